From an optimization exercise on the open Yosys and OpenROAD flow, aimed at small area, a short achievable clock period and few clock cycles; shortcuts taken in it are not production practice. At most, simulation tests tie the RTL to the original design; equivalence was not proved. Runs are listed by start time; runs that overlapped did not see each other's results, and the first one shown may already differ from the original design. Not every run is shown, and edits may drop behaviour that the tests do not exercise. Only the layout flow was run in runs 3 to 8 and 14; the RTL was not checked for function there. No activity file was given, so power comes from the tool's default toggle rates.

--- design/flow/design.v ---
module lcde_div (
    input  wire        clk,
    input  wire        start,
    input  wire [33:0] dividend,
    input  wire [31:0] divisor,
    output wire        busy,
    output wire [33:0] quotient
);
    reg [31:0] rem_q;
    reg [33:0] dq_q;       
    reg [5:0]  cnt_q;
    wire [32:0] sh   = {rem_q, dq_q[33]};
    wire [33:0] diff = {1'b0, sh} - {2'b00, divisor};
    wire        ge   = ~diff[33];
    assign busy     = (cnt_q != 6'd0);
    assign quotient = dq_q;
    always @(posedge clk) begin
        if (start) begin
            rem_q <= 32'd0;
            dq_q  <= dividend;
            cnt_q <= 6'd34;
        end else if (busy) begin
            rem_q <= ge ? diff[31:0] : sh[31:0];
            dq_q  <= {dq_q[32:0], ge};
            cnt_q <= cnt_q - 6'd1;
        end
    end
endmodule
module lcde (
    input  wire        clk,
    input  wire        rst,           
    input  wire        csr_we,
    input  wire [3:0]  csr_addr,
    input  wire [31:0] csr_wdata,
    output reg  [31:0] csr_rdata,
    output wire [2:0]  status,        
    output reg         pt_req,
    output reg  [16:0] pt_addr,
    input  wire        pt_ack,
    input  wire [31:0] pt_rdata,
    output reg         snk_valid,
    output reg  [1:0]  snk_cmd,
    output reg         cb_req,
    input  wire        cb_ack,
    input  wire [31:0] cb_count,
    output reg         diag
);
    localparam [1:0] ST_IDLE = 2'd0, ST_BUSY = 2'd1, ST_DONE = 2'd2;
    localparam [2:0] SCH_PCM = 3'd0, SCH_PPM = 3'd1, SCH_PWM = 3'd2,
                     SCH_PWMP = 3'd3, SCH_PWMT = 3'd4, SCH_MANZ = 3'd5;
    localparam [1:0] CMD_B0 = 2'b00, CMD_B1 = 2'b01, CMD_ROW = 2'b10, CMD_CLR = 2'b11;
    localparam [4:0] S_IDLE     = 5'd0,
                     S_CLR      = 5'd1,    
                     S_MANZ0    = 5'd2,    
                     S_MAXZ     = 5'd3,    
                     S_MAXZ_W   = 5'd4,
                     S_LOOP     = 5'd5,    
                     S_FETCH_P  = 5'd6,
                     S_FETCH_G  = 5'd7,
                     S_PULSE    = 5'd8,    
                     S_GAP      = 5'd9,    
                     S_PCM_H    = 5'd10,   
                     S_PCM_H_W  = 5'd11,
                     S_PCM_P    = 5'd12,   
                     S_PCM_P_W  = 5'd13,
                     S_PCM_Z    = 5'd14,   
                     S_PCM_ONES = 5'd15,
                     S_PCM_ZER  = 5'd16,
                     S_PCM_BAD  = 5'd17,
                     S_PCM_EOM  = 5'd18,
                     S_FLUSH    = 5'd19,   
                     S_FLUSH_C  = 5'd20,   
                     S_MANZ_B0  = 5'd21,   
                     S_NEXT     = 5'd22,
                     S_ABORT    = 5'd23;   
    reg [4:0]  mode_q;
    reg [31:0] short_q, long_q, reset_q, tol_q, syncw_q;
    reg [1:0]  arg_q;
    reg [15:0] num_q;
    reg [1:0]  state_q;
    reg        abort_q;
    reg [31:0] events_q;
    reg [15:0] n_q;
    reg        sbd_q;
    reg [32:0] tsl_q;
    reg        row0ne_q;      
    reg        multirow_q;    
    reg [4:0]  fsm_q;
    reg [31:0] p_q, g_q;
    reg [31:0] maxz_q;
    reg [33:0] highs_q, periods_q;
    reg [33:0] cnt_q;
    reg        cpos_q;        
    wire [2:0] scheme = mode_q[2:0];
    wire       cben   = mode_q[3];
    wire       verb   = mode_q[4];
    assign status = {abort_q, state_q};
    always @(*) begin
        case (csr_addr)
            4'd1:    csr_rdata = {29'd0, abort_q, state_q};
            4'd2:    csr_rdata = {27'd0, mode_q};
            4'd3:    csr_rdata = short_q;
            4'd4:    csr_rdata = long_q;
            4'd5:    csr_rdata = reset_q;
            4'd6:    csr_rdata = {30'd0, arg_q};
            4'd7:    csr_rdata = tol_q;
            4'd8:    csr_rdata = syncw_q;
            4'd9:    csr_rdata = {16'd0, num_q};
            4'd10:   csr_rdata = events_q;
            4'd11:   csr_rdata = {16'd0, n_q};
            default: csr_rdata = 32'd0;
        endcase
    end
    wire start_wr = csr_we && (csr_addr == 4'd0) && csr_wdata[0] && (state_q != ST_BUSY);
    reg        div_start;
    reg [33:0] div_dividend;
    reg [31:0] div_divisor;
    wire       div_busy;
    wire [33:0] div_q;
    lcde_div u_div (
        .clk      (clk),
        .start    (div_start),
        .dividend (div_dividend),
        .divisor  (div_divisor),
        .busy     (div_busy),
        .quotient (div_q)
    );
    wire [32:0] pcm_ptol   = {3'd0, long_q[31:2]};
    wire [31:0] pcm_dev    = (p_q >= short_q) ? (p_q - short_q) : (short_q - p_q);
    wire        pcm_bad    = (short_q != long_q) && ({1'b0, pcm_dev} > pcm_ptol);
    wire        last_elt   = ({16'd0, n_q} + 32'd1) == {16'd0, num_q};
    wire        gap_over   = g_q > reset_q;
    wire [31:0] dev_s  = (p_q >= short_q) ? (p_q - short_q) : (short_q - p_q);
    wire [31:0] dev_l  = (p_q >= long_q)  ? (p_q - long_q)  : (long_q  - p_q);
    wire [31:0] dev_y  = (p_q >= syncw_q) ? (p_q - syncw_q) : (syncw_q - p_q);
    wire        win_s  = dev_s < tol_q;
    wire        win_l  = dev_l < tol_q;
    wire        win_y  = (syncw_q != 32'd0) && (dev_y < tol_q);
    wire [33:0] tsl_p      = {1'b0, tsl_q} + {2'b00, p_q};
    wire [33:0] tsl_g      = {1'b0, tsl_q} + {2'b00, g_q};
    wire [34:0] short_x3   = {3'b000, short_q} + {2'b00, short_q, 1'b0};
    wire        manz_fall  = {tsl_p, 1'b0} > short_x3;
    wire        manz_rise  = {tsl_g, 1'b0} > short_x3;
    wire [1:0]  band = (p_q < short_q) ? 2'd0 : (p_q < long_q) ? 2'd1 : 2'd2;
    task automatic emit(input [1:0] cmd);
        begin
            snk_valid <= 1'b1;
            snk_cmd   <= cmd;
            case (cmd)
                CMD_CLR: begin row0ne_q <= 1'b0; multirow_q <= 1'b0; end
                CMD_ROW: multirow_q <= 1'b1;
                default: if (!multirow_q) row0ne_q <= 1'b1;
            endcase
        end
    endtask
    always @(posedge clk) begin
        snk_valid <= 1'b0;
        diag      <= 1'b0;
        div_start <= 1'b0;
        if (rst) begin
            state_q    <= ST_IDLE;
            abort_q    <= 1'b0;
            events_q   <= 32'd0;
            n_q        <= 16'd0;
            sbd_q      <= 1'b0;
            tsl_q      <= 33'd0;
            row0ne_q   <= 1'b0;
            multirow_q <= 1'b0;
            fsm_q      <= S_IDLE;
            pt_req     <= 1'b0;
            cb_req     <= 1'b0;
        end else begin
            if (csr_we) begin
                case (csr_addr)
                    4'd2: mode_q  <= csr_wdata[4:0];
                    4'd3: short_q <= csr_wdata;
                    4'd4: long_q  <= csr_wdata;
                    4'd5: reset_q <= csr_wdata;
                    4'd6: arg_q   <= csr_wdata[1:0];
                    4'd7: tol_q   <= csr_wdata;
                    4'd8: syncw_q <= csr_wdata;
                    4'd9: num_q   <= csr_wdata[15:0];
                    default: ;
                endcase
            end
            case (fsm_q)
                S_IDLE: begin
                    if (start_wr) begin
                        state_q  <= ST_BUSY;
                        abort_q  <= 1'b0;
                        events_q <= 32'd0;
                        n_q      <= 16'd0;
                        sbd_q    <= 1'b0;
                        tsl_q    <= 33'd0;
                        fsm_q    <= S_CLR;
                    end
                end
                S_CLR: begin
                    emit(CMD_CLR);
                    if (scheme == SCH_MANZ)     fsm_q <= S_MANZ0;
                    else if (scheme == SCH_PCM) fsm_q <= S_MAXZ;
                    else                        fsm_q <= S_LOOP;
                end
                S_MANZ0: begin
                    emit(CMD_B0);
                    fsm_q <= S_LOOP;
                end
                S_MAXZ: begin
                    div_start    <= 1'b1;
                    div_dividend <= {2'b00, reset_q};
                    div_divisor  <= long_q;
                    fsm_q        <= S_MAXZ_W;
                end
                S_MAXZ_W: begin
                    if (!div_start && !div_busy) begin
                        maxz_q <= div_q[31:0];
                        fsm_q  <= S_LOOP;
                    end
                end
                S_LOOP: begin
                    if (n_q == num_q) begin
                        state_q <= ST_DONE;
                        fsm_q   <= S_IDLE;
                    end else begin
                        pt_req  <= 1'b1;
                        pt_addr <= {n_q, 1'b0};
                        fsm_q   <= S_FETCH_P;
                    end
                end
                S_FETCH_P: begin
                    if (pt_ack) begin
                        p_q     <= pt_rdata;
                        pt_addr <= {n_q, 1'b1};
                        fsm_q   <= S_FETCH_G;
                    end
                end
                S_FETCH_G: begin
                    if (pt_ack) begin
                        g_q    <= pt_rdata;
                        pt_req <= 1'b0;
                        case (scheme)
                            SCH_PCM: fsm_q <= S_PCM_H;
                            SCH_PPM: fsm_q <= S_GAP;
                            default: fsm_q <= S_PULSE;
                        endcase
                    end
                end
                S_PULSE: begin
                    fsm_q <= S_GAP;
                    case (scheme)
                        SCH_PWM: begin
                            if (arg_q == 2'd1 && !sbd_q) sbd_q <= 1'b1;
                            else if (p_q <= short_q)     emit(CMD_B1);
                            else                         emit(CMD_B0);
                        end
                        SCH_PWMP: begin
                            if (win_s)      emit(CMD_B1);
                            else if (win_l) emit(CMD_B0);
                            else if (win_y) emit(CMD_ROW);
                            else begin
                                emit(CMD_CLR);
                                fsm_q <= S_ABORT;
                            end
                        end
                        SCH_PWMT: begin
                            if (band == arg_q)      emit(CMD_ROW);
                            else if (band == 2'd0)  emit(CMD_B0);
                            else if (band == 2'd2)  emit(CMD_B1);
                            else if (arg_q == 2'd0) emit(CMD_B0);   
                            else                    emit(CMD_B1);   
                        end
                        default: begin  
                            if (manz_fall) begin
                                emit(CMD_B0);
                                tsl_q <= 33'd0;
                            end else begin
                                tsl_q <= tsl_p[32:0];
                            end
                        end
                    endcase
                end
                S_GAP: begin
                    fsm_q <= S_NEXT;
                    case (scheme)
                        SCH_PPM: begin
                            if (g_q < short_q)      emit(CMD_B0);
                            else if (g_q < long_q)  emit(CMD_B1);
                            else if (g_q < reset_q) emit(CMD_ROW);
                            else                    fsm_q <= S_FLUSH;
                        end
                        SCH_PWM: begin
                            if (gap_over) begin
                                sbd_q <= 1'b0;
                                fsm_q <= S_FLUSH;
                            end else if (g_q > long_q) begin
                                sbd_q <= 1'b0;
                                emit(CMD_ROW);
                            end
                        end
                        SCH_MANZ: begin
                            if (gap_over) begin
                                tsl_q <= 33'd0;
                                fsm_q <= S_FLUSH;
                            end else if (manz_rise) begin
                                emit(CMD_B1);
                                tsl_q <= 33'd0;
                            end else begin
                                tsl_q <= tsl_g[32:0];
                            end
                        end
                        default: begin  
                            if (gap_over) fsm_q <= S_FLUSH;
                        end
                    endcase
                end
                S_PCM_H: begin
                    div_start    <= 1'b1;
                    div_dividend <= {2'b00, p_q} + {3'b000, short_q[31:1]};
                    div_divisor  <= short_q;
                    fsm_q        <= S_PCM_H_W;
                end
                S_PCM_H_W: begin
                    if (!div_start && !div_busy) begin
                        highs_q <= div_q;
                        fsm_q   <= S_PCM_P;
                    end
                end
                S_PCM_P: begin
                    div_start    <= 1'b1;
                    div_dividend <= {2'b00, p_q} + {2'b00, g_q} + {3'b000, long_q[31:1]};
                    div_divisor  <= long_q;
                    fsm_q        <= S_PCM_P_W;
                end
                S_PCM_P_W: begin
                    if (!div_start && !div_busy) begin
                        periods_q <= div_q;
                        fsm_q     <= S_PCM_Z;
                    end
                end
                S_PCM_Z: begin
                    cnt_q <= highs_q;
                    if (periods_q <= highs_q)
                        periods_q <= 34'd0;
                    else if ((periods_q - highs_q) < {2'b00, maxz_q})
                        periods_q <= periods_q - highs_q;
                    else
                        periods_q <= {2'b00, maxz_q};
                    fsm_q <= S_PCM_ONES;
                end
                S_PCM_ONES: begin
                    if (cnt_q != 34'd0) begin
                        emit(CMD_B1);
                        cnt_q <= cnt_q - 34'd1;
                    end else begin
                        cnt_q <= periods_q;
                        fsm_q <= S_PCM_ZER;
                    end
                end
                S_PCM_ZER: begin
                    if (cnt_q != 34'd0) begin
                        emit(CMD_B0);
                        cnt_q <= cnt_q - 34'd1;
                    end else begin
                        fsm_q <= S_PCM_BAD;
                    end
                end
                S_PCM_BAD: begin
                    if (pcm_bad) emit(CMD_CLR);
                    fsm_q <= S_PCM_EOM;
                end
                S_PCM_EOM: begin
                    if ((last_elt || gap_over) && row0ne_q) fsm_q <= S_FLUSH;
                    else                                   fsm_q <= S_NEXT;
                end
                S_FLUSH: begin
                    if (!cben) begin
                        fsm_q <= S_FLUSH_C;
                    end else if (cb_req && cb_ack) begin
                        cb_req   <= 1'b0;
                        events_q <= events_q + cb_count;
                        cpos_q   <= (cb_count != 32'd0);
                        fsm_q    <= S_FLUSH_C;
                    end else begin
                        cb_req <= 1'b1;
                    end
                end
                S_FLUSH_C: begin
                    if (!cben || (verb && cpos_q)) diag <= 1'b1;
                    emit(CMD_CLR);
                    fsm_q <= (scheme == SCH_MANZ) ? S_MANZ_B0 : S_NEXT;
                end
                S_MANZ_B0: begin
                    emit(CMD_B0);
                    fsm_q <= S_NEXT;
                end
                S_ABORT: begin
                    events_q <= 32'd0;
                    abort_q  <= 1'b1;
                    state_q  <= ST_DONE;
                    fsm_q    <= S_IDLE;
                end
                S_NEXT: begin
                    n_q   <= n_q + 16'd1;
                    fsm_q <= S_LOOP;
                end
                default: fsm_q <= S_IDLE;
            endcase
        end
    end
endmodule
--- design/flow/run.sh ---
#!/bin/bash
# synth_recipe.tcl (not shown) runs the flow's synth.tcl, then flattens the netlist and writes it again
# the make line also repeats each setting of config.mk as NAME=value (left out here)
make -C /OpenROAD-flow-scripts/flow DESIGN_CONFIG=/design/flow/config.mk WORK_HOME=/design/flow/orfs CLKGATE_MAP_FILE= SYNTH_SCRIPT=/design/flow/synth_recipe.tcl finish
--- design/flow/config.mk ---
export PLATFORM = sky130hd
export DESIGN_NAME = lcde
export DESIGN_NICKNAME = lcde
export VERILOG_FILES = /design/flow/design.v
export SDC_FILE = /design/flow/constraint.sdc
export NUM_CORES = 4
export LEC_CHECK = 0
export CAP_MARGIN = 20
export CORE_MARGIN = 2
export CORE_UTILIZATION = 40
export SLEW_MARGIN = 20
--- design/flow/constraint.sdc ---
create_clock -name core_clock -period 10.0 [get_ports {clk}]
set_input_delay 2.0000 -clock core_clock [delete_from_list [all_inputs] [get_ports {clk}]]
set_output_delay 2.0000 -clock core_clock [all_outputs]
set_load 0.01 [all_outputs]
==> out/metrics.csv, run 1 <==
stage,metric,value,unit
setup_path,critPathLaunchType,flop,
synthesis,synth_async_sr_flop_share,0,%
detailed_routing,met1Wirelength,105100,µm
synthesis,yosys.area_share.simple,13.64,%
setup_path,path_delay_family,compound AO/OA/AOI/OAI gates,
grt,grt_max_degree,69,
synthesis,ys_seq_elements,636,
setup_path,path_class,reg2reg,
detailed_routing,drtIter0Drc,6148,
grt,gr-total-overflow,0,
grt,antenna_found_initial,22,
power,power.share.clock,35.0,%
synthesis,synth_comb_area_leader,compound AO/OA/AOI/OAI gates,
floorplanning,num_io_pins,163,
synthesis,synth_seq_area_share,30.89,%
cells_and_area,stdcell_count,8496,
setup_path,arrival,8.80,ns
cts,clk_latency,0.72,ns
timing,report.final.setup_viol,0,
synthesis,ys.flop_type,edfxtp_1,
timing,hold_viol,0,
cts,root_buffer,clkbuf_16,
synthesis,syn_area,57450,µm²
cells_and_area,num-fill-cells,13927,
timing,fmax,120.0,MHz
cells_and_area,drive_gt1_share,5.908,%
cts,cts_max_level,3,
placement,dp_hpwl,207000,µm
detailed_routing,drtAntennaViolNets,0,
grt,grt_pass1_wl,366700,µm
flow_run,drv_cap,0,
cells_and_area,utilization,44.86,%
cts,cts-resized-gates,0,
floorplanning,die_w,383.0,µm
timing,hold_slack,0.4595,ns
detailed_routing,drc,0,
cells_and_area,multi_input_area,37290,µm²
power,seqPwrFrac,39.6,%
setup_path,path_max_fanout,34,
cells_and_area,register_area,17750,µm²
timing,tightest_slew,1.178,ns
timing,rsz0062_at_grt,no,
floorplanning,die_y,383.0,µm
cts,clock_path_buffers,3,
synthesis,syn_inst,6399,
power,p_int,0.005851,W
floorplanning,rows,139,
timing,fin_skew,0.04648,ns
setup_path,end_kind,flop,
placement,dp_slack,1.986,ns
cts,post_cts_buffers,0,
placement,port-buffer-count,162,
timing,post-route-period-util,83.31,%
run_status,status,"complete, no violations",
timing,layout_setup_ws,1.669,ns
timing,fin_crit,8.331,ns
detailed_routing,first_pass_iters,6,
detailed_routing,wl_met2,113200,µm
min_path,hold_class,reg2reg,
power,power.density,135.2,nW/µm²
placement,dp_cells,8339,
power,combinationalPowerShare,25.5,%
power,ir_drop,137.9,µV
detailed_routing,highest_layer,met5,
power,p_leak,26.83,nW
setup_path,critical-path-slowest-cell,a2111oi_0,
cts,cts_made_buffers,80,
setup_path,path_buf_inv,2,
floorplanning,dieArea,146700,µm²
power,p_sw,0.002834,W
setup_path,required,10.47,ns
detailed_routing,drt_wl_total,258500,µm
floorplanning,core_area,143100,µm²
timing,setup_tns,0,ns
synthesis,syn-num-nets,7316,
synthesis,syn_area_per_cell,8.978,µm²
placement,gp_congestion,1.054,
timing,slew_headroom,20.63,%
timing,slew_violations,0,
synthesis,synth_fa_ha_area_share,18.27,%
grt,grt_use_total,34.27,%
synthesis,synth_cell_types,99,
cells_and_area,area_growth,11.77,%
cts,ctsHoldBuffers,0,
synthesis,synth_compound_area_share,24.39,%
detailed_routing,routedWlPerCell,30.42,µm
synthesis,yosysWarningCount,2,
grt,grt_pass1_vias,51811,
cts,cts_tree,built,
synthesis,synth_edf_count,501,
detailed_routing,wl_met3,23840,µm
setup_path,slowest_delay,0.89,ns
cts,cts.sinks,636,
cells_and_area,fin_nets,7435,
setup_path,path_cells,"inv_1, ha_1, nand4_1, or4_1, or3_1, o211ai_2, nand2b_1, buf_4, mux2i_1, nand4_1, o211ai_1, a31oi_1, xnor2_1, ha_1, a21oi_1, nor2b_1, o21ai_0, nand2_1, a2111oi_0, o21ai_0, a21o_1, o31a_1, o21ai_1, and4b_1",
floorplanning,initial_core_util,40.14,%
synthesis,synth_xor_area_share,5.946,%
power,swShare,32.63,%
detailed_routing,num_vias,54367,
detailed_routing,via_per_inst,6.399,
synthesis,synth_mux_area_share,2.361,%
cts,cts.clk_slew.worst_paths,0.06,ns
-- cell type report --
| class | count | share of cell area (%) |
|---|---|---|
| multi-input cells | 5095 | 58.06 |
| inverters | 429 | 2.508 |
| diodes | 9 | 0.03507 |
| well taps | 1903 | 3.708 |
| clock inverters | 46 | 0.8359 |
| flip-flops and latches | 636 | 27.64 |
| clock buffers | 102 | 3.357 |
| repair buffers | 276 | 3.854 |
-- through the flow --
step | total power, W | cell area, µm²
after CTS | 0.008684 | 64190
after floorplan | 0.004929 | 57450
after global routing | 0.009075 | 64200
final | 0.008684 | 64220
after global placement | 0.005630 | 61480
after detailed placement | 0.005656 | 61490
-- placed cells by master (no fill, tap or decap), drive strengths merged, types with 52 or more instances in the layout --
| cell type | count |
|---|---|
| nor2b | 62 |
| ha | 767 |
| o21a | 61 |
| mux2i | 77 |
| o211ai | 69 |
| xnor2 | 226 |
| dfxtp | 135 |
| edfxtp | 501 |
| xor2 | 164 |
| o21bai | 86 |
| buf | 115 |
| a21o | 253 |
| a221oi | 80 |
| nand2b | 55 |
| a21oi | 553 |
| nor3 | 130 |
| a31oi | 76 |
| clkdlybuf4s50 | 161 |
| a22oi | 143 |
| nand3 | 109 |
| and3 | 52 |
| inv | 436 |
| o21ai | 456 |
| nor4 | 57 |
| nor2 | 434 |
| clkbuf | 102 |
| nand4 | 134 |
| a211oi | 101 |
| nand2 | 431 |
-- cell usage after synthesis, types with 26 or more instances --
| library cell | n | area (µm²) |
|---|---|---|
| a211oi_1 | 99 | 743.2 |
| a21o_1 | 253 | 1899 |
| a21oi_1 | 551 | 2758 |
| a221oi_1 | 79 | 691.9 |
| a22o_1 | 28 | 245.2 |
| a22oi_1 | 143 | 1074 |
| a31oi_1 | 75 | 469.2 |
| and2_1 | 29 | 181.4 |
| and3_1 | 52 | 325.3 |
| buf_2 | 27 | 135.1 |
| clkbuf_1 | 190 | 713.2 |
| dfxtp_1 | 135 | 2703 |
| edfxtp_1 | 501 | 15040 |
| fa_1 | 45 | 900.9 |
| ha_1 | 767 | 9597 |
| inv_1 | 429 | 1610 |
| mux2_2 | 45 | 506.7 |
| mux2i_1 | 75 | 750.7 |
| nand2_1 | 431 | 1618 |
| nand2b_1 | 55 | 344.1 |
| nand3_1 | 109 | 545.5 |
| nand4_1 | 133 | 832.1 |
| nor2_1 | 434 | 1629 |
| nor2b_1 | 62 | 387.9 |
| nor3_1 | 130 | 650.6 |
| nor4_1 | 56 | 350.3 |
| o211ai_1 | 68 | 510.5 |
| o21a_1 | 61 | 457.9 |
| o21ai_0 | 440 | 2202 |
| o21bai_1 | 86 | 645.6 |
| o221ai_1 | 28 | 245.2 |
| o31ai_1 | 31 | 232.7 |
| or3_1 | 26 | 162.7 |
| xnor2_1 | 226 | 1979 |
| xor2_1 | 164 | 1436 |
-- registers in the layout (all words and copies together), names as in the netlist, 17 cells and up --
| name | cells |
|---|---|
| div_divisor | 32 |
| tol_q | 32 |
| p_q | 32 |
| div_dividend | 34 |
| g_q | 32 |
| u_div.rem_q | 32 |
| tsl_q | 33 |
| periods_q | 34 |
| pt_addr | 17 |
| reset_q | 32 |
| maxz_q | 32 |
| long_q | 32 |
| events_q | 32 |
| u_div.dq_q | 34 |
| short_q | 32 |
| highs_q | 34 |
| cnt_q | 34 |
| syncw_q | 32 |
-- routing by layer --
| metal | up-vias | GRT usage (%) |
|---|---|---|
| li1 | 24293 | - |
| met1 | 26595 | 44.95 |
| met2 | 2856 | 53.06 |
| met3 | 613 | 6.826 |
| met4 | 10 | 18.32 |
| met5 | - | 0 |
-- final timing paths --
| kind | startpoint | to | slack (ns) | depth (start not counted) |
|---|---|---|---|---|
| max | short_q[25] | snk_cmd[1] | 1.67 | 24 |
| max reg2reg | short_q[25] | snk_cmd[1] | 1.67 | 24 |
| min reg2reg | sbd_q | sbd_q | 0.46 | 2 |
| min | sbd_q | sbd_q | 0.46 | 2 |
-- kinds of logic after synthesis --
group,Yosys count
adders and majority gates,812
buffers and inverters,668
and+or+nand+nor,1618
muxes,127
xor gates and xnor gates,390
DFF,636
AOI/OAI and AO/OA,2148
-- power by group through the flow --
stage / Combinational (W) / Sequential, W / Clock [W]
4_1_cts: 0.00218 / 0.00344 / 0.00307
2_1_floorplan: 0.00155 / 0.00338 / 0
3_5_place_dp: 0.00217 / 0.00349 / 0
3_3_place_gp: 0.00214 / 0.00349 / 0
6_report: 0.00221 / 0.00344 / 0.00304
5_1_grt: 0.00244 / 0.00347 / 0.00317
-- worst reg2reg max path: stages (launching register included) --
cell and delay (ns):
edfxtp_1 0.74, inv_1 0.23, ha_1 0.67, nand4_1 0.23
or4_1 0.70, or3_1 0.43, o211ai_2 0.09, nand2b_1 0.16
buf_4 0.42, mux2i_1 0.35, nand4_1 0.13, o211ai_1 0.21
a31oi_1 0.19, xnor2_1 0.39, ha_1 0.33, a21oi_1 0.13
nor2b_1 0.05, o21ai_0 0.20, nand2_1 0.15, a2111oi_0 0.89
o21ai_0 0.23, a21o_1 0.21, o31a_1 0.41, o21ai_1 0.25
and4b_1 0.29
Testbench counts, summed over its fixed seeds: cycles 223,653.
==> run 2, diff against run 1 <==
==> design/flow/design.v (replaced) <==
module lcde (
    input  wire        clk,
    input  wire        rst,           
    input  wire        csr_we,
    input  wire [3:0]  csr_addr,
    input  wire [31:0] csr_wdata,
    output reg  [31:0] csr_rdata,
    output wire [2:0]  status,        
    output reg         pt_req,
    output reg  [16:0] pt_addr,
    input  wire        pt_ack,
    input  wire [31:0] pt_rdata,
    output reg         snk_valid,
    output reg  [1:0]  snk_cmd,
    output reg         cb_req,
    input  wire        cb_ack,
    input  wire [31:0] cb_count,
    output reg         diag
);
    localparam [1:0] ST_IDLE = 2'd0, ST_BUSY = 2'd1, ST_DONE = 2'd2;
    localparam [2:0] SCH_PCM = 3'd0, SCH_PPM = 3'd1, SCH_PWM = 3'd2,
                     SCH_PWMP = 3'd3, SCH_PWMT = 3'd4, SCH_MANZ = 3'd5;
    localparam [1:0] CMD_B0 = 2'b00, CMD_B1 = 2'b01, CMD_ROW = 2'b10, CMD_CLR = 2'b11;
    localparam [2:0] C_IDLE  = 3'd0,
                     C_MZ0   = 3'd1,    
                     C_RUN   = 3'd2,    
                     C_EMIT  = 3'd3,    
                     C_FLCB  = 3'd4,    
                     C_FLB0  = 3'd5,    
                     C_ABORT = 3'd6;    
    reg [4:0]  mode_q;
    reg [31:0] short_q, long_q, reset_q, tol_q, syncw_q;
    reg [1:0]  arg_q;
    reg [15:0] num_q;
    reg [1:0]  state_q;
    reg        abort_q;
    reg [31:0] events_q;
    reg [15:0] n_q;
    reg [2:0]  cs_q;
    reg        ph_q;          
    reg        pv_q, gv_q;    
    reg [31:0] p_q, g_q;
    reg        sbd_q;
    reg [32:0] tsl_q;         
    reg        row0ne_q;
    reg [32:0] y_q;           
    reg [33:0] x_q;           
    reg        xok_q, bad_q, gov_q, fl_q;
    wire [2:0] scheme = mode_q[2:0];
    wire       cben   = mode_q[3];
    wire       verb   = mode_q[4];
    wire       is_pcm = (scheme == SCH_PCM);
    wire       is_ppm = (scheme == SCH_PPM);
    wire       is_manz = (scheme == SCH_MANZ);
    assign status = {abort_q, state_q};
    always @(*) begin
        case (csr_addr)
            4'd1:    csr_rdata = {29'd0, abort_q, state_q};
            4'd2:    csr_rdata = {27'd0, mode_q};
            4'd3:    csr_rdata = short_q;
            4'd4:    csr_rdata = long_q;
            4'd5:    csr_rdata = reset_q;
            4'd6:    csr_rdata = {30'd0, arg_q};
            4'd7:    csr_rdata = tol_q;
            4'd8:    csr_rdata = syncw_q;
            4'd9:    csr_rdata = {16'd0, num_q};
            4'd10:   csr_rdata = events_q;
            4'd11:   csr_rdata = {16'd0, n_q};
            default: csr_rdata = 32'd0;
        endcase
    end
    wire start_wr = csr_we && (csr_addr == 4'd0) && csr_wdata[0] && (state_q != ST_BUSY);
    wire        p_le_s = p_q <= short_q;
    wire        p_lt_s = p_q <  short_q;
    wire        p_lt_l = p_q <  long_q;
    wire [31:0] dev_s  = (p_q >= short_q) ? (p_q - short_q) : (short_q - p_q);
    wire [31:0] dev_l  = (p_q >= long_q)  ? (p_q - long_q)  : (long_q  - p_q);
    wire [31:0] dev_y  = (p_q >= syncw_q) ? (p_q - syncw_q) : (syncw_q - p_q);
    wire        win_s  = dev_s < tol_q;
    wire        win_l  = dev_l < tol_q;
    wire        win_y  = (syncw_q != 32'd0) && (dev_y < tol_q);
    wire [1:0]  band   = p_lt_s ? 2'd0 : p_lt_l ? 2'd1 : 2'd2;
    wire [32:0] s_x15     = {1'b0, short_q} + {2'b00, short_q[31:1]};
    wire [33:0] tsl_p     = {1'b0, tsl_q} + {2'b00, p_q};
    wire [33:0] tsl_g     = {1'b0, tsl_q} + {2'b00, g_q};
    wire        manz_fall = tsl_p > {1'b0, s_x15};
    wire        manz_rise = tsl_g > {1'b0, s_x15};
    wire        g_lt_s = g_q < short_q;
    wire        g_lt_l = g_q < long_q;
    wire        g_gt_l = g_q > long_q;
    wire        g_lt_r = g_q < reset_q;
    wire        g_gt_r = g_q > reset_q;
    wire [32:0] y_load   = {1'b0, p_q} + {2'b00, short_q[31:1]};
    wire [33:0] x_load   = {2'b00, p_q} + {2'b00, g_q} + {3'b000, long_q[31:1]};
    wire        bad_load = (short_q != long_q) && (dev_s > {2'b00, long_q[31:2]});
    wire [33:0] y_sub = {1'b0, y_q} - {2'b00, short_q};
    wire        y_ge  = ~y_sub[33];
    wire [34:0] x_sub = {1'b0, x_q} - {3'b000, long_q};
    wire        x_ge  = ~x_sub[34];
    wire [33:0] r_sub = {1'b0, tsl_q} - {2'b00, long_q};
    wire        r_ge  = ~r_sub[33];
    wire [15:0] n_inc   = n_q + 16'd1;
    wire        n_end   = (n_q == num_q);
    wire        n_last  = (n_inc == num_q);
    reg  [1:0]  state_d;
    reg         abort_d;
    reg  [31:0] events_d;
    reg  [15:0] n_d;
    reg  [2:0]  cs_d;
    reg         ph_d, pv_d, gv_d, sbd_d, row0ne_d;
    reg  [32:0] tsl_d;
    reg  [32:0] y_d;
    reg  [33:0] x_d;
    reg         xok_d, bad_d, gov_d, fl_d;
    reg         snk_valid_d, diag_d, cb_req_d, pt_req_d;
    reg  [1:0]  snk_cmd_d;
    reg  [16:0] pt_addr_d;
    reg         fetch_on;
    task automatic emit(input [1:0] cmd);
        begin
            snk_valid_d = 1'b1;
            snk_cmd_d   = cmd;
        end
    endtask
    task automatic pcm_load;
        begin
            y_d   = y_load;
            x_d   = x_load;
            tsl_d = {1'b0, reset_q};
            xok_d = 1'b1;
            bad_d = bad_load;
            gov_d = g_gt_r;
            fl_d  = 1'b1;
            pv_d  = 1'b0;
            gv_d  = 1'b0;
        end
    endtask
    task automatic flush;
        begin
            if (cben) begin
                cb_req_d = 1'b1;
                cs_d     = C_FLCB;
            end else begin
                diag_d = 1'b1;
                emit(CMD_CLR);
                if (is_manz) cs_d = C_FLB0;
            end
        end
    endtask
    always @(*) begin
        state_d   = state_q;
        abort_d   = abort_q;
        events_d  = events_q;
        n_d       = n_q;
        cs_d      = cs_q;
        ph_d      = ph_q;
        pv_d      = pv_q;
        gv_d      = gv_q;
        sbd_d     = sbd_q;
        tsl_d     = tsl_q;
        row0ne_d  = row0ne_q;
        y_d       = y_q;
        x_d       = x_q;
        xok_d     = xok_q;
        bad_d     = bad_q;
        gov_d     = gov_q;
        fl_d      = fl_q;
        snk_valid_d = 1'b0;
        snk_cmd_d   = snk_cmd;
        diag_d      = 1'b0;
        cb_req_d    = 1'b0;
        pt_addr_d   = pt_addr;
        if (pt_req && pt_ack) begin
            if (pt_addr[0]) gv_d = 1'b1;
            else            pv_d = 1'b1;
            pt_addr_d = pt_addr + (is_ppm ? 17'd2 : 17'd1);
        end
        case (cs_q)
            C_IDLE: begin
                if (start_wr) begin
                    state_d  = ST_BUSY;
                    abort_d  = 1'b0;
                    events_d = 32'd0;
                    n_d      = 16'd0;
                    sbd_d    = 1'b0;
                    tsl_d    = 33'd0;
                    ph_d     = is_ppm;
                    pv_d     = 1'b0;
                    gv_d     = 1'b0;
                    pt_addr_d = {16'd0, is_ppm};
                    emit(CMD_CLR);
                    cs_d     = is_manz ? C_MZ0 : C_RUN;
                end
            end
            C_MZ0, C_FLB0: begin
                emit(CMD_B0);
                cs_d = C_RUN;
            end
            C_RUN: begin
                if (n_end) begin
                    state_d = ST_DONE;
                    cs_d    = C_IDLE;
                end else if (is_pcm) begin
                    if (pv_q && gv_q) begin
                        pcm_load;
                        cs_d = C_EMIT;
                    end
                end else if (!ph_q) begin
                    if (pv_q) begin
                        pv_d = 1'b0;
                        ph_d = 1'b1;
                        case (scheme)
                            SCH_PWM: begin
                                if (arg_q == 2'd1 && !sbd_q) sbd_d = 1'b1;
                                else if (p_le_s)             emit(CMD_B1);
                                else                         emit(CMD_B0);
                            end
                            SCH_PWMP: begin
                                if (win_s)      emit(CMD_B1);
                                else if (win_l) emit(CMD_B0);
                                else if (win_y) emit(CMD_ROW);
                                else begin
                                    emit(CMD_CLR);
                                    cs_d = C_ABORT;
                                end
                            end
                            SCH_PWMT: begin
                                if (band == arg_q)      emit(CMD_ROW);
                                else if (band == 2'd0)  emit(CMD_B0);
                                else if (band == 2'd2)  emit(CMD_B1);
                                else if (arg_q == 2'd0) emit(CMD_B0);
                                else                    emit(CMD_B1);
                            end
                            default: begin  
                                if (manz_fall) begin
                                    emit(CMD_B0);
                                    tsl_d = 33'd0;
                                end else begin
                                    tsl_d = tsl_p[32:0];
                                end
                            end
                        endcase
                    end
                end else begin
                    if (gv_q) begin
                        gv_d = 1'b0;
                        ph_d = is_ppm;
                        n_d  = n_inc;
                        case (scheme)
                            SCH_PPM: begin
                                if (g_lt_s)      emit(CMD_B0);
                                else if (g_lt_l) emit(CMD_B1);
                                else if (g_lt_r) emit(CMD_ROW);
                                else             flush;
                            end
                            SCH_PWM: begin
                                if (g_gt_r) begin
                                    sbd_d = 1'b0;
                                    flush;
                                end else if (g_gt_l) begin
                                    sbd_d = 1'b0;
                                    emit(CMD_ROW);
                                end
                            end
                            SCH_MANZ: begin
                                if (g_gt_r) begin
                                    tsl_d = 33'd0;
                                    flush;
                                end else if (manz_rise) begin
                                    emit(CMD_B1);
                                    tsl_d = 33'd0;
                                end else begin
                                    tsl_d = tsl_g[32:0];
                                end
                            end
                            default: begin  
                                if (g_gt_r) flush;
                            end
                        endcase
                    end
                end
            end
            C_EMIT: begin
                if (y_ge) begin
                    emit(CMD_B1);
                    y_d = y_sub[32:0];
                    if (x_ge) x_d = x_sub[33:0];
                    else      xok_d = 1'b0;
                end else if (xok_q && x_ge && r_ge) begin
                    emit(CMD_B0);
                    x_d   = x_sub[33:0];
                    tsl_d = r_sub[32:0];
                end else if (bad_q) begin
                    emit(CMD_CLR);
                    bad_d = 1'b0;
                end else if (fl_q && (gov_q || n_last) && row0ne_q) begin
                    fl_d = 1'b0;
                    flush;
                end else begin
                    n_d = n_inc;
                    if (n_last) begin
                        state_d = ST_DONE;
                        cs_d    = C_IDLE;
                    end else if (pv_q && gv_q) begin
                        pcm_load;
                    end else begin
                        cs_d = C_RUN;
                    end
                end
            end
            C_FLCB: begin
                if (cb_ack) begin
                    events_d = events_q + cb_count;
                    diag_d   = verb && (cb_count != 32'd0);
                    emit(CMD_CLR);
                    cs_d = is_manz ? C_FLB0 : is_pcm ? C_EMIT : C_RUN;
                end else begin
                    cb_req_d = 1'b1;
                end
            end
            C_ABORT: begin
                events_d = 32'd0;
                abort_d  = 1'b1;
                state_d  = ST_DONE;
                cs_d     = C_IDLE;
            end
            default: cs_d = C_IDLE;
        endcase
        if (snk_valid_d) row0ne_d = (snk_cmd_d != CMD_CLR);
        fetch_on = (state_d == ST_BUSY) && (cs_d != C_ABORT);
        pt_req_d = fetch_on && (pt_addr_d[16:1] < num_q) &&
                   !(pt_addr_d[0] ? gv_d : pv_d);
    end
    always @(posedge clk) begin
        if (csr_we) begin
            case (csr_addr)
                4'd2: mode_q  <= csr_wdata[4:0];
                4'd3: short_q <= csr_wdata;
                4'd4: long_q  <= csr_wdata;
                4'd5: reset_q <= csr_wdata;
                4'd6: arg_q   <= csr_wdata[1:0];
                4'd7: tol_q   <= csr_wdata;
                4'd8: syncw_q <= csr_wdata;
                4'd9: num_q   <= csr_wdata[15:0];
                default: ;
            endcase
        end
        if (pt_req && pt_ack) begin
            if (pt_addr[0]) g_q <= pt_rdata;
            else            p_q <= pt_rdata;
        end
        pt_addr  <= pt_addr_d;
        snk_cmd  <= snk_cmd_d;
        sbd_q    <= sbd_d;
        tsl_q    <= tsl_d;
        row0ne_q <= row0ne_d;
        y_q      <= y_d;
        x_q      <= x_d;
        xok_q    <= xok_d;
        bad_q    <= bad_d;
        gov_q    <= gov_d;
        fl_q     <= fl_d;
        ph_q     <= ph_d;
        if (rst) begin
            state_q   <= ST_IDLE;
            abort_q   <= 1'b0;
            events_q  <= 32'd0;
            n_q       <= 16'd0;
            cs_q      <= C_IDLE;
            pv_q      <= 1'b0;
            gv_q      <= 1'b0;
            snk_valid <= 1'b0;
            diag      <= 1'b0;
            cb_req    <= 1'b0;
            pt_req    <= 1'b0;
        end else begin
            state_q   <= state_d;
            abort_q   <= abort_d;
            events_q  <= events_d;
            n_q       <= n_d;
            cs_q      <= cs_d;
            pv_q      <= pv_d;
            gv_q      <= gv_d;
            snk_valid <= snk_valid_d;
            diag      <= diag_d;
            cb_req    <= cb_req_d;
            pt_req    <= pt_req_d;
        end
    end
endmodule
==> run 2 against run 1 <==
Effect of this change:
- final cell count shrank 8.7%
- clock skew grew 0.041 ns
- setup slack gained 0.16 ns
- first-iteration DRC count shrank 9.2%
- critical path type unchanged
- core utilization shrank 0.091 points
- clock-buffer cell count shrank 32
- highest routed layer unchanged
- register-to-register slack gained 0.16 ns
- synthesized area shrank 12%
- still clean
- die area shrank 12%
- final area shrank 12%
==> out/metrics.csv, run 2 <==
stage,metric,value,unit,change
timing,setup_tns,0,ns,unchanged
synthesis,synth_edf_count,354,,was 501
power,power.density,88.81,nW/µm²,was 135.2 nW/µm²
floorplanning,dieArea,129500,µm²,"was 146,700 µm²"
run_status,status,"complete, no violations",,unchanged
synthesis,synth_seq_area_share,24.11,%,was 30.89%
flow_run,drv_cap,0,,unchanged
detailed_routing,num_vias,49185,,"was 54,367"
cts,cts_made_buffers,54,,was 80
synthesis,yosys.area.top_type_share,20.99,%,was 26.19%
timing,fmax,122.4,MHz,was 120.0 MHz
synthesis,syn_inst,5944,,"was 6,399"
cts,clk_latency,0.74,ns,was 0.72 ns
synthesis,syn_area_per_cell,8.520,µm²,was 8.978 µm²
detailed_routing,routedWlPerCell,29.69,µm,was 30.42 µm
cts,cts.sinks,433,,was 636
detailed_routing,first_pass_iters,7,,was 6
synthesis,ys.flop_type,edfxtp_1,,unchanged
setup_path,end_kind,flop,,unchanged
synthesis,synth_most_common_cell,ha_1,,unchanged
power,ir_drop,146.2,µV,was 137.9 µV
power,p_sw,0.001489,W,was 0.002834 W
cells_and_area,num-fill-cells,12499,,"was 13,927"
power,p_int,0.003504,W,was 0.005851 W
placement,dp_hpwl,189400,µm,"was 207,000 µm"
detailed_routing,drt_wl_total,230200,µm,"was 258,500 µm"
setup_path,path_cells,"inv_1, ha_1, nand4_1, nor4_2, nand3_1, nand2_1, mux2i_1, a211o_1, a22oi_1, o31a_1, o22ai_1, xor2_1, ha_1, nand4_1, nor3_1, nand4_1, nor4_1, a2111oi_1, buf_4, o21ai_0, a21oi_1, nor4b_1, o32a_1, nand2_1",,"was inv_1, ha_1, nand4_1, or4_1, or3_1, o211ai_2, nand2b_1, buf_4, mux2i_1, nand4_1, o211ai_1, a31oi_1, xnor2_1, ha_1, a21oi_1, nor2b_1, o21ai_0, nand2_1, a2111oi_0, o21ai_0, a21o_1, o31a_1, o21ai_1, and4b_1"
detailed_routing,via_per_inst,6.344,,was 6.399
cells_and_area,drive_gt1_share,4.805,%,was 5.908%
setup_path,slowest_delay,0.67,ns,was 0.89 ns
timing,slew_violations,0,,unchanged
cells_and_area,stdcell_count,7753,,"was 8,496"
detailed_routing,drc,0,,unchanged
setup_path,critPathLaunchType,flop,,unchanged
cts,cts-resized-gates,0,,unchanged
floorplanning,core_area,125600,µm²,"was 143,100 µm²"
setup_path,path_class,reg2reg,,unchanged
detailed_routing,drtAntennaViolNets,0,,unchanged
power,total_power,0.004993,W,was 0.008684 W
synthesis,synthTopCellsByCount,"781 x ha_1, 665 x a21oi_1, 430 x nand2_1",,"was 767 x ha_1, 551 x a21oi_1, 501 x edfxtp_1"
grt,grt_pass1_wl,325500,µm,"was 366,700 µm"
cells_and_area,fin_nets,6985,,"was 7,435"
grt,gr-total-overflow,0,,unchanged
cells_and_area,largest_reg_flops,34,,
cts,cts_max_level,2,,was 3
cts,post_cts_buffers,0,,unchanged
detailed_routing,drtIter0Drc,5583,,"was 6,148"
setup_path,path_max_fanout,17,,was 34
synthesis,yosysWarningCount,1,,was 2
power,power.share.clock,43.3,%,was 35.0%
power,combinationalPowerShare,16.5,%,was 25.5%
power,swShare,29.83,%,was 32.63%
setup_path,cp_common_cell,nand4_1,,
floorplanning,initial_core_util,40.33,%,was 40.14%
synthesis,synth.area.top_cells,"edfxtp_1 21%, ha_1 19%, a21oi_1 6.6%",,"was edfxtp_1 26%, ha_1 17%, a21oi_1 4.8%"
cells_and_area,layout_commonest_cell,ha_1,,unchanged
timing,hold_viol,0,,unchanged
setup_path,arrival,8.61,ns,was 8.80 ns
cells_and_area,regMostFlops,x_q,,
cts,cts.clk_slew.worst_paths,0.06,ns,about the same
placement,port-buffer-count,162,,unchanged
floorplanning,die_w,359.8,µm,was 383.0 µm
setup_path,required,10.45,ns,was 10.47 ns
cells_and_area,top_regs,"x_q: 34 flops, tsl_q: 33 flops, y_q: 33 flops",,
synthesis,synth_async_sr_flop_share,0,%,unchanged
grt,grt_use_total,34.13,%,was 34.27%
floorplanning,rows,130,,was 139
cells_and_area,area_growth,11.02,%,was 11.77%
timing,fin_crit,8.167,ns,was 8.331 ns
cells_and_area,final_cell_mix,"781 x ha_1, 662 x a21oi_1, 429 x nand2_1, 399 x nor2_1, 354 x edfxtp_1",,"was 767 x ha_1, 548 x a21oi_1, 501 x edfxtp_1, 439 x o21ai_0, 431 x nand2_1"
placement,gp_congestion,1.024,,was 1.054
floorplanning,die_y,359.8,µm,was 383.0 µm
timing,tightest_slew,1.171,ns,was 1.178 ns
synthesis,ys_seq_elements,433,,was 636
grt,antenna_found_initial,13,,was 22
cts,root_buffer,clkbuf_16,,unchanged
floorplanning,num_io_pins,163,,unchanged
setup_path,path_delay_family,simple AND/OR/NAND/NOR gates,,was compound AO/OA/AOI/OAI gates
timing,slew_headroom,21.66,%,was 20.63%
synthesis,syn-num-nets,6877,,"was 7,316"
timing,report.final.setup_viol,0,,unchanged
min_path,hold_class,reg2reg,,unchanged
cts,cts_tree,built,,unchanged
setup_path,path_buf_inv,2,,unchanged
placement,dp_cells,7644,,"was 8,339"
timing,fin_skew,0.08744,ns,was 0.04648 ns
timing,post-route-period-util,81.67,%,was 83.31%
grt,grt_pass1_vias,45849,,"was 51,811"
synthesis,synth_cell_types,112,,was 99
grt,grt_max_degree,80,,was 69
power,seqPwrFrac,40.2,%,was 39.6%
synthesis,syn_area,50640,µm²,"was 57,450 µm²"
timing,rsz0062_at_grt,no,,unchanged
cts,clock_path_buffers,3,,unchanged
setup_path,critical-path-slowest-cell,edfxtp_1,,was a2111oi_0
cts,ctsHoldBuffers,0,,unchanged
synthesis,synth_area_leader_cell,edfxtp_1,,unchanged
power,p_leak,23.59,nW,was 26.83 nW
## run 2: cell count changes after synthesis, sizes merged, moves of 45 or more
cell    previous run  this run
clkbuf           191       138
edfxtp           501       354
inv              429       346
dfxtp            135        79
o21ai            456       357
a21oi            553       668
a221oi            80        35
## run 2: worst register-to-register path: cells and delay by family, from the launching register on
family / cells / cell delay [ns]
AND/OR/NAND/NOR: 10 / 3.63
buffers and inverters: 2 / 0.40
AO/OA/AOI/OAI: 8 / 1.96
XOR/XNOR: 1 / 0.18
flip-flops: 1 / 0.67
multiplexers: 1 / 0.20
adder cells (fa/ha/maj): 2 / 0.85
## run 2: cell families (layout without fill, tap and decap cells)
logic type / count (synthesis) / count (layout) / share of synthesized area [%]
compound gates: 2106 / 2106 / 27.20
xor+xnor: 413 / 413 / 7.143
fa+ha+maj: 828 / 828 / 21.15
buf+inv: 560 / 714 / 4.410
flops: 433 / 433 / 24.11
mux: 58 / 58 / 1.174
other cells: 0 / 5 / 0
simple gates: 1546 / 1546 / 14.81
## run 2: cell type report
type / count / area (µm²) / area share (%)
Tap cell: 1650 / 2064 / 3.672
Clock inverter: 32 / 436.7 / 0.7767
Antenna cell: 5 / 12.51 / 0.02225
Timing Repair Buffer: 265 / 2420 / 4.304
Sequential cell: 433 / 12210 / 21.72
Multi-Input combinational cell: 4951 / 36320 / 64.60
Clock buffer: 70 / 1456 / 2.590
Inverter: 347 / 1303 / 2.317
## run 2: power by group through the flow
stage	Clock, W	Sequential (W)	Combinational (W)
3_3_place_gp	0	0.00204	0.000791
2_1_floorplan	0	0.00203	0.000482
6_report	0.00216	0.00201	0.000824
4_1_cts	0.00219	0.00201	0.000800
5_1_grt	0.00224	0.00201	0.000885
3_5_place_dp	0	0.00204	0.000793
## run 2: worst paths after layout
kind,startpoint,endpoint,slack [ns],depth (start not counted)
hold reg to reg,events_q[11],events_q[11],0.50,2
setup reg to reg,short_q[16],row0ne_q,1.83,24
setup / recovery,short_q[16],row0ne_q,1.83,24
hold / removal,events_q[11],events_q[11],0.50,2
## run 2: per-layer routing
metal  track usage (%)  part of all wire, %  up-vias  routed length (µm)
li1                  -                    -    22587                   -
met4             20.46                  7.1        6               16250
met3             6.375                  8.0      541               18510
met2             52.12                   43     2453               98480
met1             44.63                   42    23598               96720
met5            0.8879                0.083        -                 191
## run 2: per-stage QoR
step | area (µm²) | worst slack [ns] | hold slack [ns] | utilization, %
2_1_floorplan | 50640 | 4.104 | 0.4490 | -
4_1_cts | 56190 | 2.066 | 0.4922 | 44.74
3_3_place_gp | 54260 | 2.130 | 0.4829 | 43.21
6_report | 56220 | 1.833 | 0.4978 | 44.77
5_1_grt | 56210 | 1.377 | 0.5222 | 44.76
3_5_place_dp | 54290 | 2.128 | 0.4846 | 43.24
Testbench counts for the RTL of run 2, summed over its fixed seeds: cycles 35,620.
==> run 3, diff against run 2 <==
==> design/flow/design.v (replaced) <==
module lcde_add #(parameter W = 34) (
    input  wire [W-1:0] a,
    input  wire [W-1:0] b,
    input  wire         cin,
    output reg  [W-1:0] s,
    output reg          co
);
    reg [W:0] g, p, gn, pn;
    integer i, d;
    always @(*) begin
        g = {a & b, cin};
        p = {a ^ b, 1'b0};
        for (d = 1; d <= W; d = d * 2) begin
            gn = g;
            pn = p;
            for (i = 0; i <= W; i = i + 1)
                if ((i / d) % 2 == 1) begin
                    gn[i] = g[i] | (p[i] & g[(i / d) * d - 1]);
                    pn[i] = p[i] & p[(i / d) * d - 1];
                end
            g = gn;
            p = pn;
        end
        for (i = 0; i < W; i = i + 1)
            s[i] = a[i] ^ b[i] ^ g[i];
        co = g[W];
    end
endmodule
module lcde (
    input  wire        clk,
    input  wire        rst,           
    input  wire        csr_we,
    input  wire [3:0]  csr_addr,
    input  wire [31:0] csr_wdata,
    output reg  [31:0] csr_rdata,
    output wire [2:0]  status,        
    output reg         pt_req,
    output reg  [16:0] pt_addr,
    input  wire        pt_ack,
    input  wire [31:0] pt_rdata,
    output reg         snk_valid,
    output reg  [1:0]  snk_cmd,
    output reg         cb_req,
    input  wire        cb_ack,
    input  wire [31:0] cb_count,
    output reg         diag
);
    localparam [1:0] ST_IDLE = 2'd0, ST_BUSY = 2'd1, ST_DONE = 2'd2;
    localparam [2:0] SCH_PCM = 3'd0, SCH_PPM = 3'd1, SCH_PWM = 3'd2,
                     SCH_PWMP = 3'd3, SCH_PWMT = 3'd4, SCH_MANZ = 3'd5;
    localparam [1:0] CMD_B0 = 2'b00, CMD_B1 = 2'b01, CMD_ROW = 2'b10, CMD_CLR = 2'b11;
    localparam [2:0] C_IDLE  = 3'd0,
                     C_MZ0   = 3'd1,    
                     C_RUN   = 3'd2,    
                     C_EMIT  = 3'd3,    
                     C_FLCB  = 3'd4,    
                     C_FLB0  = 3'd5,    
                     C_ABORT = 3'd6;    
    reg [4:0]  mode_q;
    reg [31:0] short_q, long_q, reset_q, tol_q, syncw_q;
    reg [1:0]  arg_q;
    reg [15:0] num_q;
    reg [1:0]  state_q;
    reg        abort_q;
    reg [31:0] events_q;
    reg [15:0] n_q;
    reg [2:0]  cs_q;
    reg        ph_q;          
    reg        pv_q, gv_q;    
    reg [31:0] p_q, g_q;
    reg        sbd_q;
    reg        row0ne_q;
    reg [33:0] u_q;           
    reg [34:0] qm_q;          
    reg [32:0] rm_q;          
    reg        bad_q, gov_q, fl_q;
    wire [2:0] scheme  = mode_q[2:0];
    wire       cben    = mode_q[3];
    wire       verb    = mode_q[4];
    wire       is_pcm  = (scheme == SCH_PCM);
    wire       is_ppm  = (scheme == SCH_PPM);
    wire       is_pwm  = (scheme == SCH_PWM);
    wire       is_pwmp = (scheme == SCH_PWMP);
    wire       is_manz = (scheme == SCH_MANZ);
    assign status = {abort_q, state_q};
    always @(*) begin
        case (csr_addr)
            4'd1:    csr_rdata = {29'd0, abort_q, state_q};
            4'd2:    csr_rdata = {27'd0, mode_q};
            4'd3:    csr_rdata = short_q;
            4'd4:    csr_rdata = long_q;
            4'd5:    csr_rdata = reset_q;
            4'd6:    csr_rdata = {30'd0, arg_q};
            4'd7:    csr_rdata = tol_q;
            4'd8:    csr_rdata = syncw_q;
            4'd9:    csr_rdata = {16'd0, num_q};
            4'd10:   csr_rdata = events_q;
            4'd11:   csr_rdata = {16'd0, n_q};
            default: csr_rdata = 32'd0;
        endcase
    end
    wire start_wr = csr_we && (csr_addr == 4'd0) && csr_wdata[0] && (state_q != ST_BUSY);
    function automatic lt35(input [34:0] a, input [34:0] b, input strict);
        reg [36:0] s;
        begin
            s = {a[34], a, strict} + {~b[34], ~b, strict};
            lt35 = s[36];
        end
    endfunction
    wire g_lt_s  = lt35({3'd0, g_q}, {3'd0, short_q}, 1'b1);             
    wire g_cmp_l = lt35({3'd0, g_q}, {3'd0, long_q},  !is_pwm);          
    wire g_cmp_r = lt35({3'd0, g_q}, {3'd0, reset_q}, is_ppm);           
    wire g_gt_r  = !g_cmp_r;
    wire [31:0] hw    = is_pwmp ? tol_q : is_pcm ? {2'b00, long_q[31:2]} :
                        is_manz ? {1'b0, short_q[31:1]} : 32'd0;
    wire [31:0] qa    = is_manz ? short_q : p_q;
    wire [34:0] q_w, r_w;
    wire        q_co, r_co;
    lcde_add #(.W(35)) u_qw (.a({3'd0, qa}),  .b({3'd0, hw}),  .cin(1'b0), .s(q_w), .co(q_co));
    lcde_add #(.W(35)) u_rw (.a({3'd0, p_q}), .b(~{3'd0, hw}), .cin(1'b1), .s(r_w), .co(r_co));
    wire        wstr  = !is_pcm;    
    wire        s_lt_q = lt35({3'd0, short_q}, q_w, wstr);
    wire        r_lt_s = lt35(r_w, {3'd0, short_q}, wstr);
    wire        l_lt_q = lt35({3'd0, long_q}, q_w, 1'b1);
    wire        r_lt_l = lt35(r_w, {3'd0, long_q}, 1'b1);
    wire        y_lt_q = lt35({3'd0, syncw_q}, q_w, 1'b1);
    wire        r_lt_y = lt35(r_w, {3'd0, syncw_q}, 1'b1);
    wire        win_s  = r_lt_s && s_lt_q;
    wire        win_l  = r_lt_l && l_lt_q;
    wire        win_y  = (syncw_q != 32'd0) && r_lt_y && y_lt_q;
    wire        p_le_s = !s_lt_q;
    wire        p_lt_s = r_lt_s;
    wire        p_lt_l = r_lt_l;
    wire [1:0]  band   = p_lt_s ? 2'd0 : p_lt_l ? 2'd1 : 2'd2;
    wire [33:0] k15    = {1'b0, q_w[32:0]};           
    wire [31:0] ub     = is_pcm ? short_q : ph_q ? g_q : p_q;
    wire [33:0] u_sub;
    wire        u_co;
    lcde_add #(.W(34)) u_us (.a(u_q), .b(~{2'b00, ub}), .cin(1'b1), .s(u_sub), .co(u_co));
    wire        mz_hit = u_sub[33];                   
    wire [33:0] ym_load;                              
    wire [34:0] pg_sum, qm_load;                      
    wire [32:0] rm_load;                              
    wire        c1, c2, c3, c4;
    lcde_add #(.W(34)) u_yl (.a({2'b00, p_q}), .b({3'b111, ~short_q[31:1]}), .cin(~short_q[0]), .s(ym_load), .co(c1));
    lcde_add #(.W(35)) u_pg (.a({3'b000, p_q}), .b({3'b000, g_q}), .cin(1'b0), .s(pg_sum), .co(c2));
    lcde_add #(.W(35)) u_ql (.a(pg_sum), .b({4'b1111, ~long_q[31:1]}), .cin(~long_q[0]), .s(qm_load), .co(c3));
    lcde_add #(.W(33)) u_rl (.a({1'b0, reset_q}), .b(~{1'b0, long_q}), .cin(1'b1), .s(rm_load), .co(c4));
    wire        bad_load = (short_q != long_q) && !(s_lt_q && r_lt_s);
    wire [33:0] ym_sub = u_sub;
    wire [34:0] qm_sub;
    wire [32:0] rm_sub;
    wire        c5, c6;
    lcde_add #(.W(35)) u_qs (.a(qm_q), .b(~{3'b000, long_q}), .cin(1'b1), .s(qm_sub), .co(c5));
    lcde_add #(.W(33)) u_rs (.a(rm_q), .b(~{1'b0, long_q}), .cin(1'b1), .s(rm_sub), .co(c6));
    wire        e_b1   = !u_q[33];
    wire [31:0] ev_sum;
    wire        c7;
    lcde_add #(.W(32)) u_ev (.a(events_q), .b(cb_count), .cin(1'b0), .s(ev_sum), .co(c7));
    wire        e_qp   = !qm_q[34];
    wire        e_b0   = e_qp && !rm_q[32];
    wire [15:0] n_inc   = n_q + 16'd1;
    wire        n_end   = (n_q == num_q);
    wire        n_last  = (n_inc == num_q);
    wire        run_ok   = (cs_q == C_RUN) && !n_end;
    wire        p_run    = run_ok && pv_q && (is_pcm ? gv_q : !ph_q);
    wire        g_run    = run_ok && gv_q && (is_pcm ? pv_q :  ph_q);
    wire [16:0] addr_inc  = pt_addr + (is_ppm ? 17'd2 : 17'd1);
    wire        more_cur  = (pt_addr[16:1]  < num_q);
    wire        more_inc  = (addr_inc[16:1] < num_q);
    reg  [1:0]  state_d;
    reg         abort_d;
    reg  [31:0] events_d;
    reg  [15:0] n_d;
    reg  [2:0]  cs_d;
    reg         ph_d, pv_d, gv_d, sbd_d, row0ne_d;
    reg  [33:0] u_d;
    reg  [34:0] qm_d;
    reg  [32:0] rm_d;
    reg         bad_d, gov_d, fl_d;
    reg         snk_valid_d, diag_d, cb_req_d, pt_req_d;
    reg  [1:0]  snk_cmd_d;
    reg  [16:0] pt_addr_d;
    reg         p_use, g_use, acc, fetch_on;
    reg         fcond, last;
    task automatic emit(input [1:0] cmd);
        begin
            snk_valid_d = 1'b1;
            snk_cmd_d   = cmd;
        end
    endtask
    task automatic pcm_load;
        begin
            u_d   = ym_load;
            qm_d  = qm_load;
            rm_d  = rm_load;
            bad_d = bad_load;
            gov_d = g_gt_r;
            fl_d  = 1'b1;
            p_use = 1'b1;
            g_use = 1'b1;
            cs_d  = C_EMIT;
        end
    endtask
    task automatic pcm_finish;
        begin
            n_d = n_inc;
            if (!n_last && pv_q && gv_q) pcm_load;
            else                         cs_d = C_RUN;
        end
    endtask
    task automatic flush;
        begin
            if (cben) begin
                cb_req_d = 1'b1;
                cs_d     = C_FLCB;
            end else begin
                diag_d = 1'b1;
                emit(CMD_CLR);
                if (is_manz) cs_d = C_FLB0;
            end
        end
    endtask
    always @(*) begin
        state_d   = state_q;
        abort_d   = abort_q;
        events_d  = events_q;
        n_d       = n_q;
        cs_d      = cs_q;
        ph_d      = ph_q;
        sbd_d     = sbd_q;
        row0ne_d  = row0ne_q;
        u_d       = u_q;
        qm_d      = qm_q;
        rm_d      = rm_q;
        bad_d     = bad_q;
        gov_d     = gov_q;
        fl_d      = fl_q;
        snk_valid_d = 1'b0;
        snk_cmd_d   = snk_cmd;
        diag_d      = 1'b0;
        cb_req_d    = 1'b0;
        p_use       = 1'b0;
        g_use       = 1'b0;
        fcond       = fl_q && (gov_q || n_last);
        last        = 1'b0;
        case (cs_q)
            C_IDLE: begin
                if (start_wr) begin
                    state_d  = ST_BUSY;
                    abort_d  = 1'b0;
                    events_d = 32'd0;
                    n_d      = 16'd0;
                    sbd_d    = 1'b0;
                    u_d      = k15;
                    ph_d     = is_ppm;
                    emit(CMD_CLR);
                    cs_d     = is_manz ? C_MZ0 : C_RUN;
                end
            end
            C_MZ0, C_FLB0: begin
                emit(CMD_B0);
                cs_d = C_RUN;
            end
            C_RUN: begin
                if (n_end) begin
                    state_d = ST_DONE;
                    cs_d    = C_IDLE;
                end else if (is_pcm) begin
                    if (pv_q && gv_q) pcm_load;
                end else if (!ph_q) begin
                    if (pv_q) begin
                        p_use = 1'b1;
                        ph_d  = 1'b1;
                        case (scheme)
                            SCH_PWM: begin
                                if (arg_q == 2'd1 && !sbd_q) sbd_d = 1'b1;
                                else if (p_le_s)             emit(CMD_B1);
                                else                         emit(CMD_B0);
                            end
                            SCH_PWMP: begin
                                if (win_s)      emit(CMD_B1);
                                else if (win_l) emit(CMD_B0);
                                else if (win_y) emit(CMD_ROW);
                                else begin
                                    emit(CMD_CLR);
                                    cs_d = C_ABORT;
                                end
                            end
                            SCH_PWMT: begin
                                if (band == arg_q)      emit(CMD_ROW);
                                else if (band == 2'd0)  emit(CMD_B0);
                                else if (band == 2'd2)  emit(CMD_B1);
                                else if (arg_q == 2'd0) emit(CMD_B0);
                                else                    emit(CMD_B1);
                            end
                            default: begin  
                                if (mz_hit) begin
                                    emit(CMD_B0);
                                    u_d = k15;
                                end else begin
                                    u_d = u_sub;
                                end
                            end
                        endcase
                    end
                end else begin
                    if (gv_q) begin
                        g_use = 1'b1;
                        ph_d  = is_ppm;
                        n_d   = n_inc;
                        case (scheme)
                            SCH_PPM: begin
                                if (g_lt_s)       emit(CMD_B0);
                                else if (g_cmp_l) emit(CMD_B1);
                                else if (g_cmp_r) emit(CMD_ROW);
                                else              flush;
                            end
                            SCH_PWM: begin
                                if (g_gt_r) begin
                                    sbd_d = 1'b0;
                                    flush;
                                end else if (!g_cmp_l) begin
                                    sbd_d = 1'b0;
                                    emit(CMD_ROW);
                                end
                            end
                            SCH_MANZ: begin
                                u_d = k15;
                                if (g_gt_r)      flush;
                                else if (mz_hit) emit(CMD_B1);
                                else             u_d = u_sub;
                            end
                            default: begin  
                                if (g_gt_r) flush;
                            end
                        endcase
                    end
                end
            end
            C_EMIT: begin
                if (e_b1) begin
                    emit(CMD_B1);
                    u_d = ym_sub;
                    if (e_qp) qm_d = qm_sub;
                    last = ym_sub[33] && !(e_qp && !qm_sub[34] && !rm_q[32]) && !bad_q && !fcond;
                end else if (e_b0) begin
                    emit(CMD_B0);
                    qm_d = qm_sub;
                    rm_d = rm_sub;
                    last = !(!qm_sub[34] && !rm_sub[32]) && !bad_q && !fcond;
                end else if (bad_q) begin
                    emit(CMD_CLR);
                    bad_d = 1'b0;
                    last  = 1'b1;
                end else if (fcond && row0ne_q) begin
                    fl_d = 1'b0;
                    flush;
                    last = !cben;
                end else begin
                    last = 1'b1;
                end
                if (last) pcm_finish;
            end
            C_FLCB: begin
                if (cb_ack) begin
                    events_d = ev_sum;
                    diag_d   = verb && (cb_count != 32'd0);
                    emit(CMD_CLR);
                    if (is_pcm)       pcm_finish;
                    else if (is_manz) cs_d = C_FLB0;
                    else              cs_d = C_RUN;
                end else begin
                    cb_req_d = 1'b1;
                end
            end
            C_ABORT: begin
                events_d = 32'd0;
                abort_d  = 1'b1;
                state_d  = ST_DONE;
                cs_d     = C_IDLE;
            end
            default: cs_d = C_IDLE;
        endcase
        if (snk_valid_d) row0ne_d = (snk_cmd_d != CMD_CLR);
        acc = pt_req && pt_ack && (pt_addr[0] ? (!gv_q || g_run) : (!pv_q || p_run));
        pv_d = (pv_q && !p_use) || (acc && !pt_addr[0]);
        gv_d = (gv_q && !g_use) || (acc &&  pt_addr[0]);
        pt_addr_d = acc ? addr_inc : pt_addr;
        fetch_on  = (cs_q != C_IDLE);
        pt_req_d  = fetch_on && (acc ? more_inc : more_cur);
        if (cs_q == C_IDLE) begin
            pv_d      = 1'b0;
            gv_d      = 1'b0;
            pt_addr_d = {16'd0, is_ppm};
            pt_req_d  = start_wr && (num_q != 16'd0);
        end
    end
    always @(posedge clk) begin
        if (csr_we) begin
            case (csr_addr)
                4'd2: mode_q  <= csr_wdata[4:0];
                4'd3: short_q <= csr_wdata;
                4'd4: long_q  <= csr_wdata;
                4'd5: reset_q <= csr_wdata;
                4'd6: arg_q   <= csr_wdata[1:0];
                4'd7: tol_q   <= csr_wdata;
                4'd8: syncw_q <= csr_wdata;
                4'd9: num_q   <= csr_wdata[15:0];
                default: ;
            endcase
        end
        if (acc) begin
            if (pt_addr[0]) g_q <= pt_rdata;
            else            p_q <= pt_rdata;
        end
        pt_addr  <= pt_addr_d;
        snk_cmd  <= snk_cmd_d;
        sbd_q    <= sbd_d;
        row0ne_q <= row0ne_d;
        u_q      <= u_d;
        qm_q     <= qm_d;
        rm_q     <= rm_d;
        bad_q    <= bad_d;
        gov_q    <= gov_d;
        fl_q     <= fl_d;
        ph_q     <= ph_d;
        if (rst) begin
            state_q   <= ST_IDLE;
            abort_q   <= 1'b0;
            events_q  <= 32'd0;
            n_q       <= 16'd0;
            cs_q      <= C_IDLE;
            pv_q      <= 1'b0;
            gv_q      <= 1'b0;
            snk_valid <= 1'b0;
            diag      <= 1'b0;
            cb_req    <= 1'b0;
            pt_req    <= 1'b0;
        end else begin
            state_q   <= state_d;
            abort_q   <= abort_d;
            events_q  <= events_d;
            n_q       <= n_d;
            cs_q      <= cs_d;
            pv_q      <= pv_d;
            gv_q      <= gv_d;
            snk_valid <= snk_valid_d;
            diag      <= diag_d;
            cb_req    <= cb_req_d;
            pt_req    <= pt_req_d;
        end
    end
endmodule
==> run 3 against run 2 <==
Effect of this change:
- first-iteration DRC count down 41%
- core utilization up 0.31 points
- final cell count decreased by 23%
- die area shrank 19%
- worst hold slack better by 0.013 ns
- sequential cell count increased by 1
- sequential power rose by 4%
- total power rose by 0.98%
- still clean on timing, DRC and antenna
- setup slack got worse by 0.063 ns
- global-route usage decreased by 5.7 points
- non-clock buffer count decreased by 46
- clock-buffer cell count fell by 12
- critical path type unchanged
==> out/metrics.csv, run 3 <==
stage,metric,value,unit,change
synthesis,yosys.area.top_type_share,26.13,%,was 20.99%
timing,fmax,121.5,MHz,was 122.4 MHz
cts,cts_tree,built,,unchanged
timing,slew_headroom,18.00,%,was 21.66%
setup_path,end_kind,flop,,unchanged
timing,slew_violations,0,,unchanged
cells_and_area,drive_gt1_share,4.509,%,was 4.805%
cts,ctsHoldBuffers,0,,unchanged
timing,tightest_slew,1.221,ns,was 1.171 ns
cts,post_cts_buffers,0,,unchanged
setup_path,path_class,reg2reg,,unchanged
setup_path,required,10.54,ns,was 10.45 ns
timing,setup_tns,0,ns,unchanged
power,power.density,110.1,nW/µm²,was 88.81 nW/µm²
placement,gp_congestion,0.9691,,was 1.024
min_path,hold_end,events_q[17],,was events_q[11]
cells_and_area,top_regs,"qm_q: 35 flops, u_q: 34 flops, rm_q: 33 flops",,"was x_q: 34 flops, tsl_q: 33 flops, y_q: 33 flops"
timing,hold_viol,0,,unchanged
detailed_routing,first_pass_iters,6,,was 7
cells_and_area,multi_input_area,27070,µm²,"was 36,320 µm²"
cells_and_area,layout_commonest_cell,ha_1,,unchanged
detailed_routing,routedWlPerCell,25.38,µm,was 29.69 µm
synthesis,ys_seq_elements,434,,was 433
synthesis,synth.area.top_cells,"edfxtp_1 26%, ha_1 19%, a21oi_1 4.4%",,"was edfxtp_1 21%, ha_1 19%, a21oi_1 6.6%"
timing,report.final.setup_viol,0,,unchanged
cells_and_area,stdcell_count,5981,,"was 7,753"
setup_path,critPathLaunchType,flop,,unchanged
cts,root_buffer,clkbuf_16,,unchanged
synthesis,syn_area,40920,µm²,"was 50,640 µm²"
synthesis,syn_inst,4451,,"was 5,944"
synthesis,synth_seq_area_share,29.94,%,was 24.11%
synthesis,synth_area_leader_cell,edfxtp_1,,unchanged
cells_and_area,fin_nets,5355,,"was 6,985"
synthesis,yosysWarningCount,5,,was 1
detailed_routing,drtAntennaViolNets,0,,unchanged
cts,cts.sinks,434,,was 433
detailed_routing,drc,0,,unchanged
setup_path,reg2reg_to,cs_q[2],,was row0ne_q
setup_path,rrSetupSlack,1.77,ns,was 1.83 ns
power,ir_drop,104.3,µV,was 146.2 µV
cells_and_area,diodes,0,,was 5
placement,dp_cells,5885,,"was 7,644"
floorplanning,rows,117,,was 130
cells_and_area,final_cell_mix,"632 x ha_1, 360 x a21oi_1, 356 x edfxtp_1, 330 x nor2_1, 284 x inv_1",,"was 781 x ha_1, 662 x a21oi_1, 429 x nand2_1, 399 x nor2_1, 354 x edfxtp_1"
floorplanning,initial_core_util,40.27,%,was 40.33%
grt,grt_pass1_wl,224100,µm,"was 325,500 µm"
setup_path,path_max_fanout,50,,was 17
placement,place_area,44150,µm²,"was 54,290 µm²"
min_path,min_path_cells,2,,unchanged
setup_path,critical-path-slowest-cell,nor4_1,,was edfxtp_1
cells_and_area,area_growth,11.95,%,was 11.02%
timing,fin_crit,8.229,ns,was 8.167 ns
synthesis,synthTopCellsByCount,"632 x ha_1, 362 x a21oi_1, 356 x edfxtp_1",,"was 781 x ha_1, 665 x a21oi_1, 430 x nand2_1"
cts,cts-resized-gates,0,,unchanged
power,total_power,0.005042,W,was 0.004993 W
run_status,status,"complete, no violations",,unchanged
detailed_routing,num_vias,36613,,"was 49,185"
synthesis,synth_most_common_cell,ha_1,,unchanged
grt,grt_max_degree,69,,was 80
cts,cts_made_buffers,51,,was 54
detailed_routing,via_per_inst,6.122,,was 6.344
synthesis,synth_async_sr_flop_share,0,%,unchanged
cts,clk_latency,0.64,ns,was 0.74 ns
setup_path,cp_common_cell,a21oi_1,,was nand4_1
grt,grt_pass1_vias,35474,,"was 45,849"
timing,rsz0062_at_grt,no,,unchanged
setup_path,slowest_delay,0.61,ns,was 0.67 ns
timing,hold_slack,0.5103,ns,was 0.4978 ns
cells_and_area,register_area,12250,µm²,"was 12,210 µm²"
setup_path,rr_worst_depth,32,,was 24
setup_path,rr_startpoint,mode_q[1],,was short_q[16]
setup_path,startpoint,mode_q[1],,was short_q[16]
synthesis,syn-num-nets,5236,,"was 6,877"
power,p_leak,19.21,nW,was 23.59 nW
grt,antenna_found_initial,3,,was 13
floorplanning,num_io_pins,163,,unchanged
cts,clock_path_buffers,3,,unchanged
setup_path,arrival,8.77,ns,was 8.61 ns
synthesis,ys.flop_type,edfxtp_1,,unchanged
placement,port-buffer-count,162,,unchanged
flow_run,drv_cap,0,,unchanged
grt,grt_use_total,28.46,%,was 34.13%
cts,cts.clk_slew.worst_paths,0.07,ns,was 0.06 ns
synthesis,syn_area_per_cell,9.192,µm²,was 8.520 µm²
cts,cts_max_level,2,,unchanged
cells_and_area,regMostFlops,qm_q,,was x_q
synthesis,synth_cell_types,101,,was 112
detailed_routing,drtIter0Drc,3280,,"was 5,583"
floorplanning,die_w,323.8,µm,was 359.8 µm
cells_and_area,design_area,45810,µm²,"was 56,220 µm²"
floorplanning,core_area,101600,µm²,"was 125,600 µm²"
synthesis,synth_edf_count,356,,was 354
min_path,min_from,events_q[17],,was events_q[11]
min_path,hold_class,reg2reg,,unchanged
placement,dp_hpwl,121600,µm,"was 189,400 µm"
timing,fin_skew,0.03386,ns,was 0.08744 ns
floorplanning,die_y,323.8,µm,was 359.8 µm
cells_and_area,largest_reg_flops,35,,was 34
floorplanning,dieArea,104900,µm²,"was 129,500 µm²"
detailed_routing,drt_wl_total,151800,µm,"was 230,200 µm"
timing,post-route-period-util,82.29,%,was 81.67%
grt,gr-total-overflow,0,,unchanged
cells_and_area,num-fill-cells,9968,,"was 12,499"
run 3: cell count changes after synthesis, sizes merged, moves of 61 or more:
cell | previous run | this run
a21oi | 668 | 364
o21ai | 357 | 245
xnor2 | 232 | 157
inv | 346 | 285
o21bai | 81 | 16
nand2 | 430 | 254
nor2 | 405 | 335
ha | 781 | 632
nand4 | 129 | 57
a21o | 257 | 166
run 3: final cells by class:
cell class / instances / share of cell area, %
sequential: 434 / 26.75
multi-input combinational: 3578 / 59.11
inverter: 286 / 2.344
tap: 1368 / 3.737
timing repair buffer: 219 / 4.463
clock buffer: 58 / 2.887
clock inverter: 38 / 0.7157
run 3: logic make-up after synthesis:
kind of cell               after synthesis  share of synthesized area [%]
adders and majority gates              682                          21.73
and+or+nand+nor                       1131                          13.57
AOI/OAI and AO/OA                     1395                          22.53
muxes                                   54                          1.336
buffers and inverters                  439                          4.128
DFF                                    434                          29.94
xor gates and xnor gates               316                          6.764
run 3: critical path, delay by kind of cell (launching register included):
kind	cells	cell delay, ns
AOI/OAI and AO/OA	18	3.94
adders and majority gates	3	0.89
buffers and inverters	4	0.99
DFF	1	0.36
and+or+nand+nor	7	1.94
run 3: worst max path at each step:
stage               endpoint  cells past startpoint
global placement     cs_q[2]                     32
global route        row0ne_q                     32
detailed placement   cs_q[2]                     32
floorplan              gov_q                      5
finish               cs_q[2]                     32
CTS                  cs_q[2]                     32
run 3: metal layers:
| metal | vias to the layer above | track usage [%] | share of wire [%] |
|---|---|---|---|
| met5 | - | 0 | 0.016 |
| met4 | 4 | 11.34 | 4.4 |
| met3 | 295 | 4.564 | 8.0 |
| met2 | 1485 | 45.17 | 44 |
| met1 | 17855 | 38.63 | 43 |
| li1 | 16974 | - | - |
run 3: through the flow:
| stage | util, % | setup WS [ns] |
|---|---|---|
| 3_5_place_dp | 43.46 | 1.860 |
| 4_1_cts | 45.08 | 1.847 |
| 3_3_place_gp | 43.46 | 1.957 |
| 5_1_grt | 45.09 | 1.089 |
| 2_1_floorplan | - | 1.552 |
| 6_report | 45.09 | 1.771 |
run 3: power breakdown:
part / internal [W] / leakage, nW / switching, W
logic: 0.000433 / 14.6 / 0.000635
registers: 0.00202 / 3.84 / 0.0000744
clock network: 0.00104 / 0.802 / 0.000844
==> run 4, diff against run 3 <==
--- a/design/flow/config.mk
+++ b/design/flow/config.mk
@@ -8,4 +8,5 @@
 export CAP_MARGIN = 20
 export CORE_MARGIN = 2
 export CORE_UTILIZATION = 40
+export SETUP_SLACK_MARGIN = 4
 export SLEW_MARGIN = 20
==> run 4 against run 3 <==
Effect of this change:
- first-iteration DRC count grew 22%
- critical endpoint unchanged
- die area stayed put
- wire length up 12%
- via count is 5.0% higher
- largest cell class unchanged
==> out/metrics.csv, run 4 <==
stage,metric,value,unit,change
run_status,status,"complete, no violations",,unchanged
floorplanning,dieArea,104900,µm²,unchanged
timing,slew_violations,0,,unchanged
timing,slew_headroom,20.85,%,was 18.00%
power,power.density,108.0,nW/µm²,was 110.1 nW/µm²
cells_and_area,drive_gt1_share,13.40,%,was 4.509%
synthesis,synth_edf_count,356,,unchanged
detailed_routing,drt_wl_total,169300,µm,"was 151,800 µm"
floorplanning,rows,117,,unchanged
cts,cts.sinks,434,,unchanged
setup_path,arrival,7.29,ns,was 8.77 ns
placement,port-buffer-count,162,,unchanged
synthesis,ys_seq_elements,434,,unchanged
cells_and_area,fin_nets,5571,,"was 5,355"
grt,grt_pass1_vias,36797,,"was 35,474"
grt,gr-total-overflow,0,,unchanged
detailed_routing,routedWlPerCell,27.32,µm,was 25.38 µm
cts,cts_max_level,2,,unchanged
synthesis,syn_area_per_cell,9.192,µm²,unchanged
synthesis,synth_cell_types,101,,unchanged
setup_path,critical-path-slowest-cell,edfxtp_1,,was nor4_1
synthesis,synth_most_common_cell,ha_1,,unchanged
cells_and_area,area_growth,21.34,%,was 11.95%
synthesis,ys.flop_type,edfxtp_1,,unchanged
setup_path,critPathLaunchType,flop,,unchanged
cells_and_area,largest_reg_flops,35,,unchanged
floorplanning,die_w,323.8,µm,unchanged
cts,cts_tree,built,,unchanged
cts,cts.clk_slew.worst_paths,0.07,ns,about the same
cells_and_area,regMostFlops,qm_q,,unchanged
cts,root_buffer,clkbuf_16,,unchanged
power,ir_drop,134.9,µV,was 104.3 µV
timing,fin_crit,6.717,ns,was 8.229 ns
timing,fmax,148.9,MHz,was 121.5 MHz
setup_path,required,10.57,ns,was 10.54 ns
cells_and_area,layout_commonest_cell,ha_1,,unchanged
grt,grt_use_total,31.09,%,was 28.46%
cts,clk_latency,0.67,ns,was 0.64 ns
placement,place_area,44280,µm²,"was 44,150 µm²"
floorplanning,initial_core_util,40.27,%,unchanged
timing,report.final.setup_viol,0,,unchanged
power,p_leak,20.95,nW,was 19.21 nW
cells_and_area,design_area,49650,µm²,"was 45,810 µm²"
detailed_routing,drc,0,,unchanged
synthesis,yosys.area.top_type_share,26.13,%,unchanged
timing,fin_skew,0.04138,ns,was 0.03386 ns
timing,rsz0062_at_grt,yes,,was no
detailed_routing,drtIter0Drc,4003,,"was 3,280"
grt,antenna_found_initial,2,,was 3
grt,grt_pass1_wl,240900,µm,"was 224,100 µm"
grt,grt_max_degree,56,,was 69
detailed_routing,drtAntennaViolNets,0,,unchanged
placement,dp_hpwl,126100,µm,"was 121,600 µm"
synthesis,syn-num-nets,5236,,unchanged
floorplanning,num_io_pins,163,,unchanged
synthesis,synth_area_leader_cell,edfxtp_1,,unchanged
detailed_routing,num_vias,38439,,"was 36,613"
timing,tightest_slew,1.186,ns,was 1.221 ns
setup_path,path_max_fanout,4,,was 50
timing,setup_tns,0,ns,unchanged
cts,cts_made_buffers,52,,was 51
cells_and_area,diodes,0,,unchanged
setup_path,path_class,reg2reg,,unchanged
timing,hold_viol,0,,unchanged
synthesis,synth_async_sr_flop_share,0,%,unchanged
timing,post-route-period-util,67.17,%,was 82.29%
placement,gp_congestion,1.045,,was 0.9691
synthesis,synthTopCellsByCount,"632 x ha_1, 362 x a21oi_1, 356 x edfxtp_1",,unchanged
cells_and_area,num-fill-cells,9520,,"was 9,968"
floorplanning,die_y,323.8,µm,unchanged
synthesis,yosysWarningCount,5,,unchanged
detailed_routing,via_per_inst,6.202,,was 6.122
floorplanning,core_area,101600,µm²,unchanged
synthesis,synth.area.top_cells,"edfxtp_1 26%, ha_1 19%, a21oi_1 4.4%",,unchanged
flow_run,drv_cap,0,,unchanged
detailed_routing,first_pass_iters,6,,unchanged
synthesis,synth_seq_area_share,29.94,%,unchanged
setup_path,end_kind,flop,,unchanged
min_path,hold_class,reg2reg,,unchanged
cells_and_area,register_area,12250,µm²,unchanged
cells_and_area,top_regs,"qm_q: 35 flops, u_q: 34 flops, rm_q: 33 flops",,unchanged
cts,clock_path_buffers,3,,unchanged
cts,ctsHoldBuffers,0,,unchanged
setup_path,slowest_delay,0.50,ns,was 0.61 ns
setup_path,rrSetupSlack,3.28,ns,was 1.77 ns
cells_and_area,final_cell_mix,"616 x ha_1, 356 x edfxtp_1, 329 x a21oi_1, 322 x nor2_1, 265 x inv_1",,"was 632 x ha_1, 360 x a21oi_1, 356 x edfxtp_1, 330 x nor2_1, 284 x inv_1"
cells_and_area,multi_input_area,28480,µm²,"was 27,070 µm²"
synthesis,syn_area,40920,µm²,unchanged
synthesis,syn_inst,4451,,unchanged
[run 4: cell counts after synthesis]
Identical to the previous run, type by type.
[run 4: layout make-up]
cell class | instances | share of cell area [%]
multi-input combinational | 3586 | 57.35
sequential | 434 | 24.68
timing repair buffer | 426 | 8.649
tap | 1368 | 3.447
clock buffer | 63 | 2.787
inverter | 286 | 2.223
clock inverter | 35 | 0.8619
[run 4: cells by family (layout without fill, tap and decap cells)]
| family | after synthesis | in the layout | share of synthesized area, % |
|---|---|---|---|
| DFF | 434 | 434 | 29.94 |
| and+or+nand+nor | 1131 | 1138 | 13.57 |
| buffers and inverters | 439 | 810 | 4.128 |
| adders and majority gates | 682 | 682 | 21.73 |
| AOI/OAI and AO/OA | 1395 | 1396 | 22.53 |
| xor gates and xnor gates | 316 | 316 | 6.764 |
| muxes | 54 | 54 | 1.336 |
[run 4: timing repair]
| item | 4_1_cts | 5_1_grt |
|---|---|---|
| gates cloned | 13 | 10 |
| pin swaps | 87 | 79 |
| setup buffers | 119 | 72 |
| resized for setup | 206 | 187 |
| setup endpoints to repair | 163 | 136 |
[run 4: report_power, final]
part / leakage [nW] / switching [W] / internal, W
Clock: 0.858 / 0.000893 / 0.00116
Sequential: 3.84 / 0.0000741 / 0.00202
Combinational: 16.2 / 0.000713 / 0.000505
Total: 20.9 / 0.00168 / 0.00368
[run 4: critical path: cells and delay by family (launching register included)]
kind,cells,cell delay [ns]
compound gates,19,3.06
fa+ha+maj,3,0.99
buf+inv,4,0.53
flops,1,0.50
simple gates,7,1.54
[run 4: per-stage QoR]
step                      power [W]  cells  hold WS, ns  utilization (%)  worst slack (ns)
after floorplan            0.002781   4451       0.4490                -             3.782
after global placement     0.003175   5886       0.5059            43.59             2.389
after detailed placement   0.003178   5886       0.5058            43.59             2.264
after CTS                  0.005288   6116       0.5160            47.26             3.272
after global routing       0.005536   6198       0.5321            48.87             3.027
final                      0.005363   6198       0.5101            48.87             3.283
[run 4: final timing paths]
path | from | end | depth (start not counted)
hold reg to reg | events_q[17] | events_q[17] | 2
setup reg to reg | mode_q[0] | cs_q[2] | 33
setup / recovery | mode_q[0] | cs_q[2] | 33
hold / removal | events_q[17] | events_q[17] | 2
[run 4: layer usage]
metal	vias up	track usage (%)	share of wire [%]
met3	409	6.674	10
li1	17440	-	-
met2	2020	47.30	43
met1	18570	41.95	41
met5	-	0	0
met4	0	14.69	5.7
==> run 5, diff against run 4 <==
--- a/design/flow/design.v
+++ b/design/flow/design.v
@@ -67,6 +67,8 @@
     reg [2:0]  cs_q;
     reg        ph_q;          
     reg        pv_q, gv_q;    
+    reg        pfv_q;         
+    reg        pf_ws, pf_wl, pf_wy, pf_les, pf_lts, pf_ltl, pf_bad;
     reg [31:0] p_q, g_q;
     reg        sbd_q;
     reg        row0ne_q;
@@ -111,13 +113,17 @@
     wire g_cmp_l = lt35({3'd0, g_q}, {3'd0, long_q},  !is_pwm);          
     wire g_cmp_r = lt35({3'd0, g_q}, {3'd0, reset_q}, is_ppm);           
     wire g_gt_r  = !g_cmp_r;
-    wire [31:0] hw    = is_pwmp ? tol_q : is_pcm ? {2'b00, long_q[31:2]} :
+    wire        pcm_ld = is_pcm && pfv_q;
+    wire [31:0] hw    = is_pwmp ? tol_q :
+                        is_pcm  ? (pfv_q ? g_q : {2'b00, long_q[31:2]}) :
                         is_manz ? {1'b0, short_q[31:1]} : 32'd0;
+    wire [31:0] hr    = pcm_ld ? {1'b0, short_q[31:1]} : hw;
+    wire        rcin  = pcm_ld ? ~short_q[0] : 1'b1;
     wire [31:0] qa    = is_manz ? short_q : p_q;
     wire [34:0] q_w, r_w;
     wire        q_co, r_co;
     lcde_add #(.W(35)) u_qw (.a({3'd0, qa}),  .b({3'd0, hw}),  .cin(1'b0), .s(q_w), .co(q_co));
-    lcde_add #(.W(35)) u_rw (.a({3'd0, p_q}), .b(~{3'd0, hw}), .cin(1'b1), .s(r_w), .co(r_co));
+    lcde_add #(.W(35)) u_rw (.a({3'd0, p_q}), .b(~{3'd0, hr}), .cin(rcin), .s(r_w), .co(r_co));
     wire        wstr  = !is_pcm;    
     wire        s_lt_q = lt35({3'd0, short_q}, q_w, wstr);
     wire        r_lt_s = lt35(r_w, {3'd0, short_q}, wstr);
@@ -131,19 +137,18 @@
     wire        p_le_s = !s_lt_q;
     wire        p_lt_s = r_lt_s;
     wire        p_lt_l = r_lt_l;
-    wire [1:0]  band   = p_lt_s ? 2'd0 : p_lt_l ? 2'd1 : 2'd2;
+    wire [1:0]  band   = pf_lts ? 2'd0 : pf_ltl ? 2'd1 : 2'd2;
     wire [33:0] k15    = {1'b0, q_w[32:0]};           
     wire [31:0] ub     = is_pcm ? short_q : ph_q ? g_q : p_q;
     wire [33:0] u_sub;
     wire        u_co;
     lcde_add #(.W(34)) u_us (.a(u_q), .b(~{2'b00, ub}), .cin(1'b1), .s(u_sub), .co(u_co));
     wire        mz_hit = u_sub[33];                   
-    wire [33:0] ym_load;                              
-    wire [34:0] pg_sum, qm_load;                      
+    wire [33:0] ym_load = r_w[33:0];                  
+    wire [34:0] pg_sum  = q_w;
+    wire [34:0] qm_load;                              
     wire [32:0] rm_load;                              
-    wire        c1, c2, c3, c4;
-    lcde_add #(.W(34)) u_yl (.a({2'b00, p_q}), .b({3'b111, ~short_q[31:1]}), .cin(~short_q[0]), .s(ym_load), .co(c1));
-    lcde_add #(.W(35)) u_pg (.a({3'b000, p_q}), .b({3'b000, g_q}), .cin(1'b0), .s(pg_sum), .co(c2));
+    wire        c3, c4;
     lcde_add #(.W(35)) u_ql (.a(pg_sum), .b({4'b1111, ~long_q[31:1]}), .cin(~long_q[0]), .s(qm_load), .co(c3));
     lcde_add #(.W(33)) u_rl (.a({1'b0, reset_q}), .b(~{1'b0, long_q}), .cin(1'b1), .s(rm_load), .co(c4));
     wire        bad_load = (short_q != long_q) && !(s_lt_q && r_lt_s);
@@ -163,8 +168,8 @@
     wire        n_end   = (n_q == num_q);
     wire        n_last  = (n_inc == num_q);
     wire        run_ok   = (cs_q == C_RUN) && !n_end;
-    wire        p_run    = run_ok && pv_q && (is_pcm ? gv_q : !ph_q);
-    wire        g_run    = run_ok && gv_q && (is_pcm ? pv_q :  ph_q);
+    wire        p_run    = run_ok && pfv_q && (is_pcm ? gv_q : !ph_q);
+    wire        g_run    = run_ok && gv_q && (is_pcm ? pfv_q :  ph_q);
     wire [16:0] addr_inc  = pt_addr + (is_ppm ? 17'd2 : 17'd1);
     wire        more_cur  = (pt_addr[16:1]  < num_q);
     wire        more_inc  = (addr_inc[16:1] < num_q);
@@ -194,7 +199,7 @@
             u_d   = ym_load;
             qm_d  = qm_load;
             rm_d  = rm_load;
-            bad_d = bad_load;
+            bad_d = pf_bad;
             gov_d = g_gt_r;
             fl_d  = 1'b1;
             p_use = 1'b1;
@@ -205,7 +210,7 @@
     task automatic pcm_finish;
         begin
             n_d = n_inc;
-            if (!n_last && pv_q && gv_q) pcm_load;
+            if (!n_last && pfv_q && gv_q) pcm_load;
             else                         cs_d = C_RUN;
         end
     endtask
@@ -267,21 +272,21 @@
                     state_d = ST_DONE;
                     cs_d    = C_IDLE;
                 end else if (is_pcm) begin
-                    if (pv_q && gv_q) pcm_load;
+                    if (pfv_q && gv_q) pcm_load;
                 end else if (!ph_q) begin
-                    if (pv_q) begin
+                    if (pfv_q) begin
                         p_use = 1'b1;
                         ph_d  = 1'b1;
                         case (scheme)
                             SCH_PWM: begin
                                 if (arg_q == 2'd1 && !sbd_q) sbd_d = 1'b1;
-                                else if (p_le_s)             emit(CMD_B1);
+                                else if (pf_les)             emit(CMD_B1);
                                 else                         emit(CMD_B0);
                             end
                             SCH_PWMP: begin
-                                if (win_s)      emit(CMD_B1);
-                                else if (win_l) emit(CMD_B0);
-                                else if (win_y) emit(CMD_ROW);
+                                if (pf_ws)      emit(CMD_B1);
+                                else if (pf_wl) emit(CMD_B0);
+                                else if (pf_wy) emit(CMD_ROW);
                                 else begin
                                     emit(CMD_CLR);
                                     cs_d = C_ABORT;
@@ -424,6 +429,15 @@
         bad_q    <= bad_d;
         gov_q    <= gov_d;
         fl_q     <= fl_d;
+        if (!pfv_q) begin
+            pf_ws  <= win_s;
+            pf_wl  <= win_l;
+            pf_wy  <= win_y;
+            pf_les <= p_le_s;
+            pf_lts <= p_lt_s;
+            pf_ltl <= p_lt_l;
+            pf_bad <= bad_load;
+        end
         ph_q     <= ph_d;
         if (rst) begin
             state_q   <= ST_IDLE;
@@ -432,6 +446,7 @@
             n_q       <= 16'd0;
             cs_q      <= C_IDLE;
             pv_q      <= 1'b0;
+            pfv_q     <= 1'b0;
             gv_q      <= 1'b0;
             snk_valid <= 1'b0;
             diag      <= 1'b0;
@@ -444,6 +459,7 @@
             n_q       <= n_d;
             cs_q      <= cs_d;
             pv_q      <= pv_d;
+            pfv_q     <= pv_q && !p_use && !(acc && !pt_addr[0]) && (cs_q != C_IDLE);
             gv_q      <= gv_d;
             snk_valid <= snk_valid_d;
             diag      <= diag_d;
==> run 5 against run 4 <==
Effect of this change:
- via count is 1.4% lower
- register-to-register slack better by 0.57 ns
- combinational power is 31% lower
- sequential share of layout area is 0.50 points higher
==> out/metrics.csv, run 5 <==
stage,metric,value,unit,change
cts,clock_path_buffers,3,,unchanged
setup_path,path_cells,"clkdlybuf4s15_2, inv_2, ha_4, and3b_2, bufbuf_16, a22o_1, a221oi_1, a31oi_2, dlygate4sd2_1",,
cells_and_area,fin_nets,5400,,"was 5,571"
detailed_routing,wl_met3,17270,µm,"was 17,420 µm"
setup_path,end_kind,output pin,,was flop
flow_run,drv_cap,0,,unchanged
synthesis,synth_mux_area_share,1.989,%,was 1.336%
floorplanning,die_w,318.8,µm,was 323.8 µm
synthesis,synth_cell_types,105,,was 101
timing,hold_viol,0,,unchanged
synthesis,synth_fa_ha_area_share,20.09,%,was 21.73%
timing,report.final.setup_viol,0,,unchanged
run_status,status,"complete, no violations",,unchanged
cts,root_buffer,clkbuf_16,,unchanged
power,ir_drop,124.0,µV,was 134.9 µV
cts,cts_made_buffers,54,,was 52
placement,place_area,42750,µm²,"was 44,280 µm²"
synthesis,syn-num-nets,5028,,"was 5,236"
cells_and_area,layout_commonest_cell,ha_1,,unchanged
power,power.density,100.8,nW/µm²,was 108.0 nW/µm²
detailed_routing,drtAntennaViolNets,0,,unchanged
cts,cts.sinks,442,,was 434
power,p_leak,20.73,nW,was 20.95 nW
synthesis,synth_most_common_cell,ha_1,,unchanged
setup_path,required,8.00,ns,was 10.57 ns
detailed_routing,wl_met2,74620,µm,"was 72,540 µm"
setup_path,path_max_fanout,15,,was 4
cts,ctsHoldBuffers,0,,unchanged
cts,cts_tree,built,,unchanged
min_path,hold_class,reg2reg,,unchanged
synthesis,synth_xor_area_share,5.898,%,was 6.764%
timing,tightest_slew,1.238,ns,was 1.186 ns
cells_and_area,multi_input_area,27750,µm²,"was 28,480 µm²"
cells_and_area,design_area,49600,µm²,"was 49,650 µm²"
cells_and_area,top_regs,"qm_q: 35 flops, u_q: 34 flops, rm_q: 33 flops",,unchanged
floorplanning,dieArea,101600,µm²,"was 104,900 µm²"
cells_and_area,largest_reg_flops,35,,unchanged
setup_path,path_class,in2out,,was reg2reg
synthesis,synth.area.top_cells,"edfxtp_1 28%, ha_1 18%, o21ai_0 4.1%",,"was edfxtp_1 26%, ha_1 19%, a21oi_1 4.4%"
grt,antenna_found_initial,12,,was 2
detailed_routing,highest_layer,met5,,was met4
detailed_routing,met1Wirelength,67360,µm,"was 69,660 µm"
grt,grt_pass1_vias,35607,,"was 36,797"
cells_and_area,drive_gt1_share,17.24,%,was 13.40%
cts,clk_latency,0.68,ns,was 0.67 ns
detailed_routing,drc,0,,unchanged
setup_path,arrival,4.25,ns,was 7.29 ns
cells_and_area,register_area,12490,µm²,"was 12,250 µm²"
timing,fin_skew,0.02388,ns,was 0.04138 ns
timing,slew_violations,0,,unchanged
setup_path,path_buf_inv,4,,unchanged
detailed_routing,first_pass_iters,8,,was 6
cells_and_area,regMostFlops,qm_q,,unchanged
timing,setup_tns,0,ns,unchanged
synthesis,ys_seq_elements,442,,was 434
synthesis,ys.flop_type,edfxtp_1,,unchanged
timing,rsz0062_at_grt,yes,,unchanged
timing,fmax,160.0,MHz,was 148.9 MHz
cells_and_area,final_cell_mix,"544 x ha_1, 363 x edfxtp_1, 295 x nand2_1, 266 x inv_1, 265 x a21oi_1",,"was 616 x ha_1, 356 x edfxtp_1, 329 x a21oi_1, 322 x nor2_1, 265 x inv_1"
floorplanning,die_y,318.8,µm,was 323.8 µm
synthesis,syn_area_per_cell,9.190,µm²,was 9.192 µm²
grt,grt_pass1_wl,244400,µm,"was 240,900 µm"
floorplanning,core_area,98280,µm²,"was 101,600 µm²"
grt,grt_use_total,32.70,%,was 31.09%
grt,grt_max_degree,52,,was 56
synthesis,syn_area,39630,µm²,"was 40,920 µm²"
cts,cts.clk_slew.worst_paths,0.06,ns,was 0.07 ns
cells_and_area,num-fill-cells,8990,,"was 9,520"
setup_path,critPathLaunchType,primary input,,was flop
placement,dp_hpwl,125500,µm,"was 126,100 µm"
timing,fin_crit,6.250,ns,was 6.717 ns
floorplanning,num_io_pins,163,,unchanged
synthesis,synth_edf_count,363,,was 356
cells_and_area,area_growth,25.16,%,was 21.34%
setup_path,slowest_delay,0.33,ns,was 0.50 ns
floorplanning,initial_core_util,40.32,%,was 40.27%
floorplanning,rows,115,,was 117
synthesis,synth_async_sr_flop_share,0,%,unchanged
timing,post-route-period-util,62.50,%,was 67.17%
detailed_routing,drtIter0Drc,4723,,"was 4,003"
synthesis,syn_inst,4312,,"was 4,451"
synthesis,synth_seq_area_share,31.50,%,was 29.94%
synthesis,synthTopCellsByCount,"570 x ha_1, 363 x edfxtp_1, 321 x o21ai_0",,"was 632 x ha_1, 362 x a21oi_1, 356 x edfxtp_1"
grt,gr-total-overflow,0,,unchanged
detailed_routing,drt_wl_total,174300,µm,"was 169,300 µm"
synthesis,yosys.area.top_type_share,27.51,%,was 26.13%
setup_path,path_delay_family,buffers and inverters,,was compound AO/OA/AOI/OAI gates
synthesis,yosysWarningCount,5,,unchanged
placement,gp_congestion,0.9898,,was 1.045
synthesis,synth_compound_area_share,23.11,%,was 22.53%
synthesis,synth_comb_area_leader,compound AO/OA/AOI/OAI gates,,unchanged
cts,cts_max_level,2,,unchanged
setup_path,critical-path-slowest-cell,dlygate4sd2_1,,was edfxtp_1
detailed_routing,routedWlPerCell,28.96,µm,was 27.32 µm
synthesis,synth_area_leader_cell,edfxtp_1,,unchanged
detailed_routing,via_per_inst,6.295,,was 6.202
placement,port-buffer-count,162,,unchanged
synthesis,yosys.area_share.simple,13.00,%,was 13.57%
timing,slew_headroom,17.19,%,was 20.85%
detailed_routing,num_vias,37897,,"was 38,439"
run 5: through the flow:
| step | total power [W] | hold slack (ns) | cells | setup slack, ns | util (%) |
|---|---|---|---|---|---|
| 3_5_place_dp | 0.002782 | 0.4846 | 5651 | 2.033 | 43.50 |
| 5_1_grt | 0.005134 | 0.5293 | 6019 | 3.629 | 50.47 |
| 4_1_cts | 0.004932 | 0.5010 | 5914 | 3.800 | 48.39 |
| 2_1_floorplan | 0.002501 | 0.4520 | 4312 | 4.006 | - |
| 6_report | 0.005001 | 0.4994 | 6020 | 3.750 | 50.47 |
| 3_3_place_gp | 0.002777 | 0.4723 | 5651 | 2.160 | 43.50 |
run 5: cells by family (layout without fill, tap and decap cells):
kind of cell,after synthesis,in the layout
AOI/OAI and AO/OA,1396,1397
xor gates and xnor gates,266,266
buffers and inverters,452,857
muxes,78,78
adders and majority gates,612,612
and+or+nand+nor,1066,1076
other,0,5
DFF,442,442
run 5: routing by layer:
layer / global-route usage (%) / vias up
li1: - / 16975
met1: 40.54 / 18199
met2: 49.68 / 2136
met3: 7.944 / 577
met4: 23.55 / 10
met5: 0 / -
run 5: where the power goes:
group	internal [W]	leakage (nW)	switching [W]
Clock	0.00121	0.903	0.000886
Sequential	0.00202	3.92	0.0000473
Combinational	0.000355	15.9	0.000482
run 5: tightest hold or removal path: cells and delay by family (launching register included):
kind	cells	cell delay, ns
flip-flops	1	0.31
AND/OR/NAND/NOR	1	0.06
AO/OA/AOI/OAI	1	0.09
run 5: final cells by class:
type,instances,share of cell area (%)
clock inverter,27,0.6332
multi-input combinational,3429,55.94
inverter,284,2.187
clock buffer,73,3.030
tap,1287,3.247
antenna,5,0.02523
sequential,442,25.17
timing repair buffer,473,9.767
run 5: final timing paths:
kind / slack (ns) / to / cells after the start / start
worst min register to register: 0.50 / pfv_q / 2 / pv_q
worst max register to register: 3.85 / u_q[25] / 22 / long_q[9]
worst min-delay path: 0.50 / pfv_q / 2 / pv_q
worst max-delay path: 3.75 / csr_rdata[1] / 9 / csr_addr[3]
run 5: repair_timing:
| action | CTS | global route |
|---|---|---|
| gates cloned | 20 | 10 |
| pin swaps | 144 | 133 |
| setup buffers | 143 | 90 |
| gates resized for setup | 392 | 293 |
| setup endpoints to repair | 171 | 149 |
==> run 6, diff against run 5 <==
--- a/design/flow/config.mk
+++ b/design/flow/config.mk
@@ -8,5 +8,5 @@
 export CAP_MARGIN = 20
 export CORE_MARGIN = 2
 export CORE_UTILIZATION = 40
-export SETUP_SLACK_MARGIN = 4
+export SETUP_SLACK_MARGIN = 5
 export SLEW_MARGIN = 20
==> run 6 against run 5 <==
Effect of this change:
- still clean
- first-iteration DRC count is 1.6% lower
- via count rose by 3.4%
- register-to-register slack got worse by 0.05 ns
- clock power up 5%
- clock-buffer cell count decreased by 7
- worst hold slack worse by 0.017 ns
- critical path depth increased by 24
- synthesized area did not move
- total power grew 4.3%
==> out/metrics.csv, run 6 <==
stage,metric,value,unit,change
floorplanning,rows,115,,unchanged
floorplanning,die_y,318.8,µm,unchanged
timing,post-route-period-util,61.96,%,was 62.50%
grt,grt_pass1_wl,254100,µm,"was 244,400 µm"
setup_path,required,10.41,ns,was 8.00 ns
placement,place_area,43260,µm²,"was 42,750 µm²"
cts,ctsHoldBuffers,0,,unchanged
timing,hold_viol,0,,unchanged
synthesis,synth_seq_area_share,31.50,%,unchanged
setup_path,path_max_fanout,6,,was 15
setup_path,cp_common_cell,a21o_1,,
cts,root_buffer,clkbuf_16,,unchanged
setup_path,critPathLaunchType,flop,,was primary input
timing,tightest_slew,1.177,ns,was 1.238 ns
synthesis,synth.area.top_cells,"edfxtp_1 28%, ha_1 18%, o21ai_0 4.1%",,unchanged
synthesis,ys.flop_type,edfxtp_1,,unchanged
timing,report.final.setup_viol,0,,unchanged
placement,dp_cells,5647,,"was 5,651"
detailed_routing,via_per_inst,6.319,,was 6.295
power,p_leak,21.96,nW,was 20.73 nW
flow_run,drv_cap,0,,unchanged
setup_path,slowest_delay,0.47,ns,was 0.33 ns
min_path,hold_class,reg2reg,,unchanged
cells_and_area,final_cell_mix,"536 x ha_1, 363 x edfxtp_1, 287 x nand2_1, 279 x buf_4, 263 x inv_1",,"was 544 x ha_1, 363 x edfxtp_1, 295 x nand2_1, 266 x inv_1, 265 x a21oi_1"
placement,dp_hpwl,125100,µm,"was 125,500 µm"
synthesis,synth_async_sr_flop_share,0,%,unchanged
grt,grt_max_degree,57,,was 52
cts,cts.clk_slew.worst_paths,0.07,ns,was 0.06 ns
timing,fmax,161.4,MHz,was 160.0 MHz
grt,antenna_found_initial,6,,was 12
cells_and_area,largest_reg_flops,35,,unchanged
placement,gp_congestion,1.012,,was 0.9898
timing,slew_headroom,21.56,%,was 17.19%
synthesis,syn_inst,4312,,unchanged
synthesis,synth_most_common_cell,ha_1,,unchanged
grt,grt_pass1_vias,36831,,"was 35,607"
cells_and_area,area_growth,33.44,%,was 25.16%
min_path,min_path_cells,2,,unchanged
synthesis,ys_seq_elements,442,,unchanged
detailed_routing,drtIter0Drc,4648,,"was 4,723"
cells_and_area,fin_nets,5585,,"was 5,400"
synthesis,synth_cell_types,105,,unchanged
run_status,status,"complete, no violations",,unchanged
synthesis,syn_area,39630,µm²,unchanged
setup_path,end_kind,flop,,was output pin
cells_and_area,top_regs,"qm_q: 35 flops, u_q: 34 flops, rm_q: 33 flops",,unchanged
setup_path,arrival,6.61,ns,was 4.25 ns
synthesis,synth_edf_count,363,,unchanged
synthesis,syn_area_per_cell,9.190,µm²,unchanged
grt,gr-total-overflow,0,,unchanged
detailed_routing,first_pass_iters,7,,was 8
cells_and_area,stdcell_count,6204,,"was 6,020"
cells_and_area,utilization,53.81,%,was 50.47%
timing,setup_tns,0,ns,unchanged
power,total_power,0.005218,W,was 0.005001 W
floorplanning,initial_core_util,40.32,%,unchanged
synthesis,synthTopCellsByCount,"570 x ha_1, 363 x edfxtp_1, 321 x o21ai_0",,unchanged
floorplanning,core_area,98280,µm²,unchanged
timing,rsz0062_at_grt,yes,,unchanged
cts,cts.sinks,442,,unchanged
cts,clock_path_buffers,3,,unchanged
timing,slew_violations,0,,unchanged
synthesis,yosysWarningCount,5,,unchanged
cells_and_area,regMostFlops,qm_q,,unchanged
power,power.density,98.68,nW/µm²,was 100.8 nW/µm²
detailed_routing,routedWlPerCell,29.33,µm,was 28.96 µm
grt,grt_use_total,34.05,%,was 32.70%
detailed_routing,drtAntennaViolNets,0,,unchanged
setup_path,critical-path-slowest-cell,edfxtp_1,,was dlygate4sd2_1
synthesis,synth_area_leader_cell,edfxtp_1,,unchanged
timing,fin_skew,0.02553,ns,was 0.02388 ns
cts,cts_max_level,2,,unchanged
cts,clk_latency,0.67,ns,was 0.68 ns
detailed_routing,num_vias,39203,,"was 37,897"
floorplanning,num_io_pins,163,,unchanged
detailed_routing,drt_wl_total,182000,µm,"was 174,300 µm"
detailed_routing,drc,0,,unchanged
synthesis,syn-num-nets,5028,,unchanged
cells_and_area,design_area,52880,µm²,"was 49,600 µm²"
cts,cts_tree,built,,unchanged
placement,port-buffer-count,162,,unchanged
power,ir_drop,130.0,µV,was 124.0 µV
floorplanning,die_w,318.8,µm,unchanged
floorplanning,dieArea,101600,µm²,unchanged
cells_and_area,layout_commonest_cell,ha_1,,unchanged
cts,cts_made_buffers,54,,unchanged
synthesis,yosys.area.top_type_share,27.51,%,unchanged
timing,fin_crit,6.196,ns,was 6.250 ns
setup_path,path_class,reg2reg,,was in2out
setup_path,rr_worst_depth,33,,was 22
cells_and_area,drive_gt1_share,23.66,%,was 17.24%
## run 6: cell counts after synthesis
Identical to the previous run, type by type.
## run 6: worst paths after layout
| path | start | slack (ns) | endpoint |
|---|---|---|---|
| max | mode_q[0] | 3.80 | qm_q[32] |
| min | pv_q | 0.48 | pfv_q |
| max reg2reg | mode_q[0] | 3.80 | qm_q[32] |
| min reg2reg | pv_q | 0.48 | pfv_q |
## run 6: layer usage
layer / global-route usage (%) / vias up / wire [µm]
met1: 41.77 / 18686 / 67050
met4: 25.43 / 6 / 16940
met3: 9.202 / 694 / 21140
li1: - / 17377 / -
met2: 51.15 / 2440 / 76790
met5: 0 / - / 41
## run 6: cells by family after synthesis
logic type	synth area share, %
adder cells (fa/ha/maj)	20.09
buffers and inverters	4.411
AND/OR/NAND/NOR	13.00
AO/OA/AOI/OAI	23.11
XOR/XNOR	5.898
flip-flops	31.50
multiplexers	1.989
## run 6: layout make-up
cell class | count | area, µm²
tap | 1287 | 1610
antenna | 2 | 5.005
fill | 8704 | 45400
clock buffer | 66 | 1426
sequential | 442 | 12490
clock inverter | 36 | 493.0
multi-input combinational | 3444 | 28900
inverter | 284 | 1122
timing repair buffer | 643 | 6840
## run 6: through the flow
step	setup slack (ns)	hold slack (ns)
final	3.804	0.4824
after global routing	3.569	0.5237
after CTS	4.010	0.4833
after global placement	2.229	0.4749
after detailed placement	2.113	0.4820
after floorplan	4.163	0.4520
## run 6: repair_timing
action                     CTS  global route
pin swaps                  258           180
cloned                      40             7
setup endpoints to repair  171           215
setup buffers              287           118
gates resized for setup    694           265
## run 6: critical path, delay by kind of cell (launching register included)
| kind | cells | cell delay [ns] |
|---|---|---|
| AOI/OAI and AO/OA | 15 | 2.64 |
| and+or+nand+nor | 7 | 0.85 |
| buffers and inverters | 6 | 0.72 |
| adders and majority gates | 3 | 0.70 |
| xor gates and xnor gates | 2 | 0.51 |
| DFF | 1 | 0.47 |
## run 6: report_power, final
group	switching, W	leakage (nW)	internal [W]
sequential	0.0000496	3.92	0.00202
clock	0.000924	0.929	0.00128
combinational	0.000523	17.1	0.000418
==> run 7, diff against run 6 <==
--- a/design/flow/design.v
+++ b/design/flow/design.v
@@ -76,14 +76,10 @@
     reg [34:0] qm_q;          
     reg [32:0] rm_q;          
     reg        bad_q, gov_q, fl_q;
-    wire [2:0] scheme  = mode_q[2:0];
+    reg        is_pcm, is_ppm, is_pwm, is_pwmp, is_pwmt, is_manz;
     wire       cben    = mode_q[3];
     wire       verb    = mode_q[4];
-    wire       is_pcm  = (scheme == SCH_PCM);
-    wire       is_ppm  = (scheme == SCH_PPM);
-    wire       is_pwm  = (scheme == SCH_PWM);
-    wire       is_pwmp = (scheme == SCH_PWMP);
-    wire       is_manz = (scheme == SCH_MANZ);
+    reg        ne_q, nl_q;    
     assign status = {abort_q, state_q};
     always @(*) begin
         case (csr_addr)
@@ -165,8 +161,9 @@
     wire        e_qp   = !qm_q[34];
     wire        e_b0   = e_qp && !rm_q[32];
     wire [15:0] n_inc   = n_q + 16'd1;
-    wire        n_end   = (n_q == num_q);
-    wire        n_last  = (n_inc == num_q);
+    wire        n_end   = ne_q;
+    wire        n_last  = nl_q;
+    wire        n_last2 = ((n_q + 16'd2) == num_q);
     wire        run_ok   = (cs_q == C_RUN) && !n_end;
     wire        p_run    = run_ok && pfv_q && (is_pcm ? gv_q : !ph_q);
     wire        g_run    = run_ok && gv_q && (is_pcm ? pfv_q :  ph_q);
@@ -187,7 +184,7 @@
     reg  [1:0]  snk_cmd_d;
     reg  [16:0] pt_addr_d;
     reg         p_use, g_use, acc, fetch_on;
-    reg         fcond, last;
+    reg         fcond, last, n_step;
     task automatic emit(input [1:0] cmd);
         begin
             snk_valid_d = 1'b1;
@@ -210,6 +207,7 @@
     task automatic pcm_finish;
         begin
             n_d = n_inc;
+            n_step = 1'b1;
             if (!n_last && pfv_q && gv_q) pcm_load;
             else                         cs_d = C_RUN;
         end
@@ -249,6 +247,7 @@
         g_use       = 1'b0;
         fcond       = fl_q && (gov_q || n_last);
         last        = 1'b0;
+        n_step      = 1'b0;
         case (cs_q)
             C_IDLE: begin
                 if (start_wr) begin
@@ -277,13 +276,13 @@
                     if (pfv_q) begin
                         p_use = 1'b1;
                         ph_d  = 1'b1;
-                        case (scheme)
-                            SCH_PWM: begin
+                        case (1'b1)
+                            is_pwm: begin
                                 if (arg_q == 2'd1 && !sbd_q) sbd_d = 1'b1;
                                 else if (pf_les)             emit(CMD_B1);
                                 else                         emit(CMD_B0);
                             end
-                            SCH_PWMP: begin
+                            is_pwmp: begin
                                 if (pf_ws)      emit(CMD_B1);
                                 else if (pf_wl) emit(CMD_B0);
                                 else if (pf_wy) emit(CMD_ROW);
@@ -292,7 +291,7 @@
                                     cs_d = C_ABORT;
                                 end
                             end
-                            SCH_PWMT: begin
+                            is_pwmt: begin
                                 if (band == arg_q)      emit(CMD_ROW);
                                 else if (band == 2'd0)  emit(CMD_B0);
                                 else if (band == 2'd2)  emit(CMD_B1);
@@ -314,14 +313,15 @@
                         g_use = 1'b1;
                         ph_d  = is_ppm;
                         n_d   = n_inc;
-                        case (scheme)
-                            SCH_PPM: begin
+                        n_step = 1'b1;
+                        case (1'b1)
+                            is_ppm: begin
                                 if (g_lt_s)       emit(CMD_B0);
                                 else if (g_cmp_l) emit(CMD_B1);
                                 else if (g_cmp_r) emit(CMD_ROW);
                                 else              flush;
                             end
-                            SCH_PWM: begin
+                            is_pwm: begin
                                 if (g_gt_r) begin
                                     sbd_d = 1'b0;
                                     flush;
@@ -330,7 +330,7 @@
                                     emit(CMD_ROW);
                                 end
                             end
-                            SCH_MANZ: begin
+                            is_manz: begin
                                 u_d = k15;
                                 if (g_gt_r)      flush;
                                 else if (mz_hit) emit(CMD_B1);
@@ -404,7 +404,15 @@
     always @(posedge clk) begin
         if (csr_we) begin
             case (csr_addr)
-                4'd2: mode_q  <= csr_wdata[4:0];
+                4'd2: begin
+                    mode_q  <= csr_wdata[4:0];
+                    is_pcm  <= (csr_wdata[2:0] == SCH_PCM);
+                    is_ppm  <= (csr_wdata[2:0] == SCH_PPM);
+                    is_pwm  <= (csr_wdata[2:0] == SCH_PWM);
+                    is_pwmp <= (csr_wdata[2:0] == SCH_PWMP);
+                    is_pwmt <= (csr_wdata[2:0] == SCH_PWMT);
+                    is_manz <= (csr_wdata[2:0] == SCH_MANZ);
+                end
                 4'd3: short_q <= csr_wdata;
                 4'd4: long_q  <= csr_wdata;
                 4'd5: reset_q <= csr_wdata;
@@ -420,6 +428,13 @@
             else            p_q <= pt_rdata;
         end
         pt_addr  <= pt_addr_d;
+        if (cs_q == C_IDLE) begin
+            ne_q <= (num_q == 16'd0);
+            nl_q <= (num_q == 16'd1);
+        end else if (n_step) begin
+            ne_q <= nl_q;
+            nl_q <= n_last2;
+        end
         snk_cmd  <= snk_cmd_d;
         sbd_q    <= sbd_d;
         row0ne_q <= row0ne_d;
--- a/design/flow/config.mk
+++ b/design/flow/config.mk
@@ -7,6 +7,6 @@
 export LEC_CHECK = 0
 export CAP_MARGIN = 20
 export CORE_MARGIN = 2
-export CORE_UTILIZATION = 40
-export SETUP_SLACK_MARGIN = 5
+export CORE_UTILIZATION = 60
+export SETUP_SLACK_MARGIN = 4
 export SLEW_MARGIN = 20
==> run 7 against run 6 <==
Effect of this change:
- the layout now fails its checks (max-capacitance violations, max-slew violations)
- critical path depth shrank 23
- highest routed layer unchanged
- setup slack better by 0.22 ns
- wire length down 17%
- clock skew rose by 0.0029 ns
- first-iteration DRC count grew 6.5%
- largest cell class unchanged
- register-to-register slack improved by 0.28 ns
- worst hold slack improved by 0.030 ns
- largest power group is now sequential cells
- global-route usage grew 7.8 points
- core utilization is 17 points higher
- sequential share of layout area grew 3.6 points
- via count decreased by 4.6%
==> out/metrics.csv, run 7 <==
stage,metric,value,unit,change
cells_and_area,layout_commonest_cell,ha_1,,unchanged
cts,clock_path_buffers,3,,unchanged
synthesis,ys_seq_elements,450,,was 442
synthesis,ys.flop_type,edfxtp_1,,unchanged
setup_path,required,8.00,ns,was 10.41 ns
synthesis,syn_inst,4331,,"was 4,312"
setup_path,end_kind,output pin,,was flop
detailed_routing,first_pass_iters,14,,was 7
setup_path,path_max_fanout,30,,was 6
grt,grt_pass1_vias,34058,,"was 36,831"
timing,hold_viol,0,,unchanged
setup_path,path_class,in2out,,was reg2reg
cells_and_area,register_area,12730,µm²,"was 12,490 µm²"
timing,slew_headroom,-3.969,%,was 21.56%
cts,cts_tree,built,,unchanged
cells_and_area,top_regs,"qm_q: 35 flops, u_q: 34 flops, rm_q: 33 flops",,unchanged
synthesis,synth_edf_count,371,,was 363
detailed_routing,drtAntennaViolNets,0,,unchanged
run_status,status,finished with violations,,"was complete, no violations"
detailed_routing,drc,0,,unchanged
cells_and_area,num-fill-cells,5126,,"was 8,704"
synthesis,syn_area_per_cell,9.205,µm²,was 9.190 µm²
cells_and_area,final_cell_mix,"560 x ha_1, 371 x edfxtp_1, 321 x a21oi_1, 297 x inv_1, 289 x nor2_1",,"was 536 x ha_1, 363 x edfxtp_1, 287 x nand2_1, 279 x buf_4, 263 x inv_1"
floorplanning,die_y,261.8,µm,was 318.8 µm
placement,dp_hpwl,111200,µm,"was 125,100 µm"
floorplanning,die_w,261.8,µm,was 318.8 µm
grt,grt_pass1_wl,213100,µm,"was 254,100 µm"
cts,cts.sinks,450,,was 442
cts,clk_latency,0.64,ns,was 0.67 ns
setup_path,critical-path-slowest-cell,dlygate4sd2_1,,was edfxtp_1
setup_path,path_buf_inv,5,,was 6
timing,tightest_slew,1.554,ns,was 1.177 ns
grt,grt_max_degree,69,,was 57
power,total_power,0.005770,W,was 0.005218 W
grt,grt_use_total,41.85,%,was 34.05%
synthesis,synth_seq_area_share,31.91,%,was 31.50%
synthesis,synth.area.top_cells,"edfxtp_1 28%, ha_1 18%, a21oi_1 4.2%",,"was edfxtp_1 28%, ha_1 18%, o21ai_0 4.1%"
detailed_routing,drtIter0Drc,4951,,"was 4,648"
floorplanning,dieArea,68520,µm²,"was 101,600 µm²"
power,p_leak,20.22,nW,was 21.96 nW
run_status,failed_checks,"max-capacitance violations, max-slew violations",,
floorplanning,core_area,65750,µm²,"was 98,280 µm²"
timing,slew_violations,13,,was 0
cells_and_area,drive_gt1_share,10.67,%,was 23.66%
timing,fin_crit,5.978,ns,was 6.196 ns
cells_and_area,area_growth,17.27,%,was 33.44%
detailed_routing,via_per_inst,6.804,,was 6.319
floorplanning,rows,94,,was 115
timing,setup_tns,0,ns,unchanged
detailed_routing,num_vias,37387,,"was 39,203"
cts,root_buffer,clkbuf_16,,unchanged
synthesis,yosys.area.top_type_share,27.94,%,was 27.51%
timing,rsz0062_at_grt,yes,,unchanged
synthesis,synth_async_sr_flop_share,0,%,unchanged
detailed_routing,routedWlPerCell,27.32,µm,was 29.33 µm
setup_path,slowest_delay,0.32,ns,was 0.47 ns
grt,gr-total-overflow,0,,unchanged
cts,cts.clk_slew.worst_paths,0.06,ns,was 0.07 ns
timing,fmax,167.3,MHz,was 161.4 MHz
synthesis,syn_area,39870,µm²,"was 39,630 µm²"
floorplanning,num_io_pins,163,,unchanged
synthesis,yosysWarningCount,5,,unchanged
cells_and_area,multi_input_area,26340,µm²,"was 28,900 µm²"
cts,ctsHoldBuffers,0,,unchanged
floorplanning,initial_core_util,60.64,%,was 40.32%
timing,fin_skew,0.02839,ns,was 0.02553 ns
placement,gp_congestion,1.030,,was 1.012
cells_and_area,largest_reg_flops,35,,unchanged
cells_and_area,regMostFlops,qm_q,,unchanged
setup_path,critPathLaunchType,primary input,,was flop
synthesis,synth_most_common_cell,ha_1,,unchanged
cells_and_area,diodes,0,,was 2
timing,post-route-period-util,59.78,%,was 61.96%
min_path,hold_class,reg2reg,,unchanged
cts,cts_made_buffers,51,,was 54
grt,antenna_found_initial,2,,was 6
synthesis,synth_cell_types,95,,was 105
cells_and_area,fin_nets,5306,,"was 5,585"
power,power.density,123.4,nW/µm²,was 98.68 nW/µm²
power,ir_drop,127.8,µV,was 130.0 µV
setup_path,arrival,3.98,ns,was 6.61 ns
setup_path,path_cells,"clkdlybuf4s15_2, inv_2, ha_4, buf_4, and3_1, buf_12, a22o_1, a221oi_1, a31oi_1, dlygate4sd2_1",,
synthesis,synth_area_leader_cell,edfxtp_1,,unchanged
synthesis,syn-num-nets,5049,,"was 5,028"
placement,port-buffer-count,162,,unchanged
setup_path,path_delay_family,buffers and inverters,,was compound AO/OA/AOI/OAI gates
synthesis,synthTopCellsByCount,"572 x ha_1, 371 x edfxtp_1, 336 x a21oi_1",,"was 570 x ha_1, 363 x edfxtp_1, 321 x o21ai_0"
timing,report.final.setup_viol,0,,unchanged
cts,cts_max_level,2,,unchanged
detailed_routing,drt_wl_total,150100,µm,"was 182,000 µm"
flow_run,drv_cap,1,,was 0
-- run 7: changes by cell type after synthesis, moves of 21 or more --
cell      previous run  this run
xnor2_1            148       122
a21oi_1            310       336
nand4_1             81        57
nand2b_1            37        58
inv_1              281       325
o21ai_0            321       260
xor2_1             117       143
-- run 7: worst paths after layout --
kind           startpoint  cells past startpoint            end  slack (ns)
min reg2reg  events_q[31]                      2   events_q[31]        0.51
max reg2reg     long_q[2]                     24        u_q[26]        4.08
max           csr_addr[3]                     10  csr_rdata[15]        4.02
min          events_q[31]                      2   events_q[31]        0.51
-- run 7: report_power, final --
group / switching, W / total, W / leakage (nW) / internal [W]
Clock: 0.000857 / 0.00199 / 0.841 / 0.00113
Sequential: 0.000112 / 0.00226 / 4.00 / 0.00215
Combinational: 0.000910 / 0.00152 / 15.4 / 0.000610
-- run 7: cells by family (layout without fill, tap and decap cells) --
family                   Yosys count  after routing  share of synthesized area [%]
buffers and inverters            480            778                          4.548
AO/OA/AOI/OAI                   1357           1359                          22.39
XOR/XNOR                         265            265                          5.822
flip-flops                       450            450                          31.91
multiplexers                      89             89                          2.253
AND/OR/NAND/NOR                 1077           1077                          13.07
adder cells (fa/ha/maj)          613            613                          20.01
-- run 7: worst min-delay path: stages (launching register included) --
cell and delay, ns:
dfxtp_1 0.33, nand2_1 0.06, a31oi_1 0.06
-- run 7: through the flow --
step	utilization, %	area [µm²]	hold slack (ns)	instances	setup slack, ns
6_report	71.11	46750	0.5128	5495	4.022
5_1_grt	71.11	46750	0.5328	5495	3.820
4_1_cts	69.01	45370	0.5187	5407	3.925
3_5_place_dp	64.65	42500	0.5053	5258	2.808
3_3_place_gp	64.65	42500	0.4899	5258	2.832
2_1_floorplan	-	39910	0.4508	4331	4.036
-- run 7: what timing repair did --
action,4_1_cts,5_1_grt
pin swaps,27,54
setup buffers,45,83
endpoints found under the setup margin,157,119
gates resized for setup,161,135
cloned,8,4
-- run 7: layer usage --
metal / vias to the layer above / routed length, µm / global-route usage, %
met5: - / 11 / 0
met4: 2 / 7939 / 17.12
met3: 392 / 21250 / 12.69
met2: 2554 / 61480 / 60.00
met1: 17754 / 59460 / 58.67
li1: 16685 / - / -
-- run 7: layout make-up --
type | count | area share [%]
tap | 864 | 2.312
timing repair buffer | 356 | 7.609
inverter | 326 | 2.807
multi-input combinational | 3403 | 56.34
clock buffer | 69 | 3.008
sequential | 450 | 27.22
clock inverter | 27 | 0.7039
==> run 8, diff against run 7 <==
--- a/design/flow/config.mk
+++ b/design/flow/config.mk
@@ -7,6 +7,6 @@
 export LEC_CHECK = 0
 export CAP_MARGIN = 20
 export CORE_MARGIN = 2
-export CORE_UTILIZATION = 60
+export CORE_UTILIZATION = 40
 export SETUP_SLACK_MARGIN = 4
 export SLEW_MARGIN = 20
==> run 8 against run 7 <==
Effect of this change:
- the run now finishes clean
- global-route usage is 12 points lower
- first-iteration DRC count is 14% lower
- synthesized cell count stayed put
- non-clock buffer count is 25 higher
- largest cell class unchanged
==> out/metrics.csv, run 8 <==
stage,metric,value,unit,change
run_status,status,"complete, no violations",,was finished with violations
timing,rsz0062_at_grt,yes,,unchanged
timing,fin_skew,0.01929,ns,was 0.02839 ns
power,p_sw,0.001920,W,was 0.001878 W
power,p_int,0.004049,W,was 0.003892 W
synthesis,syn-num-nets,5049,,unchanged
synthesis,yosys.area.top_type_share,27.94,%,unchanged
grt,gr-total-overflow,0,,unchanged
setup_path,end_kind,output pin,,unchanged
floorplanning,initial_core_util,40.45,%,was 60.64%
placement,dp_hpwl,117300,µm,"was 111,200 µm"
grt,grt_max_degree,77,,was 69
floorplanning,die_y,319.7,µm,was 261.8 µm
synthesis,synth_area_leader_cell,edfxtp_1,,unchanged
timing,fin_crit,6.025,ns,was 5.978 ns
placement,port-buffer-count,162,,unchanged
setup_path,required,8.00,ns,about the same
synthesis,synth_cell_types,95,,unchanged
grt,antenna_found_initial,2,,unchanged
floorplanning,die_w,319.7,µm,was 261.8 µm
flow_run,drv_cap,0,,was 1
cells_and_area,utilization,48.71,%,was 71.11%
detailed_routing,drtAntennaViolNets,0,,unchanged
timing,hold_viol,0,,unchanged
timing,fmax,166.0,MHz,was 167.3 MHz
power,total_power,0.005969,W,was 0.005770 W
floorplanning,rows,115,,was 94
cts,clk_latency,0.66,ns,was 0.64 ns
synthesis,ys_seq_elements,450,,unchanged
cts,cts_tree,built,,unchanged
power,seqPwrFrac,37.9,%,was 39.2%
synthesis,synth_most_common_cell,ha_1,,unchanged
cells_and_area,area_growth,20.42,%,was 17.27%
setup_path,cp_common_cell,dlygate4sd2_1,,
power,p_leak,20.50,nW,was 20.22 nW
cells_and_area,num-fill-cells,9281,,"was 5,126"
power,ir_drop,126.9,µV,was 127.8 µV
cts,cts.sinks,450,,unchanged
detailed_routing,first_pass_iters,7,,was 14
min_path,hold_class,reg2reg,,unchanged
detailed_routing,drc,0,,unchanged
grt,grt_pass1_wl,226800,µm,"was 213,100 µm"
grt,grt_pass1_vias,34715,,"was 34,058"
setup_path,arrival,4.03,ns,was 3.98 ns
cells_and_area,drive_gt1_share,12.39,%,was 10.67%
power,power.share.clock,36.3,%,was 34.4%
cts,cts_made_buffers,52,,was 51
setup_path,path_cells,"dlygate4sd2_1, inv_2, ha_4, and3_4, buf_12, a22o_1, a221oi_2, a31oi_2, dlygate4sd2_1",,"was clkdlybuf4s15_2, inv_2, ha_4, buf_4, and3_1, buf_12, a22o_1, a221oi_1, a31oi_1, dlygate4sd2_1"
placement,dp_slack,2.487,ns,was 2.808 ns
timing,layout_setup_ws,3.975,ns,was 4.022 ns
timing,setup_tns,0,ns,unchanged
cts,root_buffer,clkbuf_16,,unchanged
detailed_routing,via_per_inst,6.150,,was 6.804
cells_and_area,largest_reg_flops,35,,unchanged
setup_path,critical-path-slowest-cell,dlygate4sd2_1,,unchanged
cells_and_area,layout_commonest_cell,ha_1,,unchanged
synthesis,ys.flop_type,edfxtp_1,,unchanged
power,combinationalPowerShare,25.9,%,was 26.3%
power,power.density,124.3,nW/µm²,was 123.4 nW/µm²
power,swShare,32.17,%,was 32.55%
cells_and_area,final_cell_mix,"558 x ha_1, 371 x edfxtp_1, 310 x a21oi_1, 293 x inv_1, 287 x nand2_1",,"was 560 x ha_1, 371 x edfxtp_1, 321 x a21oi_1, 297 x inv_1, 289 x nor2_1"
floorplanning,core_area,98560,µm²,"was 65,750 µm²"
timing,tightest_slew,1.041,ns,was 1.554 ns
timing,slew_headroom,29.72,%,was -3.969%
synthesis,synthTopCellsByCount,"572 x ha_1, 371 x edfxtp_1, 336 x a21oi_1",,unchanged
setup_path,slowest_delay,0.32,ns,about the same
synthesis,synth_seq_area_share,31.91,%,unchanged
synthesis,synth_edf_count,371,,unchanged
detailed_routing,num_vias,36561,,"was 37,387"
detailed_routing,routedWlPerCell,26.59,µm,was 27.32 µm
synthesis,syn_area_per_cell,9.205,µm²,unchanged
setup_path,critPathLaunchType,primary input,,unchanged
cts,cts_max_level,2,,unchanged
timing,slew_violations,0,,was 13
floorplanning,num_io_pins,163,,unchanged
setup_path,path_max_fanout,16,,was 30
cts,clock_path_buffers,3,,unchanged
timing,report.final.setup_viol,0,,unchanged
detailed_routing,drtIter0Drc,4281,,"was 4,951"
cells_and_area,fin_nets,5331,,"was 5,306"
synthesis,synth.area.top_cells,"edfxtp_1 28%, ha_1 18%, a21oi_1 4.2%",,unchanged
detailed_routing,drt_wl_total,158100,µm,"was 150,100 µm"
placement,gp_congestion,0.9922,,was 1.030
cts,ctsHoldBuffers,0,,unchanged
cts,cts.clk_slew.worst_paths,0.06,ns,about the same
setup_path,path_class,in2out,,unchanged
cells_and_area,regMostFlops,qm_q,,unchanged
synthesis,synth_async_sr_flop_share,0,%,unchanged
synthesis,syn_inst,4331,,unchanged
cells_and_area,top_regs,"qm_q: 35 flops, u_q: 34 flops, rm_q: 33 flops",,unchanged
floorplanning,dieArea,102200,µm²,"was 68,520 µm²"
synthesis,yosysWarningCount,5,,unchanged
timing,post-route-period-util,60.25,%,was 59.78%
grt,grt_use_total,29.63,%,was 41.85%
synthesis,syn_area,39870,µm²,unchanged
## run 8: kinds of logic (layout without fill, tap and decap cells)
| kind of cell | count (synthesis) | count (layout) | share of synthesized area [%] |
|---|---|---|---|
| other | 0 | 2 | 0 |
| xor gates and xnor gates | 265 | 265 | 5.822 |
| DFF | 450 | 450 | 31.91 |
| muxes | 89 | 89 | 2.253 |
| adders and majority gates | 613 | 613 | 20.01 |
| and+or+nand+nor | 1077 | 1078 | 13.07 |
| buffers and inverters | 480 | 804 | 4.548 |
| AOI/OAI and AO/OA | 1357 | 1357 | 22.39 |
## run 8: what timing repair did
action	in CTS	in global routing
cloned	11	3
endpoints found under the setup margin	170	99
resized for setup	214	156
pin swaps	46	58
setup buffers	71	84
## run 8: worst paths after layout
kind / start / endpoint / slack (ns) / cells past startpoint
hold / removal: events_q[11] / events_q[11] / 0.51 / 2
hold reg to reg: events_q[11] / events_q[11] / 0.51 / 2
setup / recovery: csr_addr[2] / csr_rdata[7] / 3.97 / 9
setup reg to reg: long_q[12] / pf_ws / 4.04 / 21
## run 8: area by class of cell
type | count | area, µm² | share of cell area [%]
Multi-Input combinational cell | 3402 | 26620 | 55.45
Sequential cell | 450 | 12730 | 26.51
Timing Repair Buffer | 381 | 3835 | 7.988
Tap cell | 1287 | 1610 | 3.354
Clock buffer | 63 | 1414 | 2.945
Inverter | 326 | 1318 | 2.744
Clock inverter | 34 | 480.5 | 1.001
Antenna cell | 2 | 5.005 | 0.01043
## run 8: stage by stage
stage | instance area, µm² | hold slack (ns) | cells
after floorplan | 39910 | 0.4508 | 4331
after global placement | 43000 | 0.4930 | 5677
after detailed placement | 43000 | 0.4973 | 5677
after CTS | 46560 | 0.5059 | 5856
after global routing | 48000 | 0.5230 | 5943
final | 48010 | 0.5072 | 5945
## run 8: critical path: cells and delay by family
family / cells / cell delay [ns]
AND/OR/NAND/NOR: 1 / 0.22
AO/OA/AOI/OAI: 3 / 0.69
buffers and inverters: 4 / 0.85
adder cells (fa/ha/maj): 1 / 0.23
## run 8: routing by layer
layer  wire [µm]  track usage, %  vias up
met3       15530           5.699      289
met1       66760           41.03    17749
met4        7379           12.56        2
met2       68420           45.00     1797
li1            -               -    16724
met5          13               0        -
## run 8: power by group through the flow
stage                     Combinational (W)  Sequential (W)  Clock, W
after detailed placement            0.00138         0.00229         0
final                               0.00154         0.00226   0.00216
after floorplan                    0.000924         0.00224         0
after global routing                0.00168         0.00226   0.00224
after CTS                           0.00144         0.00225   0.00218
after global placement              0.00136         0.00229         0
==> run 9, diff against run 8 <==
--- a/design/flow/design.v
+++ b/design/flow/design.v
@@ -75,6 +75,7 @@
     reg [33:0] u_q;           
     reg [34:0] qm_q;          
     reg [32:0] rm_q;          
+    reg        rraw_q;
     reg        bad_q, gov_q, fl_q;
     reg        is_pcm, is_ppm, is_pwm, is_pwmp, is_pwmt, is_manz;
     wire       cben    = mode_q[3];
@@ -99,10 +100,25 @@
     end
     wire start_wr = csr_we && (csr_addr == 4'd0) && csr_wdata[0] && (state_q != ST_BUSY);
     function automatic lt35(input [34:0] a, input [34:0] b, input strict);
-        reg [36:0] s;
+        reg [34:0] x, y, g, t, gn, tn;
+        integer i, d;
         begin
-            s = {a[34], a, strict} + {~b[34], ~b, strict};
-            lt35 = s[36];
+            x = {~a[34], a[33:0]};
+            y = {~b[34], b[33:0]};
+            g = y & ~x;
+            t = y | ~x;
+            for (d = 1; d < 35; d = d * 2) begin
+                gn = g;
+                tn = t;
+                for (i = 0; i < 35; i = i + 1)
+                    if ((i / d) % 2 == 1) begin
+                        gn[i] = g[i] | (t[i] & g[(i / d) * d - 1]);
+                        tn[i] = t[i] & t[(i / d) * d - 1];
+                    end
+                g = gn;
+                t = tn;
+            end
+            lt35 = g[34] | (t[34] & !strict);
         end
     endfunction
     wire g_lt_s  = lt35({3'd0, g_q}, {3'd0, short_q}, 1'b1);             
@@ -139,14 +155,12 @@
     wire [33:0] u_sub;
     wire        u_co;
     lcde_add #(.W(34)) u_us (.a(u_q), .b(~{2'b00, ub}), .cin(1'b1), .s(u_sub), .co(u_co));
-    wire        mz_hit = u_sub[33];                   
+    wire        mz_hit = !u_co;                       
     wire [33:0] ym_load = r_w[33:0];                  
     wire [34:0] pg_sum  = q_w;
     wire [34:0] qm_load;                              
-    wire [32:0] rm_load;                              
-    wire        c3, c4;
+    wire        c3;
     lcde_add #(.W(35)) u_ql (.a(pg_sum), .b({4'b1111, ~long_q[31:1]}), .cin(~long_q[0]), .s(qm_load), .co(c3));
-    lcde_add #(.W(33)) u_rl (.a({1'b0, reset_q}), .b(~{1'b0, long_q}), .cin(1'b1), .s(rm_load), .co(c4));
     wire        bad_load = (short_q != long_q) && !(s_lt_q && r_lt_s);
     wire [33:0] ym_sub = u_sub;
     wire [34:0] qm_sub;
@@ -159,7 +173,8 @@
     wire        c7;
     lcde_add #(.W(32)) u_ev (.a(events_q), .b(cb_count), .cin(1'b0), .s(ev_sum), .co(c7));
     wire        e_qp   = !qm_q[34];
-    wire        e_b0   = e_qp && !rm_q[32];
+    wire        rneg   = rraw_q ? !c6 : rm_q[32];          
+    wire        e_b0   = e_qp && !rneg;
     wire [15:0] n_inc   = n_q + 16'd1;
     wire        n_end   = ne_q;
     wire        n_last  = nl_q;
@@ -168,8 +183,8 @@
     wire        p_run    = run_ok && pfv_q && (is_pcm ? gv_q : !ph_q);
     wire        g_run    = run_ok && gv_q && (is_pcm ? pfv_q :  ph_q);
     wire [16:0] addr_inc  = pt_addr + (is_ppm ? 17'd2 : 17'd1);
-    wire        more_cur  = (pt_addr[16:1]  < num_q);
-    wire        more_inc  = (addr_inc[16:1] < num_q);
+    wire        more_cur  = lt35({19'd0, pt_addr[16:1]},  {19'd0, num_q}, 1'b1);
+    wire        more_inc  = lt35({19'd0, addr_inc[16:1]}, {19'd0, num_q}, 1'b1);
     reg  [1:0]  state_d;
     reg         abort_d;
     reg  [31:0] events_d;
@@ -179,6 +194,7 @@
     reg  [33:0] u_d;
     reg  [34:0] qm_d;
     reg  [32:0] rm_d;
+    reg         rraw_d;
     reg         bad_d, gov_d, fl_d;
     reg         snk_valid_d, diag_d, cb_req_d, pt_req_d;
     reg  [1:0]  snk_cmd_d;
@@ -195,7 +211,8 @@
         begin
             u_d   = ym_load;
             qm_d  = qm_load;
-            rm_d  = rm_load;
+            rm_d  = {1'b0, reset_q};
+            rraw_d = 1'b1;
             bad_d = pf_bad;
             gov_d = g_gt_r;
             fl_d  = 1'b1;
@@ -236,6 +253,7 @@
         u_d       = u_q;
         qm_d      = qm_q;
         rm_d      = rm_q;
+        rraw_d    = rraw_q;
         bad_d     = bad_q;
         gov_d     = gov_q;
         fl_d      = fl_q;
@@ -348,12 +366,19 @@
                     emit(CMD_B1);
                     u_d = ym_sub;
                     if (e_qp) qm_d = qm_sub;
-                    last = ym_sub[33] && !(e_qp && !qm_sub[34] && !rm_q[32]) && !bad_q && !fcond;
+                    if (rraw_q) begin
+                        rm_d   = rm_sub;
+                        rraw_d = 1'b0;
+                    end
+                    last = !u_co && !(e_qp && c5 && !rneg) && !bad_q && !fcond;
+                end else if (e_b0 && rraw_q) begin
+                    rm_d   = rm_sub;
+                    rraw_d = 1'b0;
                 end else if (e_b0) begin
                     emit(CMD_B0);
                     qm_d = qm_sub;
                     rm_d = rm_sub;
-                    last = !(!qm_sub[34] && !rm_sub[32]) && !bad_q && !fcond;
+                    last = !(c5 && c6) && !bad_q && !fcond;
                 end else if (bad_q) begin
                     emit(CMD_CLR);
                     bad_d = 1'b0;
@@ -441,6 +466,7 @@
         u_q      <= u_d;
         qm_q     <= qm_d;
         rm_q     <= rm_d;
+        rraw_q   <= rraw_d;
         bad_q    <= bad_d;
         gov_q    <= gov_d;
         fl_q     <= fl_d;
==> run 9 against run 8 <==
Effect of this change:
- sequential power increased by 4%
- largest power group unchanged
- sequential cell count up 1
- critical path depth rose by 28
- wire length increased by 0.47%
- still clean
- die area shrank 7.5%
==> out/metrics.csv, run 9 <==
stage,metric,value,unit,change
synthesis,synth_edf_count,372,,was 371
synthesis,synth_xor_area_share,5.804,%,was 5.822%
cells_and_area,num-fill-cells,8648,,"was 9,281"
setup_path,path_max_fanout,7,,was 16
setup_path,critical-path-slowest-cell,edfxtp_1,,was dlygate4sd2_1
timing,setup_tns,0,ns,unchanged
detailed_routing,num_vias,35616,,"was 36,561"
cells_and_area,fin_nets,4640,,"was 5,331"
synthesis,ys_seq_elements,451,,was 450
power,ir_drop,136.8,µV,was 126.9 µV
run_status,status,"complete, no violations",,unchanged
detailed_routing,drtIter0Drc,4565,,"was 4,281"
setup_path,end_kind,flop,,was output pin
detailed_routing,drc,0,,unchanged
synthesis,synth_most_common_cell,edfxtp_1,,was ha_1
timing,post-route-period-util,76.43,%,was 60.25%
grt,gr-total-overflow,0,,unchanged
cts,cts.clk_slew.worst_paths,0.07,ns,was 0.06 ns
detailed_routing,drt_wl_total,158900,µm,"was 158,100 µm"
synthesis,yosys.area.top_type_share,30.34,%,was 27.94%
synthesis,synth_mux_area_share,3.999,%,was 2.253%
placement,dp_hpwl,114600,µm,"was 117,300 µm"
cells_and_area,largest_reg_flops,35,,unchanged
floorplanning,core_area,91390,µm²,"was 98,560 µm²"
cts,cts.sinks,451,,was 450
setup_path,required,10.39,ns,was 8.00 ns
power,p_leak,17.01,nW,was 20.50 nW
cells_and_area,final_cell_mix,"372 x edfxtp_1, 302 x a21oi_1, 290 x nor2_1, 253 x nand2_1, 213 x ha_1",,"was 558 x ha_1, 371 x edfxtp_1, 310 x a21oi_1, 293 x inv_1, 287 x nand2_1"
synthesis,synth_comb_area_leader,compound AO/OA/AOI/OAI gates,,unchanged
cts,ctsHoldBuffers,0,,unchanged
cells_and_area,top_regs,"qm_q: 35 flops, u_q: 34 flops, rm_q: 33 flops",,unchanged
cts,cts_made_buffers,52,,unchanged
cells_and_area,area_growth,20.88,%,was 20.42%
detailed_routing,drtAntennaViolNets,0,,unchanged
floorplanning,rows,111,,was 115
synthesis,synth_cell_types,97,,was 95
placement,gp_congestion,1.002,,was 0.9922
synthesis,syn_area,36820,µm²,"was 39,870 µm²"
grt,grt_max_degree,61,,was 77
cells_and_area,diodes,0,,was 2
min_path,hold_class,reg2reg,,unchanged
floorplanning,num_io_pins,163,,unchanged
cts,cts_tree,built,,unchanged
grt,grt_pass1_vias,33557,,"was 34,715"
cells_and_area,regMostFlops,qm_q,,unchanged
placement,dp_slack,1.409,ns,was 2.487 ns
floorplanning,dieArea,94500,µm²,"was 102,200 µm²"
synthesis,yosysWarningCount,5,,unchanged
placement,port-buffer-count,162,,unchanged
synthesis,synth_compound_area_share,24.67,%,was 22.39%
setup_path,slowest_delay,0.54,ns,was 0.32 ns
synthesis,synth_fa_ha_area_share,12.48,%,was 20.01%
synthesis,synth_async_sr_flop_share,0,%,unchanged
setup_path,critPathLaunchType,flop,,was primary input
grt,grt_pass1_wl,228600,µm,"was 226,800 µm"
synthesis,syn-num-nets,4436,,"was 5,049"
cells_and_area,layout_commonest_cell,edfxtp_1,,was ha_1
timing,fmax,130.8,MHz,was 166.0 MHz
timing,slew_violations,0,,unchanged
synthesis,ys.flop_type,edfxtp_1,,unchanged
timing,fin_skew,0.03387,ns,was 0.01929 ns
placement,place_area,39870,µm²,"was 43,000 µm²"
cts,root_buffer,clkbuf_16,,unchanged
synthesis,syn_area_per_cell,9.054,µm²,was 9.205 µm²
synthesis,yosys.area_share.simple,13.43,%,was 13.07%
timing,hold_viol,0,,unchanged
detailed_routing,via_per_inst,6.474,,was 6.150
timing,report.final.setup_viol,0,,unchanged
cts,clk_latency,0.66,ns,about the same
timing,layout_setup_ws,2.357,ns,was 3.975 ns
grt,antenna_found_initial,4,,was 2
synthesis,synth_seq_area_share,34.63,%,was 31.91%
timing,fin_crit,7.643,ns,was 6.025 ns
detailed_routing,first_pass_iters,7,,unchanged
setup_path,path_class,reg2reg,,was in2out
detailed_routing,routedWlPerCell,28.88,µm,was 26.59 µm
synthesis,synth.area.top_cells,"edfxtp_1 30%, ha_1 7.7%, a21oi_1 4.5%",,"was edfxtp_1 28%, ha_1 18%, a21oi_1 4.2%"
power,power.density,142.7,nW/µm²,was 124.3 nW/µm²
timing,slew_headroom,27.06,%,was 29.72%
setup_path,arrival,8.03,ns,was 4.03 ns
flow_run,drv_cap,0,,unchanged
cts,cts_max_level,2,,unchanged
timing,tightest_slew,1.090,ns,was 1.041 ns
floorplanning,initial_core_util,40.29,%,was 40.45%
cells_and_area,design_area,44510,µm²,"was 48,010 µm²"
cells_and_area,drive_gt1_share,14.92,%,was 12.39%
timing,rsz0062_at_grt,yes,,unchanged
floorplanning,die_y,307.4,µm,was 319.7 µm
grt,grt_use_total,32.67,%,was 29.63%
cts,clock_path_buffers,3,,unchanged
synthesis,synth_area_leader_cell,edfxtp_1,,unchanged
synthesis,syn_inst,4067,,"was 4,331"
synthesis,synthTopCellsByCount,"372 x edfxtp_1, 330 x a21oi_1, 303 x nor2_1",,"was 572 x ha_1, 371 x edfxtp_1, 336 x a21oi_1"
floorplanning,die_w,307.4,µm,was 319.7 µm
run 9: cell count changes in the layout (fill, tap and decap cells not counted), moves of 27 or more:
cell	previous run	this run
a21o_1	188	100
ha_1	558	213
inv_1	293	210
maj3_1	0	77
mux2i_1	79	106
nand2_1	287	253
o21a_1	54	26
o21ai_0	246	132
o21ai_1	23	79
o221ai_1	10	38
o22ai_1	4	56
xnor2_1	107	145
xor2_1	131	81
run 9: critical path: cells and delay by family (launching register included):
family / cells / cell delay [ns]
AOI/OAI and AO/OA: 23 / 4.05
adders and majority gates: 5 / 1.48
buffers and inverters: 2 / 0.32
DFF: 1 / 0.54
muxes: 1 / 0.16
and+or+nand+nor: 6 / 0.80
run 9: per-layer routing:
metal | part of all wire [%] | global-route usage (%) | up-vias
met2 | 43 | 49.27 | 2126
met5 | 0.0082 | 0 | -
met4 | 5.6 | 16.51 | 2
met1 | 40 | 43.33 | 17306
met3 | 11 | 8.272 | 392
li1 | - | - | 15790
run 9: cell type report:
| cell class | instances | area (µm²) | area share (%) |
|---|---|---|---|
| inverter | 238 | 904.6 | 2.032 |
| timing repair buffer | 387 | 3845 | 8.638 |
| multi-input combinational | 3141 | 23820 | 53.52 |
| tap | 1186 | 1484 | 3.334 |
| sequential | 451 | 12760 | 28.66 |
| clock buffer | 63 | 1406 | 3.160 |
| clock inverter | 35 | 291.5 | 0.6550 |
run 9: path summary, 6_finish.rpt:
path	slack [ns]	depth (start not counted)	from	to
worst max-delay path	2.36	37	is_pcm	pf_ws
worst min-delay path	0.53	2	events_q[31]	events_q[31]
worst max register to register	2.36	37	is_pcm	pf_ws
worst min register to register	0.53	2	events_q[31]	events_q[31]
run 9: timing repair:
action | CTS | global route
setup endpoints to repair | 180 | 127
pin swaps | 86 | 44
cloned | 10 | 1
setup buffers | 111 | 31
gates resized for setup | 262 | 84
run 9: power breakdown:
group,internal (W),total (W),switching (W)
logic,0.000791,0.00203,0.00124
registers,0.00222,0.00236,0.000147
clock network,0.00109,0.00196,0.000871
run 9: logic make-up (layout without fill, tap and decap cells):
group,count (synthesis),after routing
buf+inv,479,723
mux,143,143
compound gates,1362,1363
flops,451,451
fa+ha+maj,364,364
xor+xnor,244,244
simple gates,1024,1027
run 9: stage by stage:
| stage | power, W | util (%) | hold slack, ns | std cells |
|---|---|---|---|---|
| finish | 0.006352 | 48.71 | 0.5313 | 5501 |
| CTS | 0.006263 | 47.97 | 0.5288 | 5468 |
| global route | 0.006597 | 48.71 | 0.5569 | 5501 |
| global placement | 0.004186 | 43.63 | 0.4898 | 5249 |
| detailed placement | 0.004199 | 43.63 | 0.5200 | 5249 |
| floorplan | 0.003550 | - | 0.4715 | 4067 |
Testbench counts for the RTL of run 9, summed over its fixed seeds: cycles 32,668.
==> run 10, diff against run 9 <==
--- a/design/flow/design.v
+++ b/design/flow/design.v
@@ -100,25 +100,10 @@
     end
     wire start_wr = csr_we && (csr_addr == 4'd0) && csr_wdata[0] && (state_q != ST_BUSY);
     function automatic lt35(input [34:0] a, input [34:0] b, input strict);
-        reg [34:0] x, y, g, t, gn, tn;
-        integer i, d;
+        reg [36:0] s;
         begin
-            x = {~a[34], a[33:0]};
-            y = {~b[34], b[33:0]};
-            g = y & ~x;
-            t = y | ~x;
-            for (d = 1; d < 35; d = d * 2) begin
-                gn = g;
-                tn = t;
-                for (i = 0; i < 35; i = i + 1)
-                    if ((i / d) % 2 == 1) begin
-                        gn[i] = g[i] | (t[i] & g[(i / d) * d - 1]);
-                        tn[i] = t[i] & t[(i / d) * d - 1];
-                    end
-                g = gn;
-                t = tn;
-            end
-            lt35 = g[34] | (t[34] & !strict);
+            s = {a[34], a, strict} + {~b[34], ~b, strict};
+            lt35 = s[36];
         end
     endfunction
     wire g_lt_s  = lt35({3'd0, g_q}, {3'd0, short_q}, 1'b1);             
==> design/flow/flow/run.sh (new file) <==
#!/bin/bash
# The standard layout (standard synthesis, floorplan, power grid, placement, CTS,
# routing), with one change: the buffer placed on every input and output port
# is a sky130_fd_sc_hd__buf_2 instead of the default delay buffer.
set -euo pipefail
bash standard.sh BUFFER_PORTS_ARGS="-buffer_cell sky130_fd_sc_hd__buf_2" finish > standard_flow.log 2>&1
==> design/flow/standard.sh (new file) <==
#!/bin/bash
# synth_recipe.tcl (not shown) runs the flow's synth.tcl, then flattens the netlist and writes it again
# the make line also repeats each setting of config.mk as NAME=value (left out here)
make -C /OpenROAD-flow-scripts/flow DESIGN_CONFIG=/design/flow/config.mk WORK_HOME=/design/flow/orfs CLKGATE_MAP_FILE= SYNTH_SCRIPT=/design/flow/synth_recipe.tcl "${@:-finish}"
--- a/design/flow/config.mk
+++ b/design/flow/config.mk
@@ -8,5 +8,5 @@
 export CAP_MARGIN = 20
 export CORE_MARGIN = 2
 export CORE_UTILIZATION = 40
-export SETUP_SLACK_MARGIN = 4
+export SETUP_SLACK_MARGIN = 4.5
 export SLEW_MARGIN = 20
removed: design/flow/run.sh
==> run 10 against run 9 <==
Effect of this change:
- worst hold slack got worse by 0.032 ns
- clock skew increased by 0.010 ns
- maximum frequency increased by 32%
- setup slack improved by 1.8 ns
- sequential power decreased by 7%
- non-clock buffer count decreased by 10
- global-route usage decreased by 1.6 points
- critical path type unchanged
- critical path depth decreased by 9
- combinational power decreased by 38%
- sequential cell count unchanged
==> out/metrics.csv, run 10 <==
stage,metric,value,unit,change
run_status,status,"complete, no violations",,unchanged
setup_path,rr_worst_depth,28,,was 37
cells_and_area,regMostFlops,qm_q,,unchanged
timing,fin_skew,0.04405,ns,was 0.03387 ns
timing,slew_violations,0,,unchanged
setup_path,path_max_fanout,5,,was 7
floorplanning,die_y,315.4,µm,was 307.4 µm
cts,cts_tree,built,,unchanged
cells_and_area,multi_input_area,25790,µm²,"was 23,820 µm²"
cells_and_area,layout_commonest_cell,ha_1,,was edfxtp_1
cts,cts_max_level,2,,unchanged
synthesis,syn-num-nets,4898,,"was 4,436"
power,ir_drop,125.8,µV,was 136.8 µV
grt,grt_pass1_vias,34108,,"was 33,557"
cells_and_area,final_cell_mix,"527 x ha_1, 372 x edfxtp_1, 348 x a21oi_1, 310 x inv_1, 308 x nor2_1",,"was 372 x edfxtp_1, 302 x a21oi_1, 290 x nor2_1, 253 x nand2_1, 213 x ha_1"
setup_path,startpoint,is_pcm,,unchanged
setup_path,rrSetupSlack,4.20,ns,was 2.36 ns
floorplanning,dieArea,99470,µm²,"was 94,500 µm²"
placement,port-buffer-count,162,,unchanged
detailed_routing,routedWlPerCell,27.32,µm,was 28.88 µm
detailed_routing,drt_wl_total,158900,µm,about the same
setup_path,required,10.39,ns,about the same
placement,place_area,41060,µm²,"was 39,870 µm²"
setup_path,endpoint,pf_ws,,unchanged
synthesis,synthTopCellsByCount,"541 x ha_1, 379 x a21oi_1, 372 x edfxtp_1",,"was 372 x edfxtp_1, 330 x a21oi_1, 303 x nor2_1"
cts,clk_latency,0.67,ns,was 0.66 ns
min_path,hold_class,reg2reg,,unchanged
detailed_routing,num_vias,35918,,"was 35,616"
timing,report.final.setup_viol,0,,unchanged
timing,fmax,172.3,MHz,was 130.8 MHz
setup_path,cp_common_cell,a21oi_2,,
flow_run,drv_cap,0,,unchanged
synthesis,synth_async_sr_flop_share,0,%,unchanged
power,p_leak,19.60,nW,was 17.01 nW
cts,cts.sinks,451,,unchanged
timing,hold_viol,0,,unchanged
detailed_routing,via_per_inst,6.176,,was 6.474
timing,fin_crit,5.804,ns,was 7.643 ns
cells_and_area,area_growth,19.40,%,was 20.88%
setup_path,critical-path-slowest-cell,or3_4,,was edfxtp_1
grt,gr-total-overflow,0,,unchanged
floorplanning,die_w,315.4,µm,was 307.4 µm
setup_path,arrival,6.19,ns,was 8.03 ns
grt,grt_use_total,31.04,%,was 32.67%
cts,root_buffer,clkbuf_16,,unchanged
setup_path,slowest_delay,0.44,ns,was 0.54 ns
detailed_routing,drc,0,,unchanged
detailed_routing,drtAntennaViolNets,0,,unchanged
grt,grt_max_degree,63,,was 61
setup_path,end_kind,flop,,unchanged
synthesis,synth.area.top_cells,"edfxtp_1 29%, ha_1 17%, a21oi_1 4.9%",,"was edfxtp_1 30%, ha_1 7.7%, a21oi_1 4.5%"
synthesis,synth_area_leader_cell,edfxtp_1,,unchanged
detailed_routing,first_pass_iters,9,,was 7
timing,rsz0062_at_grt,yes,,unchanged
synthesis,synth_cell_types,78,,was 97
synthesis,synth_edf_count,372,,unchanged
cts,cts.clk_slew.worst_paths,0.07,ns,about the same
placement,dp_hpwl,115100,µm,"was 114,600 µm"
cts,clock_path_buffers,3,,unchanged
synthesis,yosys.area.top_type_share,28.80,%,was 30.34%
placement,gp_congestion,0.9888,,was 1.002
setup_path,path_class,reg2reg,,unchanged
synthesis,syn_area,38780,µm²,"was 36,820 µm²"
floorplanning,rows,114,,was 111
setup_path,reg2reg_to,pf_ws,,unchanged
synthesis,synth_seq_area_share,32.88,%,was 34.63%
floorplanning,core_area,96420,µm²,"was 91,390 µm²"
setup_path,rr_startpoint,is_pcm,,unchanged
cells_and_area,design_area,46310,µm²,"was 44,510 µm²"
synthesis,ys.flop_type,edfxtp_1,,unchanged
synthesis,synth_most_common_cell,ha_1,,was edfxtp_1
cells_and_area,drive_gt1_share,16.35,%,was 14.92%
cts,cts_made_buffers,52,,unchanged
setup_path,critPathLaunchType,flop,,unchanged
cells_and_area,fin_nets,5178,,"was 4,640"
timing,slew_headroom,19.83,%,was 27.06%
synthesis,yosysWarningCount,5,,unchanged
floorplanning,initial_core_util,40.22,%,was 40.29%
synthesis,syn_area_per_cell,9.199,µm²,was 9.054 µm²
timing,post-route-period-util,58.04,%,was 76.43%
synthesis,syn_inst,4216,,"was 4,067"
grt,grt_pass1_wl,228400,µm,"was 228,600 µm"
detailed_routing,drtIter0Drc,4084,,"was 4,565"
power,power.density,116.2,nW/µm²,was 142.7 nW/µm²
timing,setup_tns,0,ns,unchanged
cells_and_area,num-fill-cells,9234,,"was 8,648"
cells_and_area,top_regs,"qm_q: 35 flops, u_q: 34 flops, rm_q: 33 flops",,unchanged
cells_and_area,register_area,12760,µm²,unchanged
synthesis,ys_seq_elements,451,,unchanged
cells_and_area,largest_reg_flops,35,,unchanged
grt,antenna_found_initial,4,,unchanged
timing,tightest_slew,1.203,ns,was 1.090 ns
floorplanning,num_io_pins,163,,unchanged
run 10: cell count changes after synthesis, sizes merged, moves of 34 or more:
| cell | change |
|---|---|
| ha | +313 |
| clkbuf | -98 |
| o22ai | -52 |
| maj3 | -100 |
| a21oi | +47 |
| inv | +88 |
| o221ai | -41 |
| a211oi | -34 |
run 10: timing repair:
item                       in CTS  in global routing
gates resized for setup       248                126
hold buffers                    0                  0
pin swaps                      98                103
setup endpoints to repair     136                 76
cloned                         19                  1
setup buffers                 117                 37
run 10: how the worst min path moves through the flow:
stage	end	cells past startpoint	slack, ns	start
global placement	pt_addr[1]	2	0.49	pt_addr[1]
detailed placement	pt_addr[1]	2	0.49	pt_addr[1]
finish	pt_addr[1]	2	0.50	pt_addr[1]
global route	pt_addr[1]	2	0.54	pt_addr[1]
floorplan	events_q[28]	1	0.47	events_q[28]
CTS	pt_addr[1]	2	0.50	pt_addr[1]
run 10: cells by family (layout without fill, tap and decap cells):
logic type | after synthesis | in the layout | synth area share, %
AOI/OAI and AO/OA | 1236 | 1237 | 20.45
muxes | 119 | 119 | 3.084
DFF | 451 | 451 | 32.88
and+or+nand+nor | 1099 | 1103 | 13.78
buffers and inverters | 479 | 796 | 4.736
xor gates and xnor gates | 255 | 255 | 5.758
other | 0 | 2 | 0
adders and majority gates | 577 | 577 | 19.31
run 10: cell type report:
cell class                 instances  area share [%]
clock buffer                      63           2.899
antenna                            2         0.01081
inverter                         323           2.702
clock inverter                    33          0.6457
timing repair buffer             377           7.060
tap                             1276           3.447
sequential                       451           27.54
multi-input combinational       3291           55.69
run 10: routing by layer:
layer  GRT usage, %  routed length [µm]  vias to the layer above
met5              0                  20                        -
met4          16.11               10050                        2
met3          5.916               16460                      418
met2          47.28               67620                     2036
met1          41.89               64730                    17235
li1               -                   -                    16227
run 10: report_power, final:
| group | switching [W] | leakage (nW) | internal (W) |
|---|---|---|---|
| clock | 0.000874 | 0.784 | 0.00104 |
| sequential | 0.0000831 | 4.00 | 0.00212 |
| combinational | 0.000757 | 14.8 | 0.000506 |
| total | 0.00171 | 19.6 | 0.00367 |
run 10: worst max-delay path, delay by kind of cell (launching register included):
kind                     cells  cell delay [ns]
AO/OA/AOI/OAI               13             2.35
XOR/XNOR                     1             0.10
adder cells (fa/ha/maj)      2             0.62
buffers and inverters        5             0.72
flip-flops                   1             0.42
multiplexers                 1             0.19
AND/OR/NAND/NOR              6             1.10
run 10: through the flow:
step | hold slack, ns | total power [W] | setup WS, ns | utilization [%] | std cells
final | 0.4993 | 0.005383 | 4.196 | 48.03 | 5816
after global routing | 0.5392 | 0.005572 | 3.989 | 48.03 | 5815
after CTS | 0.5048 | 0.005327 | 4.249 | 47.04 | 5776
after detailed placement | 0.4948 | 0.003323 | 2.870 | 42.58 | 5544
after global placement | 0.4861 | 0.003310 | 3.120 | 42.58 | 5544
after floorplan | 0.4685 | 0.002948 | 4.409 | - | 4216
Testbench counts for the RTL of run 10, summed over its fixed seeds: cycles 32,668.
==> run 11, diff against run 10 <==
--- a/design/flow/config.mk
+++ b/design/flow/config.mk
@@ -8,5 +8,7 @@
 export CAP_MARGIN = 20
 export CORE_MARGIN = 2
 export CORE_UTILIZATION = 40
-export SETUP_SLACK_MARGIN = 4.5
+export CTS_BUF_LIST = sky130_fd_sc_hd__clkbuf_4 sky130_fd_sc_hd__clkbuf_8
+export CTS_CLUSTER_SIZE = 20
+export SETUP_SLACK_MARGIN = 4
 export SLEW_MARGIN = 20
==> run 11 against run 10 <==
Effect of this change:
- non-clock buffer count fell by 104
- final area decreased by 4.3%
- die area is the same
- clock-buffer cell count up 50
- total power about the same
- via count shrank 1.7%
- first-iteration DRC count increased by 4.6%
- register-to-register slack got worse by 0.17 ns
- critical path type unchanged
- largest cell class unchanged
- largest power group unchanged
==> out/metrics.csv, run 11 <==
stage,metric,value,unit,change
grt,grt_max_degree,71,,was 63
detailed_routing,drtIter0Drc,4271,,"was 4,084"
cts,cts_max_level,3,,was 2
setup_path,slowest_delay,0.85,ns,was 0.44 ns
setup_path,path_cells,"inv_1, ha_1, a21oi_1, o21ai_0, a221o_1, a32oi_2, nand2b_1, a31oi_1, o211ai_1, a211o_1, and4b_2, a221o_1, buf_4, a222oi_1, o21ai_1",,
placement,gp_congestion,1.043,,was 0.9888
timing,fin_skew,0.04808,ns,was 0.04405 ns
floorplanning,num_io_pins,163,,unchanged
cts,ctsHoldBuffers,0,,unchanged
cells_and_area,regMostFlops,qm_q,,unchanged
setup_path,path_class,reg2reg,,unchanged
min_path,min_from,pt_addr[1],,unchanged
cells_and_area,layout_commonest_cell,ha_1,,unchanged
placement,port-buffer-count,162,,unchanged
timing,fmax,167.4,MHz,was 172.3 MHz
synthesis,synth.area.top_cells,"edfxtp_1 29%, ha_1 17%, a21oi_1 4.9%",,unchanged
floorplanning,initial_core_util,40.22,%,unchanged
setup_path,rr_startpoint,long_q[15],,was is_pcm
setup_path,rrSetupSlack,4.03,ns,was 4.20 ns
run_status,status,"complete, no violations",,unchanged
min_path,hold_end,pt_addr[1],,unchanged
synthesis,ys.flop_type,edfxtp_1,,unchanged
setup_path,arrival,6.43,ns,was 6.19 ns
synthesis,synth_most_common_cell,ha_1,,unchanged
timing,fin_crit,5.974,ns,was 5.804 ns
detailed_routing,first_pass_iters,8,,was 9
timing,slew_violations,0,,unchanged
detailed_routing,wl_met3,15550,µm,"was 16,460 µm"
cts,root_buffer,clkbuf_8,,was clkbuf_16
cells_and_area,fin_nets,5102,,"was 5,178"
placement,dp_hpwl,114900,µm,"was 115,100 µm"
setup_path,required,10.46,ns,was 10.39 ns
synthesis,synth_async_sr_flop_share,0,%,unchanged
power,ir_drop,91.54,µV,was 125.8 µV
timing,slew_headroom,20.77,%,was 19.83%
synthesis,ys_seq_elements,451,,unchanged
flow_run,drv_cap,0,,unchanged
cts,cts_made_buffers,83,,was 52
cells_and_area,final_cell_mix,"533 x ha_1, 372 x edfxtp_1, 356 x a21oi_1, 322 x nor2_1, 312 x inv_1",,"was 527 x ha_1, 372 x edfxtp_1, 348 x a21oi_1, 310 x inv_1, 308 x nor2_1"
min_path,hold_class,reg2reg,,unchanged
cts,clock_path_buffers,3,,unchanged
setup_path,path_max_fanout,33,,was 5
grt,gr-total-overflow,0,,unchanged
timing,layout_setup_ws,4.026,ns,was 4.196 ns
cells_and_area,utilization,45.97,%,was 48.03%
cts,cts_tree,built,,unchanged
timing,post-route-period-util,59.74,%,was 58.04%
detailed_routing,drc,0,,unchanged
detailed_routing,routedWlPerCell,26.52,µm,was 27.32 µm
synthesis,synth_area_leader_cell,edfxtp_1,,unchanged
synthesis,synthTopCellsByCount,"541 x ha_1, 379 x a21oi_1, 372 x edfxtp_1",,unchanged
detailed_routing,num_vias,35295,,"was 35,918"
synthesis,syn_area_per_cell,9.199,µm²,unchanged
cells_and_area,largest_reg_flops,35,,unchanged
floorplanning,die_w,315.4,µm,unchanged
timing,setup_tns,0,ns,unchanged
synthesis,yosysWarningCount,5,,unchanged
synthesis,syn-num-nets,4898,,unchanged
min_path,min_path_cells,2,,unchanged
setup_path,rr_worst_depth,15,,was 28
detailed_routing,highest_layer,met5,,unchanged
timing,tightest_slew,1.181,ns,was 1.203 ns
setup_path,end_kind,flop,,unchanged
timing,hold_viol,0,,unchanged
detailed_routing,drt_wl_total,153000,µm,"was 158,900 µm"
floorplanning,die_y,315.4,µm,unchanged
power,power.density,121.4,nW/µm²,was 116.2 nW/µm²
grt,grt_pass1_wl,219000,µm,"was 228,400 µm"
floorplanning,dieArea,99470,µm²,unchanged
grt,grt_pass1_vias,33040,,"was 34,108"
floorplanning,core_area,96420,µm²,unchanged
detailed_routing,met1Wirelength,64650,µm,"was 64,730 µm"
synthesis,synth_seq_area_share,32.88,%,unchanged
detailed_routing,via_per_inst,6.120,,was 6.176
setup_path,cp_common_cell,a221o_1,,was a21oi_2
setup_path,path_delay_family,compound AO/OA/AOI/OAI gates,,unchanged
synthesis,synth_edf_count,372,,unchanged
power,p_leak,18.95,nW,was 19.60 nW
synthesis,syn_area,38780,µm²,unchanged
synthesis,synth_cell_types,78,,unchanged
setup_path,reg2reg_to,u_q[18],,was pf_ws
detailed_routing,drtAntennaViolNets,0,,unchanged
cells_and_area,drive_gt1_share,12.90,%,was 16.35%
cells_and_area,top_regs,"qm_q: 35 flops, u_q: 34 flops, rm_q: 33 flops",,unchanged
timing,report.final.setup_viol,0,,unchanged
setup_path,critical-path-slowest-cell,edfxtp_1,,was or3_4
cts,cts.sinks,451,,unchanged
timing,rsz0062_at_grt,yes,,unchanged
cts,cts.clk_slew.worst_paths,0.06,ns,was 0.07 ns
detailed_routing,wl_met2,66140,µm,"was 67,620 µm"
placement,dp_slack,2.662,ns,was 2.870 ns
grt,antenna_found_initial,4,,unchanged
synthesis,yosys.area.top_type_share,28.80,%,unchanged
floorplanning,rows,114,,unchanged
synthesis,syn_inst,4216,,unchanged
setup_path,path_buf_inv,2,,was 5
cts,clk_latency,0.77,ns,was 0.67 ns
setup_path,critPathLaunchType,flop,,unchanged
cells_and_area,area_growth,14.29,%,was 19.40%
grt,grt_use_total,29.69,%,was 31.04%
[run 11: how the worst max path moves through the flow]
stage,endpoint,slack (ns),cells after the start,startpoint
finish,u_q[18],4.03,15,long_q[15]
global route,pf_wy,3.88,29,is_pcm
CTS,qm_q[32],3.95,25,is_pcm
detailed placement,qm_q[32],2.66,25,is_pwmp
global placement,qm_q[32],2.79,25,is_pwmp
floorplan,qm_q[32],4.00,25,is_manz
[run 11: through the flow]
step           hold WS (ns)  instances  cell area [µm²]  total power [W]
2_1_floorplan        0.4685       4216            38810         0.002945
3_3_place_gp         0.4890       5547            41040         0.003312
3_5_place_dp         0.4856       5547            41050         0.003327
4_1_cts              0.4966       5733            43660         0.005342
5_1_grt              0.5453       5766            44330         0.005588
6_report             0.4962       5767            44330         0.005380
[run 11: kinds of logic (layout without fill, tap and decap cells)]
family,count (synthesis),count (layout),share of synthesized area [%]
buf+inv,479,749,4.736
mux,119,119,3.084
flops,451,451,32.88
simple gates,1099,1101,13.78
compound gates,1236,1236,20.45
other cells,0,3,0
fa+ha+maj,577,577,19.31
xor+xnor,255,255,5.758
[run 11: tightest hold or removal path, delay by kind of cell, from the launching register on]
family	cells	cell delay, ns
AO/OA/AOI/OAI	1	0.05
flip-flops	1	0.34
AND/OR/NAND/NOR	1	0.06
[run 11: what timing repair did]
action                                  4_1_cts  5_1_grt
pin swaps                                    10       48
resized for setup                            80       89
setup buffers                                25       28
cloned                                        8        3
endpoints found under the setup margin       76       56
[run 11: final cells by class]
class	count	area (µm²)
sequential	451	12760
timing repair buffer	273	1991
clock buffer	113	1418
inverter	323	1226
multi-input combinational	3288	24950
clock inverter	40	387.9
tap	1276	1597
fill	9346	52100
antenna	3	7.507
[run 11: per-layer routing]
layer / vias up / track usage, %
met4: 2 / 12.15
li1: 16092 / -
met1: 17050 / 40.99
met3: 287 / 5.962
met5: - / 0
met2: 1864 / 45.38
[run 11: where the power goes]
part           leakage, nW  switching, W  total [W]  internal, W
Clock                0.934      0.000912    0.00200      0.00109
Sequential            4.00     0.0000823    0.00220      0.00212
Combinational         14.0      0.000721    0.00118     0.000457
==> run 12, diff against run 11 <==
==> design/flow/config.mk (replaced) <==
export PLATFORM = sky130hd
export DESIGN_NAME = lcde
export DESIGN_NICKNAME = lcde
export VERILOG_FILES = /design/flow/design.v
export SDC_FILE = /design/flow/constraint.sdc
export NUM_CORES = 4
export LEC_CHECK = 0
export CAP_MARGIN = 20
export CORE_MARGIN = 2
export CORE_UTILIZATION = 50
export SETUP_SLACK_MARGIN = 4
export SLEW_MARGIN = 20
==> run 12 against run 11 <==
Effect of this change:
- sequential share of layout area is 0.39 points higher
- worst hold slack got worse by 0.0031 ns
- via count fell by 0.94%
- critical path depth down 8
- setup slack better by 0.032 ns
- largest cell class unchanged
- highest routed layer unchanged
==> out/metrics.csv, run 12 <==
stage,metric,value,unit,change
synthesis,syn_area_per_cell,9.199,µm²,unchanged
cts,cts_max_level,2,,was 3
timing,fmax,168.3,MHz,was 167.4 MHz
cts,root_buffer,clkbuf_16,,was clkbuf_8
min_path,min_path_cells,2,,unchanged
detailed_routing,routedWlPerCell,27.30,µm,was 26.52 µm
cells_and_area,largest_reg_flops,35,,unchanged
timing,rsz0062_at_grt,yes,,unchanged
grt,grt_pass1_wl,215500,µm,"was 219,000 µm"
synthesis,synth_area_leader_cell,edfxtp_1,,unchanged
flow_run,drv_cap,0,,unchanged
grt,gr-total-overflow,0,,unchanged
placement,dp_cells,5314,,"was 5,547"
setup_path,rr_worst_depth,28,,was 15
power,combinationalPowerShare,21.2,%,was 21.9%
timing,tightest_slew,1.211,ns,was 1.181 ns
timing,fin_crit,5.942,ns,was 5.974 ns
floorplanning,die_w,282.5,µm,was 315.4 µm
cells_and_area,stdcell_count,5458,,"was 5,767"
timing,report.final.setup_viol,0,,unchanged
synthesis,syn_inst,4216,,unchanged
power,total_power,0.005462,W,was 0.005380 W
cts,clk_latency,0.66,ns,was 0.77 ns
synthesis,synthTopCellsByCount,"541 x ha_1, 379 x a21oi_1, 372 x edfxtp_1",,unchanged
cells_and_area,area_growth,12.75,%,was 14.29%
floorplanning,initial_core_util,50.31,%,was 40.22%
timing,layout_setup_ws,4.058,ns,was 4.026 ns
setup_path,end_kind,output pin,,was flop
grt,grt_use_total,36.76,%,was 29.69%
cells_and_area,regMostFlops,qm_q,,unchanged
grt,grt_max_degree,73,,was 71
setup_path,arrival,3.94,ns,was 6.43 ns
power,seqPwrFrac,40.3,%,was 41.0%
floorplanning,num_io_pins,163,,unchanged
placement,port-buffer-count,162,,unchanged
synthesis,ys.flop_type,edfxtp_1,,unchanged
synthesis,synth_seq_area_share,32.88,%,unchanged
placement,gp_congestion,1.012,,was 1.043
cells_and_area,fin_nets,5055,,"was 5,102"
timing,slew_headroom,18.94,%,was 20.77%
power,swShare,30.72,%,was 31.89%
cells_and_area,top_regs,"qm_q: 35 flops, u_q: 34 flops, rm_q: 33 flops",,unchanged
power,p_int,0.003784,W,was 0.003664 W
setup_path,critPathLaunchType,primary input,,was flop
detailed_routing,drt_wl_total,149000,µm,"was 153,000 µm"
detailed_routing,num_vias,34963,,"was 35,295"
cts,cts.sinks,451,,unchanged
synthesis,syn-num-nets,4898,,unchanged
cells_and_area,utilization,56.73,%,was 45.97%
cts,clock_path_buffers,3,,unchanged
setup_path,required,8.00,ns,was 10.46 ns
timing,hold_viol,0,,unchanged
timing,post-route-period-util,59.42,%,was 59.74%
synthesis,syn_area,38780,µm²,unchanged
placement,dp_slack,2.947,ns,was 2.662 ns
grt,grt_pass1_vias,32649,,"was 33,040"
setup_path,path_class,in2out,,was reg2reg
synthesis,ys_seq_elements,451,,unchanged
detailed_routing,drtIter0Drc,4582,,"was 4,271"
cts,cts_tree,built,,unchanged
timing,slew_violations,0,,unchanged
synthesis,synth_async_sr_flop_share,0,%,unchanged
detailed_routing,via_per_inst,6.406,,was 6.120
setup_path,path_max_fanout,31,,was 33
min_path,hold_class,reg2reg,,unchanged
detailed_routing,first_pass_iters,8,,unchanged
floorplanning,rows,102,,was 114
power,power.share.clock,38.5,%,was 37.2%
cts,cts_made_buffers,53,,was 83
cells_and_area,num-fill-cells,7095,,"was 9,346"
synthesis,synth.area.top_cells,"edfxtp_1 29%, ha_1 17%, a21oi_1 4.9%",,unchanged
cts,cts.clk_slew.worst_paths,0.06,ns,about the same
cells_and_area,final_cell_mix,"537 x ha_1, 372 x edfxtp_1, 365 x a21oi_1, 325 x nor2_1, 314 x inv_1",,"was 533 x ha_1, 372 x edfxtp_1, 356 x a21oi_1, 322 x nor2_1, 312 x inv_1"
detailed_routing,drtAntennaViolNets,0,,unchanged
run_status,status,"complete, no violations",,unchanged
floorplanning,core_area,77080,µm²,"was 96,420 µm²"
floorplanning,dieArea,79810,µm²,"was 99,470 µm²"
placement,dp_hpwl,113200,µm,"was 114,900 µm"
cells_and_area,drive_gt1_share,10.60,%,was 12.90%
grt,antenna_found_initial,4,,unchanged
power,ir_drop,134.2,µV,was 91.54 µV
power,p_leak,18.73,nW,was 18.95 nW
floorplanning,die_y,282.5,µm,was 315.4 µm
synthesis,synth_cell_types,78,,unchanged
timing,fin_skew,0.03983,ns,was 0.04808 ns
power,p_sw,0.001678,W,was 0.001716 W
synthesis,synth_edf_count,372,,unchanged
synthesis,yosysWarningCount,5,,unchanged
power,power.density,124.9,nW/µm²,was 121.4 nW/µm²
cells_and_area,layout_commonest_cell,ha_1,,unchanged
synthesis,yosys.area.top_type_share,28.80,%,unchanged
timing,setup_tns,0,ns,unchanged
detailed_routing,drc,0,,unchanged
synthesis,synth_most_common_cell,ha_1,,unchanged
==> run 12: routing by layer <==
layer	share of wire [%]	global-route usage, %	vias to the layer above
li1	-	-	15971
met1	43	53.41	16756
met2	42	53.68	1945
met3	11	7.657	285
met4	4.3	13.17	6
met5	0.023	0	-
==> run 12: cell families (layout without fill, tap and decap cells) <==
logic type	count (synthesis)	count (layout)	synth area share, %
compound gates	1236	1236	20.45
simple gates	1099	1101	13.78
fa+ha+maj	577	577	19.31
buf+inv	479	678	4.736
flops	451	451	32.88
xor+xnor	255	255	5.758
mux	119	119	3.084
other cells	0	1	0
==> run 12: per-stage QoR <==
| step | hold WS [ns] | area [µm²] |
|---|---|---|
| finish | 0.4931 | 43730 |
| global route | 0.5178 | 43730 |
| CTS | 0.4942 | 43200 |
| detailed placement | 0.4890 | 40760 |
| global placement | 0.4900 | 40760 |
| floorplan | 0.4685 | 38810 |
==> run 12: critical path, cell delays in order <==
cell and delay [ns]:
buf_2 0.23, nor2_1 0.35, and2_1 0.20, buf_6 0.30
a22oi_1 0.15, a41oi_1 0.46, buf_2 0.22
==> run 12: power by group through the flow <==
stage	Sequential (W)	Clock, W	Combinational, W
CTS	0.00220	0.00212	0.00110
global placement	0.00224	0	0.00107
finish	0.00220	0.00210	0.00116
detailed placement	0.00224	0	0.00108
floorplan	0.00220	0	0.000745
global route	0.00220	0.00219	0.00127
==> run 12: final timing paths <==
path                                   from       endpoint  slack, ns
worst max-delay path            csr_addr[0]  csr_rdata[10]       4.06
worst min-delay path             pt_addr[1]     pt_addr[1]       0.49
worst min register to register   pt_addr[1]     pt_addr[1]       0.49
worst max register to register       is_pcm          pf_wy       4.06
==> run 12: area by class of cell <==
cell class / count / area (µm²) / share of cell area (%)
clock buffer: 66 / 1375 / 3.144
inverter: 323 / 1227 / 2.807
antenna: 1 / 2.502 / 0.005722
tap: 1040 / 1301 / 2.976
timing repair buffer: 256 / 1813 / 4.146
sequential: 451 / 12760 / 29.17
clock inverter: 33 / 460.4 / 1.053
multi-input combinational: 3288 / 24800 / 56.70
==> run 12: what timing repair did <==
| item | 4_1_cts | 5_1_grt |
|---|---|---|
| setup buffers | 16 | 18 |
| gates cloned | 9 | 1 |
| endpoints found under the hold margin | 0 | 0 |
| setup endpoints to repair | 54 | 54 |
| resized for setup | 58 | 79 |
| pin swaps | 5 | 22 |
| hold buffers | 0 | 0 |
==> run 13, diff against run 12 <==
--- a/design/flow/config.mk
+++ b/design/flow/config.mk
@@ -7,6 +7,6 @@
 export LEC_CHECK = 0
 export CAP_MARGIN = 20
 export CORE_MARGIN = 2
-export CORE_UTILIZATION = 50
+export CORE_UTILIZATION = 40
 export SETUP_SLACK_MARGIN = 4
 export SLEW_MARGIN = 20
==> run 13 against run 12 <==
Effect of this change:
- clock power barely moved
- final area rose by 1.6%
- register-to-register slack improved by 0.03 ns
- highest routed layer unchanged
- worst hold slack got worse by 0.0014 ns
- largest power group unchanged
- via count rose by 0.32%
- setup slack got worse by 0.014 ns
- critical path type unchanged
==> out/metrics.csv, run 13 <==
stage,metric,value,unit,change
grt,grt_use_total,29.56,%,was 36.76%
synthesis,synth_fa_ha_area_share,19.31,%,unchanged
flow_run,drv_cap,0,,unchanged
placement,port-buffer-count,162,,unchanged
power,ir_drop,123.4,µV,was 134.2 µV
setup_path,slowest_delay,0.44,ns,was 0.46 ns
setup_path,path_delay_family,compound AO/OA/AOI/OAI gates,,was buffers and inverters
timing,report.final.setup_viol,0,,unchanged
cells_and_area,drive_gt1_share,11.92,%,was 10.60%
cells_and_area,fin_nets,5091,,"was 5,055"
cells_and_area,utilization,46.09,%,was 56.73%
timing,slew_violations,0,,unchanged
cts,cts.sinks,451,,unchanged
cells_and_area,final_cell_mix,"535 x ha_1, 372 x edfxtp_1, 357 x a21oi_1, 322 x nor2_1, 311 x inv_1",,"was 537 x ha_1, 372 x edfxtp_1, 365 x a21oi_1, 325 x nor2_1, 314 x inv_1"
synthesis,synth_compound_area_share,20.45,%,unchanged
detailed_routing,drt_wl_total,152900,µm,"was 149,000 µm"
setup_path,cp_num_cells,8,,was 7
synthesis,synth_most_common_cell,ha_1,,unchanged
detailed_routing,num_vias,35074,,"was 34,963"
floorplanning,num_io_pins,163,,unchanged
setup_path,end_kind,output pin,,unchanged
synthesis,synth_area_leader_cell,edfxtp_1,,unchanged
synthesis,synthTopCellsByCount,"541 x ha_1, 379 x a21oi_1, 372 x edfxtp_1",,unchanged
power,seqPwrFrac,40.3,%,about the same
cts,clk_latency,0.65,ns,was 0.66 ns
synthesis,yosysWarningCount,5,,unchanged
power,combinationalPowerShare,21.6,%,was 21.2%
power,power.density,122.9,nW/µm²,was 124.9 nW/µm²
setup_path,cp_common_cell,buf_2,,unchanged
min_path,hold_class,reg2reg,,unchanged
detailed_routing,drtIter0Drc,4105,,"was 4,582"
grt,antenna_found_initial,2,,was 4
power,swShare,30.74,%,was 30.72%
cells_and_area,design_area,44440,µm²,"was 43,730 µm²"
setup_path,endpoint,csr_rdata[9],,was csr_rdata[10]
setup_path,required,8.00,ns,about the same
floorplanning,initial_core_util,40.22,%,was 50.31%
setup_path,startpoint,csr_addr[2],,was csr_addr[0]
detailed_routing,first_pass_iters,7,,was 8
cts,cts_made_buffers,52,,was 53
grt,gr-total-overflow,0,,unchanged
grt,grt_max_degree,71,,was 73
detailed_routing,via_per_inst,6.122,,was 6.406
timing,fin_skew,0.02485,ns,was 0.03983 ns
setup_path,critPathLaunchType,primary input,,unchanged
detailed_routing,drc,0,,unchanged
synthesis,syn-num-nets,4898,,unchanged
cts,cts_tree,built,,unchanged
cells_and_area,largest_reg_flops,35,,unchanged
setup_path,path_cells,"buf_2, inv_1, ha_1, and3b_4, a22o_1, a221oi_1, a31oi_2, buf_2",,"was buf_2, nor2_1, and2_1, buf_6, a22oi_1, a41oi_1, buf_2"
synthesis,synth_async_sr_flop_share,0,%,unchanged
cts,cts_max_level,2,,unchanged
synthesis,syn_area,38780,µm²,unchanged
timing,rsz0062_at_grt,yes,,unchanged
detailed_routing,routedWlPerCell,26.70,µm,was 27.30 µm
synthesis,syn_inst,4216,,unchanged
timing,slew_headroom,27.41,%,was 18.94%
timing,fmax,167.9,MHz,was 168.3 MHz
timing,setup_tns,0,ns,unchanged
synthesis,syn_area_per_cell,9.199,µm²,unchanged
cts,cts.clk_slew.worst_paths,0.06,ns,about the same
floorplanning,die_w,315.4,µm,was 282.5 µm
synthesis,synth_cell_types,78,,unchanged
setup_path,critical-path-slowest-cell,and3b_4,,was a41oi_1
floorplanning,rows,114,,was 102
cells_and_area,top_regs,"qm_q: 35 flops, u_q: 34 flops, rm_q: 33 flops",,unchanged
grt,grt_pass1_vias,32746,,"was 32,649"
power,power.share.clock,38.1,%,was 38.5%
cells_and_area,diodes,0,,was 1
synthesis,synth_comb_area_leader,compound AO/OA/AOI/OAI gates,,unchanged
synthesis,yosys.area_share.simple,13.78,%,unchanged
placement,dp_hpwl,114900,µm,"was 113,200 µm"
synthesis,synth_mux_area_share,3.084,%,unchanged
cts,root_buffer,clkbuf_16,,unchanged
setup_path,rr_startpoint,is_pcm,,unchanged
power,p_leak,18.97,nW,was 18.73 nW
placement,gp_congestion,1.043,,was 1.012
synthesis,synth.area.top_cells,"edfxtp_1 29%, ha_1 17%, a21oi_1 4.9%",,unchanged
timing,tightest_slew,1.089,ns,was 1.211 ns
setup_path,rrSetupSlack,4.09,ns,was 4.06 ns
setup_path,arrival,3.96,ns,was 3.94 ns
cells_and_area,regMostFlops,qm_q,,unchanged
setup_path,path_max_fanout,15,,was 31
timing,fin_crit,5.956,ns,was 5.942 ns
synthesis,synth_seq_area_share,32.88,%,unchanged
min_path,min_from,pt_addr[1],,unchanged
synthesis,synth_edf_count,372,,unchanged
synthesis,ys.flop_type,edfxtp_1,,unchanged
run_status,status,"complete, no violations",,unchanged
cells_and_area,area_growth,14.58,%,was 12.75%
detailed_routing,drtAntennaViolNets,0,,unchanged
setup_path,rr_worst_depth,27,,was 28
synthesis,synth_xor_area_share,5.758,%,unchanged
timing,hold_viol,0,,unchanged
setup_path,path_class,in2out,,unchanged
cells_and_area,layout_commonest_cell,ha_1,,unchanged
power,p_sw,0.001679,W,was 0.001678 W
floorplanning,core_area,96420,µm²,"was 77,080 µm²"
setup_path,path_buf_inv,3,,unchanged
detailed_routing,wl_met2,66030,µm,"was 61,970 µm"
cells_and_area,num-fill-cells,9321,,"was 7,095"
detailed_routing,highest_layer,met5,,unchanged
setup_path,reg2reg_to,pf_wy,,unchanged
detailed_routing,wl_met3,15670,µm,"was 16,590 µm"
synthesis,ys_seq_elements,451,,unchanged
power,p_int,0.003782,W,was 0.003784 W
cts,clock_path_buffers,3,,unchanged
detailed_routing,met1Wirelength,64490,µm,"was 64,000 µm"
synthesis,yosys.area.top_type_share,28.80,%,unchanged
min_path,min_path_cells,2,,unchanged
timing,post-route-period-util,59.56,%,was 59.42%
grt,grt_pass1_wl,218100,µm,"was 215,500 µm"
floorplanning,die_y,315.4,µm,was 282.5 µm
placement,place_area,41050,µm²,"was 40,760 µm²"
floorplanning,dieArea,99470,µm²,"was 79,810 µm²"
## run 13: final cells by class
type	instances	area, µm²	share of cell area [%]
Multi-Input combinational cell	3288	24930	56.09
Sequential cell	451	12760	28.70
Timing Repair Buffer	293	2140	4.814
Tap cell	1276	1597	3.592
Clock buffer	65	1401	3.153
Inverter	323	1226	2.759
Clock inverter	33	396.6	0.8925
## run 13: how the worst min path moves through the flow
stage	slack, ns	endpoint
finish	0.49	pt_addr[1]
global route	0.54	pt_addr[1]
CTS	0.50	pt_addr[1]
detailed placement	0.49	pt_addr[1]
global placement	0.49	pt_addr[1]
floorplan	0.47	events_q[28]
## run 13: what timing repair did
| item | CTS | global route |
|---|---|---|
| hold buffers | 0 | 0 |
| setup buffers | 28 | 46 |
| gates resized for setup | 73 | 95 |
| endpoints found under the setup margin | 76 | 58 |
| cloned | 8 | 2 |
| pin swaps | 10 | 37 |
## run 13: power by group through the flow
stage               Combinational [W]  Sequential (W)  Clock (W)
floorplan                    0.000745         0.00220          0
global placement              0.00108         0.00224          0
detailed placement            0.00109         0.00224          0
CTS                           0.00112         0.00220    0.00210
global route                  0.00129         0.00220    0.00216
finish                        0.00118         0.00220    0.00208
## run 13: routing by layer
metal / GRT usage [%] / up-vias
li1: - / 16056
met1: 40.93 / 16899
met2: 45.48 / 1834
met3: 6.080 / 283
met4: 10.86 / 2
met5: 0 / -
## run 13: cells by family (layout without fill, tap and decap cells)
group,after synthesis,after routing
xor gates and xnor gates,255,255
muxes,119,119
DFF,451,451
and+or+nand+nor,1099,1101
adders and majority gates,577,577
buffers and inverters,479,714
AOI/OAI and AO/OA,1236,1236
## run 13: worst register-to-register path: stages (launching register included)
cell,delay [ns]
edfxtp_1,0.43
buf_12,0.18
clkinvlp_4,0.11
buf_12,0.14
buf_6,0.15
nor2_1,0.07
nor3_1,0.16
a21oi_1,0.09
ha_1,0.35
and3_1,0.21
a311oi_1,0.27
a31oi_1,0.14
a21o_1,0.22
a31oi_4,0.27
o21ai_2,0.15
a41oi_2,0.25
a21oi_1,0.17
a21oi_2,0.19
inv_1,0.07
a21oi_2,0.16
fa_2,0.52
ha_1,0.30
nand2_1,0.12
nor4_4,0.37
o21ai_0,0.19
and3_1,0.18
o211ai_1,0.09
a311oi_1,0.07
## run 13: through the flow
step                hold WS [ns]  setup WS (ns)  power, W  cells
detailed placement        0.4856          2.662  0.003327   5547
global route              0.5450          3.833  0.005652   5729
CTS                       0.4963          3.929  0.005418   5681
floorplan                 0.4685          4.004  0.002945   4216
global placement          0.4890          2.793  0.003312   5547
finish                    0.4916          4.044  0.005461   5729
==> run 14, diff against run 13 <==
--- a/design/flow/design.v
+++ b/design/flow/design.v
@@ -165,8 +165,6 @@
     wire        n_last  = nl_q;
     wire        n_last2 = ((n_q + 16'd2) == num_q);
     wire        run_ok   = (cs_q == C_RUN) && !n_end;
-    wire        p_run    = run_ok && pfv_q && (is_pcm ? gv_q : !ph_q);
-    wire        g_run    = run_ok && gv_q && (is_pcm ? pfv_q :  ph_q);
     wire [16:0] addr_inc  = pt_addr + (is_ppm ? 17'd2 : 17'd1);
     wire        more_cur  = lt35({19'd0, pt_addr[16:1]},  {19'd0, num_q}, 1'b1);
     wire        more_inc  = lt35({19'd0, addr_inc[16:1]}, {19'd0, num_q}, 1'b1);
@@ -398,7 +396,7 @@
             default: cs_d = C_IDLE;
         endcase
         if (snk_valid_d) row0ne_d = (snk_cmd_d != CMD_CLR);
-        acc = pt_req && pt_ack && (pt_addr[0] ? (!gv_q || g_run) : (!pv_q || p_run));
+        acc = pt_req && pt_ack && (pt_addr[0] ? (!gv_q || g_use) : (!pv_q || p_use));
         pv_d = (pv_q && !p_use) || (acc && !pt_addr[0]);
         gv_d = (gv_q && !g_use) || (acc &&  pt_addr[0]);
         pt_addr_d = acc ? addr_inc : pt_addr;
--- a/design/flow/config.mk
+++ b/design/flow/config.mk
@@ -7,6 +7,6 @@
 export LEC_CHECK = 0
 export CAP_MARGIN = 20
 export CORE_MARGIN = 2
-export CORE_UTILIZATION = 40
+export CORE_UTILIZATION = 50
 export SETUP_SLACK_MARGIN = 4
 export SLEW_MARGIN = 20
==> run 14 against run 13 <==
Effect of this change:
- maximum frequency shrank 2.1%
- die area shrank 18%
- via count grew 3.4%
- critical path depth grew 19
- largest cell class unchanged
==> out/metrics.csv, run 14 <==
stage,metric,value,unit,change
timing,slew_headroom,15.74,%,was 27.41%
grt,grt_use_total,37.18,%,was 29.56%
cts,cts_made_buffers,54,,was 52
timing,slew_violations,0,,unchanged
synthesis,syn_area_per_cell,9.132,µm²,was 9.199 µm²
synthesis,synth.area.top_cells,"edfxtp_1 28%, ha_1 17%, a21oi_1 4.7%",,"was edfxtp_1 29%, ha_1 17%, a21oi_1 4.9%"
placement,port-buffer-count,162,,unchanged
power,ir_drop,138.6,µV,was 123.4 µV
synthesis,synth_cell_types,103,,was 78
min_path,hold_class,reg2reg,,unchanged
synthesis,synth_edf_count,372,,unchanged
timing,tightest_slew,1.264,ns,was 1.089 ns
min_path,min_path_cells,2,,unchanged
cts,cts.sinks,451,,unchanged
flow_run,drv_cap,0,,unchanged
grt,grt_max_degree,87,,was 71
synthesis,synth_seq_area_share,32.18,%,was 32.88%
setup_path,critPathLaunchType,flop,,was primary input
timing,fmax,164.3,MHz,was 167.9 MHz
synthesis,yosys.area.top_type_share,28.19,%,was 28.80%
cells_and_area,top_regs,"qm_q: 35 flops, u_q: 34 flops, rm_q: 33 flops",,unchanged
timing,post-route-period-util,60.87,%,was 59.56%
cells_and_area,regMostFlops,qm_q,,unchanged
detailed_routing,first_pass_iters,6,,was 7
timing,setup_tns,0,ns,unchanged
power,power.density,122.7,nW/µm²,was 122.9 nW/µm²
detailed_routing,drtIter0Drc,4846,,"was 4,105"
grt,use_met2,53.12,%,was 45.48%
setup_path,rr_worst_depth,27,,unchanged
power,p_leak,19.05,nW,was 18.97 nW
setup_path,path_class,reg2reg,,was in2out
detailed_routing,drtAntennaViolNets,0,,unchanged
synthesis,ys.flop_type,edfxtp_1,,unchanged
cts,cts.clk_slew.worst_paths,0.06,ns,about the same
detailed_routing,drc,0,,unchanged
setup_path,rrSetupSlack,3.91,ns,was 4.09 ns
synthesis,syn_area,39620,µm²,"was 38,780 µm²"
cells_and_area,area_growth,13.33,%,was 14.58%
floorplanning,dieArea,81510,µm²,"was 99,470 µm²"
timing,fin_crit,6.087,ns,was 5.956 ns
setup_path,required,10.48,ns,was 8.00 ns
timing,fin_skew,0.03397,ns,was 0.02485 ns
synthesis,synth_async_sr_flop_share,0,%,unchanged
floorplanning,num_io_pins,163,,unchanged
cts,root_buffer,clkbuf_16,,unchanged
grt,grtUsageMet1,53.90,%,was 40.93%
cts,clock_path_buffers,3,,unchanged
cells_and_area,final_cell_mix,"530 x ha_1, 372 x edfxtp_1, 357 x a21oi_1, 327 x nor2_1, 316 x inv_1",,"was 535 x ha_1, 372 x edfxtp_1, 357 x a21oi_1, 322 x nor2_1, 311 x inv_1"
detailed_routing,num_vias,36269,,"was 35,074"
timing,hold_viol,0,,unchanged
floorplanning,core_area,78740,µm²,"was 96,420 µm²"
placement,place_area,41680,µm²,"was 41,050 µm²"
grt,grt_pass1_wl,225300,µm,"was 218,100 µm"
grt,grt_pass1_vias,33972,,"was 32,746"
timing,rsz0062_at_grt,yes,,unchanged
synthesis,synth_area_leader_cell,edfxtp_1,,unchanged
floorplanning,rows,103,,was 114
grt,gr-total-overflow,0,,unchanged
detailed_routing,via_per_inst,6.460,,was 6.122
synthesis,synth_most_common_cell,ha_1,,unchanged
cells_and_area,fin_nets,5198,,"was 5,091"
setup_path,path_max_fanout,7,,was 15
grt,grtUsageMet3,9.019,%,was 6.080%
cells_and_area,design_area,44910,µm²,"was 44,440 µm²"
cells_and_area,drive_gt1_share,12.30,%,was 11.92%
floorplanning,die_y,285.5,µm,was 315.4 µm
detailed_routing,routedWlPerCell,27.75,µm,was 26.70 µm
run_status,status,"complete, no violations",,unchanged
grt,busiest_layer,met1,,was met2
cts,cts_tree,built,,unchanged
setup_path,arrival,6.57,ns,was 3.96 ns
grt,antenna_found_initial,3,,was 2
synthesis,ys_seq_elements,451,,unchanged
timing,report.final.setup_viol,0,,unchanged
placement,gp_congestion,1.032,,was 1.043
detailed_routing,drt_wl_total,155800,µm,"was 152,900 µm"
synthesis,syn_inst,4339,,"was 4,216"
synthesis,yosysWarningCount,5,,unchanged
placement,dp_hpwl,121600,µm,"was 114,900 µm"
cts,clk_latency,0.65,ns,about the same
cells_and_area,largest_reg_flops,35,,unchanged
synthesis,synthTopCellsByCount,"541 x ha_1, 375 x a21oi_1, 372 x edfxtp_1",,"was 541 x ha_1, 379 x a21oi_1, 372 x edfxtp_1"
synthesis,syn-num-nets,5021,,"was 4,898"
setup_path,end_kind,flop,,was output pin
cts,ctsHoldBuffers,0,,unchanged
cells_and_area,layout_commonest_cell,ha_1,,unchanged
floorplanning,die_w,285.5,µm,was 315.4 µm
cts,cts_max_level,2,,unchanged
floorplanning,initial_core_util,50.32,%,was 40.22%
-- run 14: cell count changes after synthesis, sizes merged, moves of 11 or more --
cell,before,now
a22oi,102,113
o22ai,6,17
buf,49,36
nand2,238,310
or4,2,24
o31ai,13,35
a21o,130,110
nor2b,68,46
clkbuf,107,124
-- run 14: report_power, final --
group,internal (W),total (W),switching (W)
logic,0.000439,0.00116,0.000725
registers,0.00210,0.00219,0.0000841
clock network,0.00126,0.00216,0.000897
total,0.00380,0.00551,0.00171
-- run 14: kinds of logic after synthesis --
| group | synth area share [%] |
|---|---|
| fa+ha+maj | 18.90 |
| xor+xnor | 5.349 |
| simple gates | 14.13 |
| compound gates | 21.38 |
| flops | 32.18 |
| buf+inv | 4.705 |
| mux | 3.344 |
-- run 14: cell type report --
cell class	instances	area (µm²)
Clock buffer	68	1540
Fill cell	7206	33840
Sequential cell	451	12760
Inverter	325	1245
Clock inverter	34	409.1
Tap cell	1050	1314
Multi-Input combinational cell	3403	25660
Timing Repair Buffer	281	1972
Antenna cell	2	5.005
-- run 14: path summary, 6_finish.rpt --
path	startpoint	endpoint
worst min register to register	pv_q	pfv_q
worst min-delay path	pv_q	pfv_q
worst max-delay path	is_manz	qm_q[33]
worst max register to register	is_manz	qm_q[33]
-- run 14: critical path, cell delays in order, from the launching register on --
cell and delay (ns):
edfxtp_1 0.44, buf_4 0.17, buf_6 0.13, buf_4 0.13, o21ai_0 0.37, ha_1 0.35
o21ai_4 0.09, o21ai_2 0.10, and4_4 0.17, or3_4 0.37, a21boi_4 0.20, inv_2 0.05
fa_2 0.35, xor2_2 0.18, ha_2 0.20, or3_1 0.35, a311o_1 0.31, o2111ai_2 0.09
o31ai_1 0.09, buf_4 0.17, o2bb2ai_4 0.14, a41o_1 0.20, o41a_1 0.35, a21oi_2 0.20
nor2b_2 0.07, buf_4 0.12, or4_4 0.49, o21ai_2 0.07
-- run 14: per-layer routing --
layer	vias to the layer above	wire length, µm	share of wire, %
met5	-	13	0.0083
met4	2	7164	4.6
met3	285	17490	11
met2	1877	63470	41
met1	17511	67640	43
li1	16594	-	-
-- run 14: repair_timing --
| action | in CTS | in global routing |
|---|---|---|
| setup buffers | 26 | 24 |
| pin swaps | 22 | 27 |
| setup endpoints to repair | 87 | 81 |
| cloned | 4 | 2 |
| resized for setup | 77 | 81 |
-- run 14: through the flow --
step                      util (%)  cells  setup WS (ns)  power (W)  hold slack [ns]
final                        57.03   5614          3.913   0.005510           0.5290
after floorplan                  -   4339          4.001   0.002895           0.4490
after global routing         57.02   5612          3.730   0.005693           0.5411
after detailed placement     52.93   5453          2.848   0.003293           0.4921
after CTS                    56.25   5585          3.873   0.005454           0.5151
after global placement       52.93   5453          2.978   0.003286           0.4950
==> run 15, diff against run 14 <==
--- a/design/flow/design.v
+++ b/design/flow/design.v
@@ -165,6 +165,8 @@
     wire        n_last  = nl_q;
     wire        n_last2 = ((n_q + 16'd2) == num_q);
     wire        run_ok   = (cs_q == C_RUN) && !n_end;
+    wire        p_run    = run_ok && pfv_q && (is_pcm ? gv_q : !ph_q);
+    wire        g_run    = run_ok && gv_q && (is_pcm ? pfv_q :  ph_q);
     wire [16:0] addr_inc  = pt_addr + (is_ppm ? 17'd2 : 17'd1);
     wire        more_cur  = lt35({19'd0, pt_addr[16:1]},  {19'd0, num_q}, 1'b1);
     wire        more_inc  = lt35({19'd0, addr_inc[16:1]}, {19'd0, num_q}, 1'b1);
@@ -396,7 +398,7 @@
             default: cs_d = C_IDLE;
         endcase
         if (snk_valid_d) row0ne_d = (snk_cmd_d != CMD_CLR);
-        acc = pt_req && pt_ack && (pt_addr[0] ? (!gv_q || g_use) : (!pv_q || p_use));
+        acc = pt_req && pt_ack && (pt_addr[0] ? (!gv_q || g_run) : (!pv_q || p_run));
         pv_d = (pv_q && !p_use) || (acc && !pt_addr[0]);
         gv_d = (gv_q && !g_use) || (acc &&  pt_addr[0]);
         pt_addr_d = acc ? addr_inc : pt_addr;
==> design/flow/config.mk (replaced) <==
export PLATFORM = sky130hd
export DESIGN_NAME = lcde
export DESIGN_NICKNAME = lcde
export VERILOG_FILES = /design/flow/design.v
export SDC_FILE = /design/flow/constraint.sdc
export NUM_CORES = 4
export LEC_CHECK = 0
export CAP_MARGIN = 5
export CORE_MARGIN = 2
export CORE_UTILIZATION = 40
export SETUP_SLACK_MARGIN = 4
export SLEW_MARGIN = 5
==> run 15 against run 14 <==
Effect of this change:
- non-clock buffer count shrank 11
- final cell count increased by 1.6%
- setup slack better by 0.16 ns
- clock-buffer cell count rose by 1
- global-route usage shrank 7.8 points
- sequential share of layout area grew 0.56 points
- total power decreased by 2.8%
- largest cell class unchanged
==> out/metrics.csv, run 15 <==
stage,metric,value,unit,change
run_status,status,"complete, no violations",,unchanged
setup_path,path_buf_inv,3,,was 6
cells_and_area,regMostFlops,qm_q,,unchanged
floorplanning,rows,114,,was 103
synthesis,synth.area.top_cells,"edfxtp_1 29%, ha_1 17%, a21oi_1 4.9%",,"was edfxtp_1 28%, ha_1 17%, a21oi_1 4.7%"
setup_path,end_kind,output pin,,was flop
cells_and_area,diodes,0,,was 2
timing,report.final.setup_viol,0,,unchanged
placement,port-buffer-count,162,,unchanged
synthesis,syn_area_per_cell,9.199,µm²,was 9.132 µm²
cts,ctsHoldBuffers,0,,unchanged
cts,clk_latency,0.65,ns,about the same
synthesis,yosys.area.top_type_share,28.80,%,was 28.19%
power,p_sw,0.001636,W,was 0.001706 W
setup_path,slowest_delay,0.40,ns,was 0.49 ns
placement,gp_congestion,1.043,,was 1.032
timing,post-route-period-util,59.32,%,was 60.87%
timing,slew_violations,0,,unchanged
cells_and_area,utilization,45.68,%,was 57.03%
setup_path,path_delay_family,buffers and inverters,,was compound AO/OA/AOI/OAI gates
min_path,min_path_cells,2,,unchanged
timing,slew_headroom,5.021,%,was 15.74%
floorplanning,initial_core_util,40.22,%,was 50.32%
timing,fin_crit,5.932,ns,was 6.087 ns
timing,fin_skew,0.02767,ns,was 0.03397 ns
floorplanning,core_area,96420,µm²,"was 78,740 µm²"
detailed_routing,drt_wl_total,151300,µm,"was 155,800 µm"
setup_path,path_max_fanout,30,,was 7
synthesis,synth_edf_count,372,,unchanged
cells_and_area,register_area,12760,µm²,unchanged
cts,cts.sinks,451,,unchanged
grt,grt_pass1_wl,217200,µm,"was 225,300 µm"
detailed_routing,first_pass_iters,6,,unchanged
power,seqPwrFrac,41.1,%,was 39.7%
detailed_routing,drtAntennaViolNets,0,,unchanged
synthesis,synth_async_sr_flop_share,0,%,unchanged
floorplanning,die_w,315.4,µm,was 285.5 µm
floorplanning,num_io_pins,163,,unchanged
timing,hold_slack,0.4944,ns,was 0.5290 ns
setup_path,cp_common_cell,buf_2,,was buf_4
min_path,min_from,pt_addr[1],,was pv_q
cells_and_area,largest_reg_flops,35,,unchanged
setup_path,path_class,in2out,,was reg2reg
cts,root_buffer,clkbuf_16,,unchanged
cells_and_area,drive_gt1_share,10.95,%,was 12.30%
cts,cts_made_buffers,51,,was 54
timing,rsz0062_at_grt,yes,,unchanged
setup_path,rr_worst_depth,23,,was 27
min_path,hold_class,reg2reg,,unchanged
placement,dp_hpwl,115000,µm,"was 121,600 µm"
synthesis,syn_inst,4216,,"was 4,339"
timing,setup_tns,0,ns,unchanged
setup_path,critical-path-slowest-cell,a31oi_1,,was or4_4
power,combinationalPowerShare,21.7,%,was 21.1%
power,ir_drop,125.3,µV,was 138.6 µV
synthesis,yosysWarningCount,5,,unchanged
cts,cts_tree,built,,unchanged
cells_and_area,layout_commonest_cell,ha_1,,unchanged
synthesis,synth_cell_types,78,,was 103
synthesis,synth_most_common_cell,ha_1,,unchanged
floorplanning,dieArea,99470,µm²,"was 81,510 µm²"
synthesis,syn_area,38780,µm²,"was 39,620 µm²"
synthesis,synth_area_leader_cell,edfxtp_1,,unchanged
timing,hold_viol,0,,unchanged
grt,grt_pass1_vias,32673,,"was 33,972"
cells_and_area,fin_nets,5067,,"was 5,198"
grt,gr-total-overflow,0,,unchanged
power,total_power,0.005354,W,was 0.005510 W
setup_path,path_cells,"buf_2, nor2_1, and2_1, buf_6, a22oi_1, a31oi_1, buf_2",,
cells_and_area,top_regs,"qm_q: 35 flops, u_q: 34 flops, rm_q: 33 flops",,unchanged
timing,tightest_slew,1.389,ns,was 1.264 ns
grt,grt_max_degree,78,,was 87
setup_path,required,8.00,ns,was 10.48 ns
flow_run,drv_cap,0,,unchanged
synthesis,synthTopCellsByCount,"541 x ha_1, 379 x a21oi_1, 372 x edfxtp_1",,"was 541 x ha_1, 375 x a21oi_1, 372 x edfxtp_1"
synthesis,syn-num-nets,4898,,"was 5,021"
synthesis,ys_seq_elements,451,,unchanged
grt,antenna_found_initial,3,,unchanged
detailed_routing,via_per_inst,6.118,,was 6.460
power,p_leak,18.79,nW,was 19.05 nW
timing,layout_setup_ws,4.068,ns,was 3.913 ns
detailed_routing,drc,0,,unchanged
setup_path,startpoint,csr_addr[0],,was is_manz
power,p_int,0.003718,W,was 0.003804 W
detailed_routing,num_vias,34898,,"was 36,269"
placement,dp_slack,2.651,ns,was 2.848 ns
setup_path,rr_startpoint,is_pcm,,was is_manz
timing,fmax,168.6,MHz,was 164.3 MHz
cells_and_area,final_cell_mix,"536 x ha_1, 372 x edfxtp_1, 362 x a21oi_1, 326 x nor2_1, 313 x inv_1",,"was 530 x ha_1, 372 x edfxtp_1, 357 x a21oi_1, 327 x nor2_1, 316 x inv_1"
detailed_routing,drtIter0Drc,4188,,"was 4,846"
power,power.density,121.6,nW/µm²,was 122.7 nW/µm²
grt,grt_use_total,29.37,%,was 37.18%
cells_and_area,num-fill-cells,9350,,"was 7,206"
synthesis,synth_seq_area_share,32.88,%,was 32.18%
setup_path,arrival,3.93,ns,was 6.57 ns
cts,clock_path_buffers,3,,unchanged
power,swShare,30.56,%,was 30.96%
detailed_routing,routedWlPerCell,26.53,µm,was 27.75 µm
cts,cts.clk_slew.worst_paths,0.06,ns,about the same
floorplanning,die_y,315.4,µm,was 285.5 µm
cells_and_area,multi_input_area,24770,µm²,"was 25,660 µm²"
cts,cts_max_level,2,,unchanged
power,power.share.clock,37.2,%,was 39.2%
setup_path,cp_num_cells,7,,was 27
cells_and_area,area_growth,13.56,%,was 13.33%
setup_path,critPathLaunchType,primary input,,was flop
synthesis,ys.flop_type,edfxtp_1,,unchanged
run 15: changes by cell type in the layout (fill, tap and decap cells not counted), sizes merged, moves of 10 or more:
cell and delta:
o22ai -11, or2 -10, buf -14, nand2 -72, o31ai -22, or4 -22, a22oi -11, nand2b +12
nor2b +22, a21o +20
run 15: worst reg2reg max path, delay by kind of cell (launching register included):
kind                     cells  cell delay (ns)
AO/OA/AOI/OAI               10             2.61
multiplexers                 1             0.27
XOR/XNOR                     1             0.27
AND/OR/NAND/NOR              6             0.79
adder cells (fa/ha/maj)      3             0.96
flip-flops                   1             0.44
buffers and inverters        2             0.34
run 15: final cells by class:
type,instances,area share [%]
inverter,323,2.784
clock inverter,27,0.7670
sequential,451,28.96
clock buffer,69,3.190
tap,1276,3.625
timing repair buffer,270,4.437
multi-input combinational,3288,56.23
run 15: power by group through the flow:
| stage | combinational (W) | sequential (W) | clock (W) |
|---|---|---|---|
| final | 0.00116 | 0.00220 | 0.00199 |
| after global routing | 0.00127 | 0.00221 | 0.00208 |
| after CTS | 0.00112 | 0.00220 | 0.00202 |
| after detailed placement | 0.00109 | 0.00224 | 0 |
| after global placement | 0.00108 | 0.00224 | 0 |
| after floorplan | 0.000745 | 0.00220 | 0 |
run 15: per-stage QoR:
step	instances	area [µm²]
3_3_place_gp	5547	41040
2_1_floorplan	4216	38810
6_report	5704	44040
4_1_cts	5675	43530
3_5_place_dp	5547	41040
5_1_grt	5704	44040
run 15: final timing paths:
path | endpoint | slack (ns)
worst max-delay path | csr_rdata[8] | 4.07
worst max register to register | pf_bad | 4.07
worst min register to register | pt_addr[1] | 0.49
worst min-delay path | pt_addr[1] | 0.49
run 15: cells by family (layout without fill, tap and decap cells):
| family | count (synthesis) | count (layout) | synth area share (%) |
|---|---|---|---|
| AO/OA/AOI/OAI | 1236 | 1236 | 20.45 |
| XOR/XNOR | 255 | 255 | 5.758 |
| adder cells (fa/ha/maj) | 577 | 577 | 19.31 |
| buffers and inverters | 479 | 689 | 4.736 |
| flip-flops | 451 | 451 | 32.88 |
| multiplexers | 119 | 119 | 3.084 |
| AND/OR/NAND/NOR | 1099 | 1101 | 13.78 |
run 15: metal layers:
| metal | wire (µm) | track usage [%] | part of all wire (%) | up-vias |
|---|---|---|---|---|
| met3 | 15100 | 5.562 | 10 | 275 |
| met4 | 6901 | 11.36 | 4.6 | 2 |
| met5 | 8 | 0 | 0.0053 | - |
| met2 | 65020 | 44.83 | 43 | 1724 |
| met1 | 64280 | 41.06 | 42 | 16871 |
| li1 | - | - | - | 16026 |
run 15: repair_timing:
item                                    4_1_cts  5_1_grt
setup buffers                                25       26
pin swaps                                    10       22
cloned                                        7        3
endpoints found under the setup margin       78       62
gates resized for setup                      73       62
Testbench counts for the RTL of run 15, summed over its fixed seeds: cycles 32,668.
==> run 16, diff against run 15 <==
==> design/flow/config.mk (replaced) <==
export PLATFORM = sky130hd
export DESIGN_NAME = lcde
export DESIGN_NICKNAME = lcde
export VERILOG_FILES = /design/flow/design.v
export SDC_FILE = /design/flow/constraint.sdc
export NUM_CORES = 4
export LEC_CHECK = 0
export CAP_MARGIN = 20
export CORE_MARGIN = 2
export CORE_UTILIZATION = 40
export CTS_CLUSTER_DIAMETER = 80
export CTS_CLUSTER_SIZE = 24
export SETUP_SLACK_MARGIN = 4
export SLEW_MARGIN = 20
==> run 16 against run 15 <==
Effect of this change:
- still clean
- first-iteration DRC count rose by 3.7%
- wire length rose by 0.50%
- clock skew increased by 0.019 ns
- clock power is 18% lower
- final cell count shrank 0.35%
==> out/metrics.csv, run 16 <==
stage,metric,value,unit,change
run_status,status,"complete, no violations",,unchanged
detailed_routing,routedWlPerCell,26.75,µm,was 26.53 µm
cts,clk_latency,0.63,ns,was 0.65 ns
grt,use_met2,45.56,%,was 44.83%
setup_path,rrSetupSlack,4.04,ns,was 4.07 ns
timing,post-route-period-util,59.72,%,was 59.32%
grt,grt_pass1_wl,217600,µm,"was 217,200 µm"
power,power.density,114.3,nW/µm²,was 121.6 nW/µm²
timing,setup_tns,0,ns,unchanged
floorplanning,num_io_pins,163,,unchanged
floorplanning,core_area,96420,µm²,unchanged
grt,grtUsageMet3,5.510,%,was 5.562%
synthesis,synth_most_common_cell,ha_1,,unchanged
detailed_routing,via_per_inst,6.167,,was 6.118
synthesis,ys_seq_elements,451,,unchanged
synthesis,synth_xor_area_share,5.758,%,unchanged
setup_path,path_class,in2out,,unchanged
timing,rsz0062_at_grt,yes,,unchanged
power,power.share.clock,32.7,%,was 37.2%
detailed_routing,drtAntennaViolNets,0,,unchanged
synthesis,syn_inst,4216,,unchanged
cts,clock_path_buffers,3,,unchanged
setup_path,critical-path-slowest-cell,and3b_4,,was a31oi_1
synthesis,syn_area_per_cell,9.199,µm²,unchanged
timing,slew_violations,0,,unchanged
cts,root_buffer,clkbuf_16,,unchanged
detailed_routing,drtIter0Drc,4345,,"was 4,188"
cells_and_area,area_growth,12.83,%,was 13.56%
setup_path,path_cells,"buf_2, inv_1, ha_1, and3b_4, a22o_1, a221oi_1, a31oi_2, buf_2",,"was buf_2, nor2_1, and2_1, buf_6, a22oi_1, a31oi_1, buf_2"
cells_and_area,utilization,45.39,%,was 45.68%
cells_and_area,top_regs,"qm_q: 35 flops, u_q: 34 flops, rm_q: 33 flops",,unchanged
setup_path,critPathLaunchType,primary input,,unchanged
cts,cts_max_level,2,,unchanged
floorplanning,rows,114,,unchanged
timing,fin_skew,0.04660,ns,was 0.02767 ns
floorplanning,die_w,315.4,µm,unchanged
timing,fin_crit,5.972,ns,was 5.932 ns
power,ir_drop,89.51,µV,was 125.3 µV
synthesis,synth_comb_area_leader,compound AO/OA/AOI/OAI gates,,unchanged
power,swShare,32.46,%,was 30.56%
synthesis,synth_compound_area_share,20.45,%,unchanged
power,p_sw,0.001624,W,was 0.001636 W
synthesis,synthTopCellsByCount,"541 x ha_1, 379 x a21oi_1, 372 x edfxtp_1",,unchanged
detailed_routing,drt_wl_total,152100,µm,"was 151,300 µm"
synthesis,yosys.area.top_type_share,28.80,%,unchanged
cells_and_area,fin_nets,5062,,"was 5,067"
grt,grtUsageMet1,41.12,%,was 41.06%
setup_path,cp_common_cell,buf_2,,unchanged
synthesis,yosysWarningCount,5,,unchanged
cells_and_area,layout_commonest_cell,ha_1,,unchanged
synthesis,yosys.area_share.simple,13.78,%,unchanged
cells_and_area,regMostFlops,qm_q,,unchanged
cts,cts_tree,built,,unchanged
setup_path,path_max_fanout,15,,was 30
setup_path,end_kind,output pin,,unchanged
min_path,hold_class,reg2reg,,unchanged
synthesis,ys.flop_type,edfxtp_1,,unchanged
timing,report.final.setup_viol,0,,unchanged
synthesis,syn-num-nets,4898,,unchanged
placement,gp_congestion,1.043,,unchanged
placement,dp_hpwl,114900,µm,"was 115,000 µm"
placement,port-buffer-count,162,,unchanged
detailed_routing,num_vias,35051,,"was 34,898"
synthesis,synth_area_leader_cell,edfxtp_1,,unchanged
setup_path,slowest_delay,0.44,ns,was 0.40 ns
grt,grt_pass1_vias,32671,,"was 32,673"
cts,cts_made_buffers,36,,was 51
floorplanning,initial_core_util,40.22,%,unchanged
grt,grt_max_degree,71,,was 78
power,seqPwrFrac,44.0,%,was 41.1%
power,combinationalPowerShare,23.4,%,was 21.7%
synthesis,synth_seq_area_share,32.88,%,unchanged
synthesis,synth_mux_area_share,3.084,%,unchanged
floorplanning,die_y,315.4,µm,unchanged
cells_and_area,final_cell_mix,"533 x ha_1, 372 x edfxtp_1, 358 x a21oi_1, 327 x nor2_1, 315 x inv_1",,"was 536 x ha_1, 372 x edfxtp_1, 362 x a21oi_1, 326 x nor2_1, 313 x inv_1"
cts,cts.clk_slew.worst_paths,0.09,ns,was 0.06 ns
setup_path,required,8.00,ns,about the same
synthesis,synth_edf_count,372,,unchanged
grt,grt_use_total,29.48,%,was 29.37%
synthesis,synth.area.top_cells,"edfxtp_1 29%, ha_1 17%, a21oi_1 4.9%",,unchanged
synthesis,synth_fa_ha_area_share,19.31,%,unchanged
cells_and_area,drive_gt1_share,11.10,%,was 10.95%
floorplanning,dieArea,99470,µm²,unchanged
synthesis,synth_cell_types,78,,unchanged
grt,antenna_found_initial,5,,was 3
grt,busiest_layer,met2,,unchanged
grt,gr-total-overflow,0,,unchanged
detailed_routing,drc,0,,unchanged
timing,tightest_slew,1.116,ns,was 1.389 ns
timing,fmax,167.4,MHz,was 168.6 MHz
timing,slew_headroom,25.61,%,was 5.021%
power,p_int,0.003380,W,was 0.003718 W
flow_run,drv_cap,0,,unchanged
synthesis,synth_async_sr_flop_share,0,%,unchanged
power,total_power,0.005004,W,was 0.005354 W
setup_path,arrival,3.97,ns,was 3.93 ns
detailed_routing,first_pass_iters,10,,was 6
power,p_leak,18.65,nW,was 18.79 nW
cts,cts.sinks,451,,unchanged
synthesis,syn_area,38780,µm²,unchanged
timing,hold_viol,0,,unchanged
cells_and_area,largest_reg_flops,35,,unchanged
-- run 16: cell counts after synthesis --
No cell type changed its count.
-- run 16: area by class of cell --
cell class / count / area, µm²
fill: 9374 / 52660
multi-input combinational: 3288 / 24840
sequential: 451 / 12760
timing repair buffer: 280 / 2064
tap: 1276 / 1597
inverter: 323 / 1226
clock buffer: 43 / 958.4
clock inverter: 22 / 321.6
antenna: 1 / 2.502
-- run 16: kinds of logic after synthesis --
kind of cell             after synthesis
XOR/XNOR                             255
adder cells (fa/ha/maj)              577
buffers and inverters                479
multiplexers                         119
flip-flops                           451
AO/OA/AOI/OAI                       1236
AND/OR/NAND/NOR                     1099
-- run 16: metrics by stage --
step | std cells | hold WS, ns | setup slack [ns] | instance area, µm²
floorplan | 4216 | 0.4685 | 4.004 | 38810
global placement | 5547 | 0.4890 | 2.793 | 41040
detailed placement | 5547 | 0.4856 | 2.662 | 41050
CTS | 5655 | 0.5005 | 3.959 | 43180
global route | 5683 | 0.5497 | 3.862 | 43760
finish | 5684 | 0.4990 | 4.028 | 43760
-- run 16: power by group through the flow --
| stage | logic, W | clock network, W | registers, W |
|---|---|---|---|
| after floorplan | 0.000745 | 0 | 0.00220 |
| after global placement | 0.00108 | 0 | 0.00224 |
| after detailed placement | 0.00109 | 0 | 0.00224 |
| after CTS | 0.00112 | 0.00165 | 0.00219 |
| after global routing | 0.00128 | 0.00171 | 0.00220 |
| final | 0.00117 | 0.00163 | 0.00220 |
-- run 16: worst max-delay path: cells and delay by family --
family,cells,cell delay [ns]
compound gates,3,0.77
fa+ha+maj,1,0.35
buf+inv,3,0.40
simple gates,1,0.44
-- run 16: path summary, 6_finish.rpt --
kind | startpoint | to | cells after the start
setup / recovery | csr_addr[2] | csr_rdata[9] | 8
hold / removal | pt_addr[1] | pt_addr[1] | 2
setup reg to reg | long_q[16] | u_q[15] | 15
hold reg to reg | pt_addr[1] | pt_addr[1] | 2
-- run 16: what timing repair did --
action | CTS | global route
gates resized for setup | 71 | 74
setup endpoints to repair | 75 | 57
gates cloned | 8 | 3
setup buffers | 35 | 25
hold buffers | 0 | 0
pin swaps | 10 | 29
-- run 16: metal layers --
layer / up-vias / share of wire, %
met5: - / 0.037
met4: 8 / 4.2
met3: 266 / 10
met2: 1828 / 43
met1: 16948 / 42
li1: 16001 / -
==> run 17, diff against run 16 <==
--- a/design/flow/config.mk
+++ b/design/flow/config.mk
@@ -8,7 +8,7 @@
 export CAP_MARGIN = 20
 export CORE_MARGIN = 2
 export CORE_UTILIZATION = 40
-export CTS_CLUSTER_DIAMETER = 80
-export CTS_CLUSTER_SIZE = 24
+export CTS_CLUSTER_DIAMETER = 110
+export CTS_CLUSTER_SIZE = 20
 export SETUP_SLACK_MARGIN = 4
 export SLEW_MARGIN = 20
==> run 17 against run 16 <==
Effect of this change:
- highest routed layer unchanged
- synthesized cell count is the same
- combinational power about the same
- critical path type unchanged
- critical endpoint unchanged
- via count decreased by 0.93%
- die area unchanged
- clock power fell by 21%
- largest cell class unchanged
- critical path depth unchanged
==> out/metrics.csv, run 17 <==
stage,metric,value,unit,change
power,power.share.clock,27.7,%,was 32.7%
power,seqPwrFrac,47.2,%,was 44.0%
cells_and_area,fin_nets,5051,,"was 5,062"
cells_and_area,utilization,44.88,%,was 45.39%
synthesis,synth_fa_ha_area_share,19.31,%,unchanged
floorplanning,initial_core_util,40.22,%,unchanged
cells_and_area,final_cell_mix,"534 x ha_1, 372 x edfxtp_1, 358 x a21oi_1, 325 x nor2_1, 311 x inv_1",,"was 533 x ha_1, 372 x edfxtp_1, 358 x a21oi_1, 327 x nor2_1, 315 x inv_1"
detailed_routing,drt_wl_total,150200,µm,"was 152,100 µm"
cts,root_buffer,clkbuf_16,,unchanged
floorplanning,num_io_pins,163,,unchanged
timing,setup_tns,0,ns,unchanged
setup_path,critPathLaunchType,primary input,,unchanged
detailed_routing,first_pass_iters,6,,was 10
setup_path,rrSetupSlack,4.05,ns,was 4.04 ns
cts,clk_latency,0.65,ns,was 0.63 ns
synthesis,synth_most_common_cell,ha_1,,unchanged
setup_path,reg2reg_to,u_q[18],,was u_q[15]
floorplanning,die_w,315.4,µm,unchanged
placement,dp_slack,2.662,ns,unchanged
synthesis,syn-num-nets,4898,,unchanged
setup_path,required,8.00,ns,about the same
synthesis,syn_inst,4216,,unchanged
timing,slew_violations,0,,unchanged
timing,tightest_slew,1.094,ns,was 1.116 ns
power,power.density,107.7,nW/µm²,was 114.3 nW/µm²
floorplanning,dieArea,99470,µm²,unchanged
setup_path,path_delay_family,compound AO/OA/AOI/OAI gates,,unchanged
cells_and_area,stdcell_count,5665,,"was 5,684"
detailed_routing,drtIter0Drc,4418,,"was 4,345"
setup_path,path_class,in2out,,unchanged
synthesis,synth_mux_area_share,3.084,%,unchanged
grt,busiest_layer,met2,,unchanged
timing,fin_skew,0.02624,ns,was 0.04660 ns
cells_and_area,largest_reg_flops,35,,unchanged
grt,grt_pass1_wl,216000,µm,"was 217,600 µm"
grt,grt_pass1_vias,32309,,"was 32,671"
setup_path,endpoint,csr_rdata[9],,unchanged
grt,antenna_found_initial,3,,was 5
cells_and_area,top_regs,"qm_q: 35 flops, u_q: 34 flops, rm_q: 33 flops",,unchanged
cts,ctsHoldBuffers,0,,unchanged
run_status,status,"complete, no violations",,unchanged
timing,rsz0062_at_grt,yes,,unchanged
timing,fmax,167.9,MHz,was 167.4 MHz
setup_path,rr_startpoint,long_q[20],,was long_q[16]
synthesis,yosys.area_share.simple,13.78,%,unchanged
setup_path,cp_common_cell,buf_2,,unchanged
synthesis,synth_edf_count,372,,unchanged
synthesis,yosys.area.top_type_share,28.80,%,unchanged
cells_and_area,area_growth,11.57,%,was 12.83%
setup_path,critical-path-slowest-cell,and3b_4,,unchanged
min_path,min_path_cells,2,,unchanged
power,p_sw,0.001535,W,was 0.001624 W
timing,slew_headroom,27.06,%,was 25.61%
detailed_routing,drc,0,,unchanged
synthesis,synth_compound_area_share,20.45,%,unchanged
synthesis,synthTopCellsByCount,"541 x ha_1, 379 x a21oi_1, 372 x edfxtp_1",,unchanged
synthesis,synth_seq_area_share,32.88,%,unchanged
cts,clock_path_buffers,3,,unchanged
setup_path,path_cells,"buf_2, inv_1, ha_1, and3b_4, a22o_1, a221oi_1, a31oi_2, buf_2",,unchanged
timing,layout_setup_ws,4.046,ns,was 4.028 ns
setup_path,arrival,3.95,ns,was 3.97 ns
power,swShare,32.95,%,was 32.46%
timing,report.final.setup_viol,0,,unchanged
grt,grt_use_total,29.16,%,was 29.48%
cells_and_area,diodes,0,,was 1
synthesis,synth.area.top_cells,"edfxtp_1 29%, ha_1 17%, a21oi_1 4.9%",,unchanged
min_path,hold_class,reg2reg,,unchanged
flow_run,drv_cap,0,,unchanged
grt,grt_max_degree,71,,unchanged
synthesis,yosysWarningCount,5,,unchanged
power,p_int,0.003123,W,was 0.003380 W
synthesis,synth_xor_area_share,5.758,%,unchanged
synthesis,ys.flop_type,edfxtp_1,,unchanged
grt,gr-total-overflow,0,,unchanged
synthesis,synth_comb_area_leader,compound AO/OA/AOI/OAI gates,,unchanged
setup_path,path_buf_inv,3,,unchanged
synthesis,syn_area_per_cell,9.199,µm²,unchanged
setup_path,path_max_fanout,15,,unchanged
synthesis,synth_async_sr_flop_share,0,%,unchanged
setup_path,startpoint,csr_addr[2],,unchanged
cts,cts_tree,built,,unchanged
placement,dp_hpwl,114900,µm,unchanged
power,combinationalPowerShare,25.1,%,was 23.4%
synthesis,synth_cell_types,78,,unchanged
detailed_routing,via_per_inst,6.130,,was 6.167
placement,gp_congestion,1.043,,unchanged
timing,fin_crit,5.954,ns,was 5.972 ns
synthesis,ys_seq_elements,451,,unchanged
floorplanning,core_area,96420,µm²,unchanged
synthesis,synth_area_leader_cell,edfxtp_1,,unchanged
timing,hold_viol,0,,unchanged
power,ir_drop,129.0,µV,was 89.51 µV
setup_path,cp_num_cells,8,,unchanged
detailed_routing,num_vias,34726,,"was 35,051"
cells_and_area,layout_commonest_cell,ha_1,,unchanged
detailed_routing,routedWlPerCell,26.52,µm,was 26.75 µm
cts,cts.sinks,451,,unchanged
cts,cts.clk_slew.worst_paths,0.09,ns,about the same
setup_path,slowest_delay,0.44,ns,about the same
detailed_routing,drtAntennaViolNets,0,,unchanged
floorplanning,die_y,315.4,µm,unchanged
timing,post-route-period-util,59.54,%,was 59.72%
grt,use_met2,45.08,%,was 45.56%
grt,grtUsageMet1,41.10,%,was 41.12%
power,p_leak,18.40,nW,was 18.65 nW
cells_and_area,regMostFlops,qm_q,,unchanged
setup_path,rr_worst_depth,15,,unchanged
synthesis,syn_area,38780,µm²,unchanged
setup_path,end_kind,output pin,,unchanged
cells_and_area,drive_gt1_share,10.66,%,was 11.10%
grt,grtUsageMet3,5.024,%,was 5.510%
floorplanning,rows,114,,unchanged
cts,cts_max_level,1,,was 2
cts,cts_made_buffers,29,,was 36
placement,dp_cells,5547,,unchanged
placement,port-buffer-count,162,,unchanged
[run 17: power by group through the flow]
stage / Sequential, W / Clock (W) / Combinational, W
floorplan: 0.00220 / 0 / 0.000745
global placement: 0.00224 / 0 / 0.00108
detailed placement: 0.00224 / 0 / 0.00109
CTS: 0.00219 / 0.00130 / 0.00112
global route: 0.00220 / 0.00135 / 0.00128
finish: 0.00220 / 0.00129 / 0.00117
[run 17: area by class of cell]
type,count,area (µm²)
fillers,9438,53150
multi-input cells,3287,24880
flip-flops and latches,451,12760
repair buffers,277,1949
well taps,1276,1597
inverters,323,1226
clock buffers,42,774.5
clock inverters,9,86.33
[run 17: worst min path at each step]
| stage | start | to |
|---|---|---|
| 2_1_floorplan | events_q[28] | events_q[28] |
| 3_3_place_gp | pt_addr[1] | pt_addr[1] |
| 3_5_place_dp | pt_addr[1] | pt_addr[1] |
| 4_1_cts | pt_addr[1] | pt_addr[1] |
| 5_1_grt | pt_addr[1] | pt_addr[1] |
| 6_report | pt_addr[1] | pt_addr[1] |
[run 17: through the flow]
step | hold slack (ns) | total power (W) | area, µm²
after floorplan | 0.4685 | 0.002945 | 38810
after global placement | 0.4890 | 0.003312 | 41040
after detailed placement | 0.4856 | 0.003327 | 41050
after CTS | 0.5010 | 0.004610 | 42580
after global routing | 0.5504 | 0.004833 | 43270
final | 0.4985 | 0.004658 | 43270
[run 17: cell families after synthesis]
family / count (synthesis)
DFF: 451
AOI/OAI and AO/OA: 1236
xor gates and xnor gates: 255
and+or+nand+nor: 1099
muxes: 119
buffers and inverters: 479
adders and majority gates: 577
[run 17: per-layer routing]
| metal | wire length (µm) | part of all wire, % |
|---|---|---|
| met1 | 64140 | 43 |
| met2 | 64930 | 43 |
| met3 | 15160 | 10 |
| met4 | 5986 | 4.0 |
| met5 | 22 | 0.015 |
[run 17: repair_timing]
item,CTS,global route
endpoints found under the hold margin,0,0
gates cloned,6,1
pin swaps,9,30
endpoints found under the setup margin,76,58
setup buffers,23,37
gates resized for setup,71,82
[run 17: worst min-delay path, stage by stage (launching register included)]
cell and delay [ns]:
dfxtp_1 0.35, nand2_1 0.06, a21oi_1 0.05
==> run 18, diff against run 17 <==
==> design/flow/config.mk (replaced) <==
export PLATFORM = sky130hd
export DESIGN_NAME = lcde
export DESIGN_NICKNAME = lcde
export VERILOG_FILES = /design/flow/design.v
export SDC_FILE = /design/flow/constraint.sdc
export NUM_CORES = 4
export LEC_CHECK = 0
export CAP_MARGIN = 5
export CORE_MARGIN = 2
export CORE_UTILIZATION = 50
export CTS_CLUSTER_DIAMETER = 110
export CTS_CLUSTER_SIZE = 20
export SETUP_SLACK_MARGIN = 4
export SLEW_MARGIN = 5
==> run 18 against run 17 <==
Effect of this change:
- register-to-register slack got worse by 0.02 ns
- worst hold slack got worse by 0.0015 ns
- clock skew increased by 0.0064 ns
- sequential cell count unchanged
- highest routed layer unchanged
- non-clock buffer count decreased by 7
- global-route usage increased by 7.3 points
- synthesized area unchanged
- via count increased by 0.89%
- sequential share of layout area increased by 0.20 points
- wire length decreased by 0.33%
==> out/metrics.csv, run 18 <==
stage,metric,value,unit,change
synthesis,yosys.area.top_type_share,28.80,%,unchanged
detailed_routing,via_per_inst,6.457,,was 6.130
cells_and_area,fin_nets,5045,,"was 5,051"
cells_and_area,drive_gt1_share,10.49,%,was 10.66%
synthesis,synth_edf_count,372,,unchanged
placement,port-buffer-count,162,,unchanged
cts,cts_made_buffers,29,,unchanged
timing,setup_tns,0,ns,unchanged
floorplanning,core_area,77080,µm²,"was 96,420 µm²"
cells_and_area,final_cell_mix,"536 x ha_1, 372 x edfxtp_1, 359 x a21oi_1, 319 x nor2_1, 313 x inv_1",,"was 534 x ha_1, 372 x edfxtp_1, 358 x a21oi_1, 325 x nor2_1, 311 x inv_1"
grt,antenna_found_initial,4,,was 3
cells_and_area,regMostFlops,qm_q,,unchanged
power,ir_drop,139.0,µV,was 129.0 µV
placement,place_area,40760,µm²,"was 41,050 µm²"
cts,cts.sinks,451,,unchanged
power,power.density,108.6,nW/µm²,was 107.7 nW/µm²
cts,clk_latency,0.64,ns,was 0.65 ns
cells_and_area,layout_commonest_cell,ha_1,,unchanged
timing,hold_viol,0,,unchanged
cts,cts_max_level,1,,unchanged
timing,post-route-period-util,59.71,%,was 59.54%
timing,layout_setup_ws,4.029,ns,was 4.046 ns
grt,gr-total-overflow,0,,unchanged
grt,grt_use_total,36.43,%,was 29.16%
grt,busiest_layer,met1,,was met2
grt,grt_max_degree,73,,was 71
cells_and_area,register_area,12760,µm²,unchanged
synthesis,syn-num-nets,4898,,unchanged
floorplanning,dieArea,79810,µm²,"was 99,470 µm²"
floorplanning,num_io_pins,163,,unchanged
timing,rsz0062_at_grt,yes,,unchanged
placement,dp_cells,5314,,"was 5,547"
setup_path,path_class,reg2reg,,was in2out
setup_path,slowest_delay,0.57,ns,was 0.44 ns
grt,grt_pass1_vias,32363,,"was 32,309"
cts,cts.clk_slew.worst_paths,0.09,ns,about the same
setup_path,path_cells,"buf_4, mux2i_1, nor2_1, a21oi_1, ha_1, a2111o_1, o22a_1, a211o_1, nand3b_1, a21o_1, a21oi_1, o211ai_1, and4b_2, nand2b_4, buf_6, a211o_1, o21ai_1",,"was buf_2, inv_1, ha_1, and3b_4, a22o_1, a221oi_1, a31oi_2, buf_2"
synthesis,syn_inst,4216,,unchanged
cells_and_area,multi_input_area,24870,µm²,"was 24,880 µm²"
cts,root_buffer,clkbuf_16,,unchanged
detailed_routing,routedWlPerCell,27.60,µm,was 26.52 µm
cells_and_area,num-fill-cells,7130,,"was 9,438"
detailed_routing,first_pass_iters,8,,was 6
setup_path,end_kind,flop,,was output pin
synthesis,synth_most_common_cell,ha_1,,unchanged
detailed_routing,drtIter0Drc,4525,,"was 4,418"
setup_path,path_max_fanout,42,,was 15
synthesis,synthTopCellsByCount,"541 x ha_1, 379 x a21oi_1, 372 x edfxtp_1",,unchanged
synthesis,synth_async_sr_flop_share,0,%,unchanged
cells_and_area,largest_reg_flops,35,,unchanged
grt,grtUsageMet3,5.972,%,was 5.024%
setup_path,required,10.38,ns,was 8.00 ns
detailed_routing,drc,0,,unchanged
synthesis,yosysWarningCount,5,,unchanged
flow_run,drv_cap,0,,unchanged
placement,dp_hpwl,113200,µm,"was 114,900 µm"
setup_path,arrival,6.35,ns,was 3.95 ns
floorplanning,die_y,282.5,µm,was 315.4 µm
cells_and_area,utilization,55.75,%,was 44.88%
cells_and_area,area_growth,10.81,%,was 11.57%
synthesis,ys_seq_elements,451,,unchanged
grt,use_met2,53.60,%,was 45.08%
floorplanning,die_w,282.5,µm,was 315.4 µm
synthesis,synth.area.top_cells,"edfxtp_1 29%, ha_1 17%, a21oi_1 4.9%",,unchanged
run_status,status,"complete, no violations",,unchanged
timing,slew_violations,0,,unchanged
grt,grtUsageMet1,54.04,%,was 41.10%
synthesis,ys.flop_type,edfxtp_1,,unchanged
detailed_routing,drtAntennaViolNets,0,,unchanged
floorplanning,initial_core_util,50.31,%,was 40.22%
power,p_leak,18.36,nW,was 18.40 nW
timing,fin_skew,0.03264,ns,was 0.02624 ns
floorplanning,rows,102,,was 114
timing,report.final.setup_viol,0,,unchanged
cells_and_area,top_regs,"qm_q: 35 flops, u_q: 34 flops, rm_q: 33 flops",,unchanged
timing,tightest_slew,1.301,ns,was 1.094 ns
cts,cts_tree,built,,unchanged
synthesis,synth_area_leader_cell,edfxtp_1,,unchanged
timing,slew_headroom,13.07,%,was 27.06%
synthesis,syn_area,38780,µm²,unchanged
detailed_routing,drt_wl_total,149700,µm,"was 150,200 µm"
synthesis,syn_area_per_cell,9.199,µm²,unchanged
min_path,hold_class,reg2reg,,unchanged
timing,fin_crit,5.971,ns,was 5.954 ns
cells_and_area,design_area,42980,µm²,"was 43,270 µm²"
synthesis,synth_seq_area_share,32.88,%,unchanged
synthesis,synth_cell_types,78,,unchanged
cts,clock_path_buffers,3,,unchanged
timing,fmax,167.5,MHz,was 167.9 MHz
cells_and_area,stdcell_count,5426,,"was 5,665"
detailed_routing,num_vias,35034,,"was 34,726"
placement,dp_slack,2.885,ns,was 2.662 ns
placement,gp_congestion,1.012,,was 1.043
grt,grt_pass1_wl,214400,µm,"was 216,000 µm"
setup_path,critical-path-slowest-cell,and4b_2,,was and3b_4
setup_path,critPathLaunchType,flop,,was primary input
[run 18: cell count changes in the layout (fill, tap and decap cells not counted), moves of 3 or more]
cell	before	now
buf_4	95	83
nor2_4	2	5
o21ai_1	27	37
o21ai_2	6	0
and2_1	17	20
clkbuf_16	29	35
o21ai_0	218	214
bufbuf_16	6	3
nor2_1	325	319
clkbuf_1	13	16
nor2_2	6	9
mux2i_1	113	110
[run 18: where the power goes]
group / switching, W / internal, W
sequential: 0.0000817 / 0.00212
clock: 0.000727 / 0.000566
combinational: 0.000721 / 0.000453
total: 0.00153 / 0.00314
[run 18: repair_timing]
item                                   4_1_cts  5_1_grt
cloned                                       5        6
hold buffers                                 0        0
setup buffers                               14       33
setup endpoints to repair                   51       80
endpoints found under the hold margin        0        0
pin swaps                                    8       32
gates resized for setup                     56      111
[run 18: critical path, delay by kind of cell, from the launching register on]
kind                     cells  cell delay (ns)
flip-flops                   1             0.37
AO/OA/AOI/OAI                9             2.64
buffers and inverters        2             0.75
multiplexers                 1             0.23
AND/OR/NAND/NOR              4             1.36
adder cells (fa/ha/maj)      1             0.32
[run 18: cell families after synthesis]
| group | share of synthesized area, % |
|---|---|
| multiplexers | 3.084 |
| adder cells (fa/ha/maj) | 19.31 |
| XOR/XNOR | 5.758 |
| buffers and inverters | 4.736 |
| AO/OA/AOI/OAI | 20.45 |
| flip-flops | 32.88 |
| AND/OR/NAND/NOR | 13.78 |
[run 18: area by class of cell]
class                      count  area share [%]
tap                         1040           3.028
sequential                   451           29.68
antenna                        1        0.005823
inverter                     323           2.844
clock buffer                  46           1.860
timing repair buffer         270           4.513
clock inverter                 7          0.1921
multi-input combinational   3288           57.88
[run 18: routing by layer]
layer | part of all wire, % | vias up
li1 | - | 15968
met1 | 43 | 16885
met2 | 42 | 1922
met3 | 11 | 255
met4 | 4.1 | 4
met5 | 0.014 | -
[run 18: path summary, 6_finish.rpt]
check	startpoint	end	slack, ns	depth (start not counted)
worst min register to register	pt_addr[1]	pt_addr[1]	0.50	2
worst max-delay path	ph_q	qm_q[27]	4.03	17
worst max register to register	ph_q	qm_q[27]	4.03	17
worst min-delay path	pt_addr[1]	pt_addr[1]	0.50	2
[run 18: per-stage QoR]
| stage | hold WS, ns | total power, W |
|---|---|---|
| floorplan | 0.4685 | 0.002945 |
| global placement | 0.4900 | 0.003310 |
| detailed placement | 0.4890 | 0.003319 |
| CTS | 0.4986 | 0.004610 |
| global route | 0.5228 | 0.004853 |
| finish | 0.4970 | 0.004666 |
==> run 19, diff against run 18 <==
--- a/design/flow/config.mk
+++ b/design/flow/config.mk
@@ -7,7 +7,7 @@
 export LEC_CHECK = 0
 export CAP_MARGIN = 5
 export CORE_MARGIN = 2
-export CORE_UTILIZATION = 50
+export CORE_UTILIZATION = 40
 export CTS_CLUSTER_DIAMETER = 110
 export CTS_CLUSTER_SIZE = 20
 export SETUP_SLACK_MARGIN = 4
==> run 19 against run 18 <==
Effect of this change:
- combinational power barely moved
- sequential power barely moved
- sequential cell count did not move
- largest power group unchanged
- critical path type is now in2out
- clock power barely moved
==> out/metrics.csv, run 19 <==
stage,metric,value,unit,change
run_status,status,"complete, no violations",,unchanged
floorplanning,num_io_pins,163,,unchanged
synthesis,syn_inst,4216,,unchanged
synthesis,yosysWarningCount,5,,unchanged
power,ir_drop,141.1,µV,was 139.0 µV
power,swShare,32.68,%,was 32.77%
detailed_routing,drc,0,,unchanged
timing,setup_tns,0,ns,unchanged
detailed_routing,via_per_inst,6.183,,was 6.457
synthesis,yosys.area.top_type_share,28.80,%,unchanged
detailed_routing,drtIter0Drc,4309,,"was 4,525"
placement,gp_congestion,1.043,,was 1.012
grt,gr-total-overflow,0,,unchanged
floorplanning,core_area,96420,µm²,"was 77,080 µm²"
cells_and_area,utilization,44.94,%,was 55.75%
floorplanning,initial_core_util,40.22,%,was 50.31%
setup_path,cp_common_cell,buf_2,,
detailed_routing,first_pass_iters,6,,was 8
grt,grt_use_total,29.18,%,was 36.43%
synthesis,synth_cell_types,78,,unchanged
setup_path,path_buf_inv,3,,was 2
setup_path,path_delay_family,compound AO/OA/AOI/OAI gates,,unchanged
placement,dp_hpwl,115000,µm,"was 113,200 µm"
placement,dp_cells,5547,,"was 5,314"
synthesis,synth_edf_count,372,,unchanged
setup_path,critPathLaunchType,primary input,,was flop
timing,report.final.setup_viol,0,,unchanged
cts,cts_max_level,1,,unchanged
grt,grt_pass1_vias,32326,,"was 32,363"
cts,cts_made_buffers,29,,unchanged
cells_and_area,stdcell_count,5670,,"was 5,426"
timing,slew_headroom,17.43,%,was 13.07%
synthesis,syn_area_per_cell,9.199,µm²,unchanged
power,p_int,0.003140,W,was 0.003137 W
timing,layout_setup_ws,4.065,ns,was 4.029 ns
synthesis,synth_area_leader_cell,edfxtp_1,,unchanged
cells_and_area,drive_gt1_share,10.47,%,was 10.49%
setup_path,path_class,in2out,,was reg2reg
cells_and_area,regMostFlops,qm_q,,unchanged
cts,root_buffer,clkbuf_16,,unchanged
timing,hold_viol,0,,unchanged
detailed_routing,routedWlPerCell,26.75,µm,was 27.60 µm
synthesis,synth_async_sr_flop_share,0,%,unchanged
power,power.share.clock,27.8,%,was 27.7%
synthesis,syn_area,38780,µm²,unchanged
synthesis,ys.flop_type,edfxtp_1,,unchanged
cells_and_area,layout_commonest_cell,ha_1,,unchanged
grt,antenna_found_initial,2,,was 4
setup_path,slowest_delay,0.43,ns,was 0.57 ns
timing,hold_slack,0.4987,ns,was 0.4970 ns
setup_path,required,8.00,ns,was 10.38 ns
min_path,hold_class,reg2reg,,unchanged
synthesis,synthTopCellsByCount,"541 x ha_1, 379 x a21oi_1, 372 x edfxtp_1",,unchanged
power,power.density,107.7,nW/µm²,was 108.6 nW/µm²
cts,clock_path_buffers,3,,unchanged
synthesis,ys_seq_elements,451,,unchanged
timing,fin_crit,5.935,ns,was 5.971 ns
timing,rsz0062_at_grt,yes,,unchanged
setup_path,arrival,3.94,ns,was 6.35 ns
cts,cts.clk_slew.worst_paths,0.09,ns,about the same
power,p_leak,18.45,nW,was 18.36 nW
placement,dp_slack,2.651,ns,was 2.885 ns
cells_and_area,diodes,0,,was 1
cells_and_area,final_cell_mix,"537 x ha_1, 372 x edfxtp_1, 361 x a21oi_1, 324 x nor2_1, 313 x inv_1",,"was 536 x ha_1, 372 x edfxtp_1, 359 x a21oi_1, 319 x nor2_1, 313 x inv_1"
flow_run,drv_cap,0,,unchanged
cells_and_area,area_growth,11.72,%,was 10.81%
cells_and_area,top_regs,"qm_q: 35 flops, u_q: 34 flops, rm_q: 33 flops",,unchanged
floorplanning,die_w,315.4,µm,was 282.5 µm
grt,grt_pass1_wl,216100,µm,"was 214,400 µm"
setup_path,path_cells,"buf_2, inv_1, ha_1, and3b_4, a22o_1, a221oi_1, a31oi_2, buf_2",,"was buf_4, mux2i_1, nor2_1, a21oi_1, ha_1, a2111o_1, o22a_1, a211o_1, nand3b_1, a21o_1, a21oi_1, o211ai_1, and4b_2, nand2b_4, buf_6, a211o_1, o21ai_1"
timing,fmax,168.5,MHz,was 167.5 MHz
cts,cts.sinks,451,,unchanged
synthesis,synth_seq_area_share,32.88,%,unchanged
synthesis,syn-num-nets,4898,,unchanged
timing,slew_violations,0,,unchanged
power,seqPwrFrac,47.1,%,about the same
power,p_sw,0.001525,W,was 0.001529 W
placement,port-buffer-count,162,,unchanged
cells_and_area,fin_nets,5054,,"was 5,045"
power,combinationalPowerShare,25.0,%,was 25.2%
timing,tightest_slew,1.239,ns,was 1.301 ns
timing,post-route-period-util,59.35,%,was 59.71%
synthesis,synth_most_common_cell,ha_1,,unchanged
cts,cts_tree,built,,unchanged
timing,fin_skew,0.02438,ns,was 0.03264 ns
floorplanning,rows,114,,was 102
setup_path,critical-path-slowest-cell,and3b_4,,was and4b_2
floorplanning,die_y,315.4,µm,was 282.5 µm
cts,clk_latency,0.65,ns,was 0.64 ns
detailed_routing,drtAntennaViolNets,0,,unchanged
detailed_routing,drt_wl_total,151700,µm,"was 149,700 µm"
setup_path,end_kind,output pin,,was flop
grt,grt_max_degree,78,,was 73
synthesis,synth.area.top_cells,"edfxtp_1 29%, ha_1 17%, a21oi_1 4.9%",,unchanged
floorplanning,dieArea,99470,µm²,"was 79,810 µm²"
cells_and_area,largest_reg_flops,35,,unchanged
setup_path,path_max_fanout,15,,was 42
detailed_routing,num_vias,35058,,"was 35,034"
[run 19: timing repair]
item / 4_1_cts / 5_1_grt
setup endpoints to repair: 78 / 59
gates cloned: 7 / 4
hold buffers: 0 / 0
setup buffers: 26 / 33
pin swaps: 10 / 29
resized for setup: 73 / 72
[run 19: layer usage]
| metal | global-route usage [%] | vias to the layer above | wire, µm |
|---|---|---|---|
| met3 | 4.690 | 267 | 15240 |
| met4 | 10.01 | 2 | 6312 |
| met1 | 41.26 | 17048 | 64570 |
| met5 | 0 | - | 8 |
| met2 | 45.20 | 1782 | 65560 |
| li1 | - | 15959 | - |
[run 19: tightest hold or removal path: stages (launching register included)]
cell and delay [ns]:
dfxtp_1 0.34, nand2_1 0.06, a21oi_1 0.05
[run 19: final timing paths]
kind,cells after the start,start,slack [ns],end
max reg2reg,25,is_pwmp,4.10,pf_wy
min reg2reg,2,pt_addr[1],0.50,pt_addr[1]
min,2,pt_addr[1],0.50,pt_addr[1]
max,8,csr_addr[2],4.06,csr_rdata[9]
[run 19: metrics by stage]
| step | total power (W) | area, µm² |
|---|---|---|
| final | 0.004665 | 43330 |
| after global routing | 0.004843 | 43330 |
| after CTS | 0.004626 | 42680 |
| after detailed placement | 0.003326 | 41040 |
| after global placement | 0.003312 | 41040 |
| after floorplan | 0.002945 | 38810 |
[run 19: cell type report]
| class | instances | area, µm² |
|---|---|---|
| multi-input cells | 3288 | 24820 |
| clock inverters | 8 | 81.33 |
| well taps | 1276 | 1597 |
| clock buffers | 45 | 807.0 |
| flip-flops and latches | 451 | 12760 |
| repair buffers | 279 | 2049 |
| inverters | 323 | 1226 |
| fillers | 9430 | 53090 |
[run 19: power by group through the flow]
stage	Clock, W	Combinational (W)	Sequential [W]
after global routing	0.00137	0.00127	0.00220
after floorplan	0	0.000745	0.00220
after global placement	0	0.00108	0.00224
after detailed placement	0	0.00109	0.00224
after CTS	0.00131	0.00112	0.00219
final	0.00130	0.00117	0.00220
[run 19: cells by family (layout without fill, tap and decap cells)]
kind of cell	Yosys count	count (layout)	synth area share (%)
AO/OA/AOI/OAI	1236	1236	20.45
XOR/XNOR	255	255	5.758
adder cells (fa/ha/maj)	577	577	19.31
buffers and inverters	479	655	4.736
flip-flops	451	451	32.88
multiplexers	119	119	3.084
AND/OR/NAND/NOR	1099	1101	13.78

-- separate check: timing with driven ports --
The results above use ideal ports. As a check the final layouts listed here were re-extracted and re-timed, cells and wires unchanged. Step 1 sets driving cells, clkbuf_16 on the clock port and buf_2 on the other inputs (assumed; they add their load-dependent delay and slew). Step 2 adds t to the input delays and takes it off the output delays; t is the mean of the earliest and latest rising clock arrival at the registers after step 1. Input paths then give back, and output paths get back, about the clock's delay inside the block. Three values: no drivers, after step 1, after step 2; two values: the first two.
run | t, ns | setup WS [ns] | worst setup path after step 2 | pins driven straight from the clock port
run 1 | 0.786 | 1.669 / 1.669 / 1.669 | register to register | 1
run 2 | 0.779 | 1.833 / 1.833 / 1.833 | register to register | 1
run 3 | 0.694 | 1.771 / 1.771 / 1.771 | register to register | 1
run 4 | 0.720 | 3.283 / 3.283 / 3.283 | register to register | 1
run 5 | 0.737 | 3.750 / 3.713 / 3.713 | input to output | 1
run 6 | 0.734 | 3.804 / 3.804 / 3.804 | register to register | 1
run 7 | 0.699 | 4.022 / 3.997 / 3.997 | input to output | 1
run 8 | 0.712 | 3.975 / 3.945 / 3.945 | input to output | 1
run 9 | 0.712 | 2.357 / 2.357 / 2.357 | register to register | 1
run 10 | 0.714 | 4.196 / 4.196 / 4.196 | register to register | 1
run 11 | 0.808 | 4.026 / 4.019 / 4.019 | input to output | 1
run 12 | 0.712 | 4.058 / 4.036 / 4.036 | input to output | 1
run 13 | 0.713 | 4.044 / 4.023 / 4.023 | input to output | 1
run 14 | 0.706 | 3.913 / 3.913 / 3.913 | register to register | 1
run 15 | 0.704 | 4.068 / 4.050 / 4.050 | input to output | 1
run 16 | 0.668 | 4.028 / 4.007 / 4.007 | input to output | 1
run 17 | 0.705 | 4.046 / 4.025 / 4.025 | input to output | 1
run 18 | 0.692 | 4.029 / 4.029 / 4.029 | register to register | 1
run 19 | 0.706 | 4.065 / 4.045 / 4.045 | input to output | 1
The setup slack of run 5, which loses most, moves by -0.037 ns with the drivers and by -0.037 ns with both steps.
